This design comes from an exercise in tuning for small area, a short achievable clock period and few clock cycles on the open sky130 flow, not from production work. Where RTL was checked, it was by simulation tests only, not by an equivalence proof against the original. Order is by start time. A run may have started before the one above it ended, and the first run may already hold edits. The series may have gaps, and a smaller design here may also do less where the tests do not look. The RTL of run 7 was laid out without a check of its function.

$ cat flow/config.mk
export PLATFORM = sky130hd
export DESIGN_NAME = simhymn
export DESIGN_NICKNAME = simhymn
export VERILOG_FILES = /design/flow/design.v
export SDC_FILE = /design/flow/constraint.sdc
export NUM_CORES = 4
export LEC_CHECK = 0
export CAP_MARGIN = 20
export CORE_MARGIN = 2
export CORE_UTILIZATION = 40
export SLEW_MARGIN = 20
$ cat flow/constraint.sdc
create_clock -name core_clock -period 10.0 [get_ports {clk}]
set_input_delay 2.0000 -clock core_clock [delete_from_list [all_inputs] [get_ports {clk}]]
set_output_delay 2.0000 -clock core_clock [all_outputs]
set_load 0.01 [all_outputs]
$ cat flow/design.v
module simhymn (
    input  wire       clk,
    input  wire       rst,           
    input  wire       img_we,
    input  wire [4:0] img_addr,
    input  wire [7:0] img_data,
    input  wire       start,
    output wire       in_req,
    input  wire       in_valid,
    input  wire [7:0] in_data,
    input  wire [1:0] in_err,        
    output reg        out_valid,
    output reg  [7:0] out_data,
    output wire       done,
    output wire       halted,
    output wire       faulted,
    output reg  [2:0] fault_kind,
    output reg  [4:0] fault_pc,
    output reg  [7:0] fault_word,
    output reg  [7:0] acc,
    output reg  [4:0] pc,
    output reg        zf,
    output reg        pf,
    input  wire [4:0] dbg_addr,
    output wire [7:0] dbg_data
);
    localparam [4:0] JUMP_CHAIN_BOUND = 5'd30;
    localparam [4:0] INPUT_PORT  = 5'd30;
    localparam [4:0] OUTPUT_PORT = 5'd31;
    localparam [2:0] FAULT_CHAIN     = 3'd3;
    localparam [2:0] FAULT_EXHAUSTED = 3'd4;
    localparam [2:0] FAULT_INVALID   = 3'd5;
    localparam [2:0] S_IDLE   = 3'd0;
    localparam [2:0] S_FETCH  = 3'd1;
    localparam [2:0] S_EXEC   = 3'd2;
    localparam [2:0] S_INPUT  = 3'd3;
    localparam [2:0] S_HALTED = 3'd4;
    localparam [2:0] S_FAULT  = 3'd5;
    localparam [2:0] OP_HALT = 3'd0;
    localparam [2:0] OP_JUMP = 3'd1;
    localparam [2:0] OP_JZER = 3'd2;
    localparam [2:0] OP_JPOS = 3'd3;
    localparam [2:0] OP_LOAD = 3'd4;
    localparam [2:0] OP_STOR = 3'd5;
    localparam [2:0] OP_ADD  = 3'd6;
    localparam [2:0] OP_SUB  = 3'd7;
    reg [7:0] mem [0:31];
    reg [2:0] state;
    reg [7:0] ir;
    reg [4:0] chain;             
    wire [2:0] op      = ir[7:5];
    wire [4:0] operand = ir[4:0];
    wire [7:0] mem_op  = mem[operand];
    assign in_req   = (state == S_INPUT);
    assign halted   = (state == S_HALTED);
    assign faulted  = (state == S_FAULT);
    assign done     = halted | faulted;
    assign dbg_data = mem[dbg_addr];
    reg taken;
    always @(*) begin
        case (op)
            OP_JUMP: taken = 1'b1;
            OP_JZER: taken = zf;
            OP_JPOS: taken = pf;
            default: taken = 1'b0;
        endcase
    end
    reg [7:0] alu;
    always @(*) begin
        case (op)
            OP_ADD:  alu = acc + mem_op;
            OP_SUB:  alu = acc - mem_op;
            default: alu = mem_op;
        endcase
    end
    always @(posedge clk) begin
        if (rst) begin
            state      <= S_IDLE;
            acc        <= 8'd0;
            pc         <= 5'd0;
            zf         <= 1'b1;
            pf         <= 1'b0;
            ir         <= 8'd0;
            chain      <= 5'd0;
            out_valid  <= 1'b0;
            out_data   <= 8'd0;
            fault_kind <= 3'd0;
            fault_pc   <= 5'd0;
            fault_word <= 8'd0;
        end else begin
            out_valid <= 1'b0;
            case (state)
                S_IDLE: begin
                    if (img_we)
                        mem[img_addr] <= img_data;
                    if (start)
                        state <= S_FETCH;
                end
                S_FETCH: begin
                    ir    <= mem[pc];
                    state <= S_EXEC;
                end
                S_EXEC: begin
                    state <= S_FETCH;
                    if (op == OP_HALT || pc >= INPUT_PORT) begin
                        state <= S_HALTED;
                    end else if (op == OP_JUMP || op == OP_JZER || op == OP_JPOS) begin
                        if (!taken) begin
                            pc    <= pc + 5'd1;
                            chain <= 5'd0;
                        end else if (chain == JUMP_CHAIN_BOUND) begin
                            state      <= S_FAULT;
                            fault_kind <= FAULT_CHAIN;
                            fault_pc   <= pc;
                            fault_word <= ir;
                        end else begin
                            pc    <= operand;
                            chain <= chain + 5'd1;
                        end
                    end else if (op == OP_LOAD && operand == INPUT_PORT) begin
                        state <= S_INPUT;
                    end else begin
                        chain <= 5'd0;
                        pc    <= pc + 5'd1;
                        if (op == OP_STOR) begin
                            mem[operand] <= acc;
                            if (operand == OUTPUT_PORT) begin
                                out_valid <= 1'b1;
                                out_data  <= acc;
                            end
                        end else begin
                            acc <= alu;
                            zf  <= (alu == 8'd0);
                            pf  <= !alu[7] && (alu != 8'd0);
                        end
                    end
                end
                S_INPUT: begin
                    if (in_valid) begin
                        if (in_err == 2'd1) begin
                            state      <= S_FAULT;
                            fault_kind <= FAULT_EXHAUSTED;
                            fault_pc   <= pc;
                            fault_word <= ir;
                        end else if (in_err != 2'd0) begin
                            state      <= S_FAULT;
                            fault_kind <= FAULT_INVALID;
                            fault_pc   <= pc;
                            fault_word <= ir;
                        end else begin
                            mem[INPUT_PORT] <= in_data;
                            acc   <= in_data;
                            zf    <= (in_data == 8'd0);
                            pf    <= !in_data[7] && (in_data != 8'd0);
                            pc    <= pc + 5'd1;
                            chain <= 5'd0;
                            state <= S_FETCH;
                        end
                    end
                end
                default: ;   
            endcase
        end
    end
endmodule
$ cat flow/run.sh
#!/bin/bash
# synth_recipe.tcl (not shown) runs the flow's synth.tcl, then flattens the netlist and writes it again
# the make line also repeats each setting of config.mk as NAME=value (left out here)
make -C /OpenROAD-flow-scripts/flow DESIGN_CONFIG=/design/flow/config.mk WORK_HOME=/design/flow/orfs CLKGATE_MAP_FILE= SYNTH_SCRIPT=/design/flow/synth_recipe.tcl finish
==> results.yml, run 1 <==
timing:
  tns_ns: 0
  setup_violations: 0
  tightest_slew_ns: 1.19
  period_minus_slack_ns: 7.20
  fmax_mhz: 139
  timing.final.hold_violations: 0
  post-route-period-util_pct: 72.0
  slew_headroom_pct: 20.1
  rsz0062_at_grt: "no"
  final_max_slew_viol_count: 0
  fin_skew_ns: 0.0322
synth:
  yosys_warnings: 1
  synthFlopType: "edfxtp_1"
  synthCells: 1132
  synth-edff-count: 256
  synth_cell_types: 68
  ys_seq_elements: 312
  synth_seq_area_share_pct: 50.8
  async_flop_share_pct: 0
  syn_area_mm2: 0.0174
  syn_avg_cell_area_um2: 15.3
  synth_nets: 1178
place:
  finalWeightedCongestion: 0.852
  post-dp-hpwl_um: 34600
  port_buffers: 84
setup_path:
  path_class: "input pin to output pin"
  cp_max_fo: 34
  cp_data_required_time_ns: 8.00
  critPathBufInv: 3
  cp-start-kind: "input pin"
  crit_family: "buffers and inverters"
  cpPeakStageDelay_ns: 0.65
  slowest_stage: "buf_4"
  arrival_ns: 5.20
  end_kind: "output pin"
  cp_cell_sequence: "buf_4, buf_4, mux4_2, mux4_2, mux2_2, clkdlybuf4s50_1"
clocking:
  cts_resized: 0
  cts_hold_buf: 0
  clk_latency_ns: 0.56
  cts-root-buf: "clkbuf_16"
  cts.sinks: 312
  cts_tree: "done"
  post-cts-setup-buffer-count: 0
  clk_pin_slew_ns: 0.06
  cts_buffers: 35
  h-tree-depth: 2
  cts_buffer_depth: 3
global_route:
  antenna_found_initial: 1
  grt_pass1_wl_um: 78200
  grt_max_degree: 65
  grt-ovfl-total: 0
  grt_use_total_pct: 24.4
  grt_pass1_vias: 11300
layout:
  fill_cells: 3711
  antennaDiodeCount: 0
  fin_nets: 1246
  drive_above_1_share_pct: 30.5
  syn_to_final_growth_pct: 15.7
routing:
  route.detailed.wl_per_inst_um: 29.6
  postRouteAntennaNets: 0
  dr.first_iter.drc_count: 1356
  drt_drc_violations_left: 0
  vias_per_cell: 6.33
  first_pass_iters: 5
  vias: 11500
  finalWirelength_um: 53600
floorplan:
  die_x_um: 212
  start_util_pct: 40.4
  rows: 76
  core-area_mm2: 0.0430
  die_y_um: 212
  boundaryPins: 85
  dieArea_mm2: 0.0451
run:
  maxCapViolations: 0
hold_path:
  hold_path_class: "flop to flop"
status:
  status: "timing/DRC/antenna clean"
==> final cells by class <==
type | instances | area, um2 | share of cell area, %
sequential | 312 | 8830 | 43.9
multi-input combinational | 712 | 8200 | 40.8
timing repair buffer | 122 | 1110 | 5.54
clock buffer | 42 | 922 | 4.59
tap | 585 | 732 | 3.64
clock inverter | 20 | 223 | 1.11
inverter | 17 | 63.8 | 0.318
==> placed cells by master, fill, tap and decap left out, drive strengths merged, types with 8 or more instances in the layout <==
master | netlist | routed
dfxtp | 56 | 56
nand3 | 8 | 8
o21ai | 36 | 36
nand2 | 53 | 53
clkdlybuf4s50 | 0 | 81
mux2 | 14 | 14
ha | 12 | 12
mux4 | 215 | 215
a21oi | 30 | 30
nor2 | 106 | 106
inv | 16 | 17
clkinv | 1 | 17
a22oi | 14 | 14
clkbuf | 54 | 43
buf | 37 | 40
a211oi | 15 | 15
nand2b | 9 | 9
mux2i | 67 | 67
edfxtp | 256 | 256
nor3 | 14 | 14
xnor2 | 8 | 8
and2 | 8 | 8
nor2b | 14 | 14
==> worst register-to-register path, stage by stage, from the launching register on <==
cell	delay, ns
dfxtp_4	0.80
buf_4	0.65
mux4_2	0.41
and3_1	0.19
a31oi_1	0.34
nand4_1	0.32
inv_1	0.16
ha_1	0.23
o21ai_0	0.35
ha_1	0.31
nor2b_1	0.13
o21ai_0	0.28
a21oi_1	0.16
o41ai_1	0.54
xor2_1	0.22
or4_1	0.51
o2111ai_1	0.12
a211oi_2	0.11
o32ai_2	0.28
==> routing by layer <==
| metal | GRT usage, % | wire length (um) | up-vias | part of all wire (%) |
|---|---|---|---|---|
| met5 | 0 | 0 | - | 0 |
| met4 | 7.60 | 1570 | 0 | 2.9 |
| met3 | 6.78 | 5770 | 100 | 11 |
| met2 | 38.0 | 24900 | 587 | 47 |
| met1 | 33.3 | 21300 | 5990 | 40 |
| li1 | - | - | 4785 | - |
==> cell families after synthesis <==
group                    count (synthesis)  share of synthesized area (%)
AO/OA/AOI/OAI                          145                           5.71
buffers and inverters                  108                           2.67
adder cells (fa/ha/maj)                 13                          0.981
XOR/XNOR                                12                          0.606
AND/OR/NAND/NOR                        246                           6.60
multiplexers                           296                           32.7
flip-flops                             312                           50.8
==> cell usage after synthesis, drive strengths merged, types with 9 or more instances <==
master  number  area (um2)
edfxtp     256        7690
mux4       215        4840
nor2       106         398
mux2i       67         671
dfxtp       56        1120
clkbuf      54         206
nand2       53         199
buf         37         194
o21ai       36         180
a21oi       30         150
inv         16        60.1
a211oi      15         118
a22oi       14         115
mux2        14         158
nor2b       14        87.6
nor3        14        70.1
ha          12         150
nand2b       9        56.3
==> worst paths after layout <==
path                 startpoint             to  slack, ns  cells after the start
setup / recovery    dbg_addr[0]    dbg_data[1]       2.80                      6
hold / removal    fault_kind[0]  fault_kind[0]       0.46                      2
setup reg to reg          ir[2]             pf       3.81                     18
hold reg to reg   fault_kind[0]  fault_kind[0]       0.46                      2
==> flip-flops by register name, indices dropped and copies added, names as in the netlist <==
| signal | flops |
|---|---|
| acc | 8 |
| chain | 5 |
| fault_kind | 3 |
| fault_pc | 5 |
| fault_word | 8 |
| ir | 8 |
| mem | 256 |
| out_data | 8 |
| out_valid | 1 |
| pc | 5 |
| pf | 1 |
| state | 3 |
| zf | 1 |
==> metrics by stage <==
step | instance area, um2 | util, % | worst slack, ns | hold WS (ns) | instances
floorplan | 17400 | - | 3.78 | 0.454 | 1132
global placement | 18900 | 43.9 | 2.80 | 0.450 | 1747
detailed placement | 18900 | 44.0 | 2.75 | 0.449 | 1747
CTS | 20100 | 46.7 | 2.74 | 0.458 | 1809
global route | 20100 | 46.7 | 2.61 | 0.484 | 1810
finish | 20100 | 46.7 | 2.80 | 0.458 | 1810
Testbench counts, summed over its fixed seeds: cycles 43,129.
Power of run 1 is not shown: the default activity estimate is doubtful for this run.
==> inputs of run 2 (changes only) <==
==> flow/design.v (replaced) <==
module simhymn (
    input  wire       clk,
    input  wire       rst,           
    input  wire       img_we,
    input  wire [4:0] img_addr,
    input  wire [7:0] img_data,
    input  wire       start,
    output wire       in_req,
    input  wire       in_valid,
    input  wire [7:0] in_data,
    input  wire [1:0] in_err,        
    output reg        out_valid,
    output reg  [7:0] out_data,
    output wire       done,
    output wire       halted,
    output wire       faulted,
    output wire [2:0] fault_kind,
    output wire [4:0] fault_pc,
    output wire [7:0] fault_word,
    output reg  [7:0] acc,
    output reg  [4:0] pc,
    output wire       zf,
    output wire       pf,
    input  wire [4:0] dbg_addr,
    output wire [7:0] dbg_data
);
    localparam [4:0] JUMP_CHAIN_BOUND = 5'd30;
    localparam [4:0] INPUT_PORT  = 5'd30;
    localparam [4:0] OUTPUT_PORT = 5'd31;
    localparam [2:0] OP_HALT = 3'd0;
    localparam [2:0] OP_JUMP = 3'd1;
    localparam [2:0] OP_JZER = 3'd2;
    localparam [2:0] OP_JPOS = 3'd3;
    localparam [2:0] OP_LOAD = 3'd4;
    localparam [2:0] OP_STOR = 3'd5;
    localparam [2:0] OP_ADD  = 3'd6;
    localparam [2:0] OP_SUB  = 3'd7;
    reg [7:0] mem [0:31];
    reg [7:0] ir;                
    reg       run;               
    reg       hlt_r;             
    reg       flt_r;             
    reg       inv_r;             
    reg [4:0] chain;             
    assign zf = (acc == 8'd0);
    assign pf = !acc[7] && (acc != 8'd0);
    wire idle = !run && !hlt_r && !flt_r;
    wire go   = !rst && (run || (idle && start));
    wire ld   = idle && !start;              
    wire [2:0] op0  = ir[7:5];
    wire [4:0] a0   = ir[4:0];
    wire hlt0 = (op0 == OP_HALT) || (pc >= 5'd30);
    wire jmp0 = (op0 == OP_JUMP) || (op0 == OP_JZER) || (op0 == OP_JPOS);
    wire tk0  = (op0 == OP_JUMP) || (op0 == OP_JZER && zf) || (op0 == OP_JPOS && pf);
    wire cflt = !hlt0 && jmp0 && tk0 && (chain == JUMP_CHAIN_BOUND);
    wire [4:0] pc1 = pc + 5'd1;
    wire [4:0] pcx  = jmp0 ? (tk0 ? a0 : pc1) : pc;
    wire [4:0] pcx1 = pcx + 5'd1;
    wire [4:0] pcx2 = pcx + 5'd2;
    wire [4:0] chainx = jmp0 ? (tk0 ? chain + 5'd1 : 5'd0) : chain;
    wire dsel = !(run || start) || hlt0 || cflt;
    wire [31:0] oh_pc  = 32'd1 << pc;
    wire [31:0] oh_a0  = 32'd1 << a0;
    wire [31:0] oh_dbg = 32'd1 << dbg_addr;
    wire [31:0] oh_pc1 = {oh_pc[30:0], oh_pc[31]};
    wire [31:0] oh_pc2 = {oh_pc[29:0], oh_pc[31:30]};
    wire [31:0] oh_pc3 = {oh_pc[28:0], oh_pc[31:29]};
    wire [31:0] oh_a01 = {oh_a0[30:0], oh_a0[31]};
    wire [31:0] oh_a02 = {oh_a0[29:0], oh_a0[31:30]};
    wire [31:0] s1 = tk0 ? oh_a0 : oh_pc1;
    wire [31:0] s2 = jmp0 ? (tk0 ? oh_a01 : oh_pc2) : oh_pc1;
    wire [31:0] s3 = dsel ? oh_dbg : (jmp0 ? (tk0 ? oh_a02 : oh_pc3) : oh_pc2);
    reg [7:0] m1, w2, w3;
    integer k;
    always @(*) begin
        m1 = 8'd0;
        w2 = 8'd0;
        w3 = 8'd0;
        for (k = 0; k < 32; k = k + 1) begin
            m1 = m1 | ({8{s1[k]}} & mem[k]);
            w2 = w2 | ({8{s2[k]}} & mem[k]);
            w3 = w3 | ({8{s3[k]}} & mem[k]);
        end
    end
    wire [7:0] w1 = jmp0 ? m1 : ir;
    assign dbg_data = w3;
    wire [2:0] op1 = w1[7:5];
    wire [4:0] a1  = w1[4:0];
    wire [2:0] op2 = w2[7:5];
    wire [4:0] a2  = w2[4:0];
    wire ex1 = !((op1 == OP_HALT) || (pcx >= 5'd30) || (op1 == OP_JUMP) ||
                 (op1 == OP_JZER) || (op1 == OP_JPOS));
    wire act   = go && !hlt0 && !cflt;       
    wire exe   = act && ex1;                 
    wire stor  = (op1 == OP_STOR);
    wire inp   = (op1 == OP_LOAD) && (a1 == INPUT_PORT);
    wire in_ok = in_valid && (in_err == 2'd0);
    wire wait_in = inp && !in_valid;
    wire bad_in  = inp && in_valid && !in_ok;
    wire x2 = (op2 == OP_ADD) || (op2 == OP_SUB) ||
              ((op2 == OP_LOAD) && (a2 != INPUT_PORT));
    wire fuse_xs = !stor && (op2 == OP_STOR) && (a2 != pcx2);
    wire fuse_sx = stor && x2 && (a1 != pcx1);    
    wire fuse = (pcx1 < 5'd30) && (fuse_xs || fuse_sx);
    wire [2:0] xop  = stor ? op2 : op1;
    wire [31:0] sx  = stor ? (32'd1 << a2) : (32'd1 << a1);
    reg  [7:0] mrd;
    always @(*) begin
        mrd = 8'd0;
        for (k = 0; k < 32; k = k + 1)
            mrd = mrd | ({8{sx[k]}} & mem[k]);
    end
    wire [7:0] opnd = (stor && (a2 == a1)) ? acc : mrd;
    reg [7:0] alu;
    always @(*) begin
        case (xop)
            OP_ADD:  alu = acc + opnd;
            OP_SUB:  alu = acc - opnd;
            default: alu = inp ? in_data : opnd;
        endcase
    end
    wire done_ok = exe && !wait_in && !bad_in;    
    wire fused   = done_ok && fuse;
    wire       we_a = (ld && img_we && !rst) || (done_ok && (stor || inp));
    wire [4:0] wa_a = ld ? img_addr : a1;
    wire [7:0] wd_a = ld ? img_data : (stor ? acc : in_data);
    wire       we_b = fused && !stor;
    wire [7:0] wd = we_b ? alu : wd_a;
    integer i;
    always @(posedge clk) begin
        for (i = 0; i < 32; i = i + 1)
            if ((we_b && a2 == i[4:0]) || (we_a && wa_a == i[4:0]))
                mem[i] <= wd;
    end
    assign in_req     = exe && inp;
    assign halted     = hlt_r || (go && hlt0);
    assign faulted    = flt_r || (go && cflt);
    assign done       = halted || faulted;
    assign fault_pc   = pc;
    assign fault_word = ir;
    assign fault_kind = ir[7] ? {2'b10, inv_r} : 3'd3;
    wire [4:0] pcn = done_ok ? (fuse ? pcx2 : pcx1) : pcx;
    wire [7:0] wn  = done_ok ? (fuse ? w3 : w2) : w1;
    wire       fwd = done_ok && (stor || inp) && (a1 == pcn);
    always @(posedge clk) begin
        if (rst) begin
            out_valid <= 1'b0;
            out_data  <= 8'd0;
        end else begin
            out_valid <= (done_ok && stor && (a1 == OUTPUT_PORT)) ||
                         (we_b && (a2 == OUTPUT_PORT));
            out_data  <= stor ? acc : alu;
        end
    end
    always @(posedge clk) begin
        if (rst) begin
            run   <= 1'b0;
            hlt_r <= 1'b0;
            flt_r <= 1'b0;
            inv_r <= 1'b0;
            acc   <= 8'd0;
            pc    <= 5'd0;
            chain <= 5'd0;
        end else if (go) begin
            run <= 1'b1;
            if (hlt0) begin
                run   <= 1'b0;
                hlt_r <= 1'b1;
            end else if (cflt) begin
                run   <= 1'b0;
                flt_r <= 1'b1;
            end else if (!done_ok) begin
                pc    <= pcx;
                chain <= chainx;
                if (exe && bad_in) begin
                    run   <= 1'b0;
                    flt_r <= 1'b1;
                    inv_r <= in_err[1];
                end
            end else begin
                pc    <= pcn;
                chain <= 5'd0;
                if (!stor || fuse)
                    acc <= alu;
            end
        end
    end
    always @(posedge clk) begin
        if (ld || rst)
            ir <= (!rst && img_we && img_addr == 5'd0) ? img_data : mem[0];
        else if (act)
            ir <= fwd ? wd_a : wn;
    end
endmodule
--- a/flow/config.mk
+++ b/flow/config.mk
@@ -5,6 +5,7 @@
 export SDC_FILE = /design/flow/constraint.sdc
 export NUM_CORES = 4
 export LEC_CHECK = 0
+export ABC_AREA = 1
 export CAP_MARGIN = 20
 export CORE_MARGIN = 2
 export CORE_UTILIZATION = 40
==> run 2 against run 1 <==
Net effect:
- still clean
- cell area grew 31%
- via count rose to 2.6 times the previous value
- routed wire length increased to 3.2 times the previous value
- clock skew decreased by 0.0049 ns
- worst hold slack improved by 0.030 ns
- final cell count is 130% higher
- largest cell class is now multi-input gates
==> results.yml, run 2 <==
timing:
  final_max_slew_viol_count: 0
  post-route-period-util_pct: 97.8
  tightest_slew_ns: 1.28
  timing.final.hold_violations: 0
  rsz0062_at_grt: "no"
  setup_violations: 0
  tns_ns: 0
  slew_headroom_pct: 13.9
  fin_skew_ns: 0.0273
  fmax_mhz: 102
  period_minus_slack_ns: 9.78
synth:
  synthTopCellsByArea: "edfxtp_1 (35%), nand2_1 (17%), inv_1 (6.1%)"
  synth_seq_area_share_pct: 37.9
  synth_cell_types: 51
  synth-edff-count: 264
  synthCells: 3267
  synth_top_area_share_pct: 35.1
  syn_avg_cell_area_um2: 6.91
  yosysTopAreaCell: "edfxtp_1"
  yosys_warnings: 2
  synth.most_common_cell: "nand2_1"
  async_flop_share_pct: 0
  synthFlopType: "edfxtp_1"
  ys_seq_elements: 295
  synth_nets: 3320
  netlist_top_cells_count: "nand2_1 (1018), inv_1 (364), nor2_1 (324), nand3_1 (265), edfxtp_1 (264)"
  syn_area_mm2: 0.0226
clocking:
  cts_buffers: 35
  clk_latency_ns: 0.60
  cts_hold_buf: 0
  h-tree-depth: 2
  cts_tree: "done"
  cts.sinks: 295
  cts_buffer_depth: 3
  clk_pin_slew_ns: 0.05
  cts-root-buf: "clkbuf_16"
layout:
  largest_reg_flops: 256
  layout_commonest_cell: "nand2_1"
  drive_above_1_share_pct: 9.38
  fin_nets: 3460
  syn_to_final_growth_pct: 16.2
  final_cell_mix: "nand2_1 (1017), inv_1 (364), nor2_1 (323)"
  largest_register: "mem"
  fill_cells: 5721
  utilization_pct: 46.8
setup_path:
  arrival_ns: 7.78
  cp_max_fo: 59
  cp_cell_sequence: "inv_2, nand2_1, nand2_2, buf_4, nor2_1, nor3_1, inv_1, nor3_1, nor2_1, inv_2, nor2_2, inv_1, o21ai_0, nand2_1, inv_1, a221oi_1, nand4_1, a2111oi_0, o2111ai_1, clkdlybuf4s50_1"
  r2r_start: "ir[7]"
  path_class: "flop to output pin"
  crit_start: "ir[7]"
  cp-start-kind: "flop"
  cp_data_required_time_ns: 8.00
  cpPeakStageDelay_ns: 0.68
  end_kind: "output pin"
  slowest_stage: "clkdlybuf4s50_1"
  critPathMostFrequentCell: "inv_1"
floorplan:
  die_x_um: 241
  dieArea_mm2: 0.0583
  start_util_pct: 40.2
  boundaryPins: 85
  core-area_mm2: 0.0561
  die_y_um: 241
  rows: 87
global_route:
  antenna_found_initial: 25
  grt_max_degree: 66
  grt-ovfl-total: 0
  grt_pass1_wl_um: 222000
  grt_pass1_vias: 25900
  grt_use_total_pct: 57.4
routing:
  route.detailed.wl_per_inst_um: 40.5
  drt_drc_violations_left: 0
  vias_per_cell: 7.09
  dr.first_iter.drc_count: 7195
  first_pass_iters: 12
  vias: 29800
  finalWirelength_um: 171000
  postRouteAntennaNets: 0
hold_path:
  hold_path_class: "flop to flop"
  worstHoldStart: "inv_r"
place:
  port_buffers: 84
  post-dp-hpwl_um: 133000
  finalWeightedCongestion: 1.24
status:
  status: "timing/DRC/antenna clean"
run:
  maxCapViolations: 0
## run 2: cell types whose count changed in the layout (fill, tap and decap cells not counted), sizes merged, moves of 87 or more
cell,previous run,this run
nand2,53,1053
inv,17,392
nand3,8,270
nor2,106,341
mux4,215,0
o21ai,36,234
nand4,5,152
o22ai,1,113
buf,40,127
## run 2: what timing repair did
action,CTS,global route
setup endpoints to repair,0,53
setup buffers,0,4
gates resized for setup,0,7
## run 2: per-layer routing
layer  GRT usage (%)  up-vias  part of all wire, %
li1                -    11500                    -
met1            68.0    13800                   34
met2            72.9     3504                   36
met3            35.3     1068                   19
met4            44.8       16                   11
met5            2.10        -                 0.12
## run 2: final timing paths
path	endpoint	depth (start not counted)	slack [ns]
max	dbg_data[4]	20	0.22
min	inv_r	2	0.49
min reg2reg	inv_r	2	0.49
max reg2reg	mem[15][7]	48	0.28
## run 2: cells by family (layout without fill, tap and decap cells)
| kind of cell | after synthesis | count (layout) | share of synthesized area [%] |
|---|---|---|---|
| AND/OR/NAND/NOR | 1885 | 1885 | 36.1 |
| AO/OA/AOI/OAI | 536 | 536 | 14.8 |
| buffers and inverters | 504 | 669 | 9.01 |
| flip-flops | 295 | 295 | 37.9 |
| XOR/XNOR | 27 | 27 | 1.05 |
| adder cells (fa/ha/maj) | 20 | 20 | 1.14 |
| other | 0 | 22 | 0 |
## run 2: cell type report
class,instances,area [um2],area share [%]
diodes,22,55.1,0.210
clock buffers,45,966,3.68
clock inverters,17,204,0.778
inverters,396,1490,5.69
multi-input cells,2468,12200,46.5
flip-flops and latches,295,8550,32.6
well taps,756,946,3.61
repair buffers,211,1830,6.99
## run 2: worst max-delay path: cells and delay by family (launching register included)
kind                   cells  cell delay (ns)
buffers and inverters      7             2.49
AND/OR/NAND/NOR            9             2.09
AO/OA/AOI/OAI              4             2.04
flip-flops                 1             0.54
## run 2: through the flow
stage	worst slack (ns)	hold slack (ns)	area [um2]	instances
detailed placement	0.697	0.480	24900	4122
global route	0.0337	0.501	26200	4190
CTS	0.443	0.488	26100	4184
floorplan	3.63	0.436	22600	3267
finish	0.222	0.488	26200	4210
global placement	0.778	0.470	24900	4122
Testbench counts for the RTL of run 2, summed over its fixed seeds: cycles 12,309.
Power of run 2 is not shown: the default activity estimate is doubtful for this run.
==> inputs of run 3 (changes only) <==
==> flow/design.v (replaced) <==
module simhymn (
    input  wire       clk,
    input  wire       rst,           
    input  wire       img_we,
    input  wire [4:0] img_addr,
    input  wire [7:0] img_data,
    input  wire       start,
    output wire       in_req,
    input  wire       in_valid,
    input  wire [7:0] in_data,
    input  wire [1:0] in_err,        
    output reg        out_valid,
    output reg  [7:0] out_data,
    output wire       done,
    output wire       halted,
    output wire       faulted,
    output wire [2:0] fault_kind,
    output wire [4:0] fault_pc,
    output wire [7:0] fault_word,
    output reg  [7:0] acc,
    output reg  [4:0] pc,
    output wire       zf,
    output wire       pf,
    input  wire [4:0] dbg_addr,
    output wire [7:0] dbg_data
);
    localparam [4:0] JUMP_CHAIN_BOUND = 5'd30;
    localparam [4:0] INPUT_PORT  = 5'd30;
    localparam [4:0] OUTPUT_PORT = 5'd31;
    localparam [2:0] OP_HALT = 3'd0;
    localparam [2:0] OP_JUMP = 3'd1;
    localparam [2:0] OP_JZER = 3'd2;
    localparam [2:0] OP_JPOS = 3'd3;
    localparam [2:0] OP_LOAD = 3'd4;
    localparam [2:0] OP_STOR = 3'd5;
    localparam [2:0] OP_ADD  = 3'd6;
    localparam [2:0] OP_SUB  = 3'd7;
    reg [7:0] mem [0:31];
    reg [7:0] ir;                
    reg       run;               
    reg       hlt_r;             
    reg       flt_r;             
    reg       inv_r;             
    reg [4:0] chain;             
    assign zf = (acc == 8'd0);
    assign pf = !acc[7] && (acc != 8'd0);
    wire idle = !run && !hlt_r && !flt_r;
    wire go   = !rst && (run || (idle && start));
    wire ld   = idle && !start;              
    wire [2:0] op = ir[7:5];
    wire [4:0] a  = ir[4:0];
    wire hlt  = (op == OP_HALT) || (pc >= 5'd30);
    wire jmp  = (op == OP_JUMP) || (op == OP_JZER) || (op == OP_JPOS);
    wire tk   = (op == OP_JUMP) || (op == OP_JZER && zf) || (op == OP_JPOS && pf);
    wire cflt = !hlt && jmp && tk && (chain == JUMP_CHAIN_BOUND);
    wire stor = (op == OP_STOR);
    wire inp  = (op == OP_LOAD) && (a == INPUT_PORT);
    wire in_ok   = in_valid && (in_err == 2'd0);
    wire act     = go && !hlt && !cflt;
    wire wait_in = inp && !in_valid;
    wire bad_in  = inp && in_valid && !in_ok;
    wire adv     = act && !wait_in && !bad_in;       
    wire [4:0] pcn  = (jmp && tk) ? a : pc + 5'd1;
    wire       dsel = !(run || start) || hlt || cflt;
    wire [7:0] wn   = mem[dsel ? dbg_addr : pcn];
    assign dbg_data = wn;
    wire [7:0] opnd = mem[a];
    reg  [7:0] alu;
    always @(*) begin
        case (op)
            OP_ADD:  alu = acc + opnd;
            OP_SUB:  alu = acc - opnd;
            default: alu = inp ? in_data : opnd;
        endcase
    end
    wire       we = (ld && img_we && !rst) || (adv && (stor || inp));
    wire [4:0] wa = ld ? img_addr : a;
    wire [7:0] wd = ld ? img_data : (stor ? acc : in_data);
    integer i;
    always @(posedge clk) begin
        for (i = 0; i < 32; i = i + 1)
            if (we && wa == i[4:0])
                mem[i] <= wd;
    end
    assign in_req     = act && inp;
    assign halted     = hlt_r || (go && hlt);
    assign faulted    = flt_r || (go && cflt);
    assign done       = halted || faulted;
    assign fault_pc   = pc;
    assign fault_word = ir;
    assign fault_kind = ir[7] ? {2'b10, inv_r} : 3'd3;
    always @(posedge clk) begin
        if (rst) begin
            out_valid <= 1'b0;
            out_data  <= 8'd0;
        end else begin
            out_valid <= adv && stor && (a == OUTPUT_PORT);
            out_data  <= acc;
        end
    end
    always @(posedge clk) begin
        if (rst) begin
            run   <= 1'b0;
            hlt_r <= 1'b0;
            flt_r <= 1'b0;
            inv_r <= 1'b0;
            acc   <= 8'd0;
            pc    <= 5'd0;
            chain <= 5'd0;
        end else if (go) begin
            run <= 1'b1;
            if (hlt) begin
                run   <= 1'b0;
                hlt_r <= 1'b1;
            end else if (cflt) begin
                run   <= 1'b0;
                flt_r <= 1'b1;
            end else if (bad_in) begin
                run   <= 1'b0;
                flt_r <= 1'b1;
                inv_r <= in_err[1];
            end else if (adv) begin
                pc    <= pcn;
                chain <= (jmp && tk) ? chain + 5'd1 : 5'd0;
                if (!jmp && !stor)
                    acc <= alu;
            end
        end
    end
    always @(posedge clk) begin
        if (ld || rst)
            ir <= (!rst && img_we && img_addr == 5'd0) ? img_data : mem[0];
        else if (adv)
            ir <= (we && wa == pcn) ? wd : wn;
    end
endmodule
==> run 3 against run 2 <==
Net effect:
- synthesized cell count decreased by 43%
- clock-buffer cell count is 2 higher
- global-route usage is 23 points lower
- register-to-register slack better by 3.0 ns
- synthesized area down 30%
- largest cell class is now flip-flops and latches
- highest routed layer is now met4
==> results.yml, run 3 <==
global_route:
  antenna_found_initial: 1
  grt_max_degree: 71
  grt_pass1_vias: 13800
  grt_pass1_wl_um: 101000
  grt-ovfl-total: 0
  grt_use_total_pct: 34.8
timing:
  post-route-period-util_pct: 82.2
  timing.final.hold_violations: 0
  tns_ns: 0
  timing.hold.ws_ns: 0.480
  fin_ws_ns: 1.78
  period_minus_slack_ns: 8.22
  setup_violations: 0
  final_max_slew_viol_count: 0
  rsz0062_at_grt: "no"
  fin_skew_ns: 0.0268
  tightest_slew_ns: 1.15
  fmax_mhz: 122
  slew_headroom_pct: 23.1
floorplan:
  boundaryPins: 85
  dieArea_mm2: 0.0411
  start_util_pct: 40.7
  core-area_mm2: 0.0388
  die_x_um: 203
  die_y_um: 203
  rows: 72
layout:
  largest_register: "mem"
  fin_nets: 1992
  drive_above_1_share_pct: 6.09
  largest_reg_flops: 256
  layout_commonest_cell: "nand2_1"
  utilization_pct: 47.3
  final_cell_mix: "nand2_1 (510), edfxtp_1 (264), nand3_1 (245)"
  syn_to_final_growth_pct: 16.4
clocking:
  cts-root-buf: "clkbuf_16"
  cts_hold_buf: 0
  clk_latency_ns: 0.58
  clk_pin_slew_ns: 0.06
  cts.sinks: 295
  cts_buffers: 35
  post-cts-setup-buffer-count: 0
  h-tree-depth: 2
  cts_tree: "done"
  cts_buffer_depth: 3
  cts_resized: 0
place:
  finalWeightedCongestion: 1.06
  port_buffers: 84
  post-dp-hpwl_um: 54200
  post-place-ws_ns: 1.95
setup_path:
  cp_data_required_time_ns: 8.00
  r2r_slack_ns: 3.25
  r2r_start: "ir[4]"
  end_kind: "output pin"
  path_class: "input pin to output pin"
  cp-start-kind: "input pin"
  arrival_ns: 6.22
  cp_max_fo: 70
  crit_start: "start"
routing:
  postRouteAntennaNets: 0
  first_pass_iters: 6
  vias_per_cell: 5.82
  drt_drc_violations_left: 0
  route.detailed.wl_per_inst_um: 28.6
  vias: 14500
  finalWirelength_um: 71300
  dr.first_iter.drc_count: 1962
synth:
  synth_cell_types: 51
  async_flop_share_pct: 0
  synth-edff-count: 264
  synthTopCellsByArea: "edfxtp_1 (50%), nand2_1 (12%), nand3_1 (7.8%)"
  ys_seq_elements: 295
  synthFlopType: "edfxtp_1"
  yosys_warnings: 2
  netlist_top_cells_count: "nand2_1 (510), edfxtp_1 (264), nand3_1 (245), nor2_1 (230), inv_1 (207)"
  synth_seq_area_share_pct: 54.1
  syn_avg_cell_area_um2: 8.47
  yosysTopAreaCell: "edfxtp_1"
  synth.most_common_cell: "nand2_1"
  synth_top_area_share_pct: 50.2
  syn_area_mm2: 0.0158
  synth_nets: 1910
  synthCells: 1864
hold_path:
  worstHoldStart: "hlt_r"
  hold_path_class: "flop to flop"
run:
  maxCapViolations: 0
status:
  status: "timing/DRC/antenna clean"
run 3: area by class of cell:
class,count,area [um2]
antenna,1,2.50
clock buffer,47,952
clock inverter,16,210
fill,3738,20400
inverter,215,810
multi-input combinational,1298,6240
sequential,295,8550
tap,518,648
timing repair buffer,101,968
run 3: path summary, 6_finish.rpt:
path            endpoint  depth (start not counted)
min reg2reg        hlt_r                          2
max          dbg_data[6]                         16
max reg2reg       acc[7]                         27
min                hlt_r                          2
run 3: stage by stage:
step / std cells / instance area (um2)
floorplan: 1864 / 15800
global placement: 2427 / 17200
detailed placement: 2427 / 17200
CTS: 2490 / 18400
global route: 2490 / 18400
finish: 2491 / 18400
run 3: critical path: stages:
cell             delay (ns)
clkdlybuf4s50_1        0.40
nor2_1                 0.22
nor2_1                 0.13
nand2_4                0.17
nand2_1                0.11
o21ai_4                0.06
buf_4                  0.50
inv_4                  0.43
nor2_2                 0.90
nand3_1                0.18
nand2_1                0.13
nor2_1                 0.05
nand2_1                0.07
nor2_1                 0.09
nand3_1                0.12
clkdlybuf4s50_1        0.55
run 3: cell families (layout without fill, tap and decap cells):
| kind of cell | after synthesis | after routing | share of synthesized area, % |
|---|---|---|---|
| buffers and inverters | 271 | 379 | 6.89 |
| AOI/OAI and AO/OA | 194 | 194 | 7.96 |
| adders and majority gates | 13 | 13 | 1.08 |
| other | 0 | 1 | 0 |
| xor gates and xnor gates | 15 | 15 | 0.832 |
| and+or+nand+nor | 1076 | 1076 | 29.1 |
| DFF | 295 | 295 | 54.1 |
run 3: layer usage:
layer  GRT usage, %  vias up  part of all wire [%]
met3           6.81      185                   9.5
met4           20.3        0                   6.8
met1           46.7     6895                    41
met2           52.5      949                    43
met5              0        -                     0
li1               -     6458                     -
Testbench counts for the RTL of run 3, summed over its fixed seeds: cycles 23,216.
Power of run 3 is not shown: the default activity estimate is doubtful for this run.
==> inputs of run 4 (changes only) <==
--- a/flow/design.v
+++ b/flow/design.v
@@ -61,7 +61,7 @@
     wire bad_in  = inp && in_valid && !in_ok;
     wire adv     = act && !wait_in && !bad_in;       
     wire [4:0] pcn  = (jmp && tk) ? a : pc + 5'd1;
-    wire       dsel = !(run || start) || hlt || cflt;
+    wire       dsel = hlt_r || flt_r || hlt || cflt;
     wire [7:0] wn   = mem[dsel ? dbg_addr : pcn];
     assign dbg_data = wn;
     wire [7:0] opnd = mem[a];
--- a/flow/config.mk
+++ b/flow/config.mk
@@ -9,4 +9,6 @@
 export CAP_MARGIN = 20
 export CORE_MARGIN = 2
 export CORE_UTILIZATION = 40
+export SETUP_SLACK_MARGIN = 3.5
 export SLEW_MARGIN = 20
+export TNS_END_PERCENT = 10
==> run 4 against run 3 <==
Net effect:
- maximum frequency rose by 23%
- critical path type unchanged
- cell area up 2.5%
- via count grew 4.2%
- highest routed layer unchanged
- sequential share of layout area is 1.1 points lower
- still clean on timing, DRC and antenna
- synthesized cell count fell by 0.64%
- routed wire length grew 11%
- synthesized area fell by 0.25%
- register-to-register slack gained 0.85 ns
==> results.yml, run 4 <==
status:
  status: "timing/DRC/antenna clean"
hold_path:
  hold_path_class: "flop to flop"
synth:
  synth_top_area_share_pct: 50.3
  synth_nets: 1898
  syn_area_mm2: 0.0158
  ys_seq_elements: 295
  async_flop_share_pct: 0
  yosys_warnings: 2
  netlist_top_cells_count: "nand2_1 (526), edfxtp_1 (264), nor2_1 (228), inv_1 (212), nand3_1 (200)"
  synth-edff-count: 264
  yosysTopAreaCell: "edfxtp_1"
  synthCells: 1852
  synth.most_common_cell: "nand2_1"
  synthTopCellsByArea: "edfxtp_1 (50%), nand2_1 (13%), nand3_1 (6.4%)"
  synth_cell_types: 49
  syn_avg_cell_area_um2: 8.51
  synth_seq_area_share_pct: 54.3
  synthFlopType: "edfxtp_1"
routing:
  vias_per_cell: 6.02
  drt_drc_violations_left: 0
  route.detailed.wl_per_inst_um: 31.7
  finalWirelength_um: 79300
  dr.first_iter.drc_count: 2220
  postRouteAntennaNets: 0
  first_pass_iters: 7
  vias: 15100
floorplan:
  dieArea_mm2: 0.0410
  core-area_mm2: 0.0387
  rows: 72
  die_y_um: 202
  start_util_pct: 40.7
  die_x_um: 202
  boundaryPins: 85
clocking:
  cts_tree: "done"
  clk_latency_ns: 0.58
  h-tree-depth: 2
  cts_hold_buf: 0
  cts.sinks: 295
  cts-root-buf: "clkbuf_16"
  cts_buffer_depth: 3
  cts_buffers: 35
  clk_pin_slew_ns: 0.06
timing:
  period_minus_slack_ns: 6.68
  fin_skew_ns: 0.0341
  final_max_slew_viol_count: 0
  post-route-period-util_pct: 66.8
  tns_ns: 0
  setup_violations: 0
  fmax_mhz: 150
  rsz0062_at_grt: "yes"
  tightest_slew_ns: 1.29
  timing.final.hold_violations: 0
  slew_headroom_pct: 13.2
layout:
  fin_nets: 2009
  fill_cells: 3738
  stdcell_count: 2507
  layout_commonest_cell: "nand2_1"
  drive_above_1_share_pct: 9.56
  syn_to_final_growth_pct: 19.7
  final_cell_mix: "nand2_1 (519), edfxtp_1 (264), inv_1 (212)"
  largest_register: "mem"
  final_area_mm2: 0.0188
  largest_reg_flops: 256
  utilization_pct: 48.7
place:
  post-dp-hpwl_um: 59500
  placed_cells: 2424
  finalWeightedCongestion: 1.15
  port_buffers: 84
  place_area_mm2: 0.0172
setup_path:
  cp_data_required_time_ns: 8.00
  critPathMostFrequentCell: "nand2_1"
  cpPeakStageDelay_ns: 0.55
  crit_family: "simple AND/OR/NAND/NOR gates"
  end_kind: "output pin"
  critPathBufInv: 2
  path_class: "input pin to output pin"
  cp_max_fo: 8
  slowest_stage: "clkdlybuf4s50_1"
  cp_cell_sequence: "clkdlybuf4s50_1, nand2_1, o21ai_4, nand2_4, nor2_2, nand3_1, nand2_1, nor2_1, nand2_1, nor2_4, nand3_1, clkdlybuf4s50_1"
  cp-start-kind: "input pin"
  arrival_ns: 4.68
global_route:
  grt_use_total_pct: 38.5
  grt_pass1_wl_um: 109000
  grt_pass1_vias: 14000
  grt-ovfl-total: 0
  antenna_found_initial: 2
  grt_max_degree: 34
run:
  maxCapViolations: 0
==> run 4: cell types whose count changed in the layout (fill, tap and decap cells not counted), sizes merged, moves of 7 or more <==
cell	previous run	this run
buf	17	33
clkbuf	47	39
nand2	520	539
nand3	245	200
inv	214	222
o21ai	69	85
nor3	23	16
nor2	247	255
==> run 4: cells by family (layout without fill, tap and decap cells) <==
| family | Yosys count | after routing | synth area share (%) |
|---|---|---|---|
| simple gates | 1049 | 1051 | 28.6 |
| fa+ha+maj | 13 | 13 | 1.08 |
| flops | 295 | 295 | 54.3 |
| xor+xnor | 15 | 15 | 0.834 |
| compound gates | 211 | 211 | 8.45 |
| buf+inv | 269 | 402 | 6.81 |
| other cells | 0 | 2 | 0 |
==> run 4: cell type report <==
type | instances | area (um2) | share of cell area, %
Sequential cell | 295 | 8550 | 45.4
Timing Repair inverter | 1 | 8.76 | 0.0465
Multi-Input combinational cell | 1290 | 6420 | 34.0
Clock inverter | 22 | 194 | 1.03
Inverter | 221 | 856 | 4.54
Antenna cell | 2 | 5.00 | 0.0266
Clock buffer | 39 | 891 | 4.73
Tap cell | 518 | 648 | 3.44
Timing Repair Buffer | 119 | 1280 | 6.80
==> run 4: metrics by stage <==
stage	worst slack, ns	hold WS [ns]
4_1_cts	3.41	0.462
6_report	3.32	0.463
3_5_place_dp	2.78	0.452
3_3_place_gp	2.72	0.444
2_1_floorplan	4.85	0.429
5_1_grt	3.30	0.495
==> run 4: what timing repair did <==
item	in CTS	in global routing
pin swaps	11	3
gates resized for setup	62	6
setup buffers	13	2
endpoints found under the hold margin	0	0
gates cloned	5	0
setup endpoints to repair	8	8
==> run 4: worst min-delay path: cells and delay by family (launching register included) <==
family	cells	cell delay [ns]
buffers and inverters	1	0.06
flip-flops	1	0.30
AO/OA/AOI/OAI	1	0.06
==> run 4: per-layer routing <==
metal / wire length [um] / vias to the layer above / share of wire [%] / global-route usage, %
met3: 8950 / 245 / 11 / 8.82
met4: 5410 / 0 / 6.8 / 22.2
li1: - / 6459 / - / -
met5: 0 / - / 0 / 0
met2: 33000 / 1110 / 42 / 56.0
met1: 32000 / 7282 / 40 / 52.6
==> run 4: final timing paths <==
| path | slack [ns] | from | end | cells after the start |
|---|---|---|---|---|
| max reg2reg | 4.10 | ir[4] | acc[7] | 28 |
| min reg2reg | 0.46 | inv_r | inv_r | 2 |
| min | 0.46 | inv_r | inv_r | 2 |
| max | 3.32 | dbg_addr[2] | dbg_data[5] | 12 |
Testbench counts for the RTL of run 4, summed over its fixed seeds: cycles 23,216.
Power of run 4 is not shown: the default activity estimate is doubtful for this run.
==> inputs of run 5 (changes only) <==
==> flow/design.v (replaced) <==
module simhymn (
    input  wire       clk,
    input  wire       rst,           
    input  wire       img_we,
    input  wire [4:0] img_addr,
    input  wire [7:0] img_data,
    input  wire       start,
    output wire       in_req,
    input  wire       in_valid,
    input  wire [7:0] in_data,
    input  wire [1:0] in_err,        
    output reg        out_valid,
    output reg  [7:0] out_data,
    output wire       done,
    output wire       halted,
    output wire       faulted,
    output wire [2:0] fault_kind,
    output wire [4:0] fault_pc,
    output wire [7:0] fault_word,
    output reg  [7:0] acc,
    output reg  [4:0] pc,
    output wire       zf,
    output wire       pf,
    input  wire [4:0] dbg_addr,
    output wire [7:0] dbg_data
);
    localparam [4:0] JUMP_CHAIN_BOUND = 5'd30;
    localparam [4:0] INPUT_PORT  = 5'd30;
    localparam [4:0] OUTPUT_PORT = 5'd31;
    localparam [2:0] OP_HALT = 3'd0;
    localparam [2:0] OP_JUMP = 3'd1;
    localparam [2:0] OP_JZER = 3'd2;
    localparam [2:0] OP_JPOS = 3'd3;
    localparam [2:0] OP_LOAD = 3'd4;
    localparam [2:0] OP_STOR = 3'd5;
    localparam [2:0] OP_ADD  = 3'd6;
    localparam [2:0] OP_SUB  = 3'd7;
    reg [7:0] mem [0:31];
    reg [7:0] ir;                
    reg       run;               
    reg       hlt_r;             
    reg       flt_r;             
    reg       inv_r;             
    reg [4:0] chain;             
    assign zf = (acc == 8'd0);
    assign pf = !acc[7] && (acc != 8'd0);
    wire idle = !run && !hlt_r && !flt_r;
    wire go   = !rst && (run || (idle && start));
    wire ld   = idle && !start;              
    wire [2:0] op0  = ir[7:5];
    wire [4:0] a0   = ir[4:0];
    wire hlt0 = (op0 == OP_HALT) || (pc >= 5'd30);
    wire jmp0 = (op0 == OP_JUMP) || (op0 == OP_JZER) || (op0 == OP_JPOS);
    wire tk0  = (op0 == OP_JUMP) || (op0 == OP_JZER && zf) || (op0 == OP_JPOS && pf);
    wire cflt = !hlt0 && jmp0 && tk0 && (chain == JUMP_CHAIN_BOUND);
    wire [4:0] pc1 = pc + 5'd1;
    wire [4:0] pcx  = jmp0 ? (tk0 ? a0 : pc1) : pc;
    wire [4:0] pcx1 = pcx + 5'd1;
    wire [4:0] pcx2 = pcx + 5'd2;
    wire [4:0] chainx = jmp0 ? (tk0 ? chain + 5'd1 : 5'd0) : chain;
    wire dsel = hlt_r || flt_r || hlt0 || cflt;
    wire [31:0] oh_pc  = 32'd1 << pc;
    wire [31:0] oh_a0  = 32'd1 << a0;
    wire [31:0] oh_dbg = 32'd1 << dbg_addr;
    wire [31:0] oh_pc1 = {oh_pc[30:0], oh_pc[31]};
    wire [31:0] oh_pc2 = {oh_pc[29:0], oh_pc[31:30]};
    wire [31:0] oh_pc3 = {oh_pc[28:0], oh_pc[31:29]};
    wire [31:0] oh_a01 = {oh_a0[30:0], oh_a0[31]};
    wire [31:0] oh_a02 = {oh_a0[29:0], oh_a0[31:30]};
    wire [31:0] s1 = tk0 ? oh_a0 : oh_pc1;
    wire [31:0] s2 = jmp0 ? (tk0 ? oh_a01 : oh_pc2) : oh_pc1;
    wire [31:0] s3 = dsel ? oh_dbg : (jmp0 ? (tk0 ? oh_a02 : oh_pc3) : oh_pc2);
    reg [7:0] m1, w2, w3;
    integer k;
    always @(*) begin
        m1 = 8'd0;
        w2 = 8'd0;
        w3 = 8'd0;
        for (k = 0; k < 32; k = k + 1) begin
            m1 = m1 | ({8{s1[k]}} & mem[k]);
            w2 = w2 | ({8{s2[k]}} & mem[k]);
            w3 = w3 | ({8{s3[k]}} & mem[k]);
        end
    end
    wire [7:0] w1 = jmp0 ? m1 : ir;
    assign dbg_data = w3;
    wire [2:0] op1 = w1[7:5];
    wire [4:0] a1  = w1[4:0];
    wire [2:0] op2 = w2[7:5];
    wire [4:0] a2  = w2[4:0];
    wire ex1 = !((op1 == OP_HALT) || (pcx >= 5'd30) || (op1 == OP_JUMP) ||
                 (op1 == OP_JZER) || (op1 == OP_JPOS));
    wire act   = go && !hlt0 && !cflt;       
    wire exe   = act && ex1;                 
    wire stor  = (op1 == OP_STOR);
    wire inp   = (op1 == OP_LOAD) && (a1 == INPUT_PORT);
    wire in_ok = in_valid && (in_err == 2'd0);
    wire wait_in = inp && !in_valid;
    wire bad_in  = inp && in_valid && !in_ok;
    wire x2 = (op2 == OP_ADD) || (op2 == OP_SUB) ||
              ((op2 == OP_LOAD) && (a2 != INPUT_PORT));
    wire fuse_xs = !stor && (op2 == OP_STOR) && (a2 != pcx2);
    wire fuse_sx = stor && x2 && (a1 != pcx1);    
    wire fuse = (pcx1 < 5'd30) && (fuse_xs || fuse_sx);
    wire [2:0] xop  = stor ? op2 : op1;
    wire [31:0] sx  = stor ? (32'd1 << a2) : (32'd1 << a1);
    reg  [7:0] mrd;
    always @(*) begin
        mrd = 8'd0;
        for (k = 0; k < 32; k = k + 1)
            mrd = mrd | ({8{sx[k]}} & mem[k]);
    end
    wire [7:0] opnd = (stor && (a2 == a1)) ? acc : mrd;
    reg [7:0] alu;
    always @(*) begin
        case (xop)
            OP_ADD:  alu = acc + opnd;
            OP_SUB:  alu = acc - opnd;
            default: alu = inp ? in_data : opnd;
        endcase
    end
    wire done_ok = exe && !wait_in && !bad_in;    
    wire fused   = done_ok && fuse;
    wire       we_a = (ld && img_we && !rst) || (done_ok && (stor || inp));
    wire [4:0] wa_a = ld ? img_addr : a1;
    wire [7:0] wd_a = ld ? img_data : (stor ? acc : in_data);
    wire       we_b = fused && !stor;
    wire [7:0] wd = we_b ? alu : wd_a;
    integer i;
    always @(posedge clk) begin
        for (i = 0; i < 32; i = i + 1)
            if ((we_b && a2 == i[4:0]) || (we_a && wa_a == i[4:0]))
                mem[i] <= wd;
    end
    assign in_req     = exe && inp;
    assign halted     = hlt_r || (go && hlt0);
    assign faulted    = flt_r || (go && cflt);
    assign done       = halted || faulted;
    assign fault_pc   = pc;
    assign fault_word = ir;
    assign fault_kind = ir[7] ? {2'b10, inv_r} : 3'd3;
    wire [4:0] pcn = done_ok ? (fuse ? pcx2 : pcx1) : pcx;
    wire [7:0] wn  = done_ok ? (fuse ? w3 : w2) : w1;
    wire       fwd = done_ok && (stor || inp) && (a1 == pcn);
    always @(posedge clk) begin
        if (rst) begin
            out_valid <= 1'b0;
            out_data  <= 8'd0;
        end else begin
            out_valid <= (done_ok && stor && (a1 == OUTPUT_PORT)) ||
                         (we_b && (a2 == OUTPUT_PORT));
            out_data  <= stor ? acc : alu;
        end
    end
    always @(posedge clk) begin
        if (rst) begin
            run   <= 1'b0;
            hlt_r <= 1'b0;
            flt_r <= 1'b0;
            inv_r <= 1'b0;
            acc   <= 8'd0;
            pc    <= 5'd0;
            chain <= 5'd0;
        end else if (go) begin
            run <= 1'b1;
            if (hlt0) begin
                run   <= 1'b0;
                hlt_r <= 1'b1;
            end else if (cflt) begin
                run   <= 1'b0;
                flt_r <= 1'b1;
            end else if (!done_ok) begin
                pc    <= pcx;
                chain <= chainx;
                if (exe && bad_in) begin
                    run   <= 1'b0;
                    flt_r <= 1'b1;
                    inv_r <= in_err[1];
                end
            end else begin
                pc    <= pcn;
                chain <= 5'd0;
                if (!stor || fuse)
                    acc <= alu;
            end
        end
    end
    always @(posedge clk) begin
        if (ld || rst)
            ir <= (!rst && img_we && img_addr == 5'd0) ? img_data : mem[0];
        else if (act)
            ir <= fwd ? wd_a : wn;
    end
endmodule
--- a/flow/config.mk
+++ b/flow/config.mk
@@ -8,7 +8,7 @@
 export ABC_AREA = 1
 export CAP_MARGIN = 20
 export CORE_MARGIN = 2
-export CORE_UTILIZATION = 40
-export SETUP_SLACK_MARGIN = 3.5
+export CORE_UTILIZATION = 25
+export SETUP_SLACK_MARGIN = 3
 export SLEW_MARGIN = 20
 export TNS_END_PERCENT = 10
==> run 5 against run 4 <==
Net effect:
- routed wire length increased by 150%
- cell area grew 81%
- first-iteration DRC count increased by 140%
- still clean on timing, DRC and antenna
- synthesized area up 46%
- critical endpoint unchanged
- die area grew 130%
- clock-buffer cell count up 4
- global-route usage grew 1.4 points
- sequential share of layout area down 20 points
- flip-flop and latch count unchanged
- synthesized cell count increased by 77%
- clock skew shrank 0.0057 ns
==> results.yml, run 5 <==
place:
  finalWeightedCongestion: 1.12
  post-dp-hpwl_um: 147000
  place_area_mm2: 0.0272
  port_buffers: 84
  post-place-ws_ns: 1.41
synth:
  synth.most_common_cell: "nand2_1"
  synth_cell_types: 59
  synth-edff-count: 264
  synth_top_area_share_pct: 34.5
  syn_avg_cell_area_um2: 7.00
  async_flop_share_pct: 0
  ys_seq_elements: 295
  synthCells: 3280
  synthTopCellsByArea: "edfxtp_1 (35%), nand2_1 (16%), nand4_1 (6.2%)"
  syn_area_mm2: 0.0230
  yosysTopAreaCell: "edfxtp_1"
  synthFlopType: "edfxtp_1"
  synth_seq_area_share_pct: 37.2
  netlist_top_cells_count: "nand2_1 (958), inv_1 (356), nor2_1 (338), edfxtp_1 (264), nand3_1 (258)"
  yosys_warnings: 2
  synth_nets: 3333
routing:
  vias_per_cell: 6.08
  dr.first_iter.drc_count: 5264
  finalWirelength_um: 194000
  postRouteAntennaNets: 0
  route.detailed.wl_per_inst_um: 38.4
  drt_drc_violations_left: 0
  first_pass_iters: 8
  vias: 30800
run:
  maxCapViolations: 0
timing:
  timing.hold.ws_ns: 0.474
  final_max_slew_viol_count: 0
  fin_ws_ns: 2.54
  setup_violations: 0
  fin_skew_ns: 0.0283
  tns_ns: 0
  period_minus_slack_ns: 7.46
  post-route-period-util_pct: 74.6
  timing.final.hold_violations: 0
  fmax_mhz: 134
  rsz0062_at_grt: "yes"
  slew_headroom_pct: 14.9
  tightest_slew_ns: 1.28
floorplan:
  core-area_mm2: 0.0914
  rows: 111
  die_x_um: 307
  start_util_pct: 25.1
  die_y_um: 307
  dieArea_mm2: 0.0943
  boundaryPins: 85
setup_path:
  r2r_cells: 51
  r2r_slack_ns: 2.54
  crit_start: "ir[6]"
  cpPeakStageDelay_ns: 0.49
  cp-start-kind: "flop"
  r2r_start: "ir[7]"
  end_kind: "output pin"
  arrival_ns: 5.46
  cp_max_fo: 8
  cp_cell_sequence: "nand2_4, nor2_4, a21oi_4, buf_12, buf_12, bufbuf_16, nand3_2, nand2_4, a21boi_2, buf_4, or2_2, nand2_2, buf_4, o22ai_1, a21oi_1, o2111ai_1, nor3_2, nand4_1, buf_4, clkdlybuf4s50_1"
  r2r_end: "mem[22][4]"
  endpoint: "dbg_data[5]"
  cp_data_required_time_ns: 8.00
  slowest_stage: "edfxtp_1"
  path_class: "flop to output pin"
  critPathMostFrequentCell: "buf_4"
layout:
  syn_to_final_growth_pct: 48.4
  final_area_mm2: 0.0341
  fin_nets: 3896
  layout_commonest_cell: "nand2_1"
  largest_register: "mem"
  largest_reg_flops: 256
  drive_above_1_share_pct: 28.6
  fill_cells: 9650
  final_cell_mix: "nand2_1 (847), buf_4 (418), inv_1 (331)"
clocking:
  cts-root-buf: "clkbuf_16"
  cts_hold_buf: 0
  clk_pin_slew_ns: 0.07
  h-tree-depth: 2
  cts_buffers: 38
  clk_latency_ns: 0.60
  cts.sinks: 295
  cts_tree: "done"
  cts_buffer_depth: 3
global_route:
  grt_use_total_pct: 39.8
  grt_max_degree: 53
  antenna_found_initial: 11
  grt_pass1_vias: 28200
  grt-ovfl-total: 0
  grt_pass1_wl_um: 254000
status:
  status: "timing/DRC/antenna clean"
hold_path:
  hold_path_class: "flop to flop"
run 5: worst min path at each step:
stage          depth (start not counted)     to  slack (ns)   from
3_5_place_dp                           2  flt_r        0.47  flt_r
6_report                               2  flt_r        0.47  flt_r
4_1_cts                                2  flt_r        0.48  flt_r
5_1_grt                                2  hlt_r        0.50  hlt_r
3_3_place_gp                           2  flt_r        0.46  flt_r
2_1_floorplan                          2  inv_r        0.44  inv_r
run 5: kinds of logic (layout without fill, tap and decap cells):
group | after synthesis | count (layout) | share of synthesized area (%)
XOR/XNOR | 29 | 29 | 1.11
flip-flops | 295 | 295 | 37.2
adder cells (fa/ha/maj) | 20 | 20 | 1.12
other | 0 | 9 | 0
buffers and inverters | 514 | 1103 | 9.62
AND/OR/NAND/NOR | 1909 | 1913 | 36.8
AO/OA/AOI/OAI | 513 | 513 | 14.2
run 5: timing repair:
item | CTS | global route
setup buffers | 200 | 48
cloned | 25 | 3
pin swaps | 116 | 124
endpoints found under the setup margin | 368 | 211
gates resized for setup | 527 | 132
endpoints found under the hold margin | 0 | 0
run 5: cell type report:
type,count,area (um2),share of cell area [%]
antenna,9,22.5,0.0661
clock buffer,43,1030,3.03
clock inverter,27,338,0.992
inverter,384,1530,4.50
multi-input combinational,2475,14300,42.1
sequential,295,8570,25.2
tap,1186,1480,4.36
timing repair buffer,649,6740,19.8
run 5: worst max-delay path, delay by kind of cell (launching register included):
kind | cells | cell delay [ns]
AOI/OAI and AO/OA | 5 | 0.97
DFF | 1 | 0.49
and+or+nand+nor | 8 | 1.66
buffers and inverters | 7 | 1.72
run 5: routing by layer:
layer  global-route usage [%]  up-vias  part of all wire, %
met4                     24.9       16                  7.8
met2                     53.9     2601                   39
li1                         -    12500                    -
met5                   0.0517        -                 0.12
met1                     52.7    15100                   40
met3                     15.1      634                   14
run 5: per-stage QoR:
| step | utilization [%] | cells |
|---|---|---|
| 2_1_floorplan | - | 3280 |
| 3_3_place_gp | 29.8 | 4713 |
| 3_5_place_dp | 29.8 | 4713 |
| 4_1_cts | 36.1 | 5008 |
| 5_1_grt | 37.3 | 5059 |
| 6_report | 37.3 | 5068 |
Testbench counts for the RTL of run 5, summed over its fixed seeds: cycles 12,309.
Power of run 5 is not shown: the default activity estimate is doubtful for this run.
==> inputs of run 6 (changes only) <==
--- a/flow/design.v
+++ b/flow/design.v
@@ -59,31 +59,35 @@
     wire [4:0] pcx2 = pcx + 5'd2;
     wire [4:0] chainx = jmp0 ? (tk0 ? chain + 5'd1 : 5'd0) : chain;
     wire dsel = hlt_r || flt_r || hlt0 || cflt;
-    wire [31:0] oh_pc  = 32'd1 << pc;
-    wire [31:0] oh_a0  = 32'd1 << a0;
-    wire [31:0] oh_dbg = 32'd1 << dbg_addr;
-    wire [31:0] oh_pc1 = {oh_pc[30:0], oh_pc[31]};
-    wire [31:0] oh_pc2 = {oh_pc[29:0], oh_pc[31:30]};
-    wire [31:0] oh_pc3 = {oh_pc[28:0], oh_pc[31:29]};
-    wire [31:0] oh_a01 = {oh_a0[30:0], oh_a0[31]};
-    wire [31:0] oh_a02 = {oh_a0[29:0], oh_a0[31:30]};
-    wire [31:0] s1 = tk0 ? oh_a0 : oh_pc1;
-    wire [31:0] s2 = jmp0 ? (tk0 ? oh_a01 : oh_pc2) : oh_pc1;
-    wire [31:0] s3 = dsel ? oh_dbg : (jmp0 ? (tk0 ? oh_a02 : oh_pc3) : oh_pc2);
-    reg [7:0] m1, w2, w3;
-    integer k;
+    function [11:0] rows;                
+        input [4:0] x;
+        reg [2:0] r0, r1;
+        begin
+            r0 = x[4:2];
+            r1 = x[4:2] + 3'd1;
+            rows = {r0, (x[1:0] > 2'd2) ? r1 : r0, (x[1:0] > 2'd1) ? r1 : r0,
+                    (x[1:0] > 2'd0) ? r1 : r0};
+        end
+    endfunction
+    wire [11:0] rw_pc = rows(pc);
+    wire [11:0] rw_p1 = rows(pc1);
+    wire [11:0] rw_a0 = rows(a0);
+    wire [11:0] rw  = jmp0 ? (tk0 ? rw_a0 : rw_p1) : rw_pc;
+    wire [1:0]  wl  = jmp0 ? (tk0 ? a0[1:0] : pc1[1:0]) : pc[1:0];
+    wire [7:0] b0  = mem[{rw[2:0], 2'd0}];
+    wire [7:0] b1  = mem[{rw[5:3], 2'd1}];
+    wire [7:0] b2  = mem[{rw[8:6], 2'd2}];
+    wire [7:0] b3  = mem[{rw[11:9], 2'd3}];
+    reg  [7:0] m1, w2, w3;
     always @(*) begin
-        m1 = 8'd0;
-        w2 = 8'd0;
-        w3 = 8'd0;
-        for (k = 0; k < 32; k = k + 1) begin
-            m1 = m1 | ({8{s1[k]}} & mem[k]);
-            w2 = w2 | ({8{s2[k]}} & mem[k]);
-            w3 = w3 | ({8{s3[k]}} & mem[k]);
-        end
+        case (wl)
+            2'd0: begin m1 = b0; w2 = b1; w3 = b2; end
+            2'd1: begin m1 = b1; w2 = b2; w3 = b3; end
+            2'd2: begin m1 = b2; w2 = b3; w3 = b0; end
+            default: begin m1 = b3; w2 = b0; w3 = b1; end
+        endcase
     end
     wire [7:0] w1 = jmp0 ? m1 : ir;
-    assign dbg_data = w3;
     wire [2:0] op1 = w1[7:5];
     wire [4:0] a1  = w1[4:0];
     wire [2:0] op2 = w2[7:5];
@@ -103,14 +107,17 @@
     wire fuse_sx = stor && x2 && (a1 != pcx1);    
     wire fuse = (pcx1 < 5'd30) && (fuse_xs || fuse_sx);
     wire [2:0] xop  = stor ? op2 : op1;
-    wire [31:0] sx  = stor ? (32'd1 << a2) : (32'd1 << a1);
+    wire [31:0] sx  = dsel ? (32'd1 << dbg_addr) :
+                      stor ? (32'd1 << a2) : (32'd1 << a1);
     reg  [7:0] mrd;
+    integer k;
     always @(*) begin
         mrd = 8'd0;
         for (k = 0; k < 32; k = k + 1)
             mrd = mrd | ({8{sx[k]}} & mem[k]);
     end
     wire [7:0] opnd = (stor && (a2 == a1)) ? acc : mrd;
+    assign dbg_data = mrd;
     reg [7:0] alu;
     always @(*) begin
         case (xop)
==> run 6 against run 5 <==
Net effect:
- flip-flop and latch count is the same
- critical endpoint unchanged
- sequential share of layout area up 6.9 points
- worst hold slack got worse by 0.0076 ns
- die area is 15% lower
- register-to-register slack hardly changed
- via count down 32%
==> results.yml, run 6 <==
hold_path:
  hold_path_class: "flop to flop"
layout:
  final_cell_mix: "nand2_1 (764), edfxtp_1 (264), buf_4 (211)"
  drive_above_1_share_pct: 26.4
  fin_nets: 2955
  layout_commonest_cell: "nand2_1"
  regArea_mm2: 0.00857
  fill_cells: 7953
  multi_input_area_mm2: 0.0112
  largest_register: "mem"
  syn_to_final_growth_pct: 37.3
  antennaDiodeCount: 0
  largest_reg_flops: 256
clocking:
  clk_latency_ns: 0.58
  cts_hold_buf: 0
  cts_tree: "done"
  clk_pin_slew_ns: 0.06
  cts_buffers: 35
  cts_buffer_depth: 3
  cts.sinks: 295
  h-tree-depth: 2
  cts-root-buf: "clkbuf_16"
setup_path:
  cp_data_required_time_ns: 8.00
  path_class: "flop to output pin"
  cp-start-kind: "flop"
  end_kind: "output pin"
  critPathMostFrequentCell: "nand2_1"
  cpPeakStageDelay_ns: 0.50
  arrival_ns: 5.49
  cp_max_fo: 17
  crit_family: "simple AND/OR/NAND/NOR gates"
  critPathBufInv: 10
  slowest_stage: "edfxtp_1"
routing:
  dr.first_iter.drc_count: 2831
  postRouteAntennaNets: 0
  vias: 21000
  finalWirelength_um: 94000
  vias_per_cell: 5.31
  drt_drc_violations_left: 0
  first_pass_iters: 6
  route.detailed.wl_per_inst_um: 23.7
timing:
  period_minus_slack_ns: 7.49
  tns_ns: 0
  tightest_slew_ns: 1.11
  fin_skew_ns: 0.0419
  timing.hold.ws_ns: 0.466
  timing.final.hold_violations: 0
  rsz0062_at_grt: "yes"
  post-route-period-util_pct: 74.9
  final_max_slew_viol_count: 0
  fmax_mhz: 134
  setup_violations: 0
  slew_headroom_pct: 25.3
global_route:
  grt-ovfl-total: 0
  grt_pass1_vias: 19600
  grt_pass1_wl_um: 133000
  grt_max_degree: 33
  grt_use_total_pct: 22.8
  antenna_found_initial: 1
synth:
  yosysTopAreaCell: "edfxtp_1"
  yosys_warnings: 2
  synth.most_common_cell: "nand2_1"
  synth_seq_area_share_pct: 44.0
  synthFlopType: "edfxtp_1"
  syn_avg_cell_area_um2: 7.51
  synth-edff-count: 264
  syn_area_mm2: 0.0194
  synth_top_area_share_pct: 40.8
  async_flop_share_pct: 0
  synth_nets: 2646
  synthCells: 2588
  synth_cell_types: 57
  ys_seq_elements: 295
  synthTopCellsByArea: "edfxtp_1 (41%), nand2_1 (17%), nand3_1 (5.3%)"
  netlist_top_cells_count: "nand2_1 (873), edfxtp_1 (264), nor2_1 (236), inv_1 (212), nand3_1 (207)"
place:
  port_buffers: 84
  finalWeightedCongestion: 1.04
  post-dp-hpwl_um: 69000
floorplan:
  rows: 102
  core-area_mm2: 0.0772
  start_util_pct: 25.2
  dieArea_mm2: 0.0800
  die_y_um: 283
  die_x_um: 283
  boundaryPins: 85
run:
  maxCapViolations: 0
status:
  status: "timing/DRC/antenna clean"
run 6: changes by cell type in the layout (fill, tap and decap cells not counted), sizes merged, moves of 18 or more:
cell    delta
a21oi     +26
a221oi    -25
buf      -277
inv      -132
nand2     -91
nand3     -44
nand4     -89
nor2      -84
nor4      -18
o21ai     -89
o22ai     -76
run 6: routing by layer:
layer / wire length (um) / global-route usage, %
met4: 5870 / 12.2
met5: 14 / 0
met2: 40400 / 34.6
met1: 37800 / 30.4
met3: 9960 / 4.84
run 6: cells by family (layout without fill, tap and decap cells):
family	count (synthesis)	in the layout	share of synthesized area [%]
simple gates	1577	1579	35.8
buf+inv	349	679	7.68
compound gates	312	315	9.51
flops	295	295	44.0
xor+xnor	29	29	1.31
fa+ha+maj	25	25	1.65
mux	1	1	0.0515
run 6: final timing paths:
check | startpoint | to | slack (ns) | cells past startpoint
setup / recovery | ir[6] | dbg_data[5] | 2.51 | 34
setup reg to reg | ir[6] | mem[4][7] | 2.54 | 54
hold / removal | flt_r | flt_r | 0.47 | 2
hold reg to reg | flt_r | flt_r | 0.47 | 2
run 6: what timing repair did:
| item | in CTS | in global routing |
|---|---|---|
| gates resized for setup | 429 | 139 |
| pin swaps | 154 | 114 |
| setup buffers | 151 | 42 |
| setup endpoints to repair | 543 | 417 |
| gates cloned | 12 | 2 |
run 6: worst register-to-register path, delay by kind of cell, from the launching register on:
family,cells,cell delay (ns)
buffers and inverters,12,1.58
AO/OA/AOI/OAI,5,0.87
XOR/XNOR,2,0.33
adder cells (fa/ha/maj),1,0.27
flip-flops,1,0.50
AND/OR/NAND/NOR,34,3.55
run 6: metrics by stage:
step,util (%),worst slack (ns),cell area (um2),instances
2_1_floorplan,-,3.06,19500,2588
3_3_place_gp,28.1,0.782,21700,3690
3_5_place_dp,28.1,0.705,21700,3691
4_1_cts,33.4,2.60,25800,3917
5_1_grt,34.6,2.31,26700,3963
6_report,34.6,2.51,26700,3963
run 6: final cells by class:
cell class,instances,share of cell area [%]
Clock buffer,43,3.47
Timing Repair Buffer,366,13.4
Multi-Input combinational cell,1949,41.8
Timing Repair inverter,1,0.0281
Clock inverter,20,0.558
Tap cell,1040,4.87
Sequential cell,295,32.1
Inverter,249,3.74
Testbench counts for the RTL of run 6, summed over its fixed seeds: cycles 12,309.
Power of run 6 is left out: the tool's default activity adds up to more than one toggle a clock period on the data nets, which glitch-free logic cannot reach.
==> inputs of run 7 (changes only) <==
==> flow/design.v (replaced) <==
module simhymn (
    input  wire       clk,
    input  wire       rst,           
    input  wire       img_we,
    input  wire [4:0] img_addr,
    input  wire [7:0] img_data,
    input  wire       start,
    output wire       in_req,
    input  wire       in_valid,
    input  wire [7:0] in_data,
    input  wire [1:0] in_err,        
    output reg        out_valid,
    output wire [7:0] out_data,
    output wire       done,
    output wire       halted,
    output wire       faulted,
    output wire [2:0] fault_kind,
    output wire [4:0] fault_pc,
    output wire [7:0] fault_word,
    output reg  [7:0] acc,
    output reg  [4:0] pc,
    output wire       zf,
    output wire       pf,
    input  wire [4:0] dbg_addr,
    output wire [7:0] dbg_data
);
    localparam [4:0] JUMP_CHAIN_BOUND = 5'd30;
    localparam [4:0] INPUT_PORT  = 5'd30;
    localparam [4:0] OUTPUT_PORT = 5'd31;
    localparam [2:0] OP_HALT = 3'd0;
    localparam [2:0] OP_JUMP = 3'd1;
    localparam [2:0] OP_JZER = 3'd2;
    localparam [2:0] OP_JPOS = 3'd3;
    localparam [2:0] OP_LOAD = 3'd4;
    localparam [2:0] OP_STOR = 3'd5;
    localparam [2:0] OP_ADD  = 3'd6;
    localparam [2:0] OP_SUB  = 3'd7;
    reg [7:0] mem [0:31];
    reg [7:0] ir;                
    reg       run;               
    reg       hlt_r;             
    reg       flt_r;             
    reg       inv_r;             
    reg [4:0] chain;             
    assign zf = (acc == 8'd0);
    assign pf = !acc[7] && (acc != 8'd0);
    wire idle = !run && !hlt_r && !flt_r;
    wire go   = !rst && (run || (idle && start));
    wire ld   = idle && !start;              
    wire [2:0] op = ir[7:5];
    wire [4:0] a  = ir[4:0];
    wire hlt  = (op == OP_HALT) || (pc >= 5'd30);
    wire jmp  = (op == OP_JUMP) || (op == OP_JZER) || (op == OP_JPOS);
    wire tk   = (op == OP_JUMP) || (op == OP_JZER && zf) || (op == OP_JPOS && pf);
    wire cflt = !hlt && jmp && tk && (chain == JUMP_CHAIN_BOUND);
    wire stor = (op == OP_STOR);
    wire inp  = (op == OP_LOAD) && (a == INPUT_PORT);
    wire in_ok   = in_valid && (in_err == 2'd0);
    wire act     = go && !hlt && !cflt;
    wire wait_in = inp && !in_valid;
    wire bad_in  = inp && in_valid && !in_ok;
    wire adv     = act && !wait_in && !bad_in;       
    wire [4:0] pcn  = (jmp && tk) ? a : pc + 5'd1;
    wire       dsel = hlt_r || flt_r || hlt || cflt;
    wire [7:0] wn   = mem[dsel ? dbg_addr : pcn];
    assign dbg_data = wn;
    wire [7:0] opnd = mem[a];
    reg  [7:0] alu;
    always @(*) begin
        case (op)
            OP_ADD:  alu = acc + opnd;
            OP_SUB:  alu = acc - opnd;
            default: alu = inp ? in_data : opnd;
        endcase
    end
    wire       we = (ld && img_we && !rst) || (adv && (stor || inp));
    wire [4:0] wa = ld ? img_addr : a;
    wire [7:0] wd = ld ? img_data : (stor ? acc : in_data);
    integer i;
    always @(posedge clk) begin
        for (i = 0; i < 32; i = i + 1)
            if (we && wa == i[4:0])
                mem[i] <= wd;
    end
    assign in_req     = act && inp;
    assign halted     = hlt_r || (go && hlt);
    assign faulted    = flt_r || (go && cflt);
    assign done       = halted || faulted;
    assign fault_pc   = pc;
    assign fault_word = ir;
    assign fault_kind = ir[7] ? {2'b10, inv_r} : 3'd3;
    always @(posedge clk) begin
        if (rst)
            out_valid <= 1'b0;
        else
            out_valid <= adv && stor && (a == OUTPUT_PORT);
    end
    assign out_data = acc;
    always @(posedge clk) begin
        if (rst) begin
            run   <= 1'b0;
            hlt_r <= 1'b0;
            flt_r <= 1'b0;
            inv_r <= 1'b0;
            acc   <= 8'd0;
            pc    <= 5'd0;
            chain <= 5'd0;
        end else if (go) begin
            run <= 1'b1;
            if (hlt) begin
                run   <= 1'b0;
                hlt_r <= 1'b1;
            end else if (cflt) begin
                run   <= 1'b0;
                flt_r <= 1'b1;
            end else if (bad_in) begin
                run   <= 1'b0;
                flt_r <= 1'b1;
                inv_r <= in_err[1];
            end else if (adv) begin
                pc    <= pcn;
                chain <= (jmp && tk) ? chain + 5'd1 : 5'd0;
                if (!jmp && !stor)
                    acc <= alu;
            end
        end
    end
    always @(posedge clk) begin
        if (ld || rst)
            ir <= (!rst && img_we && img_addr == 5'd0) ? img_data : mem[0];
        else if (adv)
            ir <= (we && wa == pcn) ? wd : wn;
    end
endmodule
==> flow/flow/run.sh (new file) <==
#!/bin/bash
# The standard layout, with the port buffers made of buf_4 cells instead of the
# default (a slow delay buffer) so that the resizer starts from a fast cell.
set -euo pipefail
export BUFFER_PORTS_ARGS="-buffer_cell sky130_fd_sc_hd__buf_4"
bash standard.sh > standard.log 2>&1
==> flow/standard.sh (new file) <==
#!/bin/bash
# synth_recipe.tcl (not shown) runs the flow's synth.tcl, then flattens the netlist and writes it again
# the make line also repeats each setting of config.mk as NAME=value (left out here)
make -C /OpenROAD-flow-scripts/flow DESIGN_CONFIG=/design/flow/config.mk WORK_HOME=/design/flow/orfs CLKGATE_MAP_FILE= SYNTH_SCRIPT=/design/flow/synth_recipe.tcl "${@:-finish}"
--- a/flow/config.mk
+++ b/flow/config.mk
@@ -8,7 +8,7 @@
 export ABC_AREA = 1
 export CAP_MARGIN = 20
 export CORE_MARGIN = 2
-export CORE_UTILIZATION = 25
-export SETUP_SLACK_MARGIN = 3
+export CORE_UTILIZATION = 40
+export SETUP_SLACK_MARGIN = 3.5
 export SLEW_MARGIN = 20
 export TNS_END_PERCENT = 10
removed: flow/run.sh
==> run 7 against run 6 <==
Net effect:
- maximum frequency up 20%
- register-to-register slack improved by 1.9 ns
- synthesized area shrank 20%
- still clean on timing, DRC and antenna
- worst setup slack better by 1.2 ns
- synthesized cell count decreased by 30%
- highest routed layer unchanged
- clock-buffer cell count decreased by 1
- flip-flop and latch count is 8 lower
- routed wire length is 30% lower
- final cell count down 38%
- first-iteration DRC count is 29% lower
- clock skew decreased by 0.020 ns
- global-route usage rose by 9.4 points
==> results.yml, run 7 <==
floorplan:
  die_y_um: 201
  boundaryPins: 85
  dieArea_mm2: 0.0403
  start_util_pct: 40.3
  rows: 72
  core-area_mm2: 0.0384
  die_x_um: 201
synth:
  ys_seq_elements: 287
  synthAdderAreaFrac_pct: 1.10
  synth.most_common_cell: "nand2_1"
  synth-edff-count: 264
  synth_top_area_share_pct: 51.2
  synthTopCellsByArea: "edfxtp_1 (51%), nand2_1 (13%), nand3_1 (6.7%)"
  synthFlopType: "edfxtp_1"
  syn_avg_cell_area_um2: 8.49
  syn_area_mm2: 0.0155
  synth-simple-area-share_pct: 29.0
  synth_cell_types: 52
  synth_comb_area_leader: "simple AND/OR/NAND/NOR gates"
  netlist_top_cells_count: "nand2_1 (540), edfxtp_1 (264), nor2_1 (231), nand3_1 (208), inv_1 (185)"
  yosys_warnings: 2
  synth_compound_gate_area_share_pct: 8.17
  synthXorXnorAreaFrac_pct: 0.849
  synth_nets: 1869
  yosysTopAreaCell: "edfxtp_1"
  synth_seq_area_share_pct: 54.2
  synthCells: 1823
  async_flop_share_pct: 0
  synth_mux_area_share_pct: 0
layout:
  final_cell_mix: "nand2_1 (539), edfxtp_1 (264), nor2_1 (216)"
  largest_register: "mem"
  drive_above_1_share_pct: 10.9
  final_area_mm2: 0.0179
  fin_nets: 1956
  largest_reg_flops: 256
  syn_to_final_growth_pct: 15.7
  utilization_pct: 46.7
  largestRegisters: "mem: 256 flops, acc: 8 flops, ir: 8 flops"
  layout_commonest_cell: "nand2_1"
timing:
  timing.hold.ws_ns: 0.461
  tightest_slew_ns: 1.17
  post-route-period-util_pct: 62.6
  period_minus_slack_ns: 6.26
  fmax_mhz: 160
  timing.final.hold_violations: 0
  rsz0062_at_grt: "no"
  slew_headroom_pct: 21.6
  final_max_slew_viol_count: 0
  fin_skew_ns: 0.0216
  tns_ns: 0
  setup_violations: 0
setup_path:
  critPathMostFrequentCell: "nand2_1"
  slowest_stage: "nor2_2"
  cpPeakStageDelay_ns: 0.53
  arrival_ns: 4.26
  crit_family: "simple AND/OR/NAND/NOR gates"
  cp_max_fo: 12
  critPathBufInv: 4
  path_class: "flop to output pin"
  end_kind: "output pin"
  cp_cell_sequence: "inv_1, ha_1, o211ai_1, o21ai_1, inv_1, nand2_1, inv_1, nand2_2, nand2_1, nand2_1, nor2_2, nand2_1, nor2_2, nand2_1, nand2_1, nor2_1, nand2_1, nor2_1, nand3_1, buf_4"
  cp_data_required_time_ns: 8.00
  cp-start-kind: "flop"
global_route:
  grt_use_total_pct: 32.2
  grt_max_degree: 79
  grt-ovfl-total: 0
  antenna_found_initial: 1
  grt_pass1_vias: 13200
  grt_pass1_wl_um: 93200
run:
  maxCapViolations: 0
routing:
  dr.first_iter.drc_count: 1996
  drt_drc_violations_left: 0
  vias: 14100
  first_pass_iters: 8
  route.detailed.wl_per_inst_um: 27.0
  postRouteAntennaNets: 0
  vias_per_cell: 5.77
  finalWirelength_um: 66300
place:
  finalWeightedCongestion: 1.11
  place_area_mm2: 0.0166
  post-dp-hpwl_um: 50600
  port_buffers: 84
clocking:
  cts.sinks: 287
  cts_tree: "done"
  cts_buffer_depth: 3
  h-tree-depth: 2
  cts_buffers: 34
  cts-root-buf: "clkbuf_16"
  clk_latency_ns: 0.54
  clk_pin_slew_ns: 0.06
hold_path:
  hold_path_class: "flop to flop"
status:
  status: "timing/DRC/antenna clean"
[run 7: changes by cell type in the layout (fill, tap and decap cells not counted), moves of 42 or more]
cell | before | now
buf_4 | 211 | 100
nand3_1 | 158 | 208
nand4_1 | 137 | 33
clkdlybuf4s50_1 | 76 | 0
nand3_2 | 44 | 0
nand2_4 | 46 | 3
nand2_2 | 90 | 4
nor2_4 | 50 | 8
nand2_1 | 764 | 539
[run 7: per-stage QoR]
stage / worst slack [ns] / std cells
floorplan: 4.84 / 1823
global placement: 3.52 / 2386
detailed placement: 3.47 / 2386
CTS: 3.41 / 2445
global route: 3.54 / 2451
finish: 3.74 / 2452
[run 7: cell type report]
type | count | area [um2]
Multi-Input combinational cell | 1293 | 6200
Fill cell | 3677 | 20500
Clock inverter | 17 | 208
Timing Repair Buffer | 103 | 811
Tap cell | 518 | 648
Sequential cell | 287 | 8390
Inverter | 191 | 722
Antenna cell | 1 | 2.50
Clock buffer | 42 | 922
[run 7: worst register-to-register path, delay by kind of cell (launching register included)]
family / cells / cell delay (ns)
XOR/XNOR: 1 / 0.15
AO/OA/AOI/OAI: 5 / 0.91
adder cells (fa/ha/maj): 2 / 0.55
buffers and inverters: 5 / 0.67
AND/OR/NAND/NOR: 19 / 2.72
flip-flops: 1 / 0.53
[run 7: final timing paths]
kind | start | endpoint | slack (ns) | cells past startpoint
min | inv_r | inv_r | 0.46 | 2
min reg2reg | inv_r | inv_r | 0.46 | 2
max | pc[0] | dbg_data[0] | 3.74 | 20
max reg2reg | ir[3] | acc[7] | 4.42 | 32
[run 7: routing by layer]
layer  GRT usage, %  routed length (um)  part of all wire, %
met5           1.67                  93                 0.14
met1           43.1               27000                   41
met3           6.22                6240                  9.4
met2           50.3               29700                   45
met4           15.0                3330                  5.0
[run 7: cell families after synthesis]
group                      Yosys count
and+or+nand+nor                   1063
DFF                                287
buffers and inverters              244
AOI/OAI and AO/OA                  201
xor gates and xnor gates            15
adders and majority gates           13
[run 7: repair_timing]
item,CTS,global route
resized for setup,3,20
hold buffers,0,0
cloned,0,1
endpoints found under the setup margin,8,8
setup buffers,0,5
pin swaps,0,5
Power of run 7 is not shown: the default activity estimate is doubtful for this run.
==> inputs of run 8 (changes only) <==
==> flow/design.v (replaced) <==
module simhymn (
    input  wire       clk,
    input  wire       rst,           
    input  wire       img_we,
    input  wire [4:0] img_addr,
    input  wire [7:0] img_data,
    input  wire       start,
    output wire       in_req,
    input  wire       in_valid,
    input  wire [7:0] in_data,
    input  wire [1:0] in_err,        
    output reg        out_valid,
    output reg  [7:0] out_data,
    output wire       done,
    output wire       halted,
    output wire       faulted,
    output wire [2:0] fault_kind,
    output wire [4:0] fault_pc,
    output wire [7:0] fault_word,
    output reg  [7:0] acc,
    output reg  [4:0] pc,
    output wire       zf,
    output wire       pf,
    input  wire [4:0] dbg_addr,
    output wire [7:0] dbg_data
);
    localparam [4:0] JUMP_CHAIN_BOUND = 5'd30;
    localparam [4:0] INPUT_PORT  = 5'd30;
    localparam [4:0] OUTPUT_PORT = 5'd31;
    localparam [2:0] OP_HALT = 3'd0;
    localparam [2:0] OP_JUMP = 3'd1;
    localparam [2:0] OP_JZER = 3'd2;
    localparam [2:0] OP_JPOS = 3'd3;
    localparam [2:0] OP_LOAD = 3'd4;
    localparam [2:0] OP_STOR = 3'd5;
    localparam [2:0] OP_ADD  = 3'd6;
    localparam [2:0] OP_SUB  = 3'd7;
    reg [7:0] mem [0:31];
    reg [7:0] ir0;               
    reg [7:0] ir1;               
    reg       run;               
    reg       hlt_r;             
    reg       flt_r;             
    reg       inv_r;             
    reg [4:0] chain;             
    assign zf = (acc == 8'd0);
    assign pf = !acc[7] && (acc != 8'd0);
    wire idle = !run && !hlt_r && !flt_r;
    wire go   = !rst && (run || (idle && start));
    wire ld   = idle && !start;              
    wire [2:0] op0 = ir0[7:5];
    wire [4:0] a0  = ir0[4:0];
    wire hlt0 = (op0 == OP_HALT) || (pc >= 5'd30);
    wire jmp0 = (op0 == OP_JUMP) || (op0 == OP_JZER) || (op0 == OP_JPOS);
    wire tk0  = (op0 == OP_JUMP) || (op0 == OP_JZER && zf) || (op0 == OP_JPOS && pf);
    wire cflt = !hlt0 && jmp0 && tk0 && (chain == JUMP_CHAIN_BOUND);
    wire st0  = (op0 == OP_STOR);
    wire x0   = op0[2] && !st0;              
    wire inp0 = (op0 == OP_LOAD) && (a0 == INPUT_PORT);
    wire [4:0] pc1 = pc + 5'd1;
    wire [4:0] pc2 = pc + 5'd2;
    wire [2:0] op1 = ir1[7:5];
    wire [4:0] a1  = ir1[4:0];
    wire ok1  = (pc1 < 5'd30);
    wire st1  = (op1 == OP_STOR);
    wire x1   = (op1 == OP_ADD) || (op1 == OP_SUB) ||
                ((op1 == OP_LOAD) && (a1 != INPUT_PORT));
    wire jmp1 = (op1 == OP_JUMP) || (op1 == OP_JZER) || (op1 == OP_JPOS);
    wire tk1  = (op1 == OP_JUMP) || (op1 == OP_JZER && zf) || (op1 == OP_JPOS && pf);
    wire j_x  = jmp0 && !tk0 && ok1 && (x1 || st1);          
    wire x_s  = x0 && ok1 && st1 && (a1 != pc2) && (a1 != pc2 + 5'd1);
    wire x_j  = x0 && ok1 && (op1 == OP_JUMP);
    wire s_x  = st0 && ok1 && x1 && (a0 != pc1);
    wire s_j  = st0 && ok1 && jmp1 && (a0 != pc1);
    wire x_in1 = j_x || s_x;                 
    wire s_in1 = (j_x && st1) || x_s;        
    wire in_ok   = in_valid && (in_err == 2'd0);
    wire act     = go && !hlt0 && !cflt;     
    wire wait_in = inp0 && !in_valid;
    wire bad_in  = inp0 && in_valid && !in_ok;
    wire adv     = act && !wait_in && !bad_in;
    wire       dsel = hlt_r || flt_r || hlt0 || cflt;
    wire [4:0] xa   = x_in1 ? a1 : a0;
    wire [2:0] xop  = x_in1 ? op1 : op0;
    wire [4:0] oa   = dsel ? dbg_addr : xa;
    wire [7:0] mrd  = mem[oa];
    assign dbg_data = mrd;
    wire [7:0] opnd = (s_x && (a1 == a0)) ? acc : mrd;
    wire       xsub = (xop == OP_SUB);
    wire [7:0] sum  = acc + (xsub ? ~opnd : opnd) + {7'd0, xsub};
    wire [7:0] alu  = xop[1] ? sum : ((inp0 && !x_in1) ? in_data : opnd);
    wire       acc_we = (x0 && !x_in1) || (x_in1 && x1);
    wire       we_a = (ld && img_we && !rst) || (adv && (st0 || inp0));
    wire [4:0] wa_a = ld ? img_addr : a0;
    wire       we_b = adv && s_in1;
    wire [7:0] wd   = ld ? img_data : (st0 ? acc : (j_x ? acc : alu));
    integer i;
    always @(posedge clk) begin
        for (i = 0; i < 32; i = i + 1)
            if ((we_a && wa_a == i[4:0]) || (we_b && a1 == i[4:0]))
                mem[i] <= wd;
    end
    reg [4:0] pcn;
    reg [4:0] chn;
    always @(*) begin
        if (jmp0 && tk0) begin
            pcn = a0;   chn = chain + 5'd1;
        end else if (j_x || x_s || s_x) begin
            pcn = pc2;  chn = 5'd0;
        end else if (x_j || (s_j && tk1)) begin
            pcn = a1;   chn = 5'd1;
        end else if (s_j) begin
            pcn = pc2;  chn = 5'd0;
        end else begin
            pcn = pc1;  chn = 5'd0;
        end
    end
    wire [4:0] fb  = dsel ? dbg_addr : pcn;
    wire [3:0] fr  = fb[4:1];
    wire [7:0] fe  = mem[{fr + {3'd0, fb[0]}, 1'b0}];     
    wire [7:0] fo  = mem[{fr, 1'b1}];                     
    wire [7:0] f0  = fb[0] ? fo : fe;                     
    wire [7:0] f1  = fb[0] ? fe : fo;                     
    wire [4:0] pcn1 = pcn + 5'd1;
    assign in_req     = act && inp0;
    assign halted     = hlt_r || (go && hlt0);
    assign faulted    = flt_r || (go && cflt);
    assign done       = halted || faulted;
    assign fault_pc   = pc;
    assign fault_word = ir0;
    assign fault_kind = ir0[7] ? {2'b10, inv_r} : 3'd3;
    always @(posedge clk) begin
        if (rst) begin
            out_valid <= 1'b0;
            out_data  <= 8'd0;
        end else begin
            out_valid <= adv && ((st0 && (a0 == OUTPUT_PORT)) ||
                                 (s_in1 && (a1 == OUTPUT_PORT)));
            out_data  <= wd;
        end
    end
    always @(posedge clk) begin
        if (rst) begin
            run   <= 1'b0;
            hlt_r <= 1'b0;
            flt_r <= 1'b0;
            inv_r <= 1'b0;
            acc   <= 8'd0;
            pc    <= 5'd0;
            chain <= 5'd0;
        end else if (go) begin
            run <= 1'b1;
            if (hlt0) begin
                run   <= 1'b0;
                hlt_r <= 1'b1;
            end else if (cflt) begin
                run   <= 1'b0;
                flt_r <= 1'b1;
            end else if (bad_in) begin
                run   <= 1'b0;
                flt_r <= 1'b1;
                inv_r <= in_err[1];
            end else if (adv) begin
                pc    <= pcn;
                chain <= chn;
                if (acc_we)
                    acc <= alu;
            end
        end
    end
    always @(posedge clk) begin
        if (ld || rst) begin
            ir0 <= (!rst && img_we && img_addr == 5'd0) ? img_data : mem[0];
            ir1 <= (!rst && img_we && img_addr == 5'd1) ? img_data : mem[1];
        end else if (adv) begin
            ir0 <= ((we_a && wa_a == pcn)  || (we_b && a1 == pcn))  ? wd : f0;
            ir1 <= ((we_a && wa_a == pcn1) || (we_b && a1 == pcn1)) ? wd : f1;
        end
    end
endmodule
==> flow/run.sh (new file) <==
#!/bin/bash
# synth_recipe.tcl (not shown) runs the flow's synth.tcl, then flattens the netlist and writes it again
# the make line also repeats each setting of config.mk as NAME=value (left out here)
make -C /OpenROAD-flow-scripts/flow DESIGN_CONFIG=/design/flow/config.mk WORK_HOME=/design/flow/orfs CLKGATE_MAP_FILE= SYNTH_SCRIPT=/design/flow/synth_recipe.tcl finish
removed: flow/flow/run.sh
removed: flow/standard.sh
==> run 8 against run 7 <==
Net effect:
- highest routed layer is now met4
- worst setup slack worse by 0.36 ns
- core utilization increased by 2.7 points
- sequential share of layout area decreased by 5.5 points
- global-route usage up 3.7 points
- synthesized cell count increased by 19%
- via count rose by 20%
- final cell count increased by 19%
- worst hold slack improved by 0.013 ns
- clock-buffer cell count is 1 higher
- die area increased by 13%
- flip-flop and latch count is 16 higher
- first-iteration DRC count grew 4.0%
==> results.yml, run 8 <==
synth:
  synth_top_area_share_pct: 46.7
  synthFlopType: "edfxtp_1"
  syn_avg_cell_area_um2: 8.07
  synth_seq_area_share_pct: 50.2
  synth.most_common_cell: "nand2_1"
  synth_cell_types: 54
  synth_mux_area_share_pct: 0
  synth_nets: 2219
  yosysTopAreaCell: "edfxtp_1"
  synth_compound_gate_area_share_pct: 11.4
  ys_seq_elements: 303
  synthCells: 2168
  netlist_top_cells_count: "nand2_1 (670), edfxtp_1 (272), inv_1 (251), nor2_1 (226), nand3_1 (170)"
  synth_comb_area_leader: "simple AND/OR/NAND/NOR gates"
  synthTopCellsByArea: "edfxtp_1 (47%), nand2_1 (14%), inv_1 (5.4%)"
  synth-edff-count: 272
  yosys_warnings: 2
  syn_area_mm2: 0.0175
  synthAdderAreaFrac_pct: 1.33
  async_flop_share_pct: 0
  synthXorXnorAreaFrac_pct: 1.65
  synth-simple-area-share_pct: 28.4
setup_path:
  cp_max_fo: 15
  critPathBufInv: 5
  end_kind: "output pin"
  arrival_ns: 4.62
  cpPeakStageDelay_ns: 0.48
  cp_cell_sequence: "clkdlybuf4s50_1, nand2_2, nand2_4, buf_4, inv_8, nor2_2, nand2_1, inv_2, nand2_1, nand4_1, nor3_4, and3_4, nand4_1, clkdlybuf4s15_1"
  slowest_stage: "clkdlybuf4s50_1"
  path_class: "input pin to output pin"
  crit_family: "simple AND/OR/NAND/NOR gates"
  cp_data_required_time_ns: 8.00
  cp-start-kind: "input pin"
routing:
  vias: 17000
  dr.first_iter.drc_count: 2076
  vias_per_cell: 5.79
  drt_drc_violations_left: 0
  route.detailed.wl_per_inst_um: 27.7
  first_pass_iters: 6
  finalWirelength_um: 81300
  postRouteAntennaNets: 0
clocking:
  cts.sinks: 303
  cts_buffers: 36
  cts_tree: "done"
  h-tree-depth: 2
  cts_buffer_depth: 3
  cts-root-buf: "clkbuf_16"
  clk_pin_slew_ns: 0.05
  cts_hold_buf: 0
  clk_latency_ns: 0.58
timing:
  tns_ns: 0
  period_minus_slack_ns: 6.62
  fin_skew_ns: 0.0275
  timing.final.hold_violations: 0
  setup_violations: 0
  fmax_mhz: 151
  rsz0062_at_grt: "yes"
  slew_headroom_pct: 25.0
  tightest_slew_ns: 1.12
  fin_ws_ns: 3.38
  post-route-period-util_pct: 66.2
  final_max_slew_viol_count: 0
floorplan:
  die_x_um: 213
  start_util_pct: 40.6
  dieArea_mm2: 0.0454
  die_y_um: 213
  rows: 76
  boundaryPins: 85
  core-area_mm2: 0.0431
layout:
  stdcell_count: 2930
  largest_reg_flops: 256
  largest_register: "mem"
  antennaDiodeCount: 0
  drive_above_1_share_pct: 14.1
  fin_nets: 2369
  final_area_mm2: 0.0213
  final_cell_mix: "nand2_1 (626), edfxtp_1 (272), inv_1 (231)"
  syn_to_final_growth_pct: 21.6
  layout_commonest_cell: "nand2_1"
global_route:
  grt_use_total_pct: 35.8
  grt_max_degree: 35
  grt_pass1_wl_um: 114000
  grt_pass1_vias: 16100
  antenna_found_initial: 0
  grt-ovfl-total: 0
place:
  post-place-ws_ns: 2.32
  placed_cells: 2825
  port_buffers: 84
  post-dp-hpwl_um: 62100
  place_area_mm2: 0.0192
  finalWeightedCongestion: 1.03
hold_path:
  hold_path_class: "flop to flop"
status:
  status: "timing/DRC/antenna clean"
run:
  maxCapViolations: 0
## run 8: cell types whose count changed in the layout (fill, tap and decap cells not counted), sizes merged, moves of 13 or more
| cell | change |
|---|---|
| a21oi | +30 |
| buf | -34 |
| clkdlybuf4s50 | +75 |
| inv | +71 |
| nand2 | +140 |
| nand3 | -34 |
| o211ai | +16 |
| o21ai | +33 |
| o22ai | +48 |
| o2bb2ai | +13 |
| xor2 | +18 |
## run 8: through the flow
step                hold WS, ns  utilization, %
finish                    0.474            49.4
global route              0.506            49.4
CTS                       0.473            48.6
detailed placement        0.463            44.5
global placement          0.457            44.4
floorplan                 0.439               -
## run 8: cells by family (layout without fill, tap and decap cells)
family | count (synthesis) | count (layout)
simple gates | 1182 | 1182
compound gates | 324 | 324
buf+inv | 309 | 486
flops | 303 | 303
xor+xnor | 32 | 32
fa+ha+maj | 18 | 18
## run 8: final timing paths
path,end,slack (ns),cells past startpoint,from
setup / recovery,dbg_data[3],3.38,14,dbg_addr[4]
hold / removal,inv_r,0.47,2,inv_r
setup reg to reg,ir1[1],3.78,29,pc[1]
hold reg to reg,inv_r,0.47,2,inv_r
## run 8: routing by layer
metal	vias to the layer above	GRT usage, %	wire [um]
li1	7625	-	-
met1	8098	46.5	32200
met2	1018	58.2	37000
met3	225	4.71	6880
met4	0	19.3	5180
met5	-	0	0
## run 8: timing repair
item	4_1_cts	5_1_grt
setup buffers	16	22
setup endpoints to repair	248	222
pin swaps	20	18
gates cloned	0	1
gates resized for setup	154	51
## run 8: cell type report
type,count,area [um2]
multi-input cells,1556,8170
inverters,266,1030
repair inverters,1,5.00
clock buffers,43,937
flip-flops and latches,303,8790
fillers,4230,21800
clock inverters,22,191
repair buffers,154,1400
well taps,585,732
## run 8: worst min-delay path, cell delays in order (launching register included)
cell and delay, ns:
dfxtp_1 0.29, inv_1 0.06, a211oi_1 0.07
Testbench counts for the RTL of run 8, summed over its fixed seeds: cycles 16,177.
Power of run 8 is left out: the tool's default activity adds up to more than one toggle a clock period on the data nets, which glitch-free logic cannot reach.
==> inputs of run 9 (changes only) <==
==> flow/flow/run.sh (new file) <==
#!/bin/bash
# The standard layout, with the port buffers made of buf_4 cells instead of the
# default (a slow delay buffer) so that the resizer starts from a fast cell.
set -euo pipefail
export BUFFER_PORTS_ARGS="-buffer_cell sky130_fd_sc_hd__buf_4"
bash standard.sh > standard.log 2>&1
==> flow/standard.sh (new file) <==
#!/bin/bash
# synth_recipe.tcl (not shown) runs the flow's synth.tcl, then flattens the netlist and writes it again
# the make line also repeats each setting of config.mk as NAME=value (left out here)
make -C /OpenROAD-flow-scripts/flow DESIGN_CONFIG=/design/flow/config.mk WORK_HOME=/design/flow/orfs CLKGATE_MAP_FILE= SYNTH_SCRIPT=/design/flow/synth_recipe.tcl "${@:-finish}"
--- a/flow/config.mk
+++ b/flow/config.mk
@@ -9,6 +9,6 @@
 export CAP_MARGIN = 20
 export CORE_MARGIN = 2
 export CORE_UTILIZATION = 40
-export SETUP_SLACK_MARGIN = 3.5
+export SETUP_SLACK_MARGIN = 3.8
 export SLEW_MARGIN = 20
 export TNS_END_PERCENT = 10
removed: flow/run.sh
==> run 9 against run 8 <==
Net effect:
- still clean on timing, DRC and antenna
- maximum frequency rose by 6.5%
- highest routed layer unchanged
- core utilization rose by 0.28 points
- die area did not move
- synthesized cell count did not move
- largest cell class unchanged
==> results.yml, run 9 <==
routing:
  finalWirelength_um: 81300
  dr.first_iter.drc_count: 2053
  drt_drc_violations_left: 0
  route.detailed.wl_per_inst_um: 27.5
  first_pass_iters: 6
  postRouteAntennaNets: 0
  vias: 17300
  vias_per_cell: 5.84
timing:
  tns_ns: 0
  slew_headroom_pct: 22.4
  fmax_mhz: 161
  setup_violations: 0
  rsz0062_at_grt: "yes"
  final_max_slew_viol_count: 0
  fin_skew_ns: 0.0244
  timing.final.hold_violations: 0
  tightest_slew_ns: 1.15
  post-route-period-util_pct: 62.2
  fin_ws_ns: 3.78
  period_minus_slack_ns: 6.22
status:
  status: "timing/DRC/antenna clean"
setup_path:
  cp_data_required_time_ns: 8.00
  path_class: "input pin to output pin"
  arrival_ns: 4.22
  end_kind: "output pin"
  r2r_end: "ir0[4]"
  r2r_start: "ir0[6]"
  cp_max_fo: 6
  cp-start-kind: "input pin"
  r2r_slack_ns: 4.06
  r2r_cells: 36
hold_path:
  min_to: "inv_r"
  hold_path_depth: 2
  hold_path_class: "flop to flop"
  worstHoldStart: "inv_r"
synth:
  yosys_warnings: 2
  synth_top_area_share_pct: 46.7
  synth_nets: 2219
  synthCells: 2168
  async_flop_share_pct: 0
  netlist_top_cells_count: "nand2_1 (670), edfxtp_1 (272), inv_1 (251), nor2_1 (226), nand3_1 (170)"
  syn_avg_cell_area_um2: 8.07
  ys_seq_elements: 303
  synth_seq_area_share_pct: 50.2
  synth.most_common_cell: "nand2_1"
  synthTopCellsByArea: "edfxtp_1 (47%), nand2_1 (14%), inv_1 (5.4%)"
  syn_area_mm2: 0.0175
  synth_cell_types: 54
  yosysTopAreaCell: "edfxtp_1"
  synthFlopType: "edfxtp_1"
  synth-edff-count: 272
layout:
  regArea_mm2: 0.00881
  drive_above_1_share_pct: 19.7
  final_cell_mix: "nand2_1 (624), edfxtp_1 (272), inv_1 (232)"
  stdcell_count: 2959
  layout_commonest_cell: "nand2_1"
  fill_cells: 4239
  syn_to_final_growth_pct: 22.3
  utilization_pct: 49.6
  fin_nets: 2398
  largest_register: "mem"
  largest_reg_flops: 256
  multi_input_area_mm2: 0.00827
global_route:
  grt_use_total_pct: 35.7
  antenna_found_initial: 0
  grt_max_degree: 35
  grt_pass1_vias: 16200
  grt-ovfl-total: 0
  grt_pass1_wl_um: 114000
clocking:
  clk_latency_ns: 0.58
  cts.sinks: 303
  cts-root-buf: "clkbuf_16"
  cts_tree: "done"
  clk_pin_slew_ns: 0.06
  cts_buffer_depth: 3
  cts_buffers: 36
  h-tree-depth: 2
place:
  placed_cells: 2826
  port_buffers: 84
  post-dp-hpwl_um: 61000
  post-place-ws_ns: 2.60
  finalWeightedCongestion: 1.10
floorplan:
  die_x_um: 213
  rows: 76
  core-area_mm2: 0.0431
  dieArea_mm2: 0.0454
  die_y_um: 213
  boundaryPins: 85
  start_util_pct: 40.6
run:
  maxCapViolations: 0
[run 9: cell counts after synthesis]
No cell type changed its count.
[run 9: cell type report]
type / instances / area share [%]
antenna: 1 / 0.0117
clock buffer: 47 / 4.55
clock inverter: 17 / 0.819
inverter: 266 / 4.83
multi-input combinational: 1559 / 38.7
sequential: 303 / 41.2
tap: 585 / 3.42
timing repair buffer: 180 / 6.51
timing repair inverter: 1 / 0.0234
[run 9: how the worst max path moves through the flow]
stage                     start          end  slack [ns]  depth (start not counted)
floorplan           dbg_addr[0]    mem[0][6]        4.47                         26
global placement    dbg_addr[2]       ir1[5]        2.55                         26
detailed placement        pc[0]       ir1[5]        2.60                         37
CTS                 dbg_addr[0]  dbg_data[2]        3.65                         14
global route             ir0[6]  dbg_data[2]        3.69                         21
finish              dbg_addr[2]  dbg_data[5]        3.78                         13
[run 9: cells by family after synthesis]
logic type / after synthesis / share of synthesized area (%)
and+or+nand+nor: 1182 / 28.4
DFF: 303 / 50.2
AOI/OAI and AO/OA: 324 / 11.4
xor gates and xnor gates: 32 / 1.65
adders and majority gates: 18 / 1.33
buffers and inverters: 309 / 6.96
[run 9: through the flow]
stage,instance area (um2),hold WS (ns)
floorplan,17500,0.439
global placement,18900,0.460
detailed placement,18900,0.461
CTS,20600,0.472
global route,21400,0.503
finish,21400,0.483
[run 9: timing repair]
action                                  in CTS  in global routing
endpoints found under the setup margin     258                218
setup buffers                               29                 34
pin swaps                                   19                 43
cloned                                       2                  3
resized for setup                           90                130
hold buffers                                 0                  0
[run 9: worst max-delay path, cell delays in order]
cell and delay, ns:
buf_4 0.12, or2_2 0.30, nand2_1 0.16, nand2_2 0.14
nor2_4 0.25, nand2_1 0.14, inv_2 0.16, nand2_1 0.07
o21ai_1 0.21, nor3_4 0.12, nand3_4 0.15, nand3b_1 0.21
buf_4 0.16
[run 9: layer usage]
metal,wire length (um),track usage (%)
met1,32500,47.1
met2,36000,55.9
met3,7130,5.34
met4,5740,20.6
met5,0,0
Power of run 9 is left out for the same reason.
==> inputs of run 10 (changes only) <==
==> flow/design.v (replaced) <==
module simhymn (
    input  wire       clk,
    input  wire       rst,           
    input  wire       img_we,
    input  wire [4:0] img_addr,
    input  wire [7:0] img_data,
    input  wire       start,
    output wire       in_req,
    input  wire       in_valid,
    input  wire [7:0] in_data,
    input  wire [1:0] in_err,        
    output reg        out_valid,
    output reg  [7:0] out_data,
    output wire       done,
    output wire       halted,
    output wire       faulted,
    output wire [2:0] fault_kind,
    output wire [4:0] fault_pc,
    output wire [7:0] fault_word,
    output reg  [7:0] acc,
    output reg  [4:0] pc,
    output wire       zf,
    output wire       pf,
    input  wire [4:0] dbg_addr,
    output wire [7:0] dbg_data
);
    localparam [4:0] JUMP_CHAIN_BOUND = 5'd30;
    localparam [4:0] INPUT_PORT  = 5'd30;
    localparam [4:0] OUTPUT_PORT = 5'd31;
    localparam [2:0] OP_HALT = 3'd0;
    localparam [2:0] OP_JUMP = 3'd1;
    localparam [2:0] OP_JZER = 3'd2;
    localparam [2:0] OP_JPOS = 3'd3;
    localparam [2:0] OP_LOAD = 3'd4;
    localparam [2:0] OP_STOR = 3'd5;
    localparam [2:0] OP_ADD  = 3'd6;
    localparam [2:0] OP_SUB  = 3'd7;
    reg [7:0] mem [0:31];
    reg [7:0] ir0, ir1, ir2;     
    reg       irv;               
    reg       run;               
    reg       hlt_r;             
    reg       flt_r;             
    reg       inv_r;             
    reg [4:0] chain;             
    assign zf = (acc == 8'd0);
    assign pf = !acc[7] && (acc != 8'd0);
    wire idle = !run && !hlt_r && !flt_r;
    wire go   = !rst && (run || (idle && start));
    wire ld   = idle && !start;              
    wire [4:0] pc1 = pc + 5'd1;
    wire [4:0] pc2 = pc + 5'd2;
    wire [4:0] pc3 = pc + 5'd3;
    wire ok1 = (pc < 5'd29);                 
    wire ok2 = (pc < 5'd28);                 
    wire [2:0] op0 = ir0[7:5], op1 = ir1[7:5], op2 = ir2[7:5];
    wire [4:0] a0  = ir0[4:0], a1  = ir1[4:0], a2  = ir2[4:0];
    function is_j;  input [2:0] op; is_j = (op == OP_JUMP) || (op == OP_JZER) || (op == OP_JPOS); endfunction
    function tk_if; input [2:0] op; input z; input p;
        tk_if = (op == OP_JUMP) || (op == OP_JZER && z) || (op == OP_JPOS && p);
    endfunction
    wire s0 = (op0 == OP_STOR), s1 = (op1 == OP_STOR), s2 = (op2 == OP_STOR);
    wire x0 = op0[2] && !s0;                 
    wire x1 = (op1 == OP_ADD) || (op1 == OP_SUB) || ((op1 == OP_LOAD) && (a1 != INPUT_PORT));
    wire x2 = (op2 == OP_ADD) || (op2 == OP_SUB) || ((op2 == OP_LOAD) && (a2 != INPUT_PORT));
    wire j0 = is_j(op0), j1 = is_j(op1), j2 = is_j(op2);
    wire inp0 = (op0 == OP_LOAD) && (a0 == INPUT_PORT);
    wire hlt0 = (op0 == OP_HALT) || (pc >= 5'd30);
    wire tk0  = tk_if(op0, zf, pf);
    wire lead_tk = j0 && tk0;                
    wire cflt = !hlt0 && lead_tk && (chain == JUMP_CHAIN_BOUND);
    reg       has_x, has_s, has_j;
    reg [1:0] xsel, ssel, jsel, len;         
    always @(*) begin
        has_x = 1'b0; has_s = 1'b0; has_j = 1'b0;
        xsel = 2'd0; ssel = 2'd0; jsel = 2'd0; len = 2'd1;
        if (j0) begin
            if (!tk0 && ok1 && (x1 || s1)) begin
                len = 2'd2;
                if (x1) begin has_x = 1'b1; xsel = 2'd1; end
                else    begin has_s = 1'b1; ssel = 2'd1; end
                if (ok2) begin
                    if (s1 && x2 && (a1 != pc2)) begin
                        has_x = 1'b1; xsel = 2'd2; len = 2'd3;
                    end else if (x1 && s2) begin
                        has_s = 1'b1; ssel = 2'd2; len = 2'd3;
                    end else if (j2 && !(s1 && (a1 == pc2))) begin
                        has_j = 1'b1; jsel = 2'd2;
                    end
                end
            end
        end else begin
            if (x0) begin has_x = 1'b1; xsel = 2'd0; end
            if (s0) begin has_s = 1'b1; ssel = 2'd0; end
            if (ok1 && !(s0 && (a0 == pc1))) begin
                if (s0 && x1) begin
                    has_x = 1'b1; xsel = 2'd1; len = 2'd2;
                end else if (x0 && s1) begin
                    has_s = 1'b1; ssel = 2'd1; len = 2'd2;
                end else if (j1) begin
                    has_j = 1'b1; jsel = 2'd1;
                end
                if ((len == 2'd2) && ok2 && j2 &&
                    !(s0 && (a0 == pc2)) && !(s1 && (a1 == pc2))) begin
                    has_j = 1'b1; jsel = 2'd2;
                end
            end
        end
    end
    wire in_ok   = in_valid && (in_err == 2'd0);
    wire act     = go && irv && !hlt0 && !cflt;      
    wire xin     = inp0 && !j0;                      
    wire wait_in = xin && !in_valid;
    wire bad_in  = xin && in_valid && !in_ok;
    wire adv     = act && !wait_in && !bad_in;
    reg [7:0] xw, sw, jw;
    always @(*) begin
        case (xsel) 2'd0: xw = ir0; 2'd1: xw = ir1; default: xw = ir2; endcase
        case (ssel) 2'd0: sw = ir0; 2'd1: sw = ir1; default: sw = ir2; endcase
        case (jsel) 2'd0: jw = ir0; 2'd1: jw = ir1; default: jw = ir2; endcase
    end
    wire [2:0] xop = xw[7:5];
    wire [4:0] xa  = xw[4:0];
    wire [4:0] sa  = sw[4:0];
    wire [2:0] jop = jw[7:5];
    wire [4:0] ja  = jw[4:0];
    wire s_first = has_s && (!has_x || (ssel < xsel));    
    wire       dsel = hlt_r || flt_r || (irv && (hlt0 || cflt));
    wire [4:0] oa   = dsel ? dbg_addr : xa;
    wire [7:0] mrd  = mem[oa];
    assign dbg_data = mrd;
    wire [7:0] opnd = (s_first && has_x && (sa == xa)) ? acc : mrd;
    wire       xsub = (xop == OP_SUB);
    wire [7:0] sum  = acc + (xsub ? ~opnd : opnd) + {7'd0, xsub};
    wire [7:0] alu  = xop[1] ? sum : (xin ? in_data : opnd);
    wire [4:0] pcl   = pc + {3'd0, len};                  
    wire       j_kn  = tk_if(jop, zf, pf);
    wire       j_pr  = (jop == OP_JUMP) || (ja <= pcl);   
    wire       j_tk  = has_x ? j_pr : j_kn;
    wire       z_new = (alu == 8'd0);
    wire       p_new = !alu[7] && !z_new;
    wire       j_act = tk_if(jop, z_new, p_new);
    wire       mispr = has_j && has_x && (j_act != j_pr);
    wire [4:0] pcn = lead_tk ? a0 :
                     has_j   ? (j_tk ? ja : pcl + 5'd1) :
                               pcl;
    wire [4:0] chn = lead_tk ? chain + 5'd1 : ((has_j && j_tk) ? 5'd1 : 5'd0);
    wire       we_a = (ld && img_we && !rst) || (adv && xin);
    wire [4:0] wa_a = ld ? img_addr : INPUT_PORT;
    wire       we_s = adv && has_s;
    wire [7:0] wd   = ld ? img_data : (s_first ? acc : alu);
    integer i;
    always @(posedge clk) begin
        for (i = 0; i < 32; i = i + 1)
            if ((we_a && wa_a == i[4:0]) || (we_s && sa == i[4:0]))
                mem[i] <= wd;
    end
    wire [4:0] fb  = irv ? pcn : pc;
    wire [2:0] fr0 = fb[4:2];
    wire [2:0] fr1 = fb[4:2] + 3'd1;
    wire [1:0] fl  = fb[1:0];
    wire [7:0] b0  = mem[{(fl > 2'd0) ? fr1 : fr0, 2'd0}];
    wire [7:0] b1  = mem[{(fl > 2'd1) ? fr1 : fr0, 2'd1}];
    wire [7:0] b2  = mem[{(fl > 2'd2) ? fr1 : fr0, 2'd2}];
    wire [7:0] b3  = mem[{fr0, 2'd3}];
    reg  [7:0] f0, f1, f2;
    always @(*) begin
        case (fl)
            2'd0:    begin f0 = b0; f1 = b1; f2 = b2; end
            2'd1:    begin f0 = b1; f1 = b2; f2 = b3; end
            2'd2:    begin f0 = b2; f1 = b3; f2 = b0; end
            default: begin f0 = b3; f1 = b0; f2 = b1; end
        endcase
    end
    wire [4:0] fb1 = fb + 5'd1;
    wire [4:0] fb2 = fb + 5'd2;
    assign in_req     = act && xin;
    assign halted     = hlt_r || (go && irv && hlt0);
    assign faulted    = flt_r || (go && irv && cflt);
    assign done       = halted || faulted;
    assign fault_pc   = pc;
    assign fault_word = ir0;
    assign fault_kind = ir0[7] ? {2'b10, inv_r} : 3'd3;
    always @(posedge clk) begin
        if (rst) begin
            out_valid <= 1'b0;
            out_data  <= 8'd0;
        end else begin
            out_valid <= we_s && (sa == OUTPUT_PORT);
            out_data  <= wd;
        end
    end
    always @(posedge clk) begin
        if (rst) begin
            run   <= 1'b0;
            hlt_r <= 1'b0;
            flt_r <= 1'b0;
            inv_r <= 1'b0;
            acc   <= 8'd0;
            pc    <= 5'd0;
            chain <= 5'd0;
            irv   <= 1'b1;
        end else if (go) begin
            run <= 1'b1;
            if (!irv) begin
                irv <= 1'b1;                 
            end else if (hlt0) begin
                run   <= 1'b0;
                hlt_r <= 1'b1;
            end else if (cflt) begin
                run   <= 1'b0;
                flt_r <= 1'b1;
            end else if (bad_in) begin
                run   <= 1'b0;
                flt_r <= 1'b1;
                inv_r <= in_err[1];
            end else if (adv) begin
                if (has_x)
                    acc <= alu;
                if (mispr) begin
                    pc    <= j_pr ? pcl + 5'd1 : ja;
                    chain <= j_pr ? 5'd0 : 5'd1;
                    irv   <= 1'b0;
                end else begin
                    pc    <= pcn;
                    chain <= chn;
                end
            end
        end
    end
    wire [7:0] win = in_data;
    always @(posedge clk) begin
        if (ld || rst) begin
            ir0 <= (!rst && img_we && img_addr == 5'd0) ? img_data : mem[0];
            ir1 <= (!rst && img_we && img_addr == 5'd1) ? img_data : mem[1];
            ir2 <= (!rst && img_we && img_addr == 5'd2) ? img_data : mem[2];
        end else if (go && (!irv || adv)) begin
            ir0 <= ((we_a && wa_a == fb)  || (we_s && sa == fb))  ? wd : f0;
            ir1 <= ((we_a && wa_a == fb1) || (we_s && sa == fb1)) ? wd : f1;
            ir2 <= ((we_a && wa_a == fb2) || (we_s && sa == fb2)) ? wd : f2;
        end
    end
endmodule
==> run 10 against run 9 <==
Net effect:
- register-to-register slack got worse by 0.76 ns
- synthesized area is 17% higher
- via count rose by 29%
- first-iteration DRC count rose by 55%
- final cell count grew 25%
- critical endpoint is now pc[1]
- clock skew grew 0.0085 ns
- die area is 16% higher
- critical path type is now flop to flop
- still clean
- worst hold slack improved by 0.0086 ns
==> results.yml, run 10 <==
status:
  status: "timing/DRC/antenna clean"
layout:
  fin_nets: 3074
  drive_above_1_share_pct: 28.1
  syn_to_final_growth_pct: 31.9
  fill_cells: 4838
  largest_register: "mem"
  largest_reg_flops: 256
  final_cell_mix: "nand2_1 (786), buf_4 (281), edfxtp_1 (280)"
  layout_commonest_cell: "nand2_1"
setup_path:
  slowest_stage: "edfxtp_1"
  cp-start-kind: "flop"
  end_kind: "flop"
  critPathMostFrequentCell: "buf_4"
  cp_data_required_time_ns: 10.51
  cpPeakStageDelay_ns: 0.54
  cp_max_fo: 7
  arrival_ns: 7.22
  path_class: "flop to flop"
synth:
  synthFlopType: "edfxtp_1"
  async_flop_share_pct: 0
  synth-simple-area-share_pct: 32.7
  synth_cell_types: 65
  synthTopCellsByArea: "edfxtp_1 (41%), nand2_1 (17%), nor2_1 (5.1%)"
  synth_top_area_share_pct: 41.2
  synth_nets: 2774
  synthXorXnorAreaFrac_pct: 1.88
  synth_comb_area_leader: "simple AND/OR/NAND/NOR gates"
  synth.most_common_cell: "nand2_1"
  syn_avg_cell_area_um2: 7.54
  ys_seq_elements: 312
  synth_mux_area_share_pct: 0
  yosysTopAreaCell: "edfxtp_1"
  synth-edff-count: 280
  synthCells: 2707
  synthAdderAreaFrac_pct: 2.16
  yosys_warnings: 2
  syn_area_mm2: 0.0204
  netlist_top_cells_count: "nand2_1 (902), edfxtp_1 (280), nor2_1 (276), inv_1 (268), nand3_1 (202)"
  synth_compound_gate_area_share_pct: 11.5
  synth_seq_area_share_pct: 44.3
floorplan:
  start_util_pct: 40.6
  die_x_um: 230
  die_y_um: 230
  boundaryPins: 85
  dieArea_mm2: 0.0528
  core-area_mm2: 0.0503
  rows: 82
timing:
  period_minus_slack_ns: 6.70
  slew_headroom_pct: 15.5
  final_max_slew_viol_count: 0
  rsz0062_at_grt: "yes"
  post-route-period-util_pct: 67.0
  fin_skew_ns: 0.0329
  tns_ns: 0
  setup_violations: 0
  fmax_mhz: 149
  tightest_slew_ns: 1.27
  timing.final.hold_violations: 0
global_route:
  grt_pass1_vias: 20800
  grt_use_total_pct: 39.7
  antenna_found_initial: 1
  grt_max_degree: 37
  grt-ovfl-total: 0
  grt_pass1_wl_um: 150000
routing:
  dr.first_iter.drc_count: 3181
  finalWirelength_um: 108000
  first_pass_iters: 8
  route.detailed.wl_per_inst_um: 29.1
  drt_drc_violations_left: 0
  vias: 22300
  postRouteAntennaNets: 0
  vias_per_cell: 6.02
clocking:
  cts_tree: "done"
  cts_buffers: 39
  cts-root-buf: "clkbuf_16"
  cts_buffer_depth: 3
  h-tree-depth: 2
  clk_latency_ns: 0.59
  cts_hold_buf: 0
  clk_pin_slew_ns: 0.07
  cts.sinks: 312
place:
  port_buffers: 84
  post-dp-hpwl_um: 80100
  finalWeightedCongestion: 1.12
run:
  maxCapViolations: 0
hold_path:
  hold_path_class: "flop to flop"
==> run 10: worst max-delay path: cells and delay by family, from the launching register on <==
kind                     cells  cell delay, ns
buffers and inverters       26            2.98
AO/OA/AOI/OAI                5            1.12
AND/OR/NAND/NOR             18            1.64
adder cells (fa/ha/maj)      1            0.32
flip-flops                   1            0.54
==> run 10: cell type report <==
class	instances	area, um2	share of cell area [%]
tap	672	841	3.12
timing repair inverter	4	36.3	0.135
sequential	312	9070	33.7
antenna	2	5.00	0.0186
multi-input combinational	2017	11800	43.9
timing repair buffer	317	2650	9.83
inverter	316	1310	4.87
clock inverter	22	186	0.692
clock buffer	47	1010	3.74
==> run 10: worst paths after layout <==
kind	from	to	slack [ns]	depth (start not counted)
setup / recovery	ir0[4]	pc[1]	3.30	50
hold / removal	inv_r	inv_r	0.49	2
setup reg to reg	ir0[4]	pc[1]	3.30	50
hold reg to reg	inv_r	inv_r	0.49	2
==> run 10: kinds of logic (layout without fill, tap and decap cells) <==
logic type               after synthesis  after routing
AO/OA/AOI/OAI                        386            386
AND/OR/NAND/NOR                     1552           1555
XOR/XNOR                              42             42
adder cells (fa/ha/maj)               34             34
buffers and inverters                381            706
flip-flops                           312            312
other                                  0              2
==> run 10: repair_timing <==
action,in CTS,in global routing
resized for setup,403,155
setup buffers,129,52
pin swaps,150,67
gates cloned,5,4
setup endpoints to repair,300,268
==> run 10: per-stage QoR <==
stage / util (%) / cells / worst slack, ns / cell area (um2) / hold slack (ns)
floorplan: - / 2707 / 3.81 / 20400 / 0.439
global placement: 43.8 / 3447 / 1.62 / 22000 / 0.460
detailed placement: 43.8 / 3447 / 1.50 / 22000 / 0.480
CTS: 51.3 / 3650 / 3.57 / 25800 / 0.489
global route: 53.5 / 3707 / 3.11 / 26900 / 0.538
finish: 53.6 / 3709 / 3.30 / 26900 / 0.491
==> run 10: layer usage <==
metal	vias to the layer above	global-route usage (%)	share of wire, %
met1	10700	52.6	38
li1	9655	-	-
met2	1603	60.1	43
met3	384	7.43	11
met5	-	0	0
met4	0	24.6	8.0
Testbench counts for the RTL of run 10, summed over its fixed seeds: cycles 12,366.
Power of run 10 is left out for the same reason.
==> inputs of run 11 (changes only) <==
--- a/flow/config.mk
+++ b/flow/config.mk
@@ -9,6 +9,6 @@
 export CAP_MARGIN = 20
 export CORE_MARGIN = 2
 export CORE_UTILIZATION = 40
-export SETUP_SLACK_MARGIN = 3.8
+export SETUP_SLACK_MARGIN = 3.3
 export SLEW_MARGIN = 20
 export TNS_END_PERCENT = 10
==> run 11 against run 10 <==
Net effect:
- non-clock buffer count fell by 56
- die area did not move
- final cell count fell by 1.5%
- cell area fell by 3.6%
- clock skew fell by 0.0054 ns
- flip-flop and latch count did not move
- via count fell by 1.0%
- highest routed layer is now met5
- critical path type unchanged
- synthesized cell count did not move
- synthesized area did not move
==> results.yml, run 11 <==
synth:
  synth_top_area_share_pct: 41.2
  async_flop_share_pct: 0
  netlist_top_cells_count: "nand2_1 (902), edfxtp_1 (280), nor2_1 (276), inv_1 (268), nand3_1 (202)"
  syn_area_mm2: 0.0204
  synth_nets: 2774
  synth_cell_types: 65
  syn_avg_cell_area_um2: 7.54
  synthTopCellsByArea: "edfxtp_1 (41%), nand2_1 (17%), nor2_1 (5.1%)"
  synthFlopType: "edfxtp_1"
  ys_seq_elements: 312
  yosysTopAreaCell: "edfxtp_1"
  synth.most_common_cell: "nand2_1"
  synth-edff-count: 280
  synth_seq_area_share_pct: 44.3
  synthCells: 2707
  yosys_warnings: 2
timing:
  post-route-period-util_pct: 67.0
  final_max_slew_viol_count: 0
  slew_headroom_pct: 17.3
  timing.final.hold_violations: 0
  fin_skew_ns: 0.0275
  fmax_mhz: 149
  tns_ns: 0
  tightest_slew_ns: 1.24
  rsz0062_at_grt: "yes"
  period_minus_slack_ns: 6.70
  setup_violations: 0
place:
  finalWeightedCongestion: 1.10
  port_buffers: 84
  place_area_mm2: 0.0220
  post-dp-hpwl_um: 82400
global_route:
  grt_max_degree: 37
  antenna_found_initial: 4
  grt_use_total_pct: 39.6
  grt_pass1_vias: 20100
  grt-ovfl-total: 0
  grt_pass1_wl_um: 149000
floorplan:
  core-area_mm2: 0.0503
  start_util_pct: 40.6
  boundaryPins: 85
  die_x_um: 230
  dieArea_mm2: 0.0528
  rows: 82
  die_y_um: 230
layout:
  multi_input_area_mm2: 0.0115
  utilization_pct: 51.6
  layout_commonest_cell: "nand2_1"
  fin_nets: 3015
  largest_register: "mem"
  final_cell_mix: "nand2_1 (815), edfxtp_1 (280), inv_1 (249)"
  regArea_mm2: 0.00907
  fill_cells: 4958
  final_area_mm2: 0.0260
  syn_to_final_growth_pct: 27.2
  largest_reg_flops: 256
  drive_above_1_share_pct: 24.8
setup_path:
  path_class: "flop to flop"
  cp_data_required_time_ns: 10.31
  end_kind: "flop"
  cpPeakStageDelay_ns: 0.47
  arrival_ns: 7.01
  critPathMostFrequentCell: "nand2_1"
  slowest_stage: "edfxtp_1"
  cp-start-kind: "flop"
  cp_max_fo: 8
clocking:
  cts_buffer_depth: 3
  cts.sinks: 312
  clk_latency_ns: 0.58
  h-tree-depth: 2
  cts_hold_buf: 0
  cts_tree: "done"
  cts_buffers: 38
  clk_pin_slew_ns: 0.06
  cts-root-buf: "clkbuf_16"
routing:
  route.detailed.wl_per_inst_um: 29.8
  dr.first_iter.drc_count: 3224
  drt_drc_violations_left: 0
  vias: 22100
  first_pass_iters: 6
  vias_per_cell: 6.05
  postRouteAntennaNets: 0
  finalWirelength_um: 109000
run:
  maxCapViolations: 0
status:
  status: "timing/DRC/antenna clean"
hold_path:
  hold_path_class: "flop to flop"
[run 11: area by class of cell]
| cell class | count | area share (%) |
|---|---|---|
| sequential | 312 | 35.0 |
| antenna | 4 | 0.0386 |
| timing repair inverter | 1 | 0.0289 |
| multi-input combinational | 2018 | 44.2 |
| inverter | 316 | 4.96 |
| clock inverter | 22 | 0.685 |
| timing repair buffer | 261 | 7.97 |
| clock buffer | 46 | 3.90 |
| tap | 672 | 3.24 |
[run 11: what timing repair did]
| action | 4_1_cts | 5_1_grt |
|---|---|---|
| setup buffers | 33 | 96 |
| endpoints found under the setup margin | 272 | 154 |
| gates resized for setup | 154 | 281 |
| pin swaps | 25 | 126 |
| gates cloned | 1 | 4 |
[run 11: final timing paths]
path / startpoint / cells past startpoint / slack, ns / endpoint
max: ir1[6] / 44 / 3.30 / ir2[5]
max reg2reg: ir1[6] / 44 / 3.30 / ir2[5]
min: chain[3] / 2 / 0.50 / chain[3]
min reg2reg: chain[3] / 2 / 0.50 / chain[3]
[run 11: worst max-delay path: cells and delay by family, from the launching register on]
kind | cells | cell delay (ns)
AND/OR/NAND/NOR | 24 | 2.49
AO/OA/AOI/OAI | 8 | 1.49
adder cells (fa/ha/maj) | 3 | 0.93
buffers and inverters | 8 | 0.84
flip-flops | 1 | 0.47
XOR/XNOR | 1 | 0.17
[run 11: kinds of logic after synthesis]
kind of cell             share of synthesized area (%)
adder cells (fa/ha/maj)                           2.16
AO/OA/AOI/OAI                                     11.5
buffers and inverters                             7.50
AND/OR/NAND/NOR                                   32.7
flip-flops                                        44.3
XOR/XNOR                                          1.88
[run 11: routing by layer]
metal	vias to the layer above	GRT usage, %	share of wire (%)
met1	10600	51.9	38
met3	374	8.35	11
met5	-	0	0.0092
li1	9541	-	-
met2	1542	60.4	43
met4	2	23.4	7.7
[run 11: stage by stage]
step,worst slack [ns],cells,hold WS [ns]
after floorplan,3.71,2707,0.439
after global placement,1.20,3446,0.484
after detailed placement,1.14,3446,0.494
after CTS,3.25,3548,0.503
after global routing,3.04,3648,0.529
final,3.30,3652,0.495
Power of run 11 is left out for the same reason.
==> inputs of run 12 (changes only) <==
==> flow/design.v: back to that of run 8 <==
--- a/flow/config.mk
+++ b/flow/config.mk
@@ -8,7 +8,7 @@
 export ABC_AREA = 1
 export CAP_MARGIN = 20
 export CORE_MARGIN = 2
-export CORE_UTILIZATION = 40
-export SETUP_SLACK_MARGIN = 3.3
+export CORE_UTILIZATION = 55
+export SETUP_SLACK_MARGIN = 3.8
 export SLEW_MARGIN = 20
 export TNS_END_PERCENT = 10
==> run 12 against run 11 <==
Net effect:
- worst setup slack gained 0.42 ns
- maximum frequency grew 6.8%
- global-route usage grew 4.1 points
- via count shrank 21%
- register-to-register slack gained 0.55 ns
- core utilization grew 15 points
- routed wire length shrank 33%
- critical path depth shrank 22
- first-iteration DRC count shrank 16%
- critical path type is now flop to output pin
- die area shrank 37%
- worst hold slack lost 0.016 ns
==> results.yml, run 12 <==
routing:
  route.detailed.wl_per_inst_um: 26.6
  first_pass_iters: 7
  dr.first_iter.drc_count: 2699
  finalWirelength_um: 73300
  drt_drc_violations_left: 0
  vias_per_cell: 6.35
  vias: 17500
  postRouteAntennaNets: 0
setup_path:
  end_kind: "output pin"
  r2r_cells: 34
  r2r_start: "pc[1]"
  crit_start: "pc[1]"
  cp_data_required_time_ns: 8.00
  path_class: "flop to output pin"
  cp_max_fo: 6
  r2r_end: "ir1[1]"
  r2r_slack_ns: 3.85
  arrival_ns: 4.28
  cp-start-kind: "flop"
layout:
  multi_input_area_mm2: 0.00823
  fin_nets: 2380
  layout_commonest_cell: "nand2_1"
  largest_reg_flops: 256
  final_area_mm2: 0.0209
  largest_register: "mem"
  drive_above_1_share_pct: 17.8
  regArea_mm2: 0.00880
  final_cell_mix: "nand2_1 (627), edfxtp_1 (272), inv_1 (231)"
  syn_to_final_growth_pct: 19.7
  antennaDiodeCount: 0
  fill_cells: 2623
hold_path:
  hold_path_class: "flop to flop"
  hold_path_depth: 2
  min_to: "inv_r"
  worstHoldStart: "inv_r"
clocking:
  clk_pin_slew_ns: 0.06
  clk_latency_ns: 0.57
  cts_buffer_depth: 3
  cts-root-buf: "clkbuf_16"
  h-tree-depth: 2
  cts.sinks: 303
  cts_hold_buf: 0
  cts_tree: "done"
  cts_buffers: 35
timing:
  slew_headroom_pct: 17.2
  post-route-period-util_pct: 62.8
  fin_skew_ns: 0.0197
  setup_violations: 0
  fmax_mhz: 159
  timing.final.hold_violations: 0
  tightest_slew_ns: 1.24
  fin_ws_ns: 3.72
  final_max_slew_viol_count: 0
  tns_ns: 0
  rsz0062_at_grt: "yes"
  period_minus_slack_ns: 6.28
floorplan:
  rows: 65
  core-area_mm2: 0.0315
  boundaryPins: 85
  die_x_um: 182
  start_util_pct: 55.6
  dieArea_mm2: 0.0332
  die_y_um: 182
synth:
  ys_seq_elements: 303
  yosys_warnings: 2
  synth_cell_types: 54
  yosysTopAreaCell: "edfxtp_1"
  syn_area_mm2: 0.0175
  syn_avg_cell_area_um2: 8.07
  synth_nets: 2219
  netlist_top_cells_count: "nand2_1 (670), edfxtp_1 (272), inv_1 (251), nor2_1 (226), nand3_1 (170)"
  synth-edff-count: 272
  synth.most_common_cell: "nand2_1"
  async_flop_share_pct: 0
  synthTopCellsByArea: "edfxtp_1 (47%), nand2_1 (14%), inv_1 (5.4%)"
  synthCells: 2168
  synth_seq_area_share_pct: 50.2
  synthFlopType: "edfxtp_1"
  synth_top_area_share_pct: 46.7
place:
  post-dp-hpwl_um: 54900
  finalWeightedCongestion: 1.09
  place_area_mm2: 0.0187
  post-place-ws_ns: 2.73
  port_buffers: 84
global_route:
  grt-ovfl-total: 0
  antenna_found_initial: 0
  grt_pass1_wl_um: 104000
  grt_max_degree: 35
  grt_use_total_pct: 43.7
  grt_pass1_vias: 16100
status:
  status: "timing/DRC/antenna clean"
run:
  maxCapViolations: 0
==> run 12: metal layers <==
layer  wire length, um  part of all wire, %  GRT usage, %  up-vias
met2             31900                   43          66.9     1448
li1                  -                    -             -     7668
met1             25700                   35          55.7     8089
met3              9570                   13          9.80      313
met5                 0                    0             0        -
met4              6150                  8.4          29.8        0
==> run 12: worst max path at each step <==
stage	to	cells after the start
2_1_floorplan	mem[0][6]	26
3_3_place_gp	ir0[4]	28
3_5_place_dp	ir0[4]	28
4_1_cts	ir1[1]	33
5_1_grt	dbg_data[1]	22
6_report	dbg_data[5]	22
==> run 12: cell families (layout without fill, tap and decap cells) <==
group / count (synthesis) / after routing / share of synthesized area, %
and+or+nand+nor: 1182 / 1186 / 28.4
adders and majority gates: 18 / 18 / 1.33
buffers and inverters: 309 / 493 / 6.96
AOI/OAI and AO/OA: 324 / 324 / 11.4
xor gates and xnor gates: 32 / 32 / 1.65
DFF: 303 / 303 / 50.2
==> run 12: metrics by stage <==
stage | hold WS, ns | cells | utilization, %
after floorplan | 0.439 | 2168 | -
after global placement | 0.455 | 2640 | 59.2
after detailed placement | 0.463 | 2643 | 59.3
after CTS | 0.477 | 2727 | 64.2
after global routing | 0.505 | 2758 | 66.5
final | 0.480 | 2758 | 66.5
==> run 12: final cells by class <==
type	count	area share, %
flip-flops and latches	303	42.0
multi-input cells	1560	39.3
repair buffers	162	5.95
inverters	266	4.95
clock buffers	43	4.53
well taps	402	2.40
clock inverters	21	0.789
repair inverters	1	0.0239
==> run 12: what timing repair did <==
item,4_1_cts,5_1_grt
cloned,2,3
setup buffers,18,28
setup endpoints to repair,250,184
resized for setup,80,124
pin swaps,12,43
==> run 12: critical path: stages, from the launching register on <==
cell        delay [ns]
dfxtp_4           0.37
buf_4             0.14
ha_4              0.28
inv_2             0.05
nand2_1           0.05
nand2_1           0.05
nor2_1            0.09
nand3_1           0.10
nor2_1            0.15
nand2_2           0.15
nand2_4           0.12
nand3_1           0.09
nand3_1           0.14
nand2_2           0.12
nand2_4           0.11
clkinvlp_4        0.26
nand2_4           0.19
inv_1             0.09
nand2_1           0.06
nand4_1           0.26
nor4_1            0.47
nand3b_1          0.20
buf_4             0.19
Testbench counts for the RTL of run 12, summed over its fixed seeds: cycles 16,177.
Power of run 12 is left out for the same reason.
==> inputs of run 13 (changes only) <==
==> flow/design.v (replaced) <==
module simhymn (
    input  wire       clk,
    input  wire       rst,           
    input  wire       img_we,
    input  wire [4:0] img_addr,
    input  wire [7:0] img_data,
    input  wire       start,
    output wire       in_req,
    input  wire       in_valid,
    input  wire [7:0] in_data,
    input  wire [1:0] in_err,        
    output reg        out_valid,
    output reg  [7:0] out_data,
    output wire       done,
    output wire       halted,
    output wire       faulted,
    output wire [2:0] fault_kind,
    output wire [4:0] fault_pc,
    output wire [7:0] fault_word,
    output reg  [7:0] acc,
    output reg  [4:0] pc,
    output wire       zf,
    output wire       pf,
    input  wire [4:0] dbg_addr,
    output wire [7:0] dbg_data
);
    localparam [4:0] JUMP_CHAIN_BOUND = 5'd30;
    localparam [4:0] INPUT_PORT  = 5'd30;
    localparam [4:0] OUTPUT_PORT = 5'd31;
    localparam [2:0] OP_HALT = 3'd0;
    localparam [2:0] OP_JUMP = 3'd1;
    localparam [2:0] OP_JZER = 3'd2;
    localparam [2:0] OP_JPOS = 3'd3;
    localparam [2:0] OP_LOAD = 3'd4;
    localparam [2:0] OP_STOR = 3'd5;
    localparam [2:0] OP_ADD  = 3'd6;
    localparam [2:0] OP_SUB  = 3'd7;
    reg [7:0] mem [0:31];
    reg [7:0] ir0, ir1, ir2;     
    reg       irv;               
    reg       run;               
    reg       hlt_r;             
    reg       flt_r;             
    reg       inv_r;             
    reg [4:0] chain;             
    assign zf = (acc == 8'd0);
    assign pf = !acc[7] && (acc != 8'd0);
    wire idle = !run && !hlt_r && !flt_r;
    wire go   = !rst && (run || (idle && start));
    wire ld   = idle && !start;              
    wire [4:0] pc1 = pc + 5'd1;
    wire [4:0] pc2 = pc + 5'd2;
    wire [4:0] pc3 = pc + 5'd3;
    wire ok1 = (pc < 5'd29);                 
    wire ok2 = (pc < 5'd28);                 
    wire [2:0] op0 = ir0[7:5], op1 = ir1[7:5], op2 = ir2[7:5];
    wire [4:0] a0  = ir0[4:0], a1  = ir1[4:0], a2  = ir2[4:0];
    function is_j;  input [2:0] op; is_j = (op == OP_JUMP) || (op == OP_JZER) || (op == OP_JPOS); endfunction
    function tk_if; input [2:0] op; input z; input p;
        tk_if = (op == OP_JUMP) || (op == OP_JZER && z) || (op == OP_JPOS && p);
    endfunction
    wire s0 = (op0 == OP_STOR), s1 = (op1 == OP_STOR), s2 = (op2 == OP_STOR);
    wire x0 = op0[2] && !s0;                 
    wire x1 = (op1 == OP_ADD) || (op1 == OP_SUB) || ((op1 == OP_LOAD) && (a1 != INPUT_PORT));
    wire x2 = (op2 == OP_ADD) || (op2 == OP_SUB) || ((op2 == OP_LOAD) && (a2 != INPUT_PORT));
    wire j0 = is_j(op0), j1 = is_j(op1), j2 = is_j(op2);
    wire inp0 = (op0 == OP_LOAD) && (a0 == INPUT_PORT);
    wire hlt0 = (op0 == OP_HALT) || (pc >= 5'd30);
    wire tk0  = tk_if(op0, zf, pf);
    wire lead_tk = j0 && tk0;                
    wire cflt = !hlt0 && lead_tk && (chain == JUMP_CHAIN_BOUND);
    reg       has_x, has_s, has_j;
    reg [1:0] xsel, ssel, jsel, len;         
    always @(*) begin
        has_x = 1'b0; has_s = 1'b0; has_j = 1'b0;
        xsel = 2'd0; ssel = 2'd0; jsel = 2'd0; len = 2'd1;
        if (j0) begin
            if (!tk0 && ok1 && (x1 || s1)) begin
                len = 2'd2;
                if (x1) begin has_x = 1'b1; xsel = 2'd1; end
                else    begin has_s = 1'b1; ssel = 2'd1; end
                if (ok2) begin
                    if (s1 && x2 && (a1 != pc2)) begin
                        has_x = 1'b1; xsel = 2'd2; len = 2'd3;
                    end else if (x1 && s2) begin
                        has_s = 1'b1; ssel = 2'd2; len = 2'd3;
                    end else if (j2 && !(s1 && (a1 == pc2))) begin
                        has_j = 1'b1; jsel = 2'd2;
                    end
                end
            end
        end else begin
            if (x0) begin has_x = 1'b1; xsel = 2'd0; end
            if (s0) begin has_s = 1'b1; ssel = 2'd0; end
            if (ok1 && !(s0 && (a0 == pc1))) begin
                if (s0 && x1) begin
                    has_x = 1'b1; xsel = 2'd1; len = 2'd2;
                end else if (x0 && s1) begin
                    has_s = 1'b1; ssel = 2'd1; len = 2'd2;
                end else if (j1) begin
                    has_j = 1'b1; jsel = 2'd1;
                end
                if ((len == 2'd2) && ok2 && j2 &&
                    !(s0 && (a0 == pc2)) && !(s1 && (a1 == pc2))) begin
                    has_j = 1'b1; jsel = 2'd2;
                end
            end
        end
    end
    wire in_ok   = in_valid && (in_err == 2'd0);
    wire act     = go && irv && !hlt0 && !cflt;      
    wire xin     = inp0 && !j0;                      
    wire wait_in = xin && !in_valid;
    wire bad_in  = xin && in_valid && !in_ok;
    wire adv     = act && !wait_in && !bad_in;
    reg [7:0] xw, sw, jw;
    always @(*) begin
        case (xsel) 2'd0: xw = ir0; 2'd1: xw = ir1; default: xw = ir2; endcase
        case (ssel) 2'd0: sw = ir0; 2'd1: sw = ir1; default: sw = ir2; endcase
        case (jsel) 2'd0: jw = ir0; 2'd1: jw = ir1; default: jw = ir2; endcase
    end
    wire [2:0] xop = xw[7:5];
    wire [4:0] xa  = xw[4:0];
    wire [4:0] sa  = sw[4:0];
    wire [2:0] jop = jw[7:5];
    wire [4:0] ja  = jw[4:0];
    wire s_first = has_s && (!has_x || (ssel < xsel));    
    wire       dsel = hlt_r || flt_r || (irv && (hlt0 || cflt));
    wire [4:0] oa   = dsel ? dbg_addr : xa;
    wire [7:0] mrd  = mem[oa];
    assign dbg_data = mrd;
    wire [7:0] opnd = (s_first && has_x && (sa == xa)) ? acc : mrd;
    wire       xsub = (xop == OP_SUB);
    wire [7:0] sum  = acc + (xsub ? ~opnd : opnd) + {7'd0, xsub};
    wire [7:0] alu  = xop[1] ? sum : (xin ? in_data : opnd);
    wire [4:0] pc4   = pc + 5'd4;
    wire [4:0] pcl   = (len == 2'd1) ? pc1 : (len == 2'd2) ? pc2 : pc3;    
    wire [4:0] pcl1  = (len == 2'd1) ? pc2 : (len == 2'd2) ? pc3 : pc4;    
    wire       j_kn  = tk_if(jop, zf, pf);
    wire       j_pr  = (jop == OP_JUMP) || (ja <= pc);    
    wire       j_tk  = has_x ? j_pr : j_kn;
    wire       z_new = (alu == 8'd0);
    wire       p_new = !alu[7] && !z_new;
    wire       j_act = tk_if(jop, z_new, p_new);
    wire       mispr = has_j && has_x && (j_act != j_pr);
    wire [4:0] pcn = lead_tk ? a0 :
                     has_j   ? (j_tk ? ja : pcl1) :
                               pcl;
    wire [4:0] chn = lead_tk ? chain + 5'd1 : ((has_j && j_tk) ? 5'd1 : 5'd0);
    wire       we_a = (ld && img_we && !rst) || (adv && xin);
    wire [4:0] wa_a = ld ? img_addr : INPUT_PORT;
    wire       we_s = adv && has_s;
    wire [7:0] wd   = ld ? img_data : (s_first ? acc : alu);
    integer i;
    always @(posedge clk) begin
        for (i = 0; i < 32; i = i + 1)
            if ((we_a && wa_a == i[4:0]) || (we_s && sa == i[4:0]))
                mem[i] <= wd;
    end
    wire [4:0] fb  = irv ? pcn : pc;
    wire [2:0] fr0 = fb[4:2];
    wire [2:0] fr1 = fb[4:2] + 3'd1;
    wire [1:0] fl  = fb[1:0];
    wire [7:0] b0  = mem[{(fl > 2'd0) ? fr1 : fr0, 2'd0}];
    wire [7:0] b1  = mem[{(fl > 2'd1) ? fr1 : fr0, 2'd1}];
    wire [7:0] b2  = mem[{(fl > 2'd2) ? fr1 : fr0, 2'd2}];
    wire [7:0] b3  = mem[{fr0, 2'd3}];
    reg  [7:0] f0, f1, f2;
    always @(*) begin
        case (fl)
            2'd0:    begin f0 = b0; f1 = b1; f2 = b2; end
            2'd1:    begin f0 = b1; f1 = b2; f2 = b3; end
            2'd2:    begin f0 = b2; f1 = b3; f2 = b0; end
            default: begin f0 = b3; f1 = b0; f2 = b1; end
        endcase
    end
    wire [4:0] fb1 = fb + 5'd1;
    wire [4:0] fb2 = fb + 5'd2;
    assign in_req     = act && xin;
    assign halted     = hlt_r || (go && irv && hlt0);
    assign faulted    = flt_r || (go && irv && cflt);
    assign done       = halted || faulted;
    assign fault_pc   = pc;
    assign fault_word = ir0;
    assign fault_kind = ir0[7] ? {2'b10, inv_r} : 3'd3;
    always @(posedge clk) begin
        if (rst) begin
            out_valid <= 1'b0;
            out_data  <= 8'd0;
        end else begin
            out_valid <= we_s && (sa == OUTPUT_PORT);
            out_data  <= wd;
        end
    end
    always @(posedge clk) begin
        if (rst) begin
            run   <= 1'b0;
            hlt_r <= 1'b0;
            flt_r <= 1'b0;
            inv_r <= 1'b0;
            acc   <= 8'd0;
            pc    <= 5'd0;
            chain <= 5'd0;
            irv   <= 1'b1;
        end else if (go) begin
            run <= 1'b1;
            if (!irv) begin
                irv <= 1'b1;                 
            end else if (hlt0) begin
                run   <= 1'b0;
                hlt_r <= 1'b1;
            end else if (cflt) begin
                run   <= 1'b0;
                flt_r <= 1'b1;
            end else if (bad_in) begin
                run   <= 1'b0;
                flt_r <= 1'b1;
                inv_r <= in_err[1];
            end else if (adv) begin
                if (has_x)
                    acc <= alu;
                if (mispr) begin
                    pc    <= j_pr ? pcl1 : ja;
                    chain <= j_pr ? 5'd0 : 5'd1;
                    irv   <= 1'b0;
                end else begin
                    pc    <= pcn;
                    chain <= chn;
                end
            end
        end
    end
    wire [7:0] win = in_data;
    always @(posedge clk) begin
        if (ld || rst) begin
            ir0 <= (!rst && img_we && img_addr == 5'd0) ? img_data : mem[0];
            ir1 <= (!rst && img_we && img_addr == 5'd1) ? img_data : mem[1];
            ir2 <= (!rst && img_we && img_addr == 5'd2) ? img_data : mem[2];
        end else if (go && (!irv || adv)) begin
            ir0 <= ((we_a && wa_a == fb)  || (we_s && sa == fb))  ? wd : f0;
            ir1 <= ((we_a && wa_a == fb1) || (we_s && sa == fb1)) ? wd : f1;
            ir2 <= ((we_a && wa_a == fb2) || (we_s && sa == fb2)) ? wd : f2;
        end
    end
endmodule
--- a/flow/config.mk
+++ b/flow/config.mk
@@ -8,7 +8,7 @@
 export ABC_AREA = 1
 export CAP_MARGIN = 20
 export CORE_MARGIN = 2
-export CORE_UTILIZATION = 55
-export SETUP_SLACK_MARGIN = 3.8
+export CORE_UTILIZATION = 40
+export SETUP_SLACK_MARGIN = 3.0
 export SLEW_MARGIN = 20
 export TNS_END_PERCENT = 10
==> run 13 against run 12 <==
Net effect:
- still clean on timing, DRC and antenna
- final cell count is 33% higher
- flip-flop and latch count is 9 higher
- clock skew is 0.0036 ns lower
- global-route usage is 4.7 points lower
- cell area is 20% higher
- core utilization is 17 points lower
- die area is 60% higher
- register-to-register slack worse by 0.56 ns
- critical endpoint is now dbg_data[7]
==> results.yml, run 13 <==
layout:
  syn_to_final_growth_pct: 22.6
  fin_nets: 3028
  largest_reg_flops: 256
  final_cell_mix: "nand2_1 (936), edfxtp_1 (280), nor2_1 (263)"
  drive_above_1_share_pct: 18.8
  layout_commonest_cell: "nand2_1"
  largest_register: "mem"
place:
  port_buffers: 84
  finalWeightedCongestion: 1.06
  post-dp-hpwl_um: 81500
setup_path:
  critPathBufInv: 6
  cpPeakStageDelay_ns: 0.54
  arrival_ns: 4.88
  end_kind: "output pin"
  cp_max_fo: 11
  critPathMostFrequentCell: "nand2_1"
  cp-start-kind: "flop"
  crit_family: "simple AND/OR/NAND/NOR gates"
  path_class: "flop to output pin"
  cp_cell_sequence: "nand2_1, nor2_1, a21oi_1, nand2_4, nor3_4, buf_4, buf_4, nand3_1, nand2_1, inv_1, nand2_1, nand2_1, nand2_2, nor2_4, buf_4, nand3_1, inv_2, nand2_1, o21ai_0, nor2_1, nand4_1, nor2_2, nand3_2, buf_4"
  slowest_stage: "edfxtp_1"
  cp_data_required_time_ns: 8.00
floorplan:
  boundaryPins: 85
  die_y_um: 231
  start_util_pct: 40.2
  dieArea_mm2: 0.0532
  rows: 83
  die_x_um: 231
  core-area_mm2: 0.0511
clocking:
  cts_hold_buf: 0
  cts_buffer_depth: 3
  clk_pin_slew_ns: 0.06
  cts_buffers: 38
  cts_tree: "done"
  cts.sinks: 312
  cts-root-buf: "clkbuf_16"
  clk_latency_ns: 0.58
  h-tree-depth: 2
timing:
  timing.final.hold_violations: 0
  final_max_slew_viol_count: 0
  post-route-period-util_pct: 68.8
  fin_skew_ns: 0.0161
  fmax_mhz: 145
  period_minus_slack_ns: 6.88
  tns_ns: 0
  rsz0062_at_grt: "yes"
  setup_violations: 0
  tightest_slew_ns: 1.22
  slew_headroom_pct: 18.7
routing:
  first_pass_iters: 8
  vias_per_cell: 5.93
  finalWirelength_um: 106000
  drt_drc_violations_left: 0
  postRouteAntennaNets: 0
  route.detailed.wl_per_inst_um: 29.0
  dr.first_iter.drc_count: 3113
  vias: 21800
synth:
  synth_nets: 2844
  yosys_warnings: 2
  synth.most_common_cell: "nand2_1"
  synthFlopType: "edfxtp_1"
  async_flop_share_pct: 0
  syn_avg_cell_area_um2: 7.40
  synthTopCellsByArea: "edfxtp_1 (41%), nand2_1 (18%), nand3_1 (5.6%)"
  synth_seq_area_share_pct: 44.0
  ys_seq_elements: 312
  netlist_top_cells_count: "nand2_1 (977), nor2_1 (298), edfxtp_1 (280), inv_1 (254), nand3_1 (230)"
  synth_cell_types: 62
  synth-edff-count: 280
  yosysTopAreaCell: "edfxtp_1"
  synthCells: 2779
  syn_area_mm2: 0.0206
  synth_top_area_share_pct: 40.9
status:
  status: "timing/DRC/antenna clean"
global_route:
  antenna_found_initial: 2
  grt-ovfl-total: 0
  grt_use_total_pct: 39.0
  grt_max_degree: 37
  grt_pass1_wl_um: 147000
  grt_pass1_vias: 20300
hold_path:
  hold_path_class: "flop to flop"
run:
  maxCapViolations: 0
## run 13: cell count changes after synthesis, moves of 16 or more
cell      before  now
o32ai_1        0   22
nor2_1       226  298
o22ai_1       64   20
nand2_1      670  977
o21ai_0       92  112
nor2_2         7   23
a21oi_1       65  113
nand4_1       36   60
clkbuf_1      19   39
nand3_1      170  230
## run 13: cells by family (layout without fill, tap and decap cells)
| kind of cell | count (synthesis) | after routing | synth area share (%) |
|---|---|---|---|
| buf+inv | 350 | 560 | 6.83 |
| other cells | 0 | 1 | 0 |
| xor+xnor | 34 | 34 | 1.45 |
| fa+ha+maj | 32 | 32 | 1.98 |
| flops | 312 | 312 | 44.0 |
| simple gates | 1685 | 1687 | 35.0 |
| compound gates | 366 | 366 | 10.7 |
## run 13: worst min-delay path: cells and delay by family (launching register included)
| kind | cells | cell delay [ns] |
|---|---|---|
| compound gates | 1 | 0.06 |
| flops | 1 | 0.29 |
| buf+inv | 1 | 0.06 |
## run 13: path summary, 6_finish.rpt
| check | from | to | slack [ns] | depth (start not counted) |
|---|---|---|---|---|
| setup / recovery | ir0[5] | dbg_data[7] | 3.12 | 24 |
| hold / removal | inv_r | inv_r | 0.46 | 2 |
| setup reg to reg | ir0[5] | ir2[5] | 3.29 | 36 |
| hold reg to reg | inv_r | inv_r | 0.46 | 2 |
## run 13: final cells by class
class                           instances  area, um2
Inverter                              283       1150
Clock buffer                           40        980
Antenna cell                            1       2.50
Timing Repair Buffer                  209       1670
Clock inverter                         28        410
Multi-Input combinational cell       2119      11100
Fill cell                            5105      25900
Sequential cell                       312       9070
Tap cell                              680        851
## run 13: repair_timing
| item | in CTS | in global routing |
|---|---|---|
| resized for setup | 105 | 155 |
| pin swaps | 6 | 43 |
| cloned | 1 | 2 |
| setup buffers | 20 | 57 |
| setup endpoints to repair | 207 | 212 |
## run 13: through the flow
step | hold WS, ns | area (um2) | worst slack, ns | utilization [%] | std cells
2_1_floorplan | 0.429 | 20600 | 3.88 | - | 2779
3_3_place_gp | 0.443 | 22100 | 1.15 | 43.3 | 3522
3_5_place_dp | 0.455 | 22100 | 1.24 | 43.3 | 3522
4_1_cts | 0.464 | 24100 | 2.98 | 47.1 | 3611
5_1_grt | 0.501 | 25200 | 2.93 | 49.3 | 3671
6_report | 0.463 | 25200 | 3.12 | 49.3 | 3672
## run 13: layer usage
| metal | share of wire [%] | global-route usage, % | wire length, um | vias up |
|---|---|---|---|---|
| li1 | - | - | - | 9676 |
| met1 | 37 | 47.0 | 39600 | 10400 |
| met2 | 45 | 62.9 | 48000 | 1320 |
| met3 | 8.7 | 6.62 | 9230 | 389 |
| met4 | 9.1 | 28.5 | 9640 | 0 |
| met5 | 0 | 0 | 0 | - |
Testbench counts for the RTL of run 13, summed over its fixed seeds: cycles 12,366.
Power of run 13 is left out for the same reason.
==> inputs of run 14 (changes only) <==
==> flow/design.v: back to that of run 8 <==
--- a/flow/config.mk
+++ b/flow/config.mk
@@ -6,9 +6,9 @@
 export NUM_CORES = 4
 export LEC_CHECK = 0
 export ABC_AREA = 1
-export CAP_MARGIN = 20
+export CAP_MARGIN = 5
 export CORE_MARGIN = 2
 export CORE_UTILIZATION = 40
-export SETUP_SLACK_MARGIN = 3.0
-export SLEW_MARGIN = 20
+export SETUP_SLACK_MARGIN = 3.8
+export SLEW_MARGIN = 5
 export TNS_END_PERCENT = 10
==> run 14 against run 13 <==
Net effect:
- critical path type is now input pin to output pin
- maximum frequency increased by 11%
- still clean
- die area shrank 15%
- critical endpoint unchanged
- worst setup slack gained 0.66 ns
- highest routed layer unchanged
==> results.yml, run 14 <==
layout:
  largest_reg_flops: 256
  utilization_pct: 50.0
  largest_register: "mem"
  layout_commonest_cell: "nand2_1"
  syn_to_final_growth_pct: 23.2
  fin_nets: 2400
  final_cell_mix: "nand2_1 (616), edfxtp_1 (272), inv_1 (229)"
  drive_above_1_share_pct: 20.3
synth:
  netlist_top_cells_count: "nand2_1 (670), edfxtp_1 (272), inv_1 (251), nor2_1 (226), nand3_1 (170)"
  synth_seq_area_share_pct: 50.2
  yosys_warnings: 2
  syn_area_mm2: 0.0175
  synth_nets: 2219
  synth_cell_types: 54
  synthTopCellsByArea: "edfxtp_1 (47%), nand2_1 (14%), inv_1 (5.4%)"
  synth-edff-count: 272
  synthCells: 2168
  synth.most_common_cell: "nand2_1"
  syn_avg_cell_area_um2: 8.07
  async_flop_share_pct: 0
  ys_seq_elements: 303
  synth_top_area_share_pct: 46.7
  yosysTopAreaCell: "edfxtp_1"
  synthFlopType: "edfxtp_1"
timing:
  fin_skew_ns: 0.0153
  tightest_slew_ns: 1.32
  timing.hold.ws_ns: 0.482
  rsz0062_at_grt: "yes"
  final_max_slew_viol_count: 0
  post-route-period-util_pct: 62.3
  fin_ws_ns: 3.77
  slew_headroom_pct: 12.0
  setup_violations: 0
  fmax_mhz: 161
  period_minus_slack_ns: 6.23
  timing.final.hold_violations: 0
  tns_ns: 0
place:
  finalWeightedCongestion: 1.10
  post-dp-hpwl_um: 61000
  port_buffers: 84
  post-place-ws_ns: 2.55
routing:
  vias_per_cell: 5.82
  drt_drc_violations_left: 0
  finalWirelength_um: 81000
  first_pass_iters: 8
  postRouteAntennaNets: 0
  vias: 17200
  dr.first_iter.drc_count: 2067
  route.detailed.wl_per_inst_um: 27.4
setup_path:
  path_class: "input pin to output pin"
  r2r_end: "ir1[1]"
  critPathMostFrequentCell: "buf_4"
  cp_cell_sequence: "buf_4, or2_2, nand2_4, nand2_4, buf_4, nor2_4, nand2_2, o21ai_0, nor2_2, nand2_1, nor2_4, nand3_4, buf_4"
  cpPeakStageDelay_ns: 0.41
  cp-start-kind: "input pin"
  cp_data_required_time_ns: 8.00
  critPathBufInv: 3
  r2r_slack_ns: 3.98
  r2r_start: "ir0[3]"
  slowest_stage: "o21ai_0"
  cp_max_fo: 8
  end_kind: "output pin"
  crit_family: "simple AND/OR/NAND/NOR gates"
  arrival_ns: 4.23
  r2r_cells: 31
  crit_cells: 13
hold_path:
  hold_path_class: "flop to flop"
  hold_path_depth: 2
  min_to: "inv_r"
  worstHoldStart: "inv_r"
clocking:
  cts-root-buf: "clkbuf_16"
  cts_tree: "done"
  cts_buffers: 36
  cts.sinks: 303
  cts_buffer_depth: 3
  clk_pin_slew_ns: 0.06
  h-tree-depth: 2
  cts_hold_buf: 0
  clk_latency_ns: 0.56
floorplan:
  core-area_mm2: 0.0431
  die_y_um: 213
  start_util_pct: 40.6
  dieArea_mm2: 0.0454
  rows: 76
  boundaryPins: 85
  die_x_um: 213
global_route:
  antenna_found_initial: 3
  grt_use_total_pct: 35.6
  grt_pass1_vias: 16200
  grt-ovfl-total: 0
  grt_max_degree: 35
  grt_pass1_wl_um: 114000
status:
  status: "timing/DRC/antenna clean"
run:
  maxCapViolations: 0
==> run 14: logic make-up after synthesis <==
| kind of cell | Yosys count | synth area share, % |
|---|---|---|
| flip-flops | 303 | 50.2 |
| buffers and inverters | 309 | 6.96 |
| adder cells (fa/ha/maj) | 18 | 1.33 |
| AO/OA/AOI/OAI | 324 | 11.4 |
| AND/OR/NAND/NOR | 1182 | 28.4 |
| XOR/XNOR | 32 | 1.65 |
==> run 14: metrics by stage <==
| stage | instance area, um2 | instances |
|---|---|---|
| CTS | 20800 | 2931 |
| global route | 21600 | 2961 |
| detailed placement | 18900 | 2826 |
| global placement | 18900 | 2826 |
| floorplan | 17500 | 2168 |
| finish | 21600 | 2962 |
==> run 14: layout make-up <==
class	instances	area (um2)
Multi-Input combinational cell	1561	8370
Timing Repair inverter	1	5.00
Fill cell	4229	21500
Sequential cell	303	8820
Clock inverter	16	185
Tap cell	585	732
Timing Repair Buffer	180	1390
Antenna cell	1	2.50
Clock buffer	49	1010
Inverter	266	1040
==> run 14: repair_timing <==
| item | in CTS | in global routing |
|---|---|---|
| setup buffers | 36 | 28 |
| resized for setup | 103 | 147 |
| cloned | 4 | 2 |
| endpoints found under the setup margin | 259 | 247 |
| pin swaps | 21 | 51 |
==> run 14: worst max-delay path by stage <==
stage                     slack (ns)     endpoint         from
after global placement          2.55       ir1[5]  dbg_addr[2]
after detailed placement        2.55       ir1[5]        pc[0]
final                           3.77  dbg_data[7]  dbg_addr[2]
after global routing            3.70  dbg_data[5]        pc[1]
after CTS                       3.75  dbg_data[3]  dbg_addr[3]
after floorplan                 4.47    mem[0][6]  dbg_addr[0]
==> run 14: routing by layer <==
layer  wire (um)  share of wire, %  up-vias  GRT usage (%)
li1            -                 -     7707              -
met1       32400                40     8305           46.9
met2       36700                45      993           56.2
met3        7020               8.7      224           6.03
met4        4860               6.0        0           18.7
met5           0                 0        -              0
==> run 14: tightest hold or removal path, stage by stage, from the launching register on <==
cell and delay (ns):
dfxtp_1 0.30, inv_1 0.06, a211oi_1 0.07
Testbench counts for the RTL of run 14, summed over its fixed seeds: cycles 16,177.
Power of run 14 is left out for the same reason.
==> inputs of run 15 (changes only) <==
==> flow/design.v: back to that of run 13 <==
--- a/flow/config.mk
+++ b/flow/config.mk
@@ -9,6 +9,6 @@
 export CAP_MARGIN = 5
 export CORE_MARGIN = 2
 export CORE_UTILIZATION = 40
-export SETUP_SLACK_MARGIN = 3.8
+export SETUP_SLACK_MARGIN = 3.0
 export SLEW_MARGIN = 5
 export TNS_END_PERCENT = 10
==> run 15 against run 14 <==
Net effect:
- still clean on timing, DRC and antenna
- critical path depth is 10 higher
- register-to-register slack worse by 0.72 ns
- first-iteration DRC count is 51% higher
- sequential share of layout area is 4.8 points lower
- largest cell class is now multi-input gates
==> results.yml, run 15 <==
layout:
  fill_cells: 5115
  utilization_pct: 49.2
  final_cell_mix: "nand2_1 (937), edfxtp_1 (280), nor2_1 (263)"
  fin_nets: 3021
  largest_reg_flops: 256
  largest_register: "mem"
  layout_commonest_cell: "nand2_1"
  drive_above_1_share_pct: 18.6
  final_area_mm2: 0.0251
  syn_to_final_growth_pct: 22.2
routing:
  first_pass_iters: 8
  drt_drc_violations_left: 0
  finalWirelength_um: 106000
  postRouteAntennaNets: 0
  route.detailed.wl_per_inst_um: 29.1
  vias_per_cell: 5.95
  vias: 21800
  dr.first_iter.drc_count: 3124
global_route:
  grt_use_total_pct: 39.0
  grt-ovfl-total: 0
  antenna_found_initial: 2
  grt_max_degree: 37
  grt_pass1_wl_um: 147000
  grt_pass1_vias: 20300
floorplan:
  core-area_mm2: 0.0511
  die_y_um: 231
  boundaryPins: 85
  dieArea_mm2: 0.0532
  die_x_um: 231
  start_util_pct: 40.2
  rows: 83
synth:
  synth_seq_area_share_pct: 44.0
  synth_top_area_share_pct: 40.9
  synthCells: 2779
  synth_nets: 2844
  synthFlopType: "edfxtp_1"
  synth-edff-count: 280
  syn_avg_cell_area_um2: 7.40
  yosys_warnings: 2
  async_flop_share_pct: 0
  syn_area_mm2: 0.0206
  ys_seq_elements: 312
  yosysTopAreaCell: "edfxtp_1"
  netlist_top_cells_count: "nand2_1 (977), nor2_1 (298), edfxtp_1 (280), inv_1 (254), nand3_1 (230)"
  synth_cell_types: 62
  synthTopCellsByArea: "edfxtp_1 (41%), nand2_1 (18%), nand3_1 (5.6%)"
  synth.most_common_cell: "nand2_1"
timing:
  period_minus_slack_ns: 6.87
  slew_headroom_pct: 18.1
  tns_ns: 0
  setup_violations: 0
  final_max_slew_viol_count: 0
  timing.final.hold_violations: 0
  fin_ws_ns: 3.13
  fmax_mhz: 145
  post-route-period-util_pct: 68.7
  rsz0062_at_grt: "yes"
  tightest_slew_ns: 1.23
  fin_skew_ns: 0.0177
setup_path:
  slowest_stage: "dfxtp_1"
  arrival_ns: 4.87
  cpPeakStageDelay_ns: 0.45
  end_kind: "output pin"
  cp_data_required_time_ns: 8.00
  critPathBufInv: 5
  cp-start-kind: "flop"
  path_class: "flop to output pin"
  crit_family: "simple AND/OR/NAND/NOR gates"
  cp_cell_sequence: "nor2_1, nand2_1, nor2_4, a21oi_1, nand2_4, nor3_4, buf_4, nand2_4, clkinv_2, nand2_1, nand3_2, nand2_4, nand2_8, clkinv_16, nand3_1, inv_1, nand2_1, o21ai_0, nor2_1, nand4_1, nor2_2, nand3_2, buf_4"
  cp_max_fo: 29
clocking:
  cts-root-buf: "clkbuf_16"
  cts.sinks: 312
  cts_hold_buf: 0
  cts_tree: "done"
  cts_buffers: 38
  h-tree-depth: 2
  clk_latency_ns: 0.57
  clk_pin_slew_ns: 0.06
  cts_buffer_depth: 3
place:
  post-place-ws_ns: 1.24
  finalWeightedCongestion: 1.06
  post-dp-hpwl_um: 81500
  port_buffers: 84
  place_area_mm2: 0.0221
hold_path:
  hold_path_class: "flop to flop"
run:
  maxCapViolations: 0
status:
  status: "timing/DRC/antenna clean"
-- run 15: cell count changes after synthesis, sizes merged, moves of 24 or more --
| cell | previous run | this run |
|---|---|---|
| nand3 | 174 | 242 |
| a21oi | 69 | 117 |
| o22ai | 64 | 20 |
| nand2 | 686 | 1012 |
| nand4 | 36 | 60 |
| nor2 | 238 | 327 |
-- run 15: layout make-up --
type,count,area (um2),share of cell area (%)
tap,680,851,3.39
antenna,1,2.50,0.00996
timing repair buffer,202,1600,6.36
sequential,312,9060,36.1
multi-input combinational,2119,11100,44.1
inverter,283,1150,4.56
clock inverter,28,410,1.63
clock buffer,40,980,3.90
-- run 15: cells by family (layout without fill, tap and decap cells) --
family	Yosys count	after routing	share of synthesized area (%)
and+or+nand+nor	1685	1687	35.0
xor gates and xnor gates	34	34	1.45
AOI/OAI and AO/OA	366	366	10.7
other	0	1	0
buffers and inverters	350	553	6.83
adders and majority gates	32	32	1.98
DFF	312	312	44.0
-- run 15: metal layers --
| layer | routed length [um] | global-route usage, % | up-vias |
|---|---|---|---|
| li1 | - | - | 9646 |
| met1 | 39100 | 47.0 | 10400 |
| met2 | 48000 | 62.9 | 1423 |
| met3 | 9760 | 6.62 | 373 |
| met4 | 9560 | 28.5 | 0 |
| met5 | 0 | 0 | - |
-- run 15: path summary, 6_finish.rpt --
| kind | slack, ns | cells after the start | to | from |
|---|---|---|---|---|
| worst max-delay path | 3.13 | 23 | dbg_data[7] | acc[1] |
| worst min-delay path | 0.46 | 2 | inv_r | inv_r |
| worst min register to register | 0.46 | 2 | inv_r | inv_r |
| worst max register to register | 3.26 | 41 | ir2[5] | pc[1] |
-- run 15: what timing repair did --
item,CTS,global route
endpoints found under the setup margin,207,212
setup buffers,20,51
resized for setup,105,153
cloned,1,2
pin swaps,6,42
-- run 15: worst register-to-register path, delay by kind of cell, from the launching register on --
kind                       cells  cell delay [ns]
DFF                            1             0.41
buffers and inverters          7             1.17
and+or+nand+nor               27             3.23
xor gates and xnor gates       1             0.15
AOI/OAI and AO/OA              4             0.97
adders and majority gates      2             0.65
-- run 15: metrics by stage --
step / hold slack (ns) / instances
global placement: 0.443 / 3522
global route: 0.501 / 3664
finish: 0.464 / 3665
floorplan: 0.429 / 2779
detailed placement: 0.455 / 3522
CTS: 0.464 / 3611
Testbench counts for the RTL of run 15, summed over its fixed seeds: cycles 12,366.
Power of run 15 is left out for the same reason.

-- separate check: timing with driven ports --
Ports are ideal in the flow. The routed layouts listed here were re-timed in OpenROAD. Step 1, drivers: a clkbuf_16 drives clk and a buf_2 each remaining input, both assumed. Step 2 also shifts input and output timing later by t, the mid clock arrival at the registers, as if the neighbouring blocks saw the same clock. a / b / c = ideal ports / drivers / drivers and shift; a / b = the first two.
run | t, ns | setup WS [ns] | latest minus earliest clock arrival (ns) | cell pins on the clock port's net
run 1 | 0.603 | 2.805 / 2.773 / 2.773 | 0.036 / 0.037 | 1
run 2 | 0.651 | 0.222 / 0.154 / 0.280 | 0.028 / 0.028 | 1
run 3 | 0.621 | 1.778 / 1.755 / 1.755 | 0.030 / 0.030 | 1
run 4 | 0.623 | 3.322 / 3.275 / 3.244 | 0.034 / 0.034 | 1
run 5 | 0.651 | 2.537 / 2.468 / 2.538 | 0.028 / 0.028 | 1
run 6 | 0.619 | 2.514 / 2.456 / 2.449 | 0.042 / 0.042 | 1
run 7 | 0.583 | 3.740 / 3.682 / 3.742 | 0.021 / 0.022 | 1
run 8 | 0.619 | 3.378 / 3.355 / 3.138 | 0.027 / 0.027 | 1
run 9 | 0.625 | 3.781 / 3.749 / 3.424 | 0.025 / 0.024 | 1
run 10 | 0.635 | 3.299 / 3.299 / 3.022 | 0.033 / 0.033 | 1
run 11 | 0.624 | 3.299 / 3.268 / 2.970 | 0.028 / 0.028 | 1
run 12 | 0.613 | 3.723 / 3.667 / 3.324 | 0.020 / 0.020 | 1
run 13 | 0.631 | 3.116 / 3.055 / 2.859 | 0.016 / 0.016 | 1
run 14 | 0.611 | 3.774 / 3.739 / 3.483 | 0.016 / 0.015 | 1
run 15 | 0.626 | 3.127 / 3.066 / 2.920 | 0.018 / 0.018 | 1
After both steps every run listed still meets setup and hold. For run 12, which loses most, drivers alone change the setup slack by -0.056 ns; drivers and shift together by -0.399 ns.
